From an optimization exercise on the open Yosys and OpenROAD flow, aimed at small area; shortcuts taken in it are not production practice.
At most, simulation tests tie the RTL to the original design; equivalence was not proved.
The runs stand in the order in which they began. Some may have run side by side, so a run need not build on the results above it, and the first need not be the original design.
The series may have gaps, and a smaller design here may also do less where the tests do not look.
Only the layout flow was run in runs 1, 4, 9 and 10; the RTL was not checked for function there.

<file path="flow/run.sh">
#!/bin/bash
# synth_recipe.tcl (not shown) runs the flow's synth.tcl, then flattens the netlist and writes it again
# the make line also repeats each setting of config.mk as NAME=value (left out here)
make -C /OpenROAD-flow-scripts/flow DESIGN_CONFIG=/design/flow/config.mk WORK_HOME=/design/flow/orfs CLKGATE_MAP_FILE= SYNTH_SCRIPT=/design/flow/synth_recipe.tcl finish
</file>
<file path="flow/config.mk">
export PLATFORM = sky130hd
export DESIGN_NAME = ir_pulse_encoder
export DESIGN_NICKNAME = ir_pulse_encoder
export VERILOG_FILES = /design/flow/design.v
export SDC_FILE = /design/flow/constraint.sdc
export NUM_CORES = 4
export LEC_CHECK = 0
export CAP_MARGIN = 20
export CORE_MARGIN = 2
export CORE_UTILIZATION = 40
export PLACE_DENSITY = 0.6
export SLEW_MARGIN = 20
</file>
<file path="flow/constraint.sdc">
create_clock -name core_clock -period 5.0 [get_ports {clk}]
set_input_delay 1.0000 -clock core_clock [delete_from_list [all_inputs] [get_ports {clk}]]
set_output_delay 1.0000 -clock core_clock [all_outputs]
set_load 0.01 [all_outputs]
</file>
<file path="flow/design.v">
module ir_pulse_encoder (
    input  wire        clk,
    input  wire        rst,           
    input  wire        cmd_valid,
    output wire        cmd_ready,
    input  wire [31:0] cmd_data,
    output reg         rsp_valid,
    output reg  [2:0]  rsp_code,
    output reg         pay_req,
    output reg  [15:0] pay_addr,
    input  wire        pay_ack,
    input  wire [7:0]  pay_data,
    output reg         drv_valid,
    output reg  [31:0] drv_q0,
    output reg  [31:0] drv_q1,
    output reg  [31:0] drv_q2,
    input  wire        drv_done,
    input  wire        drv_fault
);
    localparam [2:0] PH_IDLE = 3'd0,
                     PH_HM   = 3'd1,
                     PH_HS   = 3'd2,
                     PH_BM   = 3'd3,
                     PH_BS   = 3'd4,
                     PH_GAP  = 3'd5;
    localparam [2:0] C_NONE     = 3'd0,
                     C_CFG_FREQ = 3'd1,
                     C_CFG_DUTY = 3'd2,
                     C_DRV      = 3'd4,
                     C_ILLEGAL  = 3'd5;
    localparam [2:0] S_LOAD  = 3'd0,    
                     S_CHECK = 3'd1,    
                     S_ISSUE = 3'd2,    
                     S_PAY   = 3'd3,    
                     S_DRV   = 3'd4;    
    reg [2:0]  state;
    reg [3:0]  wcnt;
    reg        w0_legal;
    reg        order;
    reg [7:0]  duty;
    reg [15:0] repeats;
    reg [15:0] nbytes;
    reg [31:0] freq;
    reg [31:0] hm, hs, bm, os, zs, gap;
    reg [2:0]  phase;
    reg [15:0] iter;
    reg [18:0] bitidx;
    wire [18:0] total    = {nbytes, 3'b000};
    wire [2:0]  bpos     = order ? bitidx[2:0] : ~bitidx[2:0];
    wire        pay_bit  = pay_data[bpos];
    assign cmd_ready = (state == S_LOAD);
    always @(posedge clk) begin
        if (rst) begin
            state     <= S_LOAD;
            wcnt      <= 4'd0;
            phase     <= PH_IDLE;
            rsp_valid <= 1'b0;
            rsp_code  <= 3'd0;
            pay_req   <= 1'b0;
            pay_addr  <= 16'd0;
            drv_valid <= 1'b0;
            drv_q0    <= 32'd0;
            drv_q1    <= 32'd0;
            drv_q2    <= 32'd0;
        end else begin
            rsp_valid <= 1'b0;
            pay_req   <= 1'b0;
            drv_valid <= 1'b0;
            case (state)
            S_LOAD: begin
                if (cmd_valid) begin
                    case (wcnt)
                    4'd0: begin
                        w0_legal <= (cmd_data[31:24] == 8'h01) && (cmd_data[23:9] == 15'd0);
                        order    <= cmd_data[8];
                        duty     <= cmd_data[7:0];
                    end
                    4'd1: begin
                        repeats <= cmd_data[31:16];
                        nbytes  <= cmd_data[15:0];
                    end
                    4'd2: freq <= cmd_data;
                    4'd3: hm   <= cmd_data;
                    4'd4: hs   <= cmd_data;
                    4'd5: bm   <= cmd_data;
                    4'd6: os   <= cmd_data;
                    4'd7: zs   <= cmd_data;
                    default: gap <= cmd_data;
                    endcase
                    if (wcnt == 4'd8) begin
                        wcnt  <= 4'd0;
                        state <= S_CHECK;
                    end else begin
                        wcnt <= wcnt + 4'd1;
                    end
                end
            end
            S_CHECK: begin
                if (!w0_legal) begin
                    rsp_valid <= 1'b1;
                    rsp_code  <= C_ILLEGAL;
                    state     <= S_LOAD;
                end else if (freq == 32'd0) begin
                    rsp_valid <= 1'b1;
                    rsp_code  <= C_CFG_FREQ;
                    state     <= S_LOAD;
                end else if (duty > 8'd100) begin
                    rsp_valid <= 1'b1;
                    rsp_code  <= C_CFG_DUTY;
                    state     <= S_LOAD;
                end else begin
                    phase  <= PH_HM;
                    iter   <= 16'd0;
                    bitidx <= 19'd0;
                    state  <= S_ISSUE;
                end
            end
            S_ISSUE: begin
                case (phase)
                PH_HM: begin
                    drv_valid <= 1'b1;
                    drv_q0    <= {1'b1, 23'd0, duty};
                    drv_q1    <= hm;
                    drv_q2    <= freq;
                    state     <= S_DRV;
                end
                PH_HS: begin
                    drv_valid <= 1'b1;
                    drv_q0    <= 32'd0;
                    drv_q1    <= hs;
                    drv_q2    <= 32'd0;
                    state     <= S_DRV;
                end
                PH_BM: begin
                    drv_valid <= 1'b1;
                    drv_q0    <= {1'b1, 23'd0, duty};
                    drv_q1    <= bm;
                    drv_q2    <= freq;
                    state     <= S_DRV;
                end
                PH_BS: begin
                    pay_req  <= 1'b1;
                    pay_addr <= bitidx[18:3];
                    state    <= S_PAY;
                end
                default: begin   
                    drv_valid <= 1'b1;
                    drv_q0    <= 32'd0;
                    drv_q1    <= gap;
                    drv_q2    <= 32'd0;
                    state     <= S_DRV;
                end
                endcase
            end
            S_PAY: begin
                if (pay_ack) begin
                    drv_valid <= 1'b1;
                    drv_q0    <= 32'd0;
                    drv_q1    <= pay_bit ? os : zs;
                    drv_q2    <= 32'd0;
                    state     <= S_DRV;
                end
            end
            S_DRV: begin
                if (drv_done) begin
                    if (drv_fault) begin
                        phase     <= PH_IDLE;
                        rsp_valid <= 1'b1;
                        rsp_code  <= C_DRV;
                        state     <= S_LOAD;
                    end else begin
                        state <= S_ISSUE;
                        case (phase)
                        PH_HM: phase <= PH_HS;
                        PH_HS: phase <= (nbytes == 16'd0) ? PH_GAP : PH_BM;
                        PH_BM: phase <= PH_BS;
                        PH_BS: begin
                            if (bitidx + 19'd1 < total) begin
                                bitidx <= bitidx + 19'd1;
                                phase  <= PH_BM;
                            end else begin
                                phase <= PH_GAP;
                            end
                        end
                        default: begin   
                            if (iter < repeats) begin
                                iter   <= iter + 16'd1;
                                bitidx <= 19'd0;
                                phase  <= PH_HM;
                            end else begin
                                phase     <= PH_IDLE;
                                rsp_valid <= 1'b1;
                                rsp_code  <= C_NONE;
                                state     <= S_LOAD;
                            end
                        end
                        endcase
                    end
                end
            end
            default: state <= S_LOAD;
            endcase
        end
    end
endmodule
</file>
==> metrics.cfg, run 1 <==
[status]
status=complete, no violations

[sta]
fin_crit_ns=3.60
setup_tns_ns=0
slew_violations=0
tightestPinTransition_ns=1.13
finClkSkew_ns=0.0215
hold_viol=0
setup_violations=0
rsz0062_at_grt=no
slew_headroom_pct=24.7
clock.fmax_mhz=278
finalCritPeriodShare_pct=72.0

[critical_path]
slowest_stage=edfxtp_1
cp.required_ns=5.24
rr_endpoint=bitidx[6]
path_cells=ha_1 -> nand4_1 -> nor2_1 -> and3_1 -> xor2_1 -> ha_1 -> nand4_1 -> inv_1 -> a221o_1 -> a211oi_1 -> nor2_1 -> nor2_1 -> buf_4
critPathTopFamily=simple AND/OR/NAND/NOR gates
crit_type=flop to flop
start_kind=flop
cp.buffers_inverters=2
rr_worst_depth=13
cp_max_fo=19
crit_path_end_kind=flop
critPathMostFrequentCell=nor2_1
cp.arrival_ns=3.84
r2r_slack_ns=1.40
rr_startpoint=bitidx[1]
slowest_delay_ns=0.46

[clock_tree]
cts_root_buf=clkbuf_16
cts_resized=0
cts.clk_slew.worst_paths_ns=0.06
cts_setup_buffers=0
cts_tree=done
cts_htree_levels=2
cts_sinks=406
cts-buffers-inserted=43
clockBufferDepth=3
clkLatencyLatePin_ns=0.56
cts_hold_repair.buffers=0

[grt]
overflow=0
grt_pass1_wl_um=63800
grt_pass1_vias=10600
grt_max_degree=69
antenna_found_initial=1
grtUsageTotal_pct=19.4

[detailed_routing]
viasPerCell=5.41
drt_iter0_drc=922
wl_um=42300
drc=0
vias=10700
drtPass1Iterations=5
wl_per_cell_um=21.5
ant_nets=0

[place]
port_buffers=141
place_congestion=0.832
hpwlAfterDp_um=26400

[die]
rows=74
die-area_um2=43200
io_pins=165
initial_utilization_pct=40.7
coreArea_um2=40900
die_x_um=208
die_h_um=208

[min_path]
hold_start=pay_addr[1]
hold_path_class=flop to flop
hold_depth=2
holdPathEnd=pay_addr[1]

[finish]
nets=1488
mostFrequentLayoutCells=edfxtp_1, nor2_1, clkdlybuf4s50_1
layout-drive-gt1-share_pct=12.0
mostFrequentLayoutCell=edfxtp_1
diodes=0
nFillCells=3560
syn_to_final_growth_pct=20.6

[logic_synthesis]
ys_seq_elements=406
syn_area_per_cell_um2=13.2
netlist_area_um2=16600
synthArstFlopShare_pct=0
synthDistinctLibCells=61
synth_warnings=1
synthFlopType=edfxtp_1
yosysSeqAreaShare_pct=66.9
synth_edf_count=301
syn_inst=1260

[run]
maxCapViolCount=0

[cell families (layout without fill, tap and decap cells)]
kind of cell               Yosys count  in the layout  share of synthesized area (%)
DFF                                406            406                           66.9
and+or+nand+nor                    365            365                           10.3
AOI/OAI and AO/OA                  252            252                           11.7
buffers and inverters              128            286                           3.75
muxes                               41             41                           2.88
adders and majority gates           36             36                           2.71
xor gates and xnor gates            31             31                           1.63
other                                1             23                         0.0225
[how the worst max path moves through the flow]
stage | end | start | depth (start not counted)
after global placement | repeats[7] | cmd_valid | 5
after global routing | bitidx[1] | bitidx[1] | 12
after floorplan | gap[0] | rst | 4
after detailed placement | bitidx[2] | bitidx[1] | 13
after CTS | bitidx[6] | bitidx[1] | 13
final | bitidx[6] | bitidx[1] | 13
[synth_stat cells (all sizes together) (3+ instances only)]
master	n	share of area, %
dfxtp	105	13
nand4	14	0.53
xor2	17	0.89
nor2b	16	0.60
o221a	32	2.2
a31oi	3	0.11
buf	44	1.9
mux2i	37	2.2
xnor2	14	0.74
clkbuf	47	1.1
a22oi	40	1.8
and3	11	0.42
o21a	3	0.14
a21oi	70	2.1
o211ai	3	0.14
o21ai	14	0.44
nor4b	4	0.30
a211oi	68	3.8
nor2	146	3.3
nor4	20	0.75
and2	14	0.53
and4	4	0.21
nand2	94	2.1
nand2b	7	0.26
a31o	4	0.21
ha	36	2.7
nand3	14	0.42
inv	37	0.83
edfxtp	301	54
mux4	4	0.63
nor3	10	0.30
[routing by layer]
| layer | track usage (%) | vias to the layer above | wire length, um |
|---|---|---|---|
| met5 | 0 | - | 0 |
| met3 | 3.77 | 67 | 2800 |
| met4 | 6.11 | 0 | 1020 |
| met2 | 30.9 | 372 | 19600 |
| met1 | 26.7 | 5260 | 18900 |
| li1 | - | 4970 | - |
[sequential cells by signal, indices dropped and copies added (netlist names), 3 cells and up]
| name | flops |
|---|---|
| bm | 32 |
| drv_q1 | 32 |
| drv_q2 | 32 |
| freq | 32 |
| gap | 32 |
| hm | 32 |
| hs | 32 |
| os | 32 |
| zs | 32 |
| bitidx | 19 |
| iter | 16 |
| nbytes | 16 |
| pay_addr | 16 |
| repeats | 16 |
| drv_q0 | 9 |
| duty | 8 |
| wcnt | 4 |
| phase | 3 |
| rsp_code | 3 |
| state | 3 |
[worst min-delay path, stage by stage (launching register included)]
cell and delay (ns):
dfxtp_1 0.31, nand2_1 0.05, a21oi_1 0.05
[cell type report]
type / count / area (um^2) / share of cell area (%)
flip-flops and latches: 406 / 11100 / 55.5
multi-input cells: 748 / 4990 / 24.9
repair buffers: 170 / 1660 / 8.29
clock buffers: 62 / 1260 / 6.27
well taps: 532 / 666 / 3.32
clock inverters: 17 / 204 / 1.02
inverters: 37 / 139 / 0.692
[metrics by stage]
stage	hold slack, ns	cells	setup WS [ns]	util [%]	area [um^2]
after global placement	0.446	1893	1.48	45.5	18600
after floorplan	0.481	1282	0.664	-	16700
after CTS	0.457	1972	1.39	49.0	20100
final	0.452	1972	1.40	49.0	20100
after global routing	0.472	1972	1.09	49.0	20100
after detailed placement	0.447	1893	1.41	45.5	18600
Power of run 1 is not shown: the default activity estimate is doubtful for this run.
==> inputs of run 2 (changes only) <==
==> flow/design.v (replaced) <==
module ir_pulse_encoder (
    input  wire        clk,
    input  wire        rst,           
    input  wire        cmd_valid,
    output wire        cmd_ready,
    input  wire [31:0] cmd_data,
    output wire        rsp_valid,
    output wire [2:0]  rsp_code,
    output wire        pay_req,
    output wire [15:0] pay_addr,
    input  wire        pay_ack,
    input  wire [7:0]  pay_data,
    output wire        drv_valid,
    output wire [31:0] drv_q0,
    output wire [31:0] drv_q1,
    output wire [31:0] drv_q2,
    input  wire        drv_done,
    input  wire        drv_fault
);
    localparam [4:0] S_W0    = 5'd6,
                     S_W1    = 5'd7,
                     S_W2    = 5'd8,
                     S_CHECK = 5'd9,
                     S_PRD   = 5'd10,
                     S_PACK  = 5'd11,
                     S_OK    = 5'd12,
                     S_FLT   = 5'd13,
                     S_RING  = 5'd16,
                     S_DRV   = 5'd24;
    reg [4:0]  s;
    reg [2:0]  c;                
    reg        illegal;
    reg        order;
    reg [7:0]  duty;
    reg [15:0] nbytes;
    reg [31:0] freq;
    reg [31:0] r0, r1, r2, r3, r4, r5;
    reg [15:0] rep;              
    reg [15:0] addr;             
    reg [2:0]  bcnt;             
    wire [2:0] idx      = s[2:0];
    wire       in_load  = (s[4:3] == 2'b00) && (idx <= 3'd5);
    wire       in_ring  = (s[4:3] == 2'b10);
    wire       in_drv   = (s[4:3] == 2'b11);
    wire       at_slot  = (c == idx);
    wire       is_mark  = ~idx[0] & ~idx[2];         
    assign cmd_ready = (s == S_W0) || (s == S_W1) || (s == S_W2) ||
                       (in_load && at_slot);
    wire take = cmd_valid && cmd_ready;
    wire bad_freq = (freq == 32'd0);
    wire bad_duty = (duty > 8'd100);
    wire refuse   = illegal | bad_freq | bad_duty;
    assign rsp_valid = ((s == S_CHECK) && refuse) || (s == S_OK) || (s == S_FLT);
    assign rsp_code  = (s == S_CHECK) ? (illegal  ? 3'd5 :
                                         bad_freq ? 3'd1 : 3'd2) :
                       (s == S_FLT)   ? 3'd4 : 3'd0;
    assign pay_req  = (s == S_PRD);
    assign pay_addr = addr;
    assign drv_valid = in_ring && at_slot && !(idx == 3'd2 && addr == nbytes);
    assign drv_q0    = {is_mark, 23'd0, duty & {8{is_mark}}};
    assign drv_q1    = r5;
    assign drv_q2    = freq & {32{is_mark}};
    wire [2:0] bpos    = order ? bcnt : ~bcnt;
    wire       pay_bit = pay_data[bpos];
    always @(posedge clk) begin
        r0 <= (in_load && at_slot && cmd_valid) ? cmd_data : r5;
        r1 <= r0;
        r2 <= r1;
        r3 <= r2;
        r4 <= r3;
        r5 <= r4;
    end
    always @(posedge clk) begin
        if (rst) begin
            s <= S_W0;
            c <= 3'd0;
        end else begin
            c <= (c == 3'd5) ? 3'd0 : c + 3'd1;
            case (s)
            S_W0: if (cmd_valid) begin
                illegal <= (cmd_data[31:24] != 8'h01) || (cmd_data[23:9] != 15'd0);
                order   <= cmd_data[8];
                duty    <= cmd_data[7:0];
                s       <= S_W1;
            end
            S_W1: if (cmd_valid) begin
                rep    <= cmd_data[31:16];
                nbytes <= cmd_data[15:0];
                s      <= S_W2;
            end
            S_W2: if (cmd_valid) begin
                freq <= cmd_data;
                s    <= 5'd0;
            end
            S_CHECK: begin
                addr <= 16'd0;
                bcnt <= 3'd0;
                s    <= refuse ? S_W0 : S_RING + 5'd0;
            end
            S_PRD: s <= S_PACK;
            S_PACK: if (pay_ack) s <= pay_bit ? S_RING + 5'd3 : S_RING + 5'd4;
            S_OK, S_FLT: s <= S_W0;
            default: begin
                if (in_load) begin
                    if (take) s <= (idx == 3'd5) ? S_CHECK : s + 5'd1;
                end else if (in_ring) begin
                    if (idx == 3'd2 && addr == nbytes) s <= S_RING + 5'd5;
                    else if (at_slot) s <= S_DRV + {2'b00, idx};
                end else if (in_drv) begin
                    if (drv_done) begin
                        if (drv_fault) s <= S_FLT;
                        else case (idx)
                        3'd0: s <= S_RING + 5'd1;
                        3'd1: s <= S_RING + 5'd2;
                        3'd2: s <= S_PRD;
                        3'd5: begin
                            if (rep == 16'd0) s <= S_OK;
                            else begin
                                rep  <= rep - 16'd1;
                                addr <= 16'd0;
                                bcnt <= 3'd0;
                                s    <= S_RING + 5'd0;
                            end
                        end
                        default: begin   
                            bcnt <= bcnt + 3'd1;
                            if (bcnt == 3'd7) addr <= addr + 16'd1;
                            s <= S_RING + 5'd2;
                        end
                        endcase
                    end
                end else begin
                    s <= S_W0;
                end
            end
            endcase
        end
    end
endmodule
==> metrics.cfg, run 2 <==
[grt]
grt_pass1_wl_um=32500  ; -49%
grtUsageTotal_pct=16.3  ; -3.1 points
antenna_found_initial=0  ; -1
grt_max_degree=43  ; -38%
grt_pass1_vias=5637  ; -47%
overflow=0  ; unchanged

[die]
die-area_um2=25400  ; -41%
initial_utilization_pct=41.0  ; +0.31 points
io_pins=165  ; unchanged
rows=56  ; -24%
die_x_um=159  ; -23%
die_h_um=159  ; -23%
coreArea_um2=23500  ; -42%

[detailed_routing]
vias=5794  ; -46%
viasPerCell=4.73  ; -13%
drt_iter0_drc=395  ; -57%
ant_nets=0  ; unchanged
wl_per_cell_um=17.0  ; -21%
drc=0  ; unchanged
drtPass1Iterations=5  ; unchanged
wl_um=20800  ; -51%

[critical_path]
cp.arrival_ns=3.19  ; -0.65 ns
rr_startpoint=s[3]
rr_endpoint=addr[14]
path_cells=or2_2 -> clkinv_1 -> and2_1 -> clkdlybuf4s50_1
r2r_slack_ns=2.16  ; +0.76 ns
slowest_delay_ns=0.75  ; +0.29 ns
critPathLaunch=s[0]
cp.required_ns=4.00  ; -1.24 ns
crit_type=flop to primary output
rr_worst_depth=4  ; -9
slowest_stage=clkinv_1
start_kind=flop
crit_path_end_kind=primary output
cp_max_fo=42  ; +23
worstSetupEndpoint=drv_q2[15]

[sta]
hold_viol=0  ; unchanged
setup_tns_ns=0  ; unchanged
setup_violations=0  ; unchanged
finClkSkew_ns=0.00991  ; -0.0116 ns
slew_headroom_pct=30.0  ; +5.3 points
slew_violations=0  ; unchanged
setup_slack_ns=0.813  ; -0.589 ns
clock.fmax_mhz=239  ; -14%
fin_crit_ns=4.19  ; +0.589 ns
tightestPinTransition_ns=1.05  ; -0.0809 ns
finalCritPeriodShare_pct=83.7  ; +12 points
rsz0062_at_grt=no

[logic_synthesis]
synth_warnings=1  ; unchanged
netlist_area_um2=9650  ; -42%
synth_area_leader_cell=dfxtp_1
synthArstFlopShare_pct=0  ; unchanged
ys_seq_elements=293  ; -28%
yosysSeqAreaShare_pct=70.5  ; +3.5 points
syn_inst=732  ; -42%
synth_top_area_share_pct=41.5  ; -13 points
synth_most_common_cell=dfxtp_1
synth_edf_count=93  ; -69%
synthFlopType=dfxtp_1
synth_area_leaders=dfxtp_1, edfxtp_1, mux2_2
synth_commonest_cells=dfxtp_1, edfxtp_1, nor2_1
synthDistinctLibCells=58  ; -4.9%
syn_area_per_cell_um2=13.2  ; -0.23%

[clock_tree]
cts_htree_levels=1  ; -1
cts_tree=done
cts_sinks=293  ; -28%
cts-buffers-inserted=28  ; -35%
cts.clk_slew.worst_paths_ns=0.07  ; about the same
cts_hold_repair.buffers=0  ; unchanged
cts_root_buf=clkbuf_16
clockBufferDepth=3  ; unchanged
cts_resized=0  ; unchanged
cts_setup_buffers=0  ; unchanged
clkLatencyLatePin_ns=0.53  ; -0.03 ns

[run]
maxCapViolCount=0  ; unchanged

[finish]
nets=937  ; -37%
fin_util_pct=52.2  ; +3.2 points
layout-drive-gt1-share_pct=10.8  ; -1.2 points
mostFrequentLayoutCell=dfxtp_1
diodes=0  ; unchanged
syn_to_final_growth_pct=27.5
mostFrequentLayoutCells=dfxtp_1, clkdlybuf4s50_1, edfxtp_1

[place]
pre_cts_ws_ns=1.49  ; +0.0847 ns
place_congestion=0.888  ; +6.8%
port_buffers=141  ; unchanged
hpwlAfterDp_um=14600  ; -45%

[status]
status=complete, no violations

[min_path]
hold_path_class=flop to flop

==> run 2: critical path, delay by kind of cell (launching register included) <==
kind,cells,cell delay (ns)
buffers and inverters,2,1.26
flip-flops,1,0.66
AND/OR/NAND/NOR,2,0.74
==> run 2: cells by family (layout without fill, tap and decap cells) <==
logic type | Yosys count | after routing | synth area share [%]
DFF | 293 | 293 | 70.5
adders and majority gates | 7 | 7 | 0.908
and+or+nand+nor | 217 | 217 | 12.1
buffers and inverters | 56 | 208 | 3.19
muxes | 37 | 37 | 4.25
other | 1 | 23 | 0.0389
AOI/OAI and AO/OA | 79 | 79 | 5.20
xor gates and xnor gates | 42 | 42 | 3.81
==> run 2: per-layer routing <==
layer | wire length (um) | vias up | track usage [%]
met5 | 0 | - | 0
met4 | 365 | 0 | 4.21
met3 | 1320 | 26 | 3.28
met2 | 9660 | 194 | 26.4
met1 | 9510 | 2742 | 22.4
li1 | - | 2832 | -
==> run 2: area by class of cell <==
class                   instances  area, um^2
multi-input cells             405        2650
well taps                     319         399
clock buffers                  42         887
fillers                      2041       11200
inverters                      10        37.5
clock inverters                10        63.8
repair buffers                146        1460
flip-flops and latches        293        6800
==> run 2: worst min path at each step <==
stage,from,to,slack (ns),cells after the start
after floorplan,r0[0],r1[0],0.31,0
after global placement,r4[3],r5[3],0.31,0
after detailed placement,r0[17],r1[17],0.31,0
after CTS,r4[12],r5[12],0.32,0
after global routing,r3[10],r4[10],0.33,0
final,r1[4],r2[4],0.32,0
==> run 2: through the flow <==
step | hold slack (ns) | std cells | cell area, um^2
finish | 0.320 | 1225 | 12300
global route | 0.327 | 1225 | 12300
CTS | 0.324 | 1224 | 12300
detailed placement | 0.312 | 1172 | 11300
global placement | 0.310 | 1172 | 11300
floorplan | 0.310 | 754 | 9730
Power of run 2 is not shown: the default activity estimate is doubtful for this run.
==> inputs of run 3 (changes only) <==
--- a/flow/config.mk
+++ b/flow/config.mk
@@ -7,6 +7,7 @@
 export LEC_CHECK = 0
 export CAP_MARGIN = 20
 export CORE_MARGIN = 2
-export CORE_UTILIZATION = 40
-export PLACE_DENSITY = 0.6
+export CORE_UTILIZATION = 60
+export CTS_BUF_LIST = sky130_fd_sc_hd__clkbuf_2 sky130_fd_sc_hd__clkbuf_4 sky130_fd_sc_hd__clkbuf_8
+export PLACE_DENSITY = 0.8
 export SLEW_MARGIN = 20
==> metrics.cfg, run 3 <==
[detailed_routing]
wl_per_cell_um=20.1  ; +18%
drt_iter0_drc=530  ; +34%
vias=6226  ; +7.5%
viasPerCell=5.42  ; +15%
ant_nets=0  ; unchanged
wl_um=23100  ; +11%
drc=0  ; unchanged
drtPass1Iterations=5  ; unchanged

[die]
io_pins=165  ; unchanged
die_h_um=131  ; -18%
die_x_um=131  ; -18%
die-area_um2=17100  ; -33%
initial_utilization_pct=61.2  ; +20 points
coreArea_um2=15800  ; -33%
rows=46  ; -18%

[critical_path]
rr_worst_depth=4  ; unchanged
cp_max_fo=5  ; -88%
rr_endpoint=nbytes[4]
cp.required_ns=4.00  ; about the same
cp.arrival_ns=3.15  ; -0.04 ns
rr_startpoint=s[2]
crit_path_end_kind=primary output
worstSetupEndpoint=rsp_valid
start_kind=flop
r2r_slack_ns=2.02  ; -0.14 ns
crit_type=flop to primary output
critPathLaunch=freq[16]

[place]
hpwlAfterDp_um=14900  ; +1.7%
place_congestion=0.859  ; -3.3%
port_buffers=141  ; unchanged
dpl_cell_area_um2=11200  ; -1.1%
pre_cts_ws_ns=1.39  ; -0.104 ns

[logic_synthesis]
synthDistinctLibCells=58  ; unchanged
ys_seq_elements=293  ; unchanged
synth_most_common_cell=dfxtp_1
synth_area_leaders=dfxtp_1, edfxtp_1, mux2_2
yosysSeqAreaShare_pct=70.5  ; unchanged
synth_warnings=1  ; unchanged
synthFlopType=dfxtp_1
syn_area_per_cell_um2=13.2  ; unchanged
synth_area_leader_cell=dfxtp_1
netlist_area_um2=9650  ; unchanged
syn_inst=732  ; unchanged
synth_commonest_cells=dfxtp_1, edfxtp_1, nor2_1
synth_top_area_share_pct=41.5  ; unchanged
synth_edf_count=93  ; unchanged
synthArstFlopShare_pct=0  ; unchanged

[grt]
grtUsageTotal_pct=26.9  ; +11 points
antenna_found_initial=0  ; unchanged
grt_pass1_wl_um=34600  ; +6.3%
overflow=0  ; unchanged
grt_pass1_vias=6235  ; +11%
grt_max_degree=43  ; unchanged

[sta]
hold_viol=0  ; unchanged
finalCritPeriodShare_pct=82.9  ; -0.81 points
finClkSkew_ns=0.0222  ; +0.0122 ns
clock.fmax_mhz=241  ; +0.98%
tightestPinTransition_ns=1.07  ; +0.0211 ns
setup_tns_ns=0  ; unchanged
setup_slack_ns=0.853  ; +0.0405 ns
fin_crit_ns=4.15  ; -0.0405 ns
slew_violations=0  ; unchanged
hold_slack_ns=0.324  ; +0.00455 ns
slew_headroom_pct=28.6  ; -1.4 points
rsz0062_at_grt=no
setup_violations=0  ; unchanged

[finish]
multi_input_area_um2=2650  ; about the same
mostFrequentLayoutCells=dfxtp_1, clkdlybuf4s50_1, edfxtp_1
nFillCells=948  ; -54%
design_area_um2=12200  ; -0.81%
regArea_um2=6800  ; unchanged
nets=952  ; +1.6%
layout-drive-gt1-share_pct=13.6  ; +2.8 points
mostFrequentLayoutCell=dfxtp_1
diodes=0  ; unchanged
syn_to_final_growth_pct=26.4

[clock_tree]
clockBufferDepth=3  ; unchanged
cts_resized=0  ; unchanged
cts_root_buf=clkbuf_8
cts.clk_slew.worst_paths_ns=0.08  ; about the same
cts_htree_levels=2  ; +1
clkLatencyLatePin_ns=0.55  ; +0.02 ns
cts_tree=done
cts-buffers-inserted=43  ; +54%
cts_sinks=293  ; unchanged
cts_hold_repair.buffers=0  ; unchanged
cts_setup_buffers=0  ; unchanged

[min_path]
hold_path_class=flop to flop

[run]
maxCapViolCount=0  ; unchanged

[status]
status=complete, no violations

## run 3: cell type report
| class | instances | area share, % |
|---|---|---|
| multi-input cells | 405 | 21.8 |
| clock buffers | 66 | 6.58 |
| clock inverters | 12 | 1.44 |
| repair buffers | 146 | 12.0 |
| flip-flops and latches | 293 | 55.7 |
| well taps | 216 | 2.22 |
| inverters | 10 | 0.308 |
## run 3: worst min-delay path by stage
stage | from | end | slack (ns) | depth (start not counted)
floorplan | r0[0] | r1[0] | 0.31 | 0
global placement | r4[4] | r5[4] | 0.31 | 0
detailed placement | r0[28] | r1[28] | 0.31 | 0
CTS | r3[5] | r4[5] | 0.32 | 0
global route | r4[8] | r5[8] | 0.33 | 0
finish | r2[4] | r3[4] | 0.32 | 0
## run 3: cells by family after synthesis
family          count (synthesis)  synth area share [%]
other cells                     1                0.0389
fa+ha+maj                       7                 0.908
flops                         293                  70.5
compound gates                 79                  5.20
xor+xnor                       42                  3.81
simple gates                  217                  12.1
buf+inv                        56                  3.19
mux                            37                  4.25
## run 3: per-stage QoR
stage	cells	utilization [%]
finish	1148	77.3
global placement	1069	71.0
floorplan	754	-
global route	1148	77.3
CTS	1147	77.2
detailed placement	1069	71.0
## run 3: worst max-delay path, cell delays in order (launching register included)
cell and delay, ns:
edfxtp_1 0.42, nor4_1 0.57, nand4_1 0.19, o21bai_1 0.39, o21ai_0 0.17, a211oi_1 0.28, clkdlybuf4s50_1 0.58
## run 3: routing by layer
metal / part of all wire (%) / wire, um / vias up / track usage [%]
li1: - / - / 2868 / -
met2: 47 / 10900 / 294 / 43.6
met1: 43 / 9920 / 2995 / 35.3
met3: 6.5 / 1500 / 69 / 6.64
met4: 3.3 / 768 / 0 / 10.5
met5: 0 / 0 / - / 0
Power of run 3 is not shown: the default activity estimate is doubtful for this run.
==> inputs of run 4 (changes only) <==
==> flow/design.v (replaced) <==
module ir_pulse_encoder (
    input  wire        clk,
    input  wire        rst,           
    input  wire        cmd_valid,
    output wire        cmd_ready,
    input  wire [31:0] cmd_data,
    output wire        rsp_valid,
    output wire [2:0]  rsp_code,
    output wire        pay_req,
    output wire [15:0] pay_addr,
    input  wire        pay_ack,
    input  wire [7:0]  pay_data,
    output wire        drv_valid,
    output wire [31:0] drv_q0,
    output wire [31:0] drv_q1,
    output wire [31:0] drv_q2,
    input  wire        drv_done,
    input  wire        drv_fault
);
    localparam [4:0] S_W0    = 5'd7,
                     S_W2    = 5'd8,
                     S_CHECK = 5'd9,
                     S_PRD   = 5'd10,
                     S_PACK  = 5'd11,
                     S_END   = 5'd12,
                     S_FLT   = 5'd13,
                     S_RING  = 5'd16,
                     S_DRV   = 5'd24;
    localparam [2:0] N_HM = 3'd0, N_HS = 3'd1, N_BM = 3'd2, N_W1 = 3'd3,
                     N_OS = 3'd4, N_ZS = 3'd5, N_GAP = 3'd6;
    reg [4:0]  s;
    reg [2:0]  c;                
    reg        illegal;
    reg        order;
    reg [7:0]  duty;
    reg [31:0] freq;
    reg [31:0] r0, r1, r2, r3, r4, r5, r6;
    reg [15:0] addr;             
    reg [2:0]  bcnt;             
    wire [2:0] idx      = s[2:0];
    wire       in_load  = (s[4:3] == 2'b00) && (idx != 3'd7);
    wire       in_ring  = (s[4:3] == 2'b10);
    wire       in_drv   = (s[4:3] == 2'b11);
    wire       at_slot  = (c == idx);
    wire       at_w1    = (c == N_BM);           
    wire       bytes_done = (addr == r5[15:0]);
    wire       last_iter  = (r5[31:16] == 16'd0);
    assign cmd_ready = (s == S_W0) || (s == S_W2) || (in_load && at_slot);
    wire take = cmd_valid && cmd_ready;
    wire bad_freq = (freq == 32'd0);
    wire bad_duty = (duty > 8'd100);
    wire refuse   = illegal | bad_freq | bad_duty;
    assign rsp_valid = ((s == S_CHECK) && refuse) ||
                       ((s == S_END) && at_w1 && last_iter) || (s == S_FLT);
    assign rsp_code  = (s == S_CHECK) ? (illegal  ? 3'd5 :
                                         bad_freq ? 3'd1 : 3'd2) :
                       (s == S_FLT)   ? 3'd4 : 3'd0;
    assign pay_req  = (s == S_PRD);
    assign pay_addr = addr;
    wire is_bm   = (idx == N_BM);
    wire is_mark = ~idx[0] & ~idx[2];            
    assign drv_valid = in_ring && at_slot && !(is_bm && bytes_done);
    assign drv_q0    = {is_mark, 23'd0, duty & {8{is_mark}}};
    assign drv_q1    = r6;
    assign drv_q2    = freq & {32{is_mark}};
    wire [2:0] bpos    = order ? bcnt : ~bcnt;
    wire       pay_bit = pay_data[bpos];
    wire next_iter = (s == S_END) && at_w1 && !last_iter;
    always @(posedge clk) begin
        r0 <= (in_load && at_slot && cmd_valid) ? cmd_data : r6;
        r1 <= r0;
        r2 <= r1;
        r3 <= r2;
        r4 <= r3;
        r5 <= r4;
        r6 <= {r5[31:16] - {15'd0, next_iter}, r5[15:0]};
    end
    always @(posedge clk) begin
        if (rst) begin
            s <= S_W0;
            c <= 3'd0;
        end else begin
            c <= (c == 3'd6) ? 3'd0 : c + 3'd1;
            case (s)
            S_W0: if (cmd_valid) begin
                illegal <= (cmd_data[31:24] != 8'h01) || (cmd_data[23:9] != 15'd0);
                order   <= cmd_data[8];
                duty    <= cmd_data[7:0];
                s       <= {2'b00, N_W1};
            end
            S_W2: if (cmd_valid) begin
                freq <= cmd_data;
                s    <= {2'b00, N_HM};
            end
            S_CHECK: begin
                addr <= 16'd0;
                bcnt <= 3'd0;
                s    <= refuse ? S_W0 : S_RING + N_HM;
            end
            S_PRD: s <= S_PACK;
            S_PACK: if (pay_ack) s <= pay_bit ? S_RING + N_OS : S_RING + N_ZS;
            S_END: if (at_w1) begin
                addr <= 16'd0;
                bcnt <= 3'd0;
                s    <= last_iter ? S_W0 : S_RING + N_HM;
            end
            S_FLT: s <= S_W0;
            default: begin
                if (in_load) begin
                    if (take) begin
                        case (idx)
                        N_W1:  s <= S_W2;
                        N_HM:  s <= {2'b00, N_HS};
                        N_HS:  s <= {2'b00, N_BM};
                        N_BM:  s <= {2'b00, N_OS};
                        N_OS:  s <= {2'b00, N_ZS};
                        N_ZS:  s <= {2'b00, N_GAP};
                        default: s <= S_CHECK;
                        endcase
                    end
                end else if (in_ring) begin
                    if (at_slot) s <= (is_bm && bytes_done) ? S_RING + N_GAP
                                                            : S_DRV + {2'b00, idx};
                end else if (in_drv) begin
                    if (drv_done) begin
                        if (drv_fault) s <= S_FLT;
                        else case (idx)
                        N_HM:  s <= S_RING + N_HS;
                        N_HS:  s <= S_RING + N_BM;
                        N_BM:  s <= S_PRD;
                        N_GAP: s <= S_END;
                        default: begin   
                            bcnt <= bcnt + 3'd1;
                            if (bcnt == 3'd7) addr <= addr + 16'd1;
                            s <= S_RING + N_BM;
                        end
                        endcase
                    end
                end else begin
                    s <= S_W0;
                end
            end
            endcase
        end
    end
endmodule
==> flow/flow/run.sh (new file) <==
#!/bin/bash
# Own layout flow: the standard ORFS flow (standard.sh, unchanged
# synthesis, floorplan, power grid, placement and routing) with two knobs:
#  - the port buffers are the smallest buffer, sky130_fd_sc_hd__buf_1;
#  - the clock tree uses clkbuf_8 cells on clusters of flip-flops and no
#    dummy loads.
# The make output goes to standard_flow.log; each ORFS step keeps its own
# log under orfs/logs/.
set -euo pipefail
CTS="-sink_clustering_enable -repair_clock_nets -dont_use_dummy_load"
CTS="$CTS -buf_list sky130_fd_sc_hd__clkbuf_8"
CTS="$CTS -sink_clustering_size 20 -sink_clustering_max_diameter 50"
bash standard.sh "BUFFER_PORTS_ARGS=-buffer_cell sky130_fd_sc_hd__buf_1" \
    "CTS_ARGS=$CTS" finish > standard_flow.log 2>&1
==> flow/standard.sh (new file) <==
#!/bin/bash
# synth_recipe.tcl (not shown) runs the flow's synth.tcl, then flattens the netlist and writes it again
# the make line also repeats each setting of config.mk as NAME=value (left out here)
make -C /OpenROAD-flow-scripts/flow DESIGN_CONFIG=/design/flow/config.mk WORK_HOME=/design/flow/orfs CLKGATE_MAP_FILE= SYNTH_SCRIPT=/design/flow/synth_recipe.tcl "${@:-finish}"
==> flow/config.mk (replaced) <==
export PLATFORM = sky130hd
export DESIGN_NAME = ir_pulse_encoder
export DESIGN_NICKNAME = ir_pulse_encoder
export VERILOG_FILES = /design/flow/design.v
export SDC_FILE = /design/flow/constraint.sdc
export NUM_CORES = 4
export LEC_CHECK = 0
export CAP_MARGIN = 20
export CORE_MARGIN = 2
export CORE_UTILIZATION = 40
export PLACE_DENSITY = 0.6
export SLEW_MARGIN = 20
removed: flow/run.sh
==> metrics.cfg, run 4 <==
[status]
status=complete, no violations

[finish]
nets=908  ; -4.6%
multi_input_area_um2=2600  ; -1.9%
mostFrequentLayoutCell=dfxtp_1
diodes=0  ; unchanged
mostFrequentLayoutCells=dfxtp_1, buf_1, edfxtp_1
layout-drive-gt1-share_pct=8.80  ; -4.8 points
syn_to_final_growth_pct=11.5
regArea_um2=6480  ; -4.7%
nFillCells=2101  ; +120%

[place]
place_congestion=0.883  ; +2.8%
hpwlAfterDp_um=13800  ; -7.5%
port_buffers=141  ; unchanged

[run]
maxCapViolCount=0  ; unchanged

[detailed_routing]
drc=0  ; unchanged
vias=5408  ; -13%
wl_um=18900  ; -18%
ant_nets=0  ; unchanged
drtPass1Iterations=4  ; -1
drt_iter0_drc=238  ; -55%
viasPerCell=4.76  ; -12%
wl_per_cell_um=16.6  ; -17%

[die]
rows=55  ; +20%
initial_utilization_pct=41.0  ; -20 points
die-area_um2=24500  ; +43%
coreArea_um2=22700  ; +44%
die_x_um=156  ; +20%
die_h_um=156  ; +20%
io_pins=165  ; unchanged

[critical_path]
cp.arrival_ns=2.94  ; -0.21 ns
crit_type=flop to primary output
crit_path_end_kind=primary output
cp.required_ns=4.00  ; about the same
cp_max_fo=43  ; +38
start_kind=flop

[logic_synthesis]
synth_top_area_share_pct=49.9  ; +8.4 points
synth_area_leaders=dfxtp_1, edfxtp_1, mux2_2
synthFlopType=dfxtp_1
synthArstFlopShare_pct=0  ; unchanged
synth_commonest_cells=dfxtp_1, edfxtp_1, nor2_1
synth_area_leader_cell=dfxtp_1
netlist_area_um2=9300  ; -3.6%
synth_warnings=1  ; unchanged
synth_edf_count=61  ; -34%
ys_seq_elements=293  ; unchanged
syn_area_per_cell_um2=13.1  ; -0.58%
synthDistinctLibCells=59  ; +1.7%
syn_inst=710  ; -3.0%
synth_most_common_cell=dfxtp_1
yosysSeqAreaShare_pct=69.6  ; -0.84 points

[sta]
finalCritPeriodShare_pct=78.9  ; -4.1 points
fin_crit_ns=3.94  ; -0.203 ns
hold_viol=0  ; unchanged
finClkSkew_ns=0.0863  ; +0.0642 ns
rsz0062_at_grt=no
slew_headroom_pct=30.1  ; +1.5 points
clock.fmax_mhz=254  ; +5.2%
slew_violations=0  ; unchanged
setup_violations=0  ; unchanged
tightestPinTransition_ns=1.05  ; -0.0220 ns
setup_tns_ns=0  ; unchanged

[clock_tree]
cts.clk_slew.worst_paths_ns=0.10  ; +0.02 ns
cts_root_buf=clkbuf_8
clkLatencyLatePin_ns=0.55  ; about the same
cts_setup_buffers=0  ; unchanged
cts_tree=done
clockBufferDepth=3  ; unchanged
cts_sinks=293  ; unchanged
cts_hold_repair.buffers=0  ; unchanged
cts_htree_levels=1  ; -1
cts_resized=0  ; unchanged
cts-buffers-inserted=24  ; -44%

[min_path]
hold_path_class=flop to flop

[grt]
grt_pass1_wl_um=28500  ; -17%
grtUsageTotal_pct=15.3  ; -12 points
grt_pass1_vias=5268  ; -16%
antenna_found_initial=0  ; unchanged
grt_max_degree=44  ; +2.3%
overflow=0  ; unchanged

==> run 4: changes by cell type in the layout (fill, tap and decap cells not counted), moves of 6 or more <==
| cell | change |
|---|---|
| a21oi_1 | -16 |
| clkdlybuf4s50_1 | -141 |
| and3_1 | -6 |
| o21ai_0 | -8 |
| dfxtp_1 | +32 |
| nand2_1 | -7 |
| clkbuf_8 | -25 |
| buf_1 | +141 |
| nor3_1 | +7 |
| edfxtp_1 | -32 |
| clkbuf_4 | -17 |
| nor2_1 | -10 |
==> run 4: path summary, 6_finish.rpt <==
check | to | slack [ns] | cells past startpoint | from
setup / recovery | drv_valid | 1.06 | 7 | s[2]
hold / removal | r4[4] | 0.28 | 0 | r3[4]
setup reg to reg | addr[14] | 2.05 | 4 | s[3]
hold reg to reg | r4[4] | 0.28 | 0 | r3[4]
==> run 4: through the flow <==
| step | instances | utilization (%) | instance area, um^2 | setup WS (ns) | hold WS (ns) |
|---|---|---|---|---|---|
| 2_1_floorplan | 732 | - | 9380 | 0.697 | 0.310 |
| 3_3_place_gp | 1113 | 44.2 | 10000 | 1.70 | 0.310 |
| 3_5_place_dp | 1113 | 44.2 | 10000 | 1.66 | 0.312 |
| 4_1_cts | 1137 | 45.7 | 10400 | 1.09 | 0.273 |
| 5_1_grt | 1137 | 45.7 | 10400 | 0.808 | 0.273 |
| 6_report | 1137 | 45.7 | 10400 | 1.06 | 0.277 |
==> run 4: critical path: stages (launching register included) <==
cell     delay [ns]
dfxtp_1        0.66
nor2_2         0.22
buf_4          0.35
nand3_1        0.12
nor4_1         0.66
a211o_1        0.24
nor2_1         0.04
buf_1          0.14
==> run 4: cell type report <==
cell class	instances	area share [%]
flip-flops and latches	293	62.4
multi-input cells	378	25.1
repair buffers	146	5.46
inverters	11	0.398
clock buffers	24	3.18
well taps	285	3.44
==> run 4: cell families after synthesis <==
logic type	synth area share, %
fa+ha+maj	1.08
simple gates	11.8
mux	5.00
other cells	0.0403
flops	69.6
buf+inv	3.56
compound gates	4.32
xor+xnor	4.61
==> run 4: routing by layer <==
layer,share of wire (%),global-route usage [%]
met1,46,20.3
met2,46,24.7
met3,4.8,3.13
met4,3.8,5.94
met5,0,0
Power of run 4 is not shown: the default activity estimate is doubtful for this run.
==> inputs of run 5 (changes only) <==
--- a/flow/design.v
+++ b/flow/design.v
@@ -17,8 +17,7 @@
     input  wire        drv_done,
     input  wire        drv_fault
 );
-    localparam [4:0] S_W0    = 5'd7,
-                     S_W2    = 5'd8,
+    localparam [4:0] S_W0    = 5'd8,
                      S_CHECK = 5'd9,
                      S_PRD   = 5'd10,
                      S_PACK  = 5'd11,
@@ -26,28 +25,28 @@
                      S_FLT   = 5'd13,
                      S_RING  = 5'd16,
                      S_DRV   = 5'd24;
-    localparam [2:0] N_HM = 3'd0, N_HS = 3'd1, N_BM = 3'd2, N_W1 = 3'd3,
-                     N_OS = 3'd4, N_ZS = 3'd5, N_GAP = 3'd6;
+    localparam [2:0] N_HM = 3'd0, N_FREQ = 3'd1, N_BM = 3'd2, N_W1 = 3'd3,
+                     N_HS = 3'd4, N_OS = 3'd5, N_ZS = 3'd6, N_GAP = 3'd7;
     reg [4:0]  s;
     reg [2:0]  c;                
     reg        illegal;
+    reg        freq_zero;
     reg        order;
     reg [7:0]  duty;
-    reg [31:0] freq;
-    reg [31:0] r0, r1, r2, r3, r4, r5, r6;
+    reg [31:0] r0, r1, r2, r3, r4, r5, r6, r7;
     reg [15:0] addr;             
     reg [2:0]  bcnt;             
     wire [2:0] idx      = s[2:0];
-    wire       in_load  = (s[4:3] == 2'b00) && (idx != 3'd7);
+    wire       in_load  = (s[4:3] == 2'b00);
     wire       in_ring  = (s[4:3] == 2'b10);
     wire       in_drv   = (s[4:3] == 2'b11);
     wire       at_slot  = (c == idx);
     wire       at_w1    = (c == N_BM);           
-    wire       bytes_done = (addr == r5[15:0]);
-    wire       last_iter  = (r5[31:16] == 16'd0);
-    assign cmd_ready = (s == S_W0) || (s == S_W2) || (in_load && at_slot);
+    wire       bytes_done = (addr == r6[15:0]);
+    wire       last_iter  = (r6[31:16] == 16'd0);
+    assign cmd_ready = (s == S_W0) || (in_load && at_slot);
     wire take = cmd_valid && cmd_ready;
-    wire bad_freq = (freq == 32'd0);
+    wire bad_freq = freq_zero;
     wire bad_duty = (duty > 8'd100);
     wire refuse   = illegal | bad_freq | bad_duty;
     assign rsp_valid = ((s == S_CHECK) && refuse) ||
@@ -57,40 +56,38 @@
                        (s == S_FLT)   ? 3'd4 : 3'd0;
     assign pay_req  = (s == S_PRD);
     assign pay_addr = addr;
+    wire is_hm   = (idx == N_HM);
     wire is_bm   = (idx == N_BM);
     wire is_mark = ~idx[0] & ~idx[2];            
     assign drv_valid = in_ring && at_slot && !(is_bm && bytes_done);
     assign drv_q0    = {is_mark, 23'd0, duty & {8{is_mark}}};
-    assign drv_q1    = r6;
-    assign drv_q2    = freq & {32{is_mark}};
+    assign drv_q1    = r7;
+    assign drv_q2    = (r6 & {32{is_hm}}) | (r0 & {32{is_bm}});
     wire [2:0] bpos    = order ? bcnt : ~bcnt;
     wire       pay_bit = pay_data[bpos];
     wire next_iter = (s == S_END) && at_w1 && !last_iter;
     always @(posedge clk) begin
-        r0 <= (in_load && at_slot && cmd_valid) ? cmd_data : r6;
+        r0 <= (in_load && at_slot && cmd_valid) ? cmd_data : r7;
         r1 <= r0;
         r2 <= r1;
         r3 <= r2;
         r4 <= r3;
         r5 <= r4;
-        r6 <= {r5[31:16] - {15'd0, next_iter}, r5[15:0]};
+        r6 <= r5;
+        r7 <= {r6[31:16] - {15'd0, next_iter}, r6[15:0]};
     end
     always @(posedge clk) begin
         if (rst) begin
             s <= S_W0;
             c <= 3'd0;
         end else begin
-            c <= (c == 3'd6) ? 3'd0 : c + 3'd1;
+            c <= c + 3'd1;
             case (s)
             S_W0: if (cmd_valid) begin
                 illegal <= (cmd_data[31:24] != 8'h01) || (cmd_data[23:9] != 15'd0);
                 order   <= cmd_data[8];
                 duty    <= cmd_data[7:0];
                 s       <= {2'b00, N_W1};
-            end
-            S_W2: if (cmd_valid) begin
-                freq <= cmd_data;
-                s    <= {2'b00, N_HM};
             end
             S_CHECK: begin
                 addr <= 16'd0;
@@ -109,7 +106,11 @@
                 if (in_load) begin
                     if (take) begin
                         case (idx)
-                        N_W1:  s <= S_W2;
+                        N_W1:  s <= {2'b00, N_FREQ};
+                        N_FREQ: begin
+                            freq_zero <= (cmd_data == 32'd0);
+                            s <= {2'b00, N_HM};
+                        end
                         N_HM:  s <= {2'b00, N_HS};
                         N_HS:  s <= {2'b00, N_BM};
                         N_BM:  s <= {2'b00, N_OS};
==> metrics.cfg, run 5 <==
[status]
status=complete, no violations

[critical_path]
cp.buffers_inverters=1  ; -1
start_kind=flop
critPathTopFamily=flip-flops
crit_path_end_kind=primary output
cp.required_ns=4.00  ; about the same
crit_type=flop to primary output
rr_startpoint=s[3]
slowest_stage=dfxtp_2
slowest_delay_ns=0.94  ; +0.28 ns
cp_max_fo=29  ; -33%
path_cells=xnor2_1 -> nand3_1 -> or3_1 -> o21ai_0 -> buf_1
critPathLaunch=s[1]
cp.arrival_ns=2.48  ; -0.46 ns

[grt]
grt_pass1_wl_um=28400  ; -0.34%
grt_max_degree=37  ; -16%
antenna_found_initial=0  ; unchanged
grtUsageTotal_pct=15.3  ; -0.058 points
overflow=0  ; unchanged
grt_pass1_vias=5208  ; -1.1%

[detailed_routing]
wl_um=18500  ; -2.2%
vias=5392  ; -0.30%
drc=0  ; unchanged
drt_iter0_drc=270  ; +13%
ant_nets=0  ; unchanged
viasPerCell=4.68  ; -1.5%
drtPass1Iterations=5  ; +1
wl_per_cell_um=16.1  ; -3.4%

[sta]
fin_crit_ns=3.48  ; -0.460 ns
setup_slack_ns=1.52  ; +0.460 ns
setup_tns_ns=0  ; unchanged
hold_viol=0  ; unchanged
rsz0062_at_grt=no
finClkSkew_ns=0.0483  ; -0.0381 ns
slew_violations=0  ; unchanged
hold_slack_ns=0.284  ; +0.00783 ns
clock.fmax_mhz=287  ; +13%
setup_violations=0  ; unchanged
slew_headroom_pct=28.5  ; -1.6 points
tightestPinTransition_ns=1.06  ; +0.0155 ns
finalCritPeriodShare_pct=69.7  ; -9.2 points

[logic_synthesis]
syn_inst=719  ; +1.3%
ys_seq_elements=294  ; +0.34%
synth_edf_count=30  ; -51%
syn_area_per_cell_um2=12.6  ; -3.9%
synth_compound_area_share_pct=3.72  ; -0.60 points
synth_area_leaders=dfxtp_1, edfxtp_1, mux2_2
synth_warnings=1  ; unchanged
synth_top_area_share_pct=58.4  ; +8.4 points
synth-adder-area-share_pct=0.967  ; -0.11 points
synth_commonest_cells=dfxtp_1, nor2_1, mux2i_1
synth_comb_area_leader=simple AND/OR/NAND/NOR gates
yosysSeqAreaShare_pct=68.3  ; -1.3 points
synth-xor-area-share_pct=4.64  ; +0.030 points
synthDistinctLibCells=53  ; -10%
synthFlopType=dfxtp_1
synthSimpleGateAreaFrac_pct=10.9  ; -0.85 points
synth_area_leader_cell=dfxtp_1
synthArstFlopShare_pct=0  ; unchanged
netlist_area_um2=9050  ; -2.7%
synth_most_common_cell=dfxtp_1
synthMuxAreaShare_pct=7.97  ; +3.0 points

[clock_tree]
cts_htree_levels=1  ; unchanged
cts.clk_slew.worst_paths_ns=0.11  ; about the same
cts_hold_repair.buffers=0  ; unchanged
cts_setup_buffers=0  ; unchanged
cts_resized=0  ; unchanged
cts-buffers-inserted=23  ; -4.2%
cts_sinks=294  ; +0.34%
clockBufferDepth=3  ; unchanged
cts_root_buf=clkbuf_8
clkLatencyLatePin_ns=0.54  ; about the same
cts_tree=done

[run]
maxCapViolCount=0  ; unchanged

[finish]
mostFrequentLayoutCells=dfxtp_1, buf_1, nor2_1
nets=921  ; +1.4%
mostFrequentLayoutCell=dfxtp_1
multi_input_area_um2=2640  ; +1.5%
layout-drive-gt1-share_pct=8.08  ; -0.72 points
syn_to_final_growth_pct=11.8
regArea_um2=6190  ; -4.5%
diodes=0  ; unchanged
nFillCells=2109  ; +0.38%

[die]
die_x_um=154  ; -1.3%
rows=55  ; unchanged
initial_utilization_pct=40.4  ; -0.60 points
die-area_um2=23900  ; -2.6%
io_pins=165  ; unchanged
coreArea_um2=22400  ; -1.2%
die_h_um=154  ; -1.3%

[place]
place_congestion=0.869  ; -1.6%
port_buffers=141  ; unchanged
hpwlAfterDp_um=13400  ; -2.9%
pre_cts_ws_ns=1.76  ; +0.0953 ns

[min_path]
hold_path_class=flop to flop
hold_start=r5[12]

[run 5: layer usage]
metal,part of all wire (%),track usage (%),up-vias
met1,48,21.8,2516
met2,43,23.1,174
li1,-,-,2676
met5,0,0,-
met4,2.2,3.97,0
met3,6.8,3.87,26
[run 5: path summary, 6_finish.rpt]
path | endpoint | slack, ns | depth (start not counted)
min reg2reg | r6[12] | 0.28 | 0
max reg2reg | addr[14] | 1.85 | 8
max | cmd_ready | 1.52 | 5
min | r6[12] | 0.28 | 0
[run 5: final cells by class]
class | count | area share, %
Clock buffer | 23 | 3.13
Multi-Input combinational cell | 389 | 26.1
Tap cell | 285 | 3.52
Sequential cell | 294 | 61.1
Inverter | 14 | 0.519
Timing Repair Buffer | 146 | 5.60
[run 5: logic make-up (layout without fill, tap and decap cells)]
family,count (synthesis),in the layout
mux,68,68
compound gates,50,50
xor+xnor,48,48
flops,294,294
fa+ha+maj,7,7
other cells,1,23
simple gates,193,193
buf+inv,58,183
[run 5: worst reg2reg max path: cells and delay by family, from the launching register on]
family / cells / cell delay [ns]
buffers and inverters: 2 / 0.46
AO/OA/AOI/OAI: 4 / 1.17
flip-flops: 1 / 0.60
AND/OR/NAND/NOR: 2 / 0.54
[run 5: stage by stage]
stage               cell area [um^2]  instances  util (%)
finish                         10100       1151      45.1
global route                   10100       1151      45.1
floorplan                       9140        741         -
detailed placement              9810       1128      43.7
global placement                9810       1128      43.7
CTS                            10100       1151      45.1
Power of run 5 is not shown: the default activity estimate is doubtful for this run.
==> inputs of run 6 (changes only) <==
--- a/flow/config.mk
+++ b/flow/config.mk
@@ -5,6 +5,7 @@
 export SDC_FILE = /design/flow/constraint.sdc
 export NUM_CORES = 4
 export LEC_CHECK = 0
+export ABC_AREA = 1
 export CAP_MARGIN = 20
 export CORE_MARGIN = 2
 export CORE_UTILIZATION = 40
==> metrics.cfg, run 6 <==
[status]
status=complete, no violations

[grt]
grt_pass1_vias=6173  ; +19%
grt_pass1_wl_um=33200  ; +17%
grtUsageTotal_pct=17.3  ; +2.1 points
overflow=0  ; unchanged
grt_max_degree=42  ; +14%
antenna_found_initial=0  ; unchanged

[finish]
mostFrequentLayoutCells=dfxtp_1, nand2_1, buf_1
layout-drive-gt1-share_pct=6.35  ; -1.7 points
stdcell_count=1437  ; +25%
mostFrequentLayoutCell=dfxtp_1
diodes=0  ; unchanged
nets=1173  ; +27%
syn_to_final_growth_pct=11.7  ; about the same

[sta]
setup_tns_ns=0  ; unchanged
finClkSkew_ns=0.0574  ; +0.00912 ns
rsz0062_at_grt=no
finalCritPeriodShare_pct=70.9  ; +1.2 points
fin_crit_ns=3.54  ; +0.0588 ns
hold_viol=0  ; unchanged
setup_violations=0  ; unchanged
clock.fmax_mhz=282  ; -1.7%
tightestPinTransition_ns=1.08  ; +0.0185 ns
slew_headroom_pct=27.7  ; -0.84 points
slew_violations=0  ; unchanged

[die]
coreArea_um2=23300  ; +4.0%
die_h_um=158  ; +2.1%
die_x_um=158  ; +2.1%
io_pins=165  ; unchanged
die-area_um2=24900  ; +4.3%
initial_utilization_pct=40.5  ; +0.14 points
rows=56  ; +1.8%

[logic_synthesis]
synthArstFlopShare_pct=0  ; unchanged
synth_commonest_cells=dfxtp_1, nand2_1, inv_1
synth_most_common_cell=dfxtp_1
synthSimpleGateAreaFrac_pct=19.3  ; +8.4 points
ys_seq_elements=294  ; unchanged
synthDistinctLibCells=44  ; -17%
synth_area_leaders=dfxtp_1, edfxtp_1, nand2_1
synthMuxAreaShare_pct=0  ; -8.0 points
synth_area_leader_cell=dfxtp_1
synthFlopType=dfxtp_1
synth_top_area_share_pct=55.9  ; -2.4 points
synth_warnings=1  ; unchanged
synth-xor-area-share_pct=2.40  ; -2.2 points
synth_edf_count=30  ; unchanged
yosysSeqAreaShare_pct=65.5  ; -2.9 points
syn_area_per_cell_um2=9.75  ; -23%
syn_inst=969  ; +35%
synth_compound_area_share_pct=4.62  ; +0.90 points
synth_comb_area_leader=simple AND/OR/NAND/NOR gates
synth-adder-area-share_pct=0.927  ; -0.040 points
netlist_area_um2=9450  ; +4.4%

[critical_path]
crit_type=flop to primary output
rr_startpoint=s[3]
path_cells=clkinv_2 -> nand2_4 -> nor2_8 -> nand2_1 -> nor2_1 -> nand3_1 -> nor2_1 -> nor2_1 -> nand3_1 -> inv_1 -> buf_1
rr_endpoint=r7[31]
slowest_delay_ns=0.54  ; -0.40 ns
cp_max_fo=35  ; +21%
r2r_slack_ns=2.18  ; +0.33 ns
cp.arrival_ns=2.54  ; +0.06 ns
crit_path_end_kind=primary output
cp.required_ns=4.00  ; about the same
rr_worst_depth=12  ; +4
critPathMostFrequentCell=nor2_1
start_kind=flop
slowest_stage=dfxtp_1

[detailed_routing]
vias=6474  ; +20%
wl_per_cell_um=15.0  ; -6.4%
viasPerCell=4.51  ; -3.8%
drc=0  ; unchanged
drt_iter0_drc=372  ; +38%
ant_nets=0  ; unchanged
wl_um=21600  ; +17%
drtPass1Iterations=5  ; unchanged

[place]
place_inst=1412  ; +25%
place_congestion=0.846  ; -2.6%
hpwlAfterDp_um=16200  ; +21%
port_buffers=141  ; unchanged

[clock_tree]
cts_tree=done
cts.clk_slew.worst_paths_ns=0.10  ; about the same
cts_htree_levels=1  ; unchanged
cts-buffers-inserted=25  ; +8.7%
clockBufferDepth=3  ; unchanged
cts_resized=0  ; unchanged
cts_setup_buffers=0  ; unchanged
cts_hold_repair.buffers=0  ; unchanged
cts_root_buf=clkbuf_8
cts_sinks=294  ; unchanged
clkLatencyLatePin_ns=0.55  ; about the same

[min_path]
hold_depth=0  ; unchanged
hold_start=r0[11]
hold_path_class=flop to flop
holdPathEnd=r1[11]

[run]
maxCapViolCount=0  ; unchanged

==> run 6: worst max-delay path, delay by kind of cell (launching register included) <==
family	cells	cell delay [ns]
and+or+nand+nor	8	1.06
DFF	1	0.54
buffers and inverters	3	0.43
==> run 6: cell families (layout without fill, tap and decap cells) <==
kind of cell	Yosys count	after routing
DFF	294	294
adders and majority gates	7	7
and+or+nand+nor	407	407
other	1	23
buffers and inverters	152	279
AOI/OAI and AO/OA	83	83
xor gates and xnor gates	25	25
==> run 6: area by class of cell <==
class | count | area [um^2]
fillers | 2267 | 12800
flip-flops and latches | 294 | 6190
multi-input cells | 545 | 2660
repair buffers | 144 | 552
inverters | 110 | 414
well taps | 319 | 399
clock buffers | 25 | 344
==> run 6: worst max-delay path by stage <==
stage | from | end | slack, ns | cells past startpoint
CTS | s[2] | drv_valid | 1.43 | 11
finish | s[2] | drv_valid | 1.46 | 11
global route | s[2] | drv_valid | 1.16 | 11
detailed placement | s[2] | drv_valid | 2.00 | 11
floorplan | rst | addr[0] | 2.08 | 4
global placement | s[2] | drv_valid | 2.04 | 11
==> run 6: metrics by stage <==
| step | util (%) | instance area (um^2) | hold slack, ns | setup WS [ns] |
|---|---|---|---|---|
| floorplan | - | 9530 | 0.310 | 2.08 |
| global placement | 43.8 | 10200 | 0.309 | 2.04 |
| detailed placement | 43.8 | 10200 | 0.312 | 2.00 |
| CTS | 45.2 | 10600 | 0.285 | 1.43 |
| global route | 45.2 | 10600 | 0.266 | 1.16 |
| finish | 45.2 | 10600 | 0.281 | 1.46 |
==> run 6: per-layer routing <==
metal	share of wire (%)	global-route usage, %	wire [um]	vias up
li1	-	-	-	3280
met1	47	23.9	10200	2969
met2	45	27.5	9660	175
met3	5.2	2.82	1130	50
met4	3.0	6.36	659	0
met5	0	0	0	-
Power of run 6 is not shown: the default activity estimate is doubtful for this run.
==> inputs of run 7 (changes only) <==
==> flow/flow/run.sh (replaced) <==
#!/bin/bash
# Own layout flow: the standard ORFS flow (standard.sh: unchanged
# synthesis, floorplan, power grid, placement and routing) with these knobs:
#  - the port buffers are the smallest buffer, sky130_fd_sc_hd__buf_1;
#  - constant outputs share one tie cell (no tie fanout repair);
#  - the clock tree uses one clock buffer type on clusters of flip-flops and
#    no dummy loads;
#  - after global routing, cells on paths with slack are sized down
#    (RECOVER_POWER).
# The make output goes to standard_flow.log; each ORFS step keeps its own
# log under orfs/logs/.
set -euo pipefail
CTS="-sink_clustering_enable -repair_clock_nets -dont_use_dummy_load"
CTS="$CTS -buf_list sky130_fd_sc_hd__clkbuf_16"
CTS="$CTS -sink_clustering_size 40 -sink_clustering_max_diameter 80"
bash standard.sh "BUFFER_PORTS_ARGS=-buffer_cell sky130_fd_sc_hd__buf_1" \
    "SKIP_REPAIR_TIE_FANOUT=1" "RECOVER_POWER=100" \
    "CTS_ARGS=$CTS" finish > standard_flow.log 2>&1
--- a/flow/config.mk
+++ b/flow/config.mk
@@ -5,7 +5,6 @@
 export SDC_FILE = /design/flow/constraint.sdc
 export NUM_CORES = 4
 export LEC_CHECK = 0
-export ABC_AREA = 1
 export CAP_MARGIN = 20
 export CORE_MARGIN = 2
 export CORE_UTILIZATION = 40
==> metrics.cfg, run 7 <==
[critical_path]
start_kind=flop
crit_path_end_kind=flop
cp.required_ns=5.06  ; +1.06 ns
cp_max_fo=21  ; -40%
cp.arrival_ns=3.96  ; +1.42 ns
crit_type=flop to flop
rr_worst_depth=8  ; -4
r2r_slack_ns=1.11  ; -1.07 ns

[status]
status=complete, but fails checks
so.violations=capacitance limit, slew limit

[die]
die_h_um=154  ; -2.1%
io_pins=165  ; unchanged
coreArea_um2=22400  ; -3.9%
die_x_um=154  ; -2.1%
rows=55  ; -1.8%
initial_utilization_pct=40.4  ; -0.14 points
die-area_um2=23900  ; -4.1%

[finish]
stdcell_count=1119  ; -22%
mostFrequentLayoutCells=dfxtp_1, buf_1, nor2_1
diodes=0  ; unchanged
syn_to_final_growth_pct=10.4
nFillCells=2139  ; -5.6%
layout-drive-gt1-share_pct=5.40  ; -0.95 points
nets=889  ; -24%
mostFrequentLayoutCell=dfxtp_1

[grt]
overflow=0  ; unchanged
antenna_found_initial=2  ; +2
grt_pass1_wl_um=28600  ; -14%
grtUsageTotal_pct=15.4  ; -2.0 points
grt_max_degree=41  ; -2.4%
grt_pass1_vias=5186  ; -16%

[logic_synthesis]
syn_inst=719  ; -26%
synth_most_common_cell=dfxtp_1
synthFlopType=dfxtp_1
syn_area_per_cell_um2=12.6  ; +29%
ys_seq_elements=294  ; unchanged
synthDistinctLibCells=53  ; +20%
synth_commonest_cells=dfxtp_1, nor2_1, mux2i_1
synth_warnings=1  ; unchanged
synth_edf_count=30  ; unchanged
netlist_area_um2=9050  ; -4.2%
synth_area_leader_cell=dfxtp_1
synthArstFlopShare_pct=0  ; unchanged
synth_area_leaders=dfxtp_1, edfxtp_1, mux2_2
yosysSeqAreaShare_pct=68.3  ; +2.9 points
synth_top_area_share_pct=58.4  ; +2.4 points

[sta]
finClkSkew_ns=0.0614  ; +0.00399 ns
clock.fmax_mhz=257  ; -9.0%
slew_violations=33  ; +33
setup_tns_ns=0  ; unchanged
hold_viol=0  ; unchanged
hold_slack_ns=0.304  ; +0.0235 ns
setup_violations=0  ; unchanged
slew_headroom_pct=-14.2  ; -42 points
tightestPinTransition_ns=1.71  ; +0.628 ns
fin_crit_ns=3.89  ; +0.351 ns
setup_slack_ns=1.11  ; -0.351 ns
rsz0062_at_grt=no
finalCritPeriodShare_pct=77.9  ; +7.0 points

[min_path]
hold_depth=0  ; unchanged
hold_path_class=flop to flop

[clock_tree]
clockBufferDepth=3  ; unchanged
cts_hold_repair.buffers=0  ; unchanged
cts-buffers-inserted=13  ; -48%
cts_root_buf=clkbuf_16
cts_tree=done
clkLatencyLatePin_ns=0.49  ; -0.06 ns
cts_sinks=294  ; unchanged
cts_setup_buffers=0  ; unchanged
cts.clk_slew.worst_paths_ns=0.12  ; +0.02 ns
cts_htree_levels=1  ; unchanged
cts_resized=0  ; unchanged

[detailed_routing]
viasPerCell=4.77  ; +5.8%
drtPass1Iterations=4  ; -1
ant_nets=0  ; unchanged
wl_per_cell_um=16.6  ; +10%
drc=0  ; unchanged
drt_iter0_drc=305  ; -18%
vias=5335  ; -18%
wl_um=18500  ; -14%

[run]
maxCapViolCount=1  ; +1

[place]
place_inst=1106  ; -22%
port_buffers=141  ; unchanged
hpwlAfterDp_um=13300  ; -18%
place_congestion=0.884  ; +4.4%
pre_cts_ws_ns=1.77  ; -0.238 ns

## run 7: path summary, 6_finish.rpt
kind	startpoint	end
max	s[3]	addr[3]
min	r5[15]	r6[15]
max reg2reg	s[3]	addr[3]
min reg2reg	r5[15]	r6[15]
## run 7: worst max-delay path, cell delays in order, from the launching register on
cell	delay, ns
dfxtp_1	0.60
nor2b_1	0.39
nand2_1	0.15
a21oi_1	0.14
clkbuf_1	0.76
a31oi_1	0.06
a2111oi_0	0.49
clkbuf_1	0.25
o21a_1	0.61
## run 7: routing by layer
layer	up-vias	track usage, %	share of wire, %
met5	-	0	0.15
met4	4	3.48	1.5
met3	28	4.23	7.6
met2	153	23.9	43
met1	2506	21.5	48
li1	2644	-	-
## run 7: kinds of logic (layout without fill, tap and decap cells)
| logic type | Yosys count | in the layout | share of synthesized area (%) |
|---|---|---|---|
| XOR/XNOR | 48 | 48 | 4.64 |
| multiplexers | 68 | 68 | 7.97 |
| buffers and inverters | 58 | 173 | 3.43 |
| AND/OR/NAND/NOR | 193 | 193 | 10.9 |
| flip-flops | 294 | 294 | 68.3 |
| other | 1 | 1 | 0.0414 |
| AO/OA/AOI/OAI | 50 | 50 | 3.72 |
| adder cells (fa/ha/maj) | 7 | 7 | 0.967 |
## run 7: metrics by stage
stage                     instance area (um^2)  util, %
after floorplan                           9050        -
after global placement                    9720     43.3
after detailed placement                  9720     43.3
after CTS                                10000     44.8
after global routing                     10000     44.6
final                                    10000     44.6
## run 7: cell type report
class / count / area, um^2 / area share (%)
sequential: 294 / 6190 / 61.9
multi-input combinational: 367 / 2520 / 25.2
timing repair buffer: 146 / 556 / 5.56
tap: 285 / 357 / 3.57
clock buffer: 13 / 325 / 3.25
inverter: 14 / 52.6 / 0.526
Power of run 7 is not shown: the default activity estimate is doubtful for this run.
==> inputs of run 8 (changes only) <==
--- a/flow/flow/run.sh
+++ b/flow/flow/run.sh
@@ -11,8 +11,8 @@
 # log under orfs/logs/.
 set -euo pipefail
 CTS="-sink_clustering_enable -repair_clock_nets -dont_use_dummy_load"
-CTS="$CTS -buf_list sky130_fd_sc_hd__clkbuf_16"
-CTS="$CTS -sink_clustering_size 40 -sink_clustering_max_diameter 80"
+CTS="$CTS -buf_list sky130_fd_sc_hd__clkbuf_8"
+CTS="$CTS -sink_clustering_size 20 -sink_clustering_max_diameter 50"
 bash standard.sh "BUFFER_PORTS_ARGS=-buffer_cell sky130_fd_sc_hd__buf_1" \
     "SKIP_REPAIR_TIE_FANOUT=1" "RECOVER_POWER=100" \
     "CTS_ARGS=$CTS" finish > standard_flow.log 2>&1
==> metrics.cfg, run 8 <==
[status]
status=complete, but fails checks
so.violations=capacitance limit, slew limit

[logic_synthesis]
ys_seq_elements=294  ; unchanged
yosysSeqAreaShare_pct=68.3  ; unchanged
syn_area_per_cell_um2=12.6  ; unchanged
synth_most_common_cell=dfxtp_1
syn_inst=719  ; unchanged
synth_area_leader_cell=dfxtp_1
netlist_area_um2=9050  ; unchanged
synth_commonest_cells=dfxtp_1, nor2_1, mux2i_1
synth_area_leaders=dfxtp_1, edfxtp_1, mux2_2
synth_warnings=1  ; unchanged
synthDistinctLibCells=53  ; unchanged
synth_edf_count=30  ; unchanged
synthArstFlopShare_pct=0  ; unchanged
synthFlopType=dfxtp_1
synth_top_area_share_pct=58.4  ; unchanged

[die]
rows=55  ; unchanged
die_h_um=154  ; unchanged
initial_utilization_pct=40.4  ; unchanged
io_pins=165  ; unchanged
die-area_um2=23900  ; unchanged
die_x_um=154  ; unchanged
coreArea_um2=22400  ; unchanged

[finish]
diodes=0  ; unchanged
mostFrequentLayoutCell=dfxtp_1
layout-drive-gt1-share_pct=6.97  ; +1.6 points
syn_to_final_growth_pct=11.0
nets=902  ; +1.5%
mostFrequentLayoutCells=dfxtp_1, buf_1, nor2_1

[sta]
slew_headroom_pct=-14.7  ; -0.53 points
setup_tns_ns=0  ; unchanged
setup_violations=0  ; unchanged
finClkSkew_ns=0.0744  ; +0.0130 ns
clock.fmax_mhz=242  ; -5.7%
rsz0062_at_grt=no
hold_slack_ns=0.263  ; -0.0412 ns
fin_crit_ns=4.13  ; +0.235 ns
tightestPinTransition_ns=1.72  ; +0.00791 ns
finalCritPeriodShare_pct=82.6  ; +4.7 points
hold_viol=0  ; unchanged
slew_violations=33  ; unchanged

[grt]
grt_max_degree=37  ; -9.8%
grt_pass1_vias=5323  ; +2.6%
grtUsageTotal_pct=15.7  ; +0.31 points
overflow=0  ; unchanged
grt_pass1_wl_um=29100  ; +1.9%
antenna_found_initial=2  ; unchanged

[detailed_routing]
vias=5408  ; +1.4%
drc=0  ; unchanged
viasPerCell=4.78  ; +0.20%
drtPass1Iterations=4  ; unchanged
ant_nets=0  ; unchanged
wl_per_cell_um=16.6  ; +0.33%
drt_iter0_drc=304  ; -0.33%
wl_um=18800  ; +1.5%

[critical_path]
path_cells=clkbuf_2 -> mux2i_1 -> nor2_1 -> buf_1
cp.required_ns=4.00  ; -1.06 ns
crit_path_end_kind=primary output
cp_max_fo=28  ; +33%
slowest_delay_ns=1.22  ; +0.46 ns
slowest_stage=dfxtp_1
crit_type=flop to primary output
start_kind=flop
cp.arrival_ns=3.13  ; -0.83 ns

[clock_tree]
cts_tree=done
cts_htree_levels=1  ; unchanged
cts_root_buf=clkbuf_8
cts-buffers-inserted=26  ; +13
cts_setup_buffers=0  ; unchanged
cts.clk_slew.worst_paths_ns=0.08  ; -0.04 ns
clockBufferDepth=3  ; unchanged
cts_hold_repair.buffers=0  ; unchanged
clkLatencyLatePin_ns=0.56  ; +0.07 ns
cts_resized=0  ; unchanged
cts_sinks=294  ; unchanged

[place]
port_buffers=141  ; unchanged
hpwlAfterDp_um=13300  ; unchanged
place_congestion=0.884  ; unchanged

[min_path]
hold_path_class=flop to flop

[run]
maxCapViolCount=1  ; unchanged

-- run 8: cell counts after synthesis --
Identical to the previous run, type by type.
-- run 8: path summary, 6_finish.rpt --
kind / from / to / slack (ns) / cells past startpoint
setup / recovery: s[1] / drv_q2[16] / 0.87 / 4
setup reg to reg: s[1] / addr[4] / 1.03 / 8
hold reg to reg: r2[30] / r3[30] / 0.26 / 0
hold / removal: r2[30] / r3[30] / 0.26 / 0
-- run 8: critical path: cells and delay by family (launching register included) --
family	cells	cell delay (ns)
buffers and inverters	2	1.04
DFF	1	1.22
muxes	1	0.18
and+or+nand+nor	1	0.18
-- run 8: final cells by class --
class                      instances  area, um^2
fill                            2134       12400
tap                              285         357
inverter                          14        52.6
multi-input combinational        367        2540
clock buffer                      26         358
timing repair buffer             146         553
sequential                       294        6190
-- run 8: stage by stage --
stage | cells | utilization [%] | instance area [um^2] | setup slack [ns]
after global routing | 1132 | 44.8 | 10000 | 0.692
after floorplan | 719 | - | 9050 | 1.98
after detailed placement | 1106 | 43.3 | 9720 | 1.77
final | 1132 | 44.8 | 10000 | 0.872
after global placement | 1106 | 43.3 | 9720 | 1.95
after CTS | 1132 | 44.9 | 10100 | 1.45
-- run 8: metal layers --
metal,vias up,share of wire [%],track usage [%]
met5,-,0.15,0
met2,176,43,24.3
met3,31,7.4,4.68
met4,4,2.0,4.06
met1,2534,47,21.5
li1,2663,-,-
-- run 8: logic make-up (layout without fill, tap and decap cells) --
logic type,Yosys count,in the layout,share of synthesized area [%]
buffers and inverters,58,186,3.43
multiplexers,68,68,7.97
flip-flops,294,294,68.3
adder cells (fa/ha/maj),7,7,0.967
XOR/XNOR,48,48,4.64
AND/OR/NAND/NOR,193,193,10.9
other,1,1,0.0414
AO/OA/AOI/OAI,50,50,3.72
Power of run 8 is not shown: the default activity estimate is doubtful for this run.
==> inputs of run 9 (changes only) <==
--- a/flow/design.v
+++ b/flow/design.v
@@ -36,6 +36,8 @@
     reg [31:0] r0, r1, r2, r3, r4, r5, r6, r7;
     reg [15:0] addr;             
     reg [2:0]  bcnt;             
+    wire       pos_clr;          
+    wire       pos_inc;          
     wire [2:0] idx      = s[2:0];
     wire       in_load  = (s[4:3] == 2'b00);
     wire       in_ring  = (s[4:3] == 2'b10);
@@ -66,6 +68,11 @@
     wire [2:0] bpos    = order ? bcnt : ~bcnt;
     wire       pay_bit = pay_data[bpos];
     wire next_iter = (s == S_END) && at_w1 && !last_iter;
+    assign pos_clr = (s == S_CHECK) || ((s == S_END) && at_w1);
+    assign pos_inc = in_drv && drv_done && !drv_fault && (idx == N_OS || idx == N_ZS);
+    always @(posedge clk) begin
+        {addr, bcnt} <= pos_clr ? 19'd0 : {addr, bcnt} + {18'd0, pos_inc};
+    end
     always @(posedge clk) begin
         r0 <= (in_load && at_slot && cmd_valid) ? cmd_data : r7;
         r1 <= r0;
@@ -89,18 +96,10 @@
                 duty    <= cmd_data[7:0];
                 s       <= {2'b00, N_W1};
             end
-            S_CHECK: begin
-                addr <= 16'd0;
-                bcnt <= 3'd0;
-                s    <= refuse ? S_W0 : S_RING + N_HM;
-            end
+            S_CHECK: s <= refuse ? S_W0 : S_RING + N_HM;
             S_PRD: s <= S_PACK;
             S_PACK: if (pay_ack) s <= pay_bit ? S_RING + N_OS : S_RING + N_ZS;
-            S_END: if (at_w1) begin
-                addr <= 16'd0;
-                bcnt <= 3'd0;
-                s    <= last_iter ? S_W0 : S_RING + N_HM;
-            end
+            S_END: if (at_w1) s <= last_iter ? S_W0 : S_RING + N_HM;
             S_FLT: s <= S_W0;
             default: begin
                 if (in_load) begin
@@ -130,11 +129,7 @@
                         N_HS:  s <= S_RING + N_BM;
                         N_BM:  s <= S_PRD;
                         N_GAP: s <= S_END;
-                        default: begin   
-                            bcnt <= bcnt + 3'd1;
-                            if (bcnt == 3'd7) addr <= addr + 16'd1;
-                            s <= S_RING + N_BM;
-                        end
+                        default: s <= S_RING + N_BM;   
                         endcase
                     end
                 end else begin
--- a/flow/flow/run.sh
+++ b/flow/flow/run.sh
@@ -5,8 +5,6 @@
 #  - constant outputs share one tie cell (no tie fanout repair);
 #  - the clock tree uses one clock buffer type on clusters of flip-flops and
 #    no dummy loads;
-#  - after global routing, cells on paths with slack are sized down
-#    (RECOVER_POWER).
 # The make output goes to standard_flow.log; each ORFS step keeps its own
 # log under orfs/logs/.
 set -euo pipefail
@@ -14,5 +12,5 @@
 CTS="$CTS -buf_list sky130_fd_sc_hd__clkbuf_8"
 CTS="$CTS -sink_clustering_size 20 -sink_clustering_max_diameter 50"
 bash standard.sh "BUFFER_PORTS_ARGS=-buffer_cell sky130_fd_sc_hd__buf_1" \
-    "SKIP_REPAIR_TIE_FANOUT=1" "RECOVER_POWER=100" \
+    "SKIP_REPAIR_TIE_FANOUT=1" \
     "CTS_ARGS=$CTS" finish > standard_flow.log 2>&1
==> metrics.cfg, run 9 <==
[place]
pre_cts_ws_ns=1.45  ; -0.317 ns
hpwlAfterDp_um=13400  ; +1.2%
port_buffers=141  ; unchanged
place_congestion=0.828  ; -6.4%
place_inst=1112  ; +0.54%

[detailed_routing]
wl_per_cell_um=16.3  ; -1.7%
routed.top_layer=met4
drc=0  ; unchanged
drt_iter0_drc=289  ; -4.9%
met1_length_um=8720  ; -2.2%
wl_um=18600  ; -1.1%
vias=5385  ; -0.43%
drtPass1Iterations=5  ; +1
ant_nets=0  ; unchanged
dr_wl_met2_um=8300  ; +2.4%
viasPerCell=4.73  ; -0.95%
route.met3.wl_um=1150  ; -18%

[sta]
setup_violations=0  ; unchanged
finClkSkew_ns=0.110  ; +0.0353 ns
rsz0062_at_grt=no
slew_violations=0  ; -100%
hold_viol=0  ; unchanged
tightestPinTransition_ns=1.05  ; -0.670 ns
finalCritPeriodShare_pct=81.8  ; -0.75 points
setup_tns_ns=0  ; unchanged
setup_slack_ns=0.910  ; +0.0375 ns
slew_headroom_pct=30.2  ; +45 points
clock.fmax_mhz=244  ; +0.92%
fin_crit_ns=4.09  ; -0.0375 ns

[die]
coreArea_um2=22000  ; -2.1%
die_h_um=154  ; -0.29%
die_x_um=154  ; -0.29%
rows=54  ; -1.8%
io_pins=165  ; unchanged
die-area_um2=23700  ; -0.59%
initial_utilization_pct=41.0  ; +0.62 points

[logic_synthesis]
yosysSeqAreaShare_pct=66.6  ; -1.7 points
synthArstFlopShare_pct=0  ; unchanged
synth_warnings=1  ; unchanged
synth_most_common_cell=dfxtp_1
netlist_area_um2=9000  ; -0.61%
synth_edf_count=11  ; -63%
syn_inst=738  ; +2.6%
synth_area_leaders=dfxtp_1, mux2_1, mux2i_1
synth_top_area_share_pct=63.0  ; +4.6 points
synth_commonest_cells=dfxtp_1, nor2_1, mux2i_1
syn_area_per_cell_um2=12.2  ; -3.2%
synthDistinctLibCells=61  ; +15%
synth_area_leader_cell=dfxtp_1
ys_seq_elements=294  ; unchanged
synthFlopType=dfxtp_1

[finish]
nets=912  ; +1.1%
layout-drive-gt1-share_pct=5.83  ; -1.1 points
syn_to_final_growth_pct=10.7
diodes=0  ; unchanged
fin_util_pct=45.4  ; +0.60 points
stdcell_count=1138  ; +0.53%
mostFrequentLayoutCells=dfxtp_1, buf_1, nor2_1
mostFrequentLayoutCell=dfxtp_1
nFillCells=2061  ; -3.4%

[min_path]
hold_start=r3[6]
hold_path_class=flop to flop

[clock_tree]
cts_sinks=294  ; unchanged
cts-buffers-inserted=26  ; unchanged
cts_htree_levels=1  ; unchanged
clockBufferDepth=3  ; unchanged
cts_hold_repair.buffers=0  ; unchanged
cts_resized=0  ; unchanged
cts_root_buf=clkbuf_8
cts_setup_buffers=0  ; unchanged
cts_tree=done
clkLatencyLatePin_ns=0.58  ; +0.02 ns
cts.clk_slew.worst_paths_ns=0.11  ; +0.03 ns

[critical_path]
critPathLaunch=s[2]
slowest_stage=dfxtp_1
crit_type=flop to primary output
cp.arrival_ns=3.09  ; -0.04 ns
crit_path_end_kind=primary output
rr_startpoint=s[3]
start_kind=flop
slowest_delay_ns=0.73  ; -0.49 ns
path_cells=or2_1 -> clkinv_2 -> nand4_4 -> nor4_4 -> nand3b_1 -> nand2_1 -> nor2_1 -> buf_1
cp.required_ns=4.00  ; about the same
cp_max_fo=20  ; -29%

[grt]
grt_max_degree=26  ; -30%
overflow=0  ; unchanged
grtUsageTotal_pct=15.6  ; -0.11 points
antenna_found_initial=0  ; -2
grt_pass1_wl_um=28900  ; -0.78%
grt_pass1_vias=5231  ; -1.7%

[status]
status=complete, no violations

[run]
maxCapViolCount=0  ; -1

[run 9: changes by cell type in the layout (fill, tap and decap cells not counted), moves of 7 or more]
| cell | change |
|---|---|
| mux2_1 | +28 |
| xor2_1 | -7 |
| mux2_2 | -26 |
| nand2_1 | +15 |
| and2_1 | +7 |
| and2_0 | -7 |
| dfxtp_1 | +18 |
| edfxtp_1 | -19 |
[run 9: kinds of logic after synthesis]
logic type,count (synthesis),synth area share [%]
XOR/XNOR,46,4.48
adder cells (fa/ha/maj),6,0.834
buffers and inverters,65,4.20
flip-flops,294,66.6
AO/OA/AOI/OAI,53,3.94
multiplexers,72,8.50
AND/OR/NAND/NOR,201,11.4
other,1,0.0417
[run 9: layer usage]
metal / vias to the layer above / global-route usage (%)
met5: - / 0
met2: 129 / 24.6
met1: 2547 / 21.0
met3: 34 / 4.26
li1: 2675 / -
met4: 0 / 4.49
[run 9: critical path: cells and delay by family (launching register included)]
family	cells	cell delay, ns
buffers and inverters	2	0.54
and+or+nand+nor	6	1.33
DFF	1	0.73
[run 9: layout make-up]
cell class,count,area (um^2),area share (%)
clock buffer,26,358,3.59
inverter,12,46.3,0.465
multi-input combinational,379,2640,26.5
sequential,294,6000,60.2
tap,280,350,3.52
timing repair buffer,147,574,5.76
[run 9: metrics by stage]
step,hold slack [ns],cell area [um^2]
2_1_floorplan,0.310,9000
4_1_cts,0.270,9970
3_5_place_dp,0.312,9610
3_3_place_gp,0.310,9610
5_1_grt,0.268,9970
6_report,0.270,9970
[run 9: path summary, 6_finish.rpt]
| check | to | slack (ns) | cells after the start |
|---|---|---|---|
| setup / recovery | drv_valid | 0.91 | 8 |
| hold / removal | r4[6] | 0.27 | 0 |
| setup reg to reg | r7[31] | 1.65 | 9 |
| hold reg to reg | r4[6] | 0.27 | 0 |
Power of run 9 is not shown: the default activity estimate is doubtful for this run.
==> inputs of run 10 (changes only) <==
--- a/flow/flow/run.sh
+++ b/flow/flow/run.sh
@@ -9,8 +9,8 @@
 # log under orfs/logs/.
 set -euo pipefail
 CTS="-sink_clustering_enable -repair_clock_nets -dont_use_dummy_load"
-CTS="$CTS -buf_list sky130_fd_sc_hd__clkbuf_8"
-CTS="$CTS -sink_clustering_size 20 -sink_clustering_max_diameter 50"
+CTS="$CTS -buf_list sky130_fd_sc_hd__clkbuf_16"
+CTS="$CTS -sink_clustering_size 30 -sink_clustering_max_diameter 60"
 bash standard.sh "BUFFER_PORTS_ARGS=-buffer_cell sky130_fd_sc_hd__buf_1" \
     "SKIP_REPAIR_TIE_FANOUT=1" \
     "CTS_ARGS=$CTS" finish > standard_flow.log 2>&1
==> metrics.cfg, run 10 <==
[logic_synthesis]
synthMuxAreaShare_pct=8.50  ; unchanged
synth_edf_count=11  ; unchanged
synth-adder-area-share_pct=0.834  ; unchanged
synth_compound_area_share_pct=3.93  ; unchanged
synth_area_leaders=dfxtp_1, mux2_1, mux2i_1
synthFlopType=dfxtp_1
netlist_area_um2=9000  ; unchanged
yosysSeqAreaShare_pct=66.6  ; unchanged
synth_top_area_share_pct=63.0  ; unchanged
syn_area_per_cell_um2=12.2  ; unchanged
synth_area_leader_cell=dfxtp_1
synth_commonest_cells=dfxtp_1, nor2_1, mux2i_1
synthSimpleGateAreaFrac_pct=11.4  ; unchanged
syn_inst=738  ; unchanged
synth_warnings=1  ; unchanged
synth_comb_area_leader=simple AND/OR/NAND/NOR gates
synthArstFlopShare_pct=0  ; unchanged
synthDistinctLibCells=61  ; unchanged
ys_seq_elements=294  ; unchanged
synth-xor-area-share_pct=4.48  ; unchanged
synth_most_common_cell=dfxtp_1

[place]
port_buffers=141  ; unchanged
hpwlAfterDp_um=13400  ; unchanged
dpl_cell_area_um2=9610  ; unchanged
place_congestion=0.828  ; unchanged

[clock_tree]
cts_hold_repair.buffers=0  ; unchanged
cts_tree=done
clkLatencyLatePin_ns=0.51  ; -0.07 ns
clockBufferDepth=3  ; unchanged
cts_setup_buffers=0  ; unchanged
cts-buffers-inserted=18  ; -31%
cts_resized=0  ; unchanged
cts_htree_levels=1  ; unchanged
cts.clk_slew.worst_paths_ns=0.09  ; -0.02 ns
cts_root_buf=clkbuf_16
cts_sinks=294  ; unchanged

[grt]
grt_pass1_vias=5150  ; -1.5%
grt_pass1_wl_um=28700  ; -0.83%
grt_max_degree=31  ; +19%
overflow=0  ; unchanged
grtUsageTotal_pct=15.4  ; -0.13 points
antenna_found_initial=0  ; unchanged

[die]
coreArea_um2=22000  ; unchanged
die_h_um=154  ; unchanged
die_x_um=154  ; unchanged
die-area_um2=23700  ; unchanged
io_pins=165  ; unchanged
initial_utilization_pct=41.0  ; unchanged
rows=54  ; unchanged

[sta]
finalCritPeriodShare_pct=81.1  ; -0.67 points
rsz0062_at_grt=no
setup_violations=0  ; unchanged
tightestPinTransition_ns=1.06  ; +0.0109 ns
slew_violations=0  ; unchanged
clock.fmax_mhz=247  ; +0.83%
setup_tns_ns=0  ; unchanged
hold_viol=0  ; unchanged
finClkSkew_ns=0.0571  ; -0.0525 ns
fin_crit_ns=4.06  ; -0.0337 ns
slew_headroom_pct=29.5  ; -0.73 points

[detailed_routing]
viasPerCell=4.73  ; about the same
ant_nets=0  ; unchanged
drc=0  ; unchanged
drtPass1Iterations=5  ; unchanged
wl_per_cell_um=16.3  ; -0.49%
drt_iter0_drc=286  ; -1.0%
vias=5345  ; -0.74%
wl_um=18400  ; -1.2%

[finish]
mostFrequentLayoutCells=dfxtp_1, buf_1, nor2_1
syn_to_final_growth_pct=11.8
diodes=0  ; unchanged
layout-drive-gt1-share_pct=4.94  ; -0.89 points
mostFrequentLayoutCell=dfxtp_1
design_area_um2=10100  ; +0.93%
nets=904  ; -0.88%

[status]
status=complete, no violations

[min_path]
hold_depth=0  ; unchanged
hold_path_class=flop to flop

[critical_path]
cp_max_fo=20  ; unchanged
cp.arrival_ns=3.06  ; -0.03 ns
start_kind=flop
rr_worst_depth=9  ; unchanged
crit_type=flop to primary output
cp.required_ns=4.00  ; about the same
crit_path_end_kind=primary output

[run]
maxCapViolCount=0  ; unchanged

run 10: cell counts after synthesis:
No cell type changed its count.
run 10: path summary, 6_finish.rpt:
| path | endpoint | slack, ns | start |
|---|---|---|---|
| setup reg to reg | r7[31] | 1.68 | s[3] |
| setup / recovery | drv_valid | 0.94 | s[2] |
| hold / removal | r6[10] | 0.30 | r5[10] |
| hold reg to reg | r6[10] | 0.30 | r5[10] |
run 10: kinds of logic (layout without fill, tap and decap cells):
group	Yosys count	count (layout)
multiplexers	72	72
other	1	1
buffers and inverters	65	177
XOR/XNOR	46	46
flip-flops	294	294
adder cells (fa/ha/maj)	6	6
AND/OR/NAND/NOR	201	201
AO/OA/AOI/OAI	53	53
run 10: final cells by class:
type | instances | area [um^2]
Clock buffer | 18 | 450
Timing Repair Buffer | 147 | 574
Multi-Input combinational cell | 379 | 2640
Fill cell | 2048 | 11900
Tap cell | 280 | 350
Sequential cell | 294 | 6000
Inverter | 12 | 46.3
run 10: per-layer routing:
layer	up-vias	part of all wire, %	track usage [%]
li1	2666	-	-
met1	2515	47	21.1
met2	134	44	24.3
met3	30	5.7	3.80
met4	0	2.6	4.72
met5	-	0	0
run 10: through the flow:
step           std cells  setup WS, ns  utilization [%]  hold WS [ns]
5_1_grt             1130         0.719             45.8         0.302
6_report            1130         0.943             45.8         0.296
4_1_cts             1130         0.927             45.8         0.298
2_1_floorplan        738          2.30                -         0.310
3_5_place_dp        1112          1.45             43.8         0.312
3_3_place_gp        1112          1.55             43.8         0.310
run 10: worst max-delay path, cell delays in order, from the launching register on:
cell and delay (ns):
dfxtp_1 0.72, or2_1 0.68, clkinv_2 0.37, nand4_4 0.19, nor4_4 0.05, nand3b_1 0.14
nand2_1 0.09, nor2_1 0.16, buf_1 0.17
Power of run 10 is not shown: the default activity estimate is doubtful for this run.
==> inputs of run 11 (changes only) <==
--- a/flow/design.v
+++ b/flow/design.v
@@ -30,7 +30,6 @@
     reg [4:0]  s;
     reg [2:0]  c;                
     reg        illegal;
-    reg        freq_zero;
     reg        order;
     reg [7:0]  duty;
     reg [31:0] r0, r1, r2, r3, r4, r5, r6, r7;
@@ -48,10 +47,11 @@
     wire       last_iter  = (r6[31:16] == 16'd0);
     assign cmd_ready = (s == S_W0) || (in_load && at_slot);
     wire take = cmd_valid && cmd_ready;
-    wire bad_freq = freq_zero;
+    wire at_freq  = (c == N_FREQ);              
+    wire bad_freq = (r7 == 32'd0);
     wire bad_duty = (duty > 8'd100);
     wire refuse   = illegal | bad_freq | bad_duty;
-    assign rsp_valid = ((s == S_CHECK) && refuse) ||
+    assign rsp_valid = ((s == S_CHECK) && at_freq && refuse) ||
                        ((s == S_END) && at_w1 && last_iter) || (s == S_FLT);
     assign rsp_code  = (s == S_CHECK) ? (illegal  ? 3'd5 :
                                          bad_freq ? 3'd1 : 3'd2) :
@@ -68,7 +68,7 @@
     wire [2:0] bpos    = order ? bcnt : ~bcnt;
     wire       pay_bit = pay_data[bpos];
     wire next_iter = (s == S_END) && at_w1 && !last_iter;
-    assign pos_clr = (s == S_CHECK) || ((s == S_END) && at_w1);
+    assign pos_clr = ((s == S_CHECK) && at_freq) || ((s == S_END) && at_w1);
     assign pos_inc = in_drv && drv_done && !drv_fault && (idx == N_OS || idx == N_ZS);
     always @(posedge clk) begin
         {addr, bcnt} <= pos_clr ? 19'd0 : {addr, bcnt} + {18'd0, pos_inc};
@@ -96,7 +96,7 @@
                 duty    <= cmd_data[7:0];
                 s       <= {2'b00, N_W1};
             end
-            S_CHECK: s <= refuse ? S_W0 : S_RING + N_HM;
+            S_CHECK: if (at_freq) s <= refuse ? S_W0 : S_RING + N_HM;
             S_PRD: s <= S_PACK;
             S_PACK: if (pay_ack) s <= pay_bit ? S_RING + N_OS : S_RING + N_ZS;
             S_END: if (at_w1) s <= last_iter ? S_W0 : S_RING + N_HM;
@@ -106,10 +106,7 @@
                     if (take) begin
                         case (idx)
                         N_W1:  s <= {2'b00, N_FREQ};
-                        N_FREQ: begin
-                            freq_zero <= (cmd_data == 32'd0);
-                            s <= {2'b00, N_HM};
-                        end
+                        N_FREQ: s <= {2'b00, N_HM};
                         N_HM:  s <= {2'b00, N_HS};
                         N_HS:  s <= {2'b00, N_BM};
                         N_BM:  s <= {2'b00, N_OS};
--- a/flow/flow/run.sh
+++ b/flow/flow/run.sh
@@ -9,8 +9,8 @@
 # log under orfs/logs/.
 set -euo pipefail
 CTS="-sink_clustering_enable -repair_clock_nets -dont_use_dummy_load"
-CTS="$CTS -buf_list sky130_fd_sc_hd__clkbuf_16"
-CTS="$CTS -sink_clustering_size 30 -sink_clustering_max_diameter 60"
+CTS="$CTS -buf_list sky130_fd_sc_hd__clkbuf_4"
+CTS="$CTS -sink_clustering_size 12 -sink_clustering_max_diameter 40"
 bash standard.sh "BUFFER_PORTS_ARGS=-buffer_cell sky130_fd_sc_hd__buf_1" \
     "SKIP_REPAIR_TIE_FANOUT=1" \
     "CTS_ARGS=$CTS" finish > standard_flow.log 2>&1
==> metrics.cfg, run 11 <==
[finish]
multi_input_area_um2=2630  ; -0.47%
syn_to_final_growth_pct=10.2
mostFrequentLayoutCell=dfxtp_1
stdcell_count=1142  ; +1.1%
regArea_um2=5970  ; -0.50%
nFillCells=2127  ; +3.9%
mostFrequentLayoutCells=dfxtp_1, buf_1, nor2_1
nets=916  ; +1.3%
layout-drive-gt1-share_pct=9.76  ; +4.8 points

[logic_synthesis]
synth_warnings=1  ; unchanged
synth_area_leaders=dfxtp_1, mux2_2, mux2i_1
synth_edf_count=10  ; -1
syn_inst=731  ; -0.95%
yosysSeqAreaShare_pct=66.8  ; +0.13 points
syn_area_per_cell_um2=12.2  ; +0.26%
synth_commonest_cells=dfxtp_1, nor2_1, mux2i_1
synthArstFlopShare_pct=0  ; unchanged
synth_most_common_cell=dfxtp_1
ys_seq_elements=293  ; -0.34%
synthDistinctLibCells=54  ; -11%
synth_top_area_share_pct=63.4  ; +0.44 points
synthFlopType=dfxtp_1
synth_area_leader_cell=dfxtp_1
netlist_area_um2=8940  ; -0.70%

[min_path]
hold_depth=0  ; unchanged
hold_path_class=flop to flop
hold_start=r1[23]
holdPathEnd=r2[23]

[critical_path]
r2r_slack_ns=1.79  ; +0.11 ns
crit_path_end_kind=primary output
slowest_delay_ns=0.81  ; +0.09 ns
cp_max_fo=39  ; +95%
rr_worst_depth=10  ; +1
rr_startpoint=s[1]
start_kind=flop
path_cells=or2_2 -> inv_2 -> a31oi_1 -> nor2_1 -> buf_1
crit_type=flop to primary output
rr_endpoint=addr[13]
slowest_stage=or2_2
cp.required_ns=4.00  ; about the same
cp.arrival_ns=2.85  ; -0.21 ns

[sta]
finClkSkew_ns=0.0911  ; +0.0339 ns
setup_violations=0  ; unchanged
setup_tns_ns=0  ; unchanged
tightestPinTransition_ns=0.909  ; -0.148 ns
fin_crit_ns=3.85  ; -0.203 ns
hold_viol=0  ; unchanged
slew_violations=0  ; unchanged
clock.fmax_mhz=259  ; +5.3%
slew_headroom_pct=39.4  ; +9.9 points
finalCritPeriodShare_pct=77.1  ; -4.1 points
rsz0062_at_grt=no

[detailed_routing]
wl_um=18900  ; +2.9%
wl_per_cell_um=16.6  ; +1.8%
drc=0  ; unchanged
vias=5460  ; +2.2%
drtPass1Iterations=4  ; -1
viasPerCell=4.78  ; +1.1%
drt_iter0_drc=248  ; -13%
ant_nets=0  ; unchanged

[die]
io_pins=165  ; unchanged
die-area_um2=23600  ; -0.68%
rows=54  ; unchanged
initial_utilization_pct=40.8  ; -0.16 points
die_h_um=153  ; -0.34%
coreArea_um2=21900  ; -0.31%
die_x_um=153  ; -0.34%

[place]
port_buffers=141  ; unchanged
hpwlAfterDp_um=13400  ; about the same
place_inst=1103  ; -0.81%
place_congestion=0.815  ; -1.5%

[status]
status=complete, no violations

[grt]
grt_max_degree=41  ; +32%
antenna_found_initial=1  ; +1
grt_pass1_vias=5338  ; +3.7%
grtUsageTotal_pct=16.0  ; +0.55 points
grt_pass1_wl_um=29300  ; +2.2%
overflow=0  ; unchanged

[run]
maxCapViolCount=0  ; unchanged

[clock_tree]
clockBufferDepth=3  ; unchanged
cts_setup_buffers=0  ; unchanged
clkLatencyLatePin_ns=0.63  ; +0.12 ns
cts_root_buf=clkbuf_4
cts_resized=0  ; unchanged
cts_tree=done
cts-buffers-inserted=36  ; +18
cts_hold_repair.buffers=0  ; unchanged
cts.clk_slew.worst_paths_ns=0.10  ; about the same
cts_htree_levels=2  ; +1
cts_sinks=293  ; -0.34%

==> run 11: metrics by stage <==
stage          setup WS (ns)  utilization (%)  hold slack (ns)  cell area, um^2
6_report                1.15             45.0            0.277             9850
5_1_grt                0.818             45.0            0.269             9850
4_1_cts                 1.05             44.8            0.282             9800
3_5_place_dp            1.70             43.6            0.312             9530
3_3_place_gp            1.74             43.6            0.310             9530
2_1_floorplan           2.39                -            0.310             8940
==> run 11: worst max-delay path, delay by kind of cell (launching register included) <==
kind	cells	cell delay, ns
and+or+nand+nor	2	0.86
DFF	1	0.70
buffers and inverters	2	0.46
AOI/OAI and AO/OA	1	0.26
==> run 11: worst max path at each step <==
stage          start  slack (ns)          to  depth (start not counted)
6_report        s[2]        1.15   cmd_ready                          5
5_1_grt         s[2]        0.82   cmd_ready                          5
4_1_cts         s[2]        1.05   cmd_ready                          5
3_5_place_dp    s[2]        1.70   cmd_ready                          5
3_3_place_gp    s[2]        1.74   cmd_ready                          5
2_1_floorplan   s[1]        2.39  drv_q2[13]                          6
==> run 11: final cells by class <==
| class | instances | share of cell area, % |
|---|---|---|
| well taps | 280 | 3.56 |
| inverters | 14 | 0.534 |
| clock buffers | 36 | 2.74 |
| diodes | 1 | 0.0254 |
| repair buffers | 144 | 5.85 |
| multi-input cells | 374 | 26.7 |
| flip-flops and latches | 293 | 60.6 |
==> run 11: cells by family (layout without fill, tap and decap cells) <==
family | Yosys count | count (layout) | share of synthesized area, %
and+or+nand+nor | 187 | 187 | 10.6
adders and majority gates | 7 | 7 | 0.980
xor gates and xnor gates | 51 | 51 | 5.00
other | 1 | 2 | 0.0420
AOI/OAI and AO/OA | 57 | 57 | 4.24
buffers and inverters | 64 | 194 | 3.99
DFF | 293 | 293 | 66.8
muxes | 71 | 71 | 8.43
==> run 11: per-layer routing <==
layer | GRT usage [%] | vias up | wire length, um
met5 | 0 | - | 0
met1 | 22.0 | 2572 | 9160
met2 | 24.3 | 138 | 8290
met4 | 6.29 | 0 | 455
li1 | - | 2714 | -
met3 | 4.03 | 36 | 1010
Power of run 11 is not shown: the default activity estimate is doubtful for this run.
==> inputs of run 12 (changes only) <==
--- a/flow/flow/run.sh
+++ b/flow/flow/run.sh
@@ -9,8 +9,8 @@
 # log under orfs/logs/.
 set -euo pipefail
 CTS="-sink_clustering_enable -repair_clock_nets -dont_use_dummy_load"
-CTS="$CTS -buf_list sky130_fd_sc_hd__clkbuf_4"
-CTS="$CTS -sink_clustering_size 12 -sink_clustering_max_diameter 40"
+CTS="$CTS -buf_list sky130_fd_sc_hd__clkbuf_8"
+CTS="$CTS -sink_clustering_size 22 -sink_clustering_max_diameter 60"
 bash standard.sh "BUFFER_PORTS_ARGS=-buffer_cell sky130_fd_sc_hd__buf_1" \
     "SKIP_REPAIR_TIE_FANOUT=1" \
     "CTS_ARGS=$CTS" finish > standard_flow.log 2>&1
==> metrics.cfg, run 12 <==
[status]
status=complete, no violations

[detailed_routing]
drt_iter0_drc=285  ; +15%
drtPass1Iterations=4  ; unchanged
vias=5372  ; -1.6%
drc=0  ; unchanged
wl_um=18700  ; -1.1%
wl_per_cell_um=16.7  ; +0.61%
ant_nets=0  ; unchanged
viasPerCell=4.78  ; about the same

[logic_synthesis]
synth_most_common_cell=dfxtp_1
synth-adder-area-share_pct=0.980  ; unchanged
synth_top_area_share_pct=63.4  ; unchanged
synthDistinctLibCells=54  ; unchanged
yosysSeqAreaShare_pct=66.8  ; unchanged
synth_comb_area_leader=simple AND/OR/NAND/NOR gates
synth_commonest_cells=dfxtp_1, nor2_1, mux2i_1
ys_seq_elements=293  ; unchanged
netlist_area_um2=8940  ; unchanged
syn_inst=731  ; unchanged
synthArstFlopShare_pct=0  ; unchanged
synthSimpleGateAreaFrac_pct=10.6  ; unchanged
synthFlopType=dfxtp_1
synthMuxAreaShare_pct=8.43  ; unchanged
synth_edf_count=10  ; unchanged
synth-xor-area-share_pct=5.00  ; unchanged
synth_area_leaders=dfxtp_1, mux2_2, mux2i_1
syn_area_per_cell_um2=12.2  ; unchanged
synth_warnings=1  ; unchanged
synth_compound_area_share_pct=4.24  ; unchanged
synth_area_leader_cell=dfxtp_1

[critical_path]
crit_path_end_kind=primary output
cp.buffers_inverters=2  ; unchanged
path_depth=5  ; unchanged
slowest_stage=or2_2
path_cells=or2_2 -> inv_2 -> a31oi_1 -> nor2_1 -> buf_1
cp_max_fo=39  ; unchanged
critPathTopFamily=simple AND/OR/NAND/NOR gates
slowest_delay_ns=0.82  ; about the same
crit_type=flop to primary output
cp.required_ns=4.00  ; about the same
rr_worst_depth=10  ; unchanged
cp.arrival_ns=2.78  ; -0.07 ns
start_kind=flop

[finish]
mostFrequentLayoutCells=dfxtp_1, buf_1, nor2_1
diodes=0  ; -1
nFillCells=2110  ; -0.80%
multi_input_area_um2=2630  ; unchanged
mostFrequentLayoutCell=dfxtp_1
regArea_um2=5970  ; unchanged
layout-drive-gt1-share_pct=7.83  ; -1.9 points
design_area_um2=9820  ; -0.25%
stdcell_count=1123  ; -1.7%
nets=898  ; -2.0%
syn_to_final_growth_pct=9.90

[clock_tree]
cts-buffers-inserted=18  ; -50%
cts_setup_buffers=0  ; unchanged
cts_root_buf=clkbuf_8
cts_sinks=293  ; unchanged
cts_resized=0  ; unchanged
cts_hold_repair.buffers=0  ; unchanged
clkLatencyLatePin_ns=0.53  ; -0.10 ns
cts_tree=done
cts.clk_slew.worst_paths_ns=0.10  ; about the same
clockBufferDepth=3  ; unchanged
cts_htree_levels=1  ; -1

[place]
place_congestion=0.815  ; unchanged
hpwlAfterDp_um=13400  ; unchanged
place_inst=1103  ; unchanged
dpl_cell_area_um2=9530  ; unchanged
port_buffers=141  ; unchanged

[sta]
fin_crit_ns=3.78  ; -0.0783 ns
setup_tns_ns=0  ; unchanged
setup_violations=0  ; unchanged
slew_headroom_pct=39.5  ; +0.064 points
slew_violations=0  ; unchanged
clock.fmax_mhz=265  ; +2.1%
rsz0062_at_grt=no
tightestPinTransition_ns=0.908  ; -0.000966 ns
hold_viol=0  ; unchanged
finClkSkew_ns=0.0404  ; -0.0507 ns
hold_slack_ns=0.307  ; +0.0307 ns
finalCritPeriodShare_pct=75.5  ; -1.6 points

[die]
coreArea_um2=21900  ; unchanged
die_h_um=153  ; unchanged
io_pins=165  ; unchanged
initial_utilization_pct=40.8  ; unchanged
rows=54  ; unchanged
die_x_um=153  ; unchanged
die-area_um2=23600  ; unchanged

[grt]
antenna_found_initial=0  ; -1
grt_max_degree=41  ; unchanged
overflow=0  ; unchanged
grt_pass1_vias=5180  ; -3.0%
grt_pass1_wl_um=28900  ; -1.3%
grtUsageTotal_pct=15.7  ; -0.32 points

[min_path]
hold_path_class=flop to flop
hold_depth=0  ; unchanged

[run]
maxCapViolCount=0  ; unchanged

-- run 12: cell counts after synthesis --
No cell type changed its count.
-- run 12: final timing paths --
kind          from   endpoint  slack (ns)
max           s[2]  cmd_ready        1.22
min          r5[2]      r6[2]        0.31
max reg2reg   s[1]   addr[13]        1.82
min reg2reg  r5[2]      r6[2]        0.31
-- run 12: cell families after synthesis --
| logic type | Yosys count |
|---|---|
| adder cells (fa/ha/maj) | 7 |
| flip-flops | 293 |
| AND/OR/NAND/NOR | 187 |
| other | 1 |
| multiplexers | 71 |
| XOR/XNOR | 51 |
| buffers and inverters | 64 |
| AO/OA/AOI/OAI | 57 |
-- run 12: stage by stage --
step | util [%] | setup slack (ns)
after floorplan | - | 2.39
after global placement | 43.6 | 1.74
after detailed placement | 43.6 | 1.70
after CTS | 44.7 | 1.16
after global routing | 44.9 | 0.923
final | 44.9 | 1.22
-- run 12: final cells by class --
type / count / area share (%)
sequential: 293 / 60.8
tap: 280 / 3.57
timing repair buffer: 144 / 5.86
inverter: 14 / 0.535
multi-input combinational: 374 / 26.8
clock buffer: 18 / 2.52
-- run 12: routing by layer --
| metal | track usage [%] | vias to the layer above | share of wire [%] |
|---|---|---|---|
| met1 | 21.9 | 2532 | 48 |
| met5 | 0 | - | 0 |
| li1 | - | 2662 | - |
| met2 | 24.4 | 149 | 44 |
| met4 | 4.89 | 0 | 2.1 |
| met3 | 3.46 | 29 | 5.3 |
Power of run 12 is not shown: the default activity estimate is doubtful for this run.
==> inputs of run 13 (changes only) <==
--- a/flow/flow/run.sh
+++ b/flow/flow/run.sh
@@ -9,8 +9,8 @@
 # log under orfs/logs/.
 set -euo pipefail
 CTS="-sink_clustering_enable -repair_clock_nets -dont_use_dummy_load"
-CTS="$CTS -buf_list sky130_fd_sc_hd__clkbuf_8"
-CTS="$CTS -sink_clustering_size 22 -sink_clustering_max_diameter 60"
+CTS="$CTS -buf_list sky130_fd_sc_hd__clkbuf_4"
+CTS="$CTS -sink_clustering_size 10 -sink_clustering_max_diameter 35"
 bash standard.sh "BUFFER_PORTS_ARGS=-buffer_cell sky130_fd_sc_hd__buf_1" \
     "SKIP_REPAIR_TIE_FANOUT=1" \
     "CTS_ARGS=$CTS" finish > standard_flow.log 2>&1
==> metrics.cfg, run 13 <==
[die]
coreArea_um2=21900  ; unchanged
die_x_um=153  ; unchanged
die-area_um2=23600  ; unchanged
die_h_um=153  ; unchanged
rows=54  ; unchanged
initial_utilization_pct=40.8  ; unchanged
io_pins=165  ; unchanged

[detailed_routing]
ant_nets=0  ; unchanged
drc=0  ; unchanged
viasPerCell=4.78  ; about the same
drt_iter0_drc=238  ; -16%
vias=5488  ; +2.2%
wl_per_cell_um=16.5  ; -1.2%
wl_um=18900  ; +0.88%
drtPass1Iterations=4  ; unchanged

[min_path]
hold_path_class=flop to flop

[sta]
finClkSkew_ns=0.0630  ; +0.0226 ns
slew_headroom_pct=40.0  ; +0.53 points
clock.fmax_mhz=260  ; -1.7%
hold_viol=0  ; unchanged
finalCritPeriodShare_pct=76.8  ; +1.3 points
tightestPinTransition_ns=0.900  ; -0.00800 ns
fin_crit_ns=3.84  ; +0.0640 ns
setup_tns_ns=0  ; unchanged
rsz0062_at_grt=no
setup_violations=0  ; unchanged
slew_violations=0  ; unchanged

[logic_synthesis]
yosysSeqAreaShare_pct=66.8  ; unchanged
syn_area_per_cell_um2=12.2  ; unchanged
synth_area_leaders=dfxtp_1, mux2_2, mux2i_1
synthFlopType=dfxtp_1
synth_top_area_share_pct=63.4  ; unchanged
syn_inst=731  ; unchanged
synthSimpleGateAreaFrac_pct=10.6  ; unchanged
synth_edf_count=10  ; unchanged
synth_area_leader_cell=dfxtp_1
synth_comb_area_leader=simple AND/OR/NAND/NOR gates
synth-xor-area-share_pct=5.00  ; unchanged
synth_most_common_cell=dfxtp_1
ys_seq_elements=293  ; unchanged
synth_commonest_cells=dfxtp_1, nor2_1, mux2i_1
synthMuxAreaShare_pct=8.43  ; unchanged
synth-adder-area-share_pct=0.980  ; unchanged
synthArstFlopShare_pct=0  ; unchanged
synth_compound_area_share_pct=4.24  ; unchanged
netlist_area_um2=8940  ; unchanged
synth_warnings=1  ; unchanged
synthDistinctLibCells=54  ; unchanged

[clock_tree]
cts_tree=done
cts_htree_levels=2  ; +1
cts_sinks=293  ; unchanged
cts_setup_buffers=0  ; unchanged
cts.clk_slew.worst_paths_ns=0.10  ; about the same
clkLatencyLatePin_ns=0.63  ; +0.10 ns
cts-buffers-inserted=41  ; +23
clockBufferDepth=3  ; unchanged
cts_hold_repair.buffers=0  ; unchanged
cts_root_buf=clkbuf_4
cts_resized=0  ; unchanged

[finish]
mostFrequentLayoutCells=dfxtp_1, buf_1, nor2_1
regArea_um2=5970  ; unchanged
multi_input_area_um2=2630  ; unchanged
mostFrequentLayoutCell=dfxtp_1
nFillCells=2118  ; +0.38%
nets=921  ; +2.6%
layout-drive-gt1-share_pct=10.3  ; +2.4 points
syn_to_final_growth_pct=10.6

[grt]
grt_pass1_vias=5409  ; +4.4%
grt_pass1_wl_um=29400  ; +1.7%
grtUsageTotal_pct=16.1  ; +0.38 points
grt_max_degree=41  ; unchanged
overflow=0  ; unchanged
antenna_found_initial=1  ; +1

[place]
port_buffers=141  ; unchanged
place_congestion=0.815  ; unchanged
hpwlAfterDp_um=13400  ; unchanged

[critical_path]
start_kind=flop
crit_type=flop to primary output
critPathTopFamily=simple AND/OR/NAND/NOR gates
cp.required_ns=4.00  ; about the same
slowest_delay_ns=0.80  ; -0.02 ns
path_cells=or2_2 -> inv_2 -> a31oi_1 -> nor2_1 -> buf_1
slowest_stage=or2_2
cp.arrival_ns=2.84  ; +0.06 ns
cp_max_fo=39  ; unchanged
crit_path_end_kind=primary output
cp.buffers_inverters=2  ; unchanged

[status]
status=complete, no violations

[run]
maxCapViolCount=0  ; unchanged

-- run 13: cell counts after synthesis --
No cell type changed its count.
-- run 13: cells by family after synthesis --
group / Yosys count
flip-flops: 293
AND/OR/NAND/NOR: 187
multiplexers: 71
buffers and inverters: 64
AO/OA/AOI/OAI: 57
XOR/XNOR: 51
adder cells (fa/ha/maj): 7
other: 1
-- run 13: path summary, 6_finish.rpt --
| path | slack, ns | cells past startpoint | to | start |
|---|---|---|---|---|
| min | 0.28 | 0 | r2[17] | r1[17] |
| min reg2reg | 0.28 | 0 | r2[17] | r1[17] |
| max reg2reg | 1.83 | 10 | addr[13] | s[1] |
| max | 1.16 | 5 | cmd_ready | s[2] |
-- run 13: stage by stage --
stage,hold WS (ns),instance area (um^2),setup WS (ns),utilization (%),instances
floorplan,0.310,8940,2.39,-,731
global placement,0.310,9530,1.74,43.6,1103
detailed placement,0.312,9530,1.70,43.6,1103
CTS,0.286,9840,1.06,45.0,1144
global route,0.287,9880,0.833,45.1,1147
finish,0.280,9880,1.16,45.1,1147
-- run 13: layer usage --
| metal | part of all wire, % | vias to the layer above | global-route usage [%] |
|---|---|---|---|
| met5 | 0 | - | 0 |
| met4 | 2.6 | 0 | 6.42 |
| met3 | 5.4 | 42 | 4.31 |
| met2 | 44 | 152 | 24.6 |
| met1 | 48 | 2562 | 21.7 |
| li1 | - | 2732 | - |
-- run 13: cell type report --
class	instances	area share, %
Inverter	14	0.532
Sequential cell	293	60.4
Multi-Input combinational cell	374	26.6
Timing Repair Buffer	144	5.82
Clock buffer	41	3.11
Tap cell	280	3.54
Antenna cell	1	0.0253
Power of run 13 is not shown: the default activity estimate is doubtful for this run.
==> inputs of run 14 (changes only) <==
--- a/flow/flow/run.sh
+++ b/flow/flow/run.sh
@@ -4,7 +4,7 @@
 #  - the port buffers are the smallest buffer, sky130_fd_sc_hd__buf_1;
 #  - constant outputs share one tie cell (no tie fanout repair);
 #  - the clock tree uses one clock buffer type on clusters of flip-flops and
-#    no dummy loads;
+#    no dummy loads.
 # The make output goes to standard_flow.log; each ORFS step keeps its own
 # log under orfs/logs/.
 set -euo pipefail
==> metrics.cfg, run 14 <==
[status]
status=complete, no violations

[critical_path]
rr_endpoint=addr[13]
slowest_stage=or2_2
path_cells=or2_2 -> inv_2 -> a31oi_1 -> nor2_1 -> buf_1
cp.required_ns=4.00  ; about the same
rr_startpoint=s[1]
cp_max_fo=39  ; unchanged
rr_worst_depth=10  ; unchanged
cp.arrival_ns=2.84  ; about the same
r2r_slack_ns=1.83  ; about the same
slowest_delay_ns=0.80  ; about the same
start_kind=flop
crit_path_end_kind=primary output
crit_type=flop to primary output

[die]
die-area_um2=23600  ; unchanged
coreArea_um2=21900  ; unchanged
initial_utilization_pct=40.8  ; unchanged
die_x_um=153  ; unchanged
rows=54  ; unchanged
die_h_um=153  ; unchanged
io_pins=165  ; unchanged

[grt]
antenna_found_initial=1  ; unchanged
grtUsageTotal_pct=16.1  ; unchanged
overflow=0  ; unchanged
grt_max_degree=41  ; unchanged
grt_pass1_wl_um=29400  ; unchanged
grt_pass1_vias=5409  ; unchanged

[clock_tree]
clkLatencyLatePin_ns=0.63  ; about the same
cts_root_buf=clkbuf_4
clockBufferDepth=3  ; unchanged
cts_hold_repair.buffers=0  ; unchanged
cts_resized=0  ; unchanged
cts.clk_slew.worst_paths_ns=0.10  ; about the same
cts-buffers-inserted=41  ; unchanged
cts_htree_levels=2  ; unchanged
cts_tree=done
cts_sinks=293  ; unchanged
cts_setup_buffers=0  ; unchanged

[logic_synthesis]
syn_inst=731  ; unchanged
yosysSeqAreaShare_pct=66.8  ; unchanged
synth_edf_count=10  ; unchanged
synthDistinctLibCells=54  ; unchanged
netlist_area_um2=8940  ; unchanged
synth_warnings=1  ; unchanged
synth_most_common_cell=dfxtp_1
synth_area_leader_cell=dfxtp_1
synth_commonest_cells=dfxtp_1, nor2_1, mux2i_1
synth_area_leaders=dfxtp_1, mux2_2, mux2i_1
synth_top_area_share_pct=63.4  ; unchanged
ys_seq_elements=293  ; unchanged
syn_area_per_cell_um2=12.2  ; unchanged
synthFlopType=dfxtp_1
synthArstFlopShare_pct=0  ; unchanged

[sta]
rsz0062_at_grt=no
slew_headroom_pct=40.0  ; unchanged
hold_viol=0  ; unchanged
slew_violations=0  ; unchanged
fin_crit_ns=3.84  ; unchanged
finClkSkew_ns=0.0630  ; unchanged
tightestPinTransition_ns=0.900  ; unchanged
finalCritPeriodShare_pct=76.8  ; unchanged
clock.fmax_mhz=260  ; unchanged
setup_violations=0  ; unchanged
setup_tns_ns=0  ; unchanged

[finish]
nets=921  ; unchanged
mostFrequentLayoutCell=dfxtp_1
multi_input_area_um2=2630  ; unchanged
layout-drive-gt1-share_pct=10.3  ; unchanged
nFillCells=2118  ; unchanged
syn_to_final_growth_pct=10.6  ; unchanged
regArea_um2=5970  ; unchanged
stdcell_count=1147  ; unchanged
fin_util_pct=45.1  ; unchanged
design_area_um2=9880  ; unchanged
mostFrequentLayoutCells=dfxtp_1, buf_1, nor2_1

[detailed_routing]
drtPass1Iterations=4  ; unchanged
drt_iter0_drc=238  ; unchanged
viasPerCell=4.78  ; unchanged
ant_nets=0  ; unchanged
wl_per_cell_um=16.5  ; unchanged
wl_um=18900  ; unchanged
vias=5488  ; unchanged
drc=0  ; unchanged

[place]
place_inst=1103  ; unchanged
port_buffers=141  ; unchanged
place_congestion=0.815  ; unchanged
hpwlAfterDp_um=13400  ; unchanged
dpl_cell_area_um2=9530  ; unchanged

[run]
maxCapViolCount=0  ; unchanged

[min_path]
hold_start=r1[17]
holdPathEnd=r2[17]
hold_depth=0  ; unchanged
hold_path_class=flop to flop

==> run 14: cell counts after synthesis <==
Identical to the previous run, type by type.
==> run 14: kinds of logic (layout without fill, tap and decap cells) <==
| group | after synthesis | count (layout) | share of synthesized area [%] |
|---|---|---|---|
| other | 1 | 2 | 0.0420 |
| AND/OR/NAND/NOR | 187 | 187 | 10.6 |
| XOR/XNOR | 51 | 51 | 5.00 |
| flip-flops | 293 | 293 | 66.8 |
| adder cells (fa/ha/maj) | 7 | 7 | 0.980 |
| buffers and inverters | 64 | 199 | 3.99 |
| AO/OA/AOI/OAI | 57 | 57 | 4.24 |
| multiplexers | 71 | 71 | 8.43 |
==> run 14: worst max-delay path by stage <==
stage               from    endpoint  slack [ns]  cells after the start
floorplan           s[1]  drv_q2[13]        2.39                      6
CTS                 s[2]   cmd_ready        1.06                      5
global placement    s[2]   cmd_ready        1.74                      5
detailed placement  s[2]   cmd_ready        1.70                      5
finish              s[2]   cmd_ready        1.16                      5
global route        s[2]   cmd_ready        0.83                      5
==> run 14: metal layers <==
layer  wire (um)  vias up  global-route usage (%)
met3        1020       42                    4.31
met2        8350      152                    24.6
met5           0        -                       0
li1            -     2732                       -
met4         491        0                    6.42
met1        9010     2562                    21.7
==> run 14: per-stage QoR <==
stage,setup WS (ns),hold slack (ns)
global placement,1.74,0.310
floorplan,2.39,0.310
finish,1.16,0.280
CTS,1.06,0.286
global route,0.833,0.287
detailed placement,1.70,0.312
==> run 14: final cells by class <==
class | instances | area share [%]
Inverter | 14 | 0.532
Timing Repair Buffer | 144 | 5.82
Multi-Input combinational cell | 374 | 26.6
Sequential cell | 293 | 60.4
Tap cell | 280 | 3.54
Clock buffer | 41 | 3.11
Antenna cell | 1 | 0.0253
==> run 14: critical path, delay by kind of cell, from the launching register on <==
kind	cells	cell delay, ns
AOI/OAI and AO/OA	1	0.25
buffers and inverters	2	0.45
DFF	1	0.70
and+or+nand+nor	2	0.85
Power of run 14 is not shown: the default activity estimate is doubtful for this run.
==> inputs of run 15 (changes only) <==
--- a/flow/config.mk
+++ b/flow/config.mk
@@ -7,6 +7,6 @@
 export LEC_CHECK = 0
 export CAP_MARGIN = 20
 export CORE_MARGIN = 2
-export CORE_UTILIZATION = 40
-export PLACE_DENSITY = 0.6
+export CORE_UTILIZATION = 65
+export PLACE_DENSITY = 0.75
 export SLEW_MARGIN = 20
==> metrics.cfg, run 15 <==
[clock_tree]
clkLatencyLatePin_ns=0.66  ; +0.03 ns
cts_sinks=293  ; unchanged
cts_setup_buffers=0  ; unchanged
cts.clk_slew.worst_paths_ns=0.09  ; about the same
cts-buffers-inserted=40  ; -2.4%
cts_tree=done
cts_resized=0  ; unchanged
cts_hold_repair.buffers=0  ; unchanged
cts_htree_levels=2  ; unchanged
cts_root_buf=clkbuf_4
clockBufferDepth=3  ; unchanged

[logic_synthesis]
yosysSeqAreaShare_pct=66.8  ; unchanged
synth_warnings=1  ; unchanged
synth_most_common_cell=dfxtp_1
synthDistinctLibCells=54  ; unchanged
ys_seq_elements=293  ; unchanged
synth_commonest_cells=dfxtp_1, nor2_1, mux2i_1
synthArstFlopShare_pct=0  ; unchanged
syn_inst=731  ; unchanged
synth_top_area_share_pct=63.4  ; unchanged
synth_edf_count=10  ; unchanged
netlist_area_um2=8940  ; unchanged
synth_area_leader_cell=dfxtp_1
syn_area_per_cell_um2=12.2  ; unchanged
synthFlopType=dfxtp_1
synth_area_leaders=dfxtp_1, mux2_2, mux2i_1

[sta]
hold_viol=0  ; unchanged
setup_violations=0  ; unchanged
hold_slack_ns=0.299  ; +0.0193 ns
finClkSkew_ns=0.119  ; +0.0561 ns
rsz0062_at_grt=no
setup_tns_ns=0  ; unchanged
tightestPinTransition_ns=1.08  ; +0.176 ns
slew_violations=0  ; unchanged
fin_crit_ns=3.69  ; -0.151 ns
slew_headroom_pct=28.2  ; -12 points
finalCritPeriodShare_pct=73.8  ; -3.0 points
clock.fmax_mhz=271  ; +4.1%
setup_slack_ns=1.31  ; +0.151 ns

[grt]
antenna_found_initial=1  ; unchanged
grt_max_degree=38  ; -7.3%
overflow=0  ; unchanged
grt_pass1_vias=5484  ; +1.4%
grt_pass1_wl_um=29000  ; -1.6%
grtUsageTotal_pct=25.9  ; +9.8 points

[place]
pre_cts_ws_ns=1.71  ; +0.00657 ns
port_buffers=141  ; unchanged
place_congestion=0.884  ; +8.5%
hpwlAfterDp_um=13100  ; -2.6%

[critical_path]
critPathTopFamily=flip-flops
critPathLaunch=s[1]
rr_worst_depth=4  ; -6
cp.arrival_ns=2.69  ; -0.15 ns
start_kind=flop
path_cells=buf_4 -> nor2_1 -> nand2_1 -> a21oi_1 -> a31o_2 -> buf_1
rr_startpoint=s[1]
rr_endpoint=r0[25]
cp.required_ns=4.00  ; about the same
slowest_delay_ns=0.85  ; +0.05 ns
r2r_slack_ns=1.76  ; -0.07 ns
slowest_stage=dfxtp_2
cp_max_fo=26  ; -33%
crit_type=flop to primary output
crit_path_end_kind=primary output
cp.buffers_inverters=2  ; unchanged

[detailed_routing]
viasPerCell=5.45  ; +14%
vias=5672  ; +3.4%
wl_um=18700  ; -0.70%
route.met3.wl_um=1280  ; +25%
routed.top_layer=met4
drtPass1Iterations=5  ; +1
ant_nets=0  ; unchanged
met1_length_um=8660  ; -3.9%
drc=0  ; unchanged
dr_wl_met2_um=8340  ; about the same
wl_per_cell_um=18.0  ; +9.4%
drt_iter0_drc=440  ; +85%

[finish]
mostFrequentLayoutCell=dfxtp_1
syn_to_final_growth_pct=8.71
mostFrequentLayoutCells=dfxtp_1, buf_1, nor2_1
nets=919  ; -0.22%
layout-drive-gt1-share_pct=9.95  ; -0.32 points
nFillCells=987  ; -53%

[die]
initial_utilization_pct=66.9  ; +26 points
die-area_um2=14700  ; -38%
die_x_um=121  ; -21%
die_h_um=121  ; -21%
coreArea_um2=13300  ; -39%
rows=42  ; -22%
io_pins=165  ; unchanged

[min_path]
hold_path_class=flop to flop
holdPathEnd=r6[13]
hold_depth=0  ; unchanged
hold_start=r5[13]

[run]
maxCapViolCount=0  ; unchanged

[status]
status=complete, no violations

==> run 15: cell counts after synthesis <==
Identical to the previous run, type by type.
==> run 15: logic make-up after synthesis <==
group                    Yosys count  synth area share (%)
flip-flops                       293                  66.8
AO/OA/AOI/OAI                     57                  4.24
adder cells (fa/ha/maj)            7                 0.980
AND/OR/NAND/NOR                  187                  10.6
buffers and inverters             64                  3.99
multiplexers                      71                  8.43
other                              1                0.0420
XOR/XNOR                          51                  5.00
==> run 15: per-layer routing <==
layer | vias to the layer above | GRT usage (%)
met5 | - | 0
met2 | 204 | 38.4
met3 | 35 | 7.05
li1 | 2728 | -
met4 | 0 | 9.77
met1 | 2705 | 36.4
==> run 15: stage by stage <==
stage	instance area (um^2)	cells	utilization (%)
CTS	9710	1040	72.8
detailed placement	9410	1000	70.5
global route	9710	1041	72.8
global placement	9410	1000	70.5
finish	9710	1041	72.8
floorplan	8940	731	-
==> run 15: area by class of cell <==
type / count / area (um^2) / share of cell area [%]
sequential: 293 / 5970 / 61.4
multi-input combinational: 374 / 2630 / 27.0
timing repair buffer: 143 / 544 / 5.60
clock buffer: 40 / 300 / 3.09
tap: 176 / 220 / 2.27
inverter: 14 / 52.6 / 0.541
antenna: 1 / 2.50 / 0.0258
==> run 15: how the worst max path moves through the flow <==
stage	endpoint	slack [ns]	cells past startpoint
6_report	rsp_valid	1.31	6
3_3_place_gp	addr[13]	1.84	10
4_1_cts	rsp_valid	1.28	6
3_5_place_dp	addr[13]	1.71	10
5_1_grt	drv_valid	1.09	6
2_1_floorplan	drv_q2[13]	2.39	6
Power of run 15 is not shown: the default activity estimate is doubtful for this run.
==> inputs of run 16 (changes only) <==
--- a/flow/config.mk
+++ b/flow/config.mk
@@ -7,6 +7,6 @@
 export LEC_CHECK = 0
 export CAP_MARGIN = 20
 export CORE_MARGIN = 2
-export CORE_UTILIZATION = 65
-export PLACE_DENSITY = 0.75
+export CORE_UTILIZATION = 80
+export PLACE_DENSITY = 0.88
 export SLEW_MARGIN = 20
==> metrics.cfg, run 16 <==
[logic_synthesis]
synth_top_area_share_pct=63.4  ; unchanged
synth_commonest_cells=dfxtp_1, nor2_1, mux2i_1
netlist_area_um2=8940  ; unchanged
synthDistinctLibCells=54  ; unchanged
syn_area_per_cell_um2=12.2  ; unchanged
syn_inst=731  ; unchanged
synthArstFlopShare_pct=0  ; unchanged
synth_edf_count=10  ; unchanged
synth_most_common_cell=dfxtp_1
synth_area_leaders=dfxtp_1, mux2_2, mux2i_1
synthFlopType=dfxtp_1
synth_area_leader_cell=dfxtp_1
yosysSeqAreaShare_pct=66.8  ; unchanged
synth_warnings=1  ; unchanged
ys_seq_elements=293  ; unchanged

[finish]
design_area_um2=9640  ; -0.79%
mostFrequentLayoutCells=dfxtp_1, buf_1, nor2_1
stdcell_count=1002  ; -3.7%
mostFrequentLayoutCell=dfxtp_1
diodes=0  ; -1
layout-drive-gt1-share_pct=9.63  ; -0.32 points
nets=917  ; -0.22%
syn_to_final_growth_pct=7.85

[clock_tree]
cts_root_buf=clkbuf_4
cts_sinks=293  ; unchanged
cts_hold_repair.buffers=0  ; unchanged
clkLatencyLatePin_ns=0.64  ; -0.02 ns
cts-buffers-inserted=36  ; -10%
cts_htree_levels=2  ; unchanged
cts_setup_buffers=0  ; unchanged
clockBufferDepth=3  ; unchanged
cts_tree=done
cts_resized=0  ; unchanged
cts.clk_slew.worst_paths_ns=0.11  ; +0.02 ns

[place]
port_buffers=141  ; unchanged
dpl_cell_area_um2=9370  ; -0.47%
place_inst=966  ; -3.4%
hpwlAfterDp_um=15000  ; +15%
place_congestion=0.870  ; -1.7%

[die]
rows=38  ; -9.5%
die-area_um2=12000  ; -18%
die_x_um=110  ; -9.5%
initial_utilization_pct=82.1  ; +15 points
die_h_um=110  ; -9.5%
coreArea_um2=10900  ; -18%
io_pins=165  ; unchanged

[run]
maxCapViolCount=0  ; unchanged

[critical_path]
cp_max_fo=6  ; -77%
slowest_stage=or4_1
start_kind=flop
cp.buffers_inverters=1  ; -1
crit_type=flop to primary output
cp.arrival_ns=2.76  ; +0.07 ns
crit_path_end_kind=primary output
critPathTopFamily=simple AND/OR/NAND/NOR gates
cp.required_ns=4.00  ; about the same
slowest_delay_ns=0.63  ; -0.22 ns
path_cells=or4_1 -> nor3_2 -> a41oi_1 -> nor4_1 -> a31o_2 -> buf_1

[status]
status=complete, no violations

[sta]
setup_violations=0  ; unchanged
setup_tns_ns=0  ; unchanged
hold_viol=0  ; unchanged
fin_crit_ns=3.76  ; +0.0734 ns
tightestPinTransition_ns=0.757  ; -0.320 ns
slew_headroom_pct=49.1  ; +21 points
clock.fmax_mhz=266  ; -1.9%
slew_violations=0  ; unchanged
finClkSkew_ns=0.0927  ; -0.0264 ns
hold_slack_ns=0.274  ; -0.0247 ns
finalCritPeriodShare_pct=75.2  ; +1.5 points
rsz0062_at_grt=no

[grt]
grt_pass1_wl_um=33700  ; +17%
grt_pass1_vias=6192  ; +13%
antenna_found_initial=0  ; -1
overflow=0  ; unchanged
grt_max_degree=33  ; -13%
grtUsageTotal_pct=38.1  ; +12 points

[detailed_routing]
wl_um=23400  ; +25%
drc=0  ; unchanged
ant_nets=0  ; unchanged
drt_iter0_drc=720  ; +64%
drtPass1Iterations=11  ; +6
vias=6248  ; +10%
wl_per_cell_um=23.3  ; +30%
viasPerCell=6.24  ; +14%

[min_path]
hold_path_class=flop to flop

run 16: cell count changes in the layout (fill, tap and decap cells not counted):
cell / previous run / this run
nand3_1: 16 / 17
buf_4: 2 / 4
nor4_4: 1 / 0
nand3_2: 1 / 0
nor4_2: 0 / 1
clkbuf_4: 40 / 36
diode_2: 1 / 0
run 16: per-layer routing:
layer  share of wire (%)  GRT usage (%)  vias to the layer above
li1                    -              -                     2710
met1                  38           46.9                     2974
met2                  49           65.0                      451
met3                 9.0           7.59                      113
met4                 4.4           16.9                        0
met5                   0              0                        -
run 16: cell families (layout without fill, tap and decap cells):
kind of cell | Yosys count | count (layout) | share of synthesized area (%)
AO/OA/AOI/OAI | 57 | 57 | 4.24
XOR/XNOR | 51 | 51 | 5.00
adder cells (fa/ha/maj) | 7 | 7 | 0.980
buffers and inverters | 64 | 195 | 3.99
flip-flops | 293 | 293 | 66.8
multiplexers | 71 | 71 | 8.43
other | 1 | 1 | 0.0420
AND/OR/NAND/NOR | 187 | 187 | 10.6
run 16: path summary, 6_finish.rpt:
path,start,slack (ns),depth (start not counted),end
hold reg to reg,r2[24],0.27,0,r3[24]
hold / removal,r2[24],0.27,0,r3[24]
setup reg to reg,s[1],1.63,10,addr[13]
setup / recovery,r6[20],1.24,6,rsp_valid
run 16: stage by stage:
step           setup WS (ns)  utilization [%]
2_1_floorplan           2.39                -
3_3_place_gp            1.99             86.0
3_5_place_dp            1.78             86.0
4_1_cts                 1.29             88.5
5_1_grt                 1.16             88.5
6_report                1.24             88.5
run 16: area by class of cell:
cell class                 count  area (um^2)
clock buffer                  36          270
fill                         471         1250
inverter                      14         52.6
multi-input combinational    374         2610
sequential                   293         5970
tap                          140          175
timing repair buffer         145          559
Power of run 16 is not shown: the default activity estimate is doubtful for this run.
==> inputs of run 17 (changes only) <==
==> flow/flow/run.sh (replaced) <==
#!/bin/bash
# Own layout flow: the standard ORFS flow (standard.sh, with the standard flow's
# synthesis script synth_recipe.tcl, floorplan, power grid, placement and
# routing) with these knobs:
#  - ABC maps the logic with an area-oriented script (flow/abc_map.script:
#    &nf with a relaxed delay target) instead of ORFS's delay-oriented
#    abc_speed.script. ORFS picks the script from $SCRIPTS_DIR, so the flow
#    runs on a copy of ORFS's scripts folder in which only abc_speed.script
#    is replaced. Registers are mapped before ABC runs and are untouched;
#  - the port buffers are the smallest buffer, sky130_fd_sc_hd__buf_1;
#  - constant outputs share one tie cell (no tie fanout repair);
#  - the clock tree uses one clock buffer type on clusters of flip-flops and
#    no dummy loads.
# The make output goes to standard_flow.log; each ORFS step keeps its own
# log under orfs/logs/.
set -euo pipefail
here=$(pwd)
rm -rf "$here/orfs_scripts"
cp -r --preserve=mode "$FLOW_HOME/scripts" "$here/orfs_scripts"
cp "$here/flow/abc_map.script" "$here/orfs_scripts/abc_speed.script"
CTS="-sink_clustering_enable -repair_clock_nets -dont_use_dummy_load"
CTS="$CTS -buf_list sky130_fd_sc_hd__clkbuf_4"
CTS="$CTS -sink_clustering_size 10 -sink_clustering_max_diameter 35"
bash standard.sh "SCRIPTS_DIR=$here/orfs_scripts" \
    "BUFFER_PORTS_ARGS=-buffer_cell sky130_fd_sc_hd__buf_1" \
    "SKIP_REPAIR_TIE_FANOUT=1" \
    "CTS_ARGS=$CTS" finish > standard_flow.log 2>&1
==> flow/flow/abc_map.script (new file) <==
&get -n
&st
&dch
&nf -R 1000 -p
&put
--- a/flow/config.mk
+++ b/flow/config.mk
@@ -7,6 +7,6 @@
 export LEC_CHECK = 0
 export CAP_MARGIN = 20
 export CORE_MARGIN = 2
-export CORE_UTILIZATION = 80
-export PLACE_DENSITY = 0.88
+export CORE_UTILIZATION = 65
+export PLACE_DENSITY = 0.75
 export SLEW_MARGIN = 20
==> metrics.cfg, run 17 <==
[logic_synthesis]
yosysSeqAreaShare_pct=70.6  ; +3.8 points
synthFlopType=dfxtp_1
syn_area_per_cell_um2=12.9  ; +5.9%
synth_area_leader_cell=dfxtp_1
synthArstFlopShare_pct=0  ; unchanged
synth_top_area_share_pct=67.0  ; +3.6 points
ys_seq_elements=293  ; unchanged
synthDistinctLibCells=43  ; -20%
synth_warnings=1  ; unchanged
synth_area_leaders=dfxtp_1, mux2_1, edfxtp_1
netlist_area_um2=8450  ; -5.4%
synth_edf_count=10  ; unchanged
synth_most_common_cell=dfxtp_1
synth_commonest_cells=dfxtp_1, nor2_1, a22o_1, mux2_1, xnor2_1
syn_inst=653  ; -11%

[finish]
layout-drive-gt1-share_pct=5.43  ; -4.2 points
syn_to_final_growth_pct=10.6
fin_util_pct=73.7  ; -15 points
diodes=0  ; unchanged
mostFrequentLayoutCell=dfxtp_1
mostFrequentLayoutCells=dfxtp_1, buf_1, nor2_1
nFillCells=899  ; +91%
nets=866  ; -5.6%

[die]
coreArea_um2=12700  ; +16%
die-area_um2=13900  ; +16%
initial_utilization_pct=66.7  ; -15 points
die_h_um=118  ; +7.6%
die_x_um=118  ; +7.6%
io_pins=165  ; unchanged
rows=41  ; +7.9%

[sta]
slew_headroom_pct=35.0  ; -14 points
tightestPinTransition_ns=0.971  ; +0.214 ns
hold_viol=0  ; unchanged
rsz0062_at_grt=no
setup_tns_ns=0  ; unchanged
finClkSkew_ns=0.0691  ; -0.0236 ns
setup_violations=0  ; unchanged
finalCritPeriodShare_pct=74.0  ; -1.2 points
clock.fmax_mhz=270  ; +1.7%
slew_violations=0  ; unchanged
fin_crit_ns=3.70  ; -0.0612 ns

[clock_tree]
cts_resized=0  ; unchanged
cts_htree_levels=2  ; unchanged
clkLatencyLatePin_ns=0.63  ; about the same
clockBufferDepth=3  ; unchanged
cts_setup_buffers=0  ; unchanged
cts_tree=done
cts_sinks=293  ; unchanged
cts_root_buf=clkbuf_4
cts.clk_slew.worst_paths_ns=0.10  ; about the same
cts-buffers-inserted=37  ; +2.8%
cts_hold_repair.buffers=0  ; unchanged

[critical_path]
crit_type=flop to primary output
cp.buffers_inverters=2  ; +1
path_cells=nor2_1 -> and2_1 -> buf_4 -> nand2_1 -> and3_1 -> buf_1
cp_max_fo=35  ; +29
slowest_delay_ns=0.55  ; -0.08 ns
start_kind=flop
crit_path_end_kind=primary output
cp.arrival_ns=2.70  ; -0.06 ns
cp.required_ns=4.00  ; about the same
slowest_stage=nor2_1
critPathTopFamily=simple AND/OR/NAND/NOR gates

[grt]
grt_pass1_wl_um=28000  ; -17%
grtUsageTotal_pct=25.3  ; -13 points
antenna_found_initial=0  ; unchanged
grt_pass1_vias=5496  ; -11%
grt_max_degree=36  ; +9.1%
overflow=0  ; unchanged

[detailed_routing]
viasPerCell=5.41  ; -13%
ant_nets=0  ; unchanged
wl_per_cell_um=17.6  ; -25%
drt_iter0_drc=384  ; -47%
wl_um=17300  ; -26%
vias=5316  ; -15%
drc=0  ; unchanged
drtPass1Iterations=6  ; -5

[status]
status=complete, no violations

[place]
place_congestion=0.926  ; +6.5%
hpwlAfterDp_um=12200  ; -19%
port_buffers=141  ; unchanged

[min_path]
hold_path_class=flop to flop

[run]
maxCapViolCount=0  ; unchanged

-- run 17: cell types whose count changed after synthesis, sizes merged, moves of 8 or more --
| cell | delta |
|---|---|
| clkbuf | -13 |
| mux2i | -35 |
| clkinv | +8 |
| xor2 | -22 |
| a22o | +31 |
| xnor2 | +16 |
| nor2 | -26 |
| inv | -14 |
| buf | -13 |
-- run 17: layout make-up --
type,count,area (um^2),area share (%)
sequential,293,5970,63.8
clock buffer,37,278,2.97
timing repair buffer,145,559,5.99
tap,172,215,2.30
inverter,8,30.0,0.321
multi-input combinational,328,2300,24.6
-- run 17: per-stage QoR --
stage | std cells | cell area, um^2 | setup WS [ns] | hold WS, ns
6_report | 983 | 9340 | 1.30 | 0.304
5_1_grt | 983 | 9340 | 1.07 | 0.310
4_1_cts | 983 | 9340 | 1.30 | 0.319
3_5_place_dp | 946 | 9070 | 1.52 | 0.312
3_3_place_gp | 946 | 9060 | 1.71 | 0.309
2_1_floorplan | 653 | 8450 | 1.43 | 0.310
-- run 17: per-layer routing --
metal / track usage, % / vias to the layer above / share of wire (%)
li1: - / 2565 / -
met1: 32.7 / 2531 / 43
met2: 42.0 / 188 / 49
met3: 6.06 / 32 / 5.8
met4: 8.73 / 0 / 2.1
met5: 0 / - / 0
-- run 17: final timing paths --
kind,startpoint,to,slack (ns),cells past startpoint
max,s[0],drv_valid,1.30,6
min,r3[1],r4[1],0.30,0
max reg2reg,s[1],s[0],1.81,8
min reg2reg,r3[1],r4[1],0.30,0
-- run 17: kinds of logic after synthesis --
logic type / count (synthesis) / share of synthesized area [%]
compound gates: 70 / 6.20
xor+xnor: 45 / 4.66
fa+ha+maj: 7 / 1.04
buf+inv: 32 / 2.49
flops: 293 / 70.6
mux: 34 / 4.50
other cells: 1 / 0.0444
simple gates: 171 / 10.5
Power of run 17 is not shown: the default activity estimate is doubtful for this run.
==> inputs of run 18 (changes only) <==
--- a/flow/design.v
+++ b/flow/design.v
@@ -43,12 +43,12 @@
     wire       in_drv   = (s[4:3] == 2'b11);
     wire       at_slot  = (c == idx);
     wire       at_w1    = (c == N_BM);           
-    wire       bytes_done = (addr == r6[15:0]);
-    wire       last_iter  = (r6[31:16] == 16'd0);
+    wire       bytes_done = (addr == ~r6[15:0]);
+    wire       last_iter  = (r6[31:16] == 16'hFFFF);
     assign cmd_ready = (s == S_W0) || (in_load && at_slot);
     wire take = cmd_valid && cmd_ready;
     wire at_freq  = (c == N_FREQ);              
-    wire bad_freq = (r7 == 32'd0);
+    wire bad_freq = (r7 == 32'hFFFFFFFF);
     wire bad_duty = (duty > 8'd100);
     wire refuse   = illegal | bad_freq | bad_duty;
     assign rsp_valid = ((s == S_CHECK) && at_freq && refuse) ||
@@ -63,8 +63,8 @@
     wire is_mark = ~idx[0] & ~idx[2];            
     assign drv_valid = in_ring && at_slot && !(is_bm && bytes_done);
     assign drv_q0    = {is_mark, 23'd0, duty & {8{is_mark}}};
-    assign drv_q1    = r7;
-    assign drv_q2    = (r6 & {32{is_hm}}) | (r0 & {32{is_bm}});
+    assign drv_q1    = ~r7;
+    assign drv_q2    = (~r6 & {32{is_hm}}) | (~r0 & {32{is_bm}});
     wire [2:0] bpos    = order ? bcnt : ~bcnt;
     wire       pay_bit = pay_data[bpos];
     wire next_iter = (s == S_END) && at_w1 && !last_iter;
@@ -74,14 +74,14 @@
         {addr, bcnt} <= pos_clr ? 19'd0 : {addr, bcnt} + {18'd0, pos_inc};
     end
     always @(posedge clk) begin
-        r0 <= (in_load && at_slot && cmd_valid) ? cmd_data : r7;
+        r0 <= (in_load && at_slot && cmd_valid) ? ~cmd_data : r7;
         r1 <= r0;
         r2 <= r1;
         r3 <= r2;
         r4 <= r3;
         r5 <= r4;
         r6 <= r5;
-        r7 <= {r6[31:16] - {15'd0, next_iter}, r6[15:0]};
+        r7 <= {r6[31:16] + {15'd0, next_iter}, r6[15:0]};
     end
     always @(posedge clk) begin
         if (rst) begin
==> flow/flow/run.sh (replaced) <==
#!/bin/bash
# Own layout flow: the standard ORFS flow (standard.sh, with the standard flow's
# synthesis script synth_recipe.tcl, floorplan, power grid, placement and
# routing) with these knobs:
#  - ABC maps the logic with an area-oriented script (flow/abc_map.script:
#    &nf with a relaxed delay target) instead of ORFS's delay-oriented
#    abc_speed.script. ORFS picks the script from $SCRIPTS_DIR, so the flow
#    runs on a copy of ORFS's scripts folder in which only abc_speed.script
#    is replaced. Registers are mapped before ABC runs and are untouched.
#    A register Yosys leaves unnamed gets a numbered name that depends on the
#    cell count, so the flow first runs the standard synthesis unchanged and
#    gives each register its name from there (flow/match_names.py);
#  - the port buffers are the smallest buffer, sky130_fd_sc_hd__buf_1;
#  - constant outputs share one tie cell (no tie fanout repair);
set -euo pipefail
here=$(pwd)
results="$here/orfs/results/$FLOW_PLATFORM/ir_pulse_encoder/base"

# reference: the standard synthesis, for the register names
bash standard.sh synth > standard_synth.log 2>&1
cp "$results/1_2_yosys.v" "$here/reference_yosys.v"
rm -rf "$here/orfs"

rm -rf "$here/orfs_scripts"
cp -r --preserve=mode "$FLOW_HOME/scripts" "$here/orfs_scripts"
cp "$here/flow/abc_map.script" "$here/orfs_scripts/abc_speed.script"
CTS="-sink_clustering_enable -repair_clock_nets -dont_use_dummy_load"
CTS="$CTS -buf_list sky130_fd_sc_hd__clkbuf_4"
CTS="$CTS -sink_clustering_size 10 -sink_clustering_max_diameter 35"
knobs=("SCRIPTS_DIR=$here/orfs_scripts"
       "BUFFER_PORTS_ARGS=-buffer_cell sky130_fd_sc_hd__buf_1"
       "SKIP_REPAIR_TIE_FANOUT=1"
       "CTS_ARGS=$CTS")

bash standard.sh "${knobs[@]}" "$results/1_2_yosys.v" > standard_flow_synth.log 2>&1
python3 "$here/flow/match_names.py" "$here/reference_yosys.v" "$results/1_2_yosys.v" > match_names.log 2>&1
bash standard.sh "${knobs[@]}" finish > standard_flow.log 2>&1
==> flow/flow/abc_map.script (replaced) <==
&get -n
&st
&dch
&nf -R 1000
&st
&dch
&nf -R 1000 -p
&put
==> flow/flow/match_names.py (new file) <==
#!/usr/bin/env python3
"""Give the registers of a Yosys netlist the instance names that the standard
synthesis gave them.

usage: match_names.py REFERENCE.v NETLIST.v

Both netlists come from the same RTL through the same Yosys script, except for
the ABC script that maps the logic. A register that Yosys leaves without a
name of its own gets an auto-generated name (_123_) whose number depends on how
many cells ABC made, so it can differ between the two. Each register of
NETLIST.v is matched to the register of REFERENCE.v that drives the same Q net
and, where the names differ, takes the reference name; a logic cell that
already holds that name is renamed out of the way. NETLIST.v is rewritten in
place.
"""
import re
import sys

CELL = re.compile(r'^(\s*)(sky130_fd_sc_hd__\w+)\s+(\\\S+\s|\S+)\s*\(', re.M)


def cells(text):
    """(type, name, start, end-of-name, Q net or None) for each cell."""
    out = []
    for m in CELL.finditer(text):
        end = text.index(');', m.end())
        q = re.search(r'\.Q\(([^()]*)\)', text[m.end():end])
        qnet = q.group(1).strip() if q else None
        out.append((m.group(2), m.group(3).strip(), m.start(3), m.end(3), qnet))
    return out


def is_reg(cell_type):
    return '__df' in cell_type or '__edf' in cell_type


def main():
    ref_text = open(sys.argv[1]).read()
    text = open(sys.argv[2]).read()
    ref = {q: name for t, name, _, _, q in cells(ref_text) if is_reg(t) and q}
    mine = cells(text)
    used = {name for _, name, _, _, _ in mine}
    renames = {}
    for t, name, _, _, q in mine:
        if is_reg(t) and q in ref and ref[q] != name:
            renames[name] = ref[q]
    if not renames:
        print('match_names: all register names already match')
        return
    targets = set(renames.values())
    # move any other cell holding a target name out of the way
    for t, name, _, _, _ in mine:
        if name in targets and name not in renames:
            new = name.rstrip('_') + '_m_'
            while new in used or new in targets:
                new = new.rstrip('_') + 'm_'
            renames[name] = new
            used.add(new)
    pieces, pos = [], 0
    for t, name, s, e, _ in mine:
        if name in renames:
            pieces.append(text[pos:s])
            new = renames[name]
            pieces.append(new + (' ' if new.startswith('\\') else ''))
            pos = e
    pieces.append(text[pos:])
    open(sys.argv[2], 'w').write(''.join(pieces))
    for old, new in sorted(renames.items()):
        print('match_names: %s -> %s' % (old, new))


if __name__ == '__main__':
    main()
==> metrics.cfg, run 18 <==
[die]
die-area_um2=13800  ; -0.93%
io_pins=165  ; unchanged
initial_utilization_pct=66.3  ; -0.37 points
coreArea_um2=12600  ; -0.40%
rows=41  ; unchanged
die_x_um=117  ; -0.47%
die_h_um=117  ; -0.47%

[logic_synthesis]
synth_warnings=1  ; unchanged
synthSimpleGateAreaFrac_pct=11.8  ; +1.3 points
syn_inst=704  ; +7.8%
synth_most_common_cell=dfxtp_1
synthArstFlopShare_pct=0  ; unchanged
syn_area_per_cell_um2=11.9  ; -8.1%
synth_commonest_cells=dfxtp_1, nand2_1, o21ai_0
synth_area_leaders=dfxtp_1, edfxtp_1, o22ai_1
synth_area_leader_cell=dfxtp_1
synthFlopType=dfxtp_1
synth_comb_area_leader=simple AND/OR/NAND/NOR gates
synthMuxAreaShare_pct=0.389  ; -4.1 points
synth_edf_count=10  ; unchanged
yosysSeqAreaShare_pct=71.3  ; +0.69 points
synthDistinctLibCells=42  ; -2.3%
synth-adder-area-share_pct=1.05  ; +0.010 points
synth-xor-area-share_pct=3.35  ; -1.3 points
netlist_area_um2=8370  ; -0.96%
ys_seq_elements=293  ; unchanged
synth_compound_area_share_pct=8.43  ; +2.2 points
synth_top_area_share_pct=67.7  ; +0.65 points

[clock_tree]
cts.clk_slew.worst_paths_ns=0.10  ; about the same
cts_root_buf=clkbuf_4
clkLatencyLatePin_ns=0.61  ; -0.02 ns
cts_hold_repair.buffers=0  ; unchanged
clockBufferDepth=3  ; unchanged
cts_setup_buffers=0  ; unchanged
cts-buffers-inserted=37  ; unchanged
cts_htree_levels=2  ; unchanged
cts_tree=done
cts_resized=0  ; unchanged
cts_sinks=293  ; unchanged

[finish]
multi_input_area_um2=2100  ; -8.5%
layout-drive-gt1-share_pct=4.99  ; -0.44 points
nFillCells=938  ; +4.3%
regArea_um2=5970  ; unchanged
syn_to_final_growth_pct=10.5  ; about the same
mostFrequentLayoutCells=dfxtp_1, buf_1, nand2_1
diodes=0  ; unchanged
nets=917  ; +5.9%
mostFrequentLayoutCell=dfxtp_1

[sta]
finClkSkew_ns=0.0856  ; +0.0165 ns
slew_violations=0  ; unchanged
rsz0062_at_grt=no
hold_viol=0  ; unchanged
finalCritPeriodShare_pct=84.9  ; +11 points
tightestPinTransition_ns=0.734  ; -0.236 ns
slew_headroom_pct=51.0  ; +16 points
setup_violations=0  ; unchanged
setup_tns_ns=0  ; unchanged
fin_crit_ns=4.25  ; +0.546 ns
clock.fmax_mhz=235  ; -13%

[critical_path]
cp.buffers_inverters=1  ; -1
crit_type=flop to primary output
path_depth=6  ; unchanged
rr_worst_depth=14  ; +6
cp.required_ns=4.00  ; about the same
slowest_delay_ns=0.63  ; +0.08 ns
critPathLaunch=s[2]
critPathTopFamily=simple AND/OR/NAND/NOR gates
critPathMostFrequentCell=or4_1
cp.arrival_ns=3.25  ; +0.55 ns
cp_max_fo=13  ; -63%
slowest_stage=or4_1
rr_startpoint=s[1]
crit_path_end_kind=primary output
start_kind=flop
path_cells=nor2_1 -> nand2_1 -> or4_1 -> or4_1 -> and3_1 -> buf_1

[detailed_routing]
drtPass1Iterations=5  ; -1
drt_iter0_drc=322  ; -16%
viasPerCell=5.41  ; about the same
vias=5595  ; +5.2%
wl_um=17500  ; +1.7%
wl_per_cell_um=17.0  ; -3.3%
drc=0  ; unchanged
ant_nets=0  ; unchanged

[grt]
grt_pass1_vias=5474  ; -0.40%
grt_pass1_wl_um=27600  ; -1.3%
grtUsageTotal_pct=25.3  ; -0.030 points
overflow=0  ; unchanged
antenna_found_initial=0  ; unchanged
grt_max_degree=66  ; +83%

[min_path]
hold_path_class=flop to flop
hold_depth=0  ; unchanged
hold_start=r3[18]

[place]
hpwlAfterDp_um=12500  ; +2.7%
place_congestion=0.865  ; -6.5%
port_buffers=141  ; unchanged

[status]
status=complete, no violations

[run]
maxCapViolCount=0  ; unchanged

## run 18: cell types whose count changed after synthesis, moves of 11 or more
cell      delta
a21oi_1     +11
a22o_1      -32
clkinv_1    +26
mux2_1      -32
nand2_1     +22
nor2_1      -14
o21ai_0     +29
o22ai_1     +34
xnor2_1     -17
## run 18: final cells by class
| cell class | count | share of cell area, % |
|---|---|---|
| Inverter | 34 | 1.38 |
| Clock buffer | 37 | 3.00 |
| Multi-Input combinational cell | 353 | 22.7 |
| Timing Repair Buffer | 145 | 6.05 |
| Tap cell | 172 | 2.33 |
| Sequential cell | 293 | 64.5 |
## run 18: cells by family (layout without fill, tap and decap cells)
| family | count (synthesis) | count (layout) |
|---|---|---|
| other | 1 | 1 |
| muxes | 2 | 2 |
| AOI/OAI and AO/OA | 119 | 119 |
| buffers and inverters | 58 | 216 |
| xor gates and xnor gates | 32 | 32 |
| and+or+nand+nor | 192 | 192 |
| DFF | 293 | 293 |
| adders and majority gates | 7 | 7 |
## run 18: per-stage QoR
step           worst slack, ns  util, %  cells  area, um^2  hold WS [ns]
2_1_floorplan             1.22        -    704        8370         0.310
3_3_place_gp              1.45     71.1    997        8970         0.310
3_5_place_dp              1.28     71.1    997        8970         0.312
4_1_cts                  0.758     73.3   1034        9250         0.305
5_1_grt                  0.584     73.3   1034        9250         0.310
6_report                 0.753     73.3   1034        9250         0.301
## run 18: path summary, 6_finish.rpt
check | endpoint | slack [ns]
hold / removal | r4[18] | 0.30
setup / recovery | drv_valid | 0.75
setup reg to reg | addr[15] | 1.76
hold reg to reg | r4[18] | 0.30
## run 18: metal layers
metal  GRT usage [%]  share of wire [%]
met3            5.86                5.8
met1            33.8                 45
met2            40.1                 47
met5               0                  0
met4            10.4                2.2
Power of run 18 is not shown: the default activity estimate is doubtful for this run.
==> inputs of run 19 (changes only) <==
--- a/flow/config.mk
+++ b/flow/config.mk
@@ -7,6 +7,6 @@
 export LEC_CHECK = 0
 export CAP_MARGIN = 20
 export CORE_MARGIN = 2
-export CORE_UTILIZATION = 65
-export PLACE_DENSITY = 0.75
+export CORE_UTILIZATION = 80
+export PLACE_DENSITY = 0.88
 export SLEW_MARGIN = 20
==> metrics.cfg, run 19 <==
[sta]
hold_viol=0  ; unchanged
clock.fmax_mhz=233  ; -0.84%
slew_violations=0  ; unchanged
setup_violations=0  ; unchanged
finalCritPeriodShare_pct=85.7  ; +0.72 points
slew_headroom_pct=49.1  ; -1.9 points
tightestPinTransition_ns=0.764  ; +0.0292 ns
rsz0062_at_grt=no
finClkSkew_ns=0.0693  ; -0.0163 ns
setup_tns_ns=0  ; unchanged
fin_crit_ns=4.28  ; +0.0358 ns

[logic_synthesis]
syn_area_per_cell_um2=11.9  ; unchanged
ys_seq_elements=293  ; unchanged
synthArstFlopShare_pct=0  ; unchanged
netlist_area_um2=8370  ; unchanged
synthFlopType=dfxtp_1
synth_most_common_cell=dfxtp_1
synth_commonest_cells=dfxtp_1, nand2_1, o21ai_0
synth_warnings=1  ; unchanged
synth_area_leader_cell=dfxtp_1
synth_edf_count=10  ; unchanged
yosysSeqAreaShare_pct=71.3  ; unchanged
syn_inst=704  ; unchanged
synthDistinctLibCells=42  ; unchanged
synth_top_area_share_pct=67.7  ; unchanged
synth_area_leaders=dfxtp_1, edfxtp_1, o22ai_1

[min_path]
hold_start=r5[10]
hold_path_class=flop to flop

[detailed_routing]
drc=0  ; unchanged
wl_per_cell_um=22.5  ; +33%
ant_nets=0  ; unchanged
viasPerCell=6.27  ; +16%
drtPass1Iterations=7  ; +2
drt_iter0_drc=524  ; +63%
vias=6259  ; +12%
wl_um=22500  ; +28%

[critical_path]
critPathMostFrequentCell=or4_1
critPathLaunch=s[2]
crit_path_end_kind=primary output
cp.required_ns=4.00  ; about the same
rr_startpoint=s[1]
crit_type=flop to primary output
cp.arrival_ns=3.28  ; +0.03 ns
start_kind=flop
slowest_delay_ns=0.62  ; about the same
slowest_stage=or4_1
critPathTopFamily=simple AND/OR/NAND/NOR gates
cp_max_fo=13  ; unchanged
path_cells=nor2_1 -> nand2_1 -> or4_1 -> or4_1 -> and3_1 -> buf_1
cp.buffers_inverters=1  ; unchanged

[grt]
grt_max_degree=66  ; unchanged
overflow=0  ; unchanged
antenna_found_initial=2  ; +2
grtUsageTotal_pct=40.4  ; +15 points
grt_pass1_vias=6341  ; +16%
grt_pass1_wl_um=34400  ; +25%

[clock_tree]
cts_htree_levels=2  ; unchanged
cts_resized=0  ; unchanged
cts.clk_slew.worst_paths_ns=0.11  ; about the same
cts_tree=done
cts_root_buf=clkbuf_4
cts_hold_repair.buffers=0  ; unchanged
cts_setup_buffers=0  ; unchanged
cts_sinks=293  ; unchanged
clkLatencyLatePin_ns=0.58  ; -0.03 ns
cts-buffers-inserted=36  ; -2.7%
clockBufferDepth=3  ; unchanged

[die]
die_x_um=106  ; -9.5%
coreArea_um2=10200  ; -19%
die-area_um2=11300  ; -18%
rows=37  ; -9.8%
io_pins=165  ; unchanged
die_h_um=106  ; -9.5%
initial_utilization_pct=81.8  ; +15 points

[finish]
syn_to_final_growth_pct=9.91
stdcell_count=999  ; -3.4%
mostFrequentLayoutCells=dfxtp_1, buf_1, nand2_1
design_area_um2=9200  ; -0.51%
layout-drive-gt1-share_pct=4.88  ; -0.11 points
nets=916  ; -0.11%
mostFrequentLayoutCell=dfxtp_1

[status]
status=complete, no violations

[place]
place_inst=961  ; -3.6%
port_buffers=141  ; unchanged
dpl_cell_area_um2=8920  ; -0.50%
place_congestion=0.920  ; +6.3%
hpwlAfterDp_um=14000  ; +12%

[run]
maxCapViolCount=0  ; unchanged

## run 19: cell counts after synthesis
Identical to the previous run, type by type.
## run 19: layout make-up
| cell class | instances | area, um^2 |
|---|---|---|
| tap | 136 | 170 |
| antenna | 2 | 5.00 |
| clock buffer | 36 | 270 |
| fill | 383 | 1030 |
| inverter | 34 | 128 |
| sequential | 293 | 5970 |
| timing repair buffer | 145 | 559 |
| multi-input combinational | 353 | 2100 |
## run 19: metal layers
layer / global-route usage, % / vias up / routed length, um
li1: - / 2716 / -
met1: 47.6 / 2946 / 7860
met2: 67.5 / 494 / 11200
met3: 11.2 / 103 / 2250
met4: 21.7 / 0 / 1160
met5: 0 / - / 0
## run 19: stage by stage
step | utilization [%] | hold slack [ns] | setup slack (ns)
floorplan | - | 0.310 | 1.22
global placement | 87.2 | 0.310 | 1.47
detailed placement | 87.2 | 0.312 | 1.21
CTS | 89.9 | 0.308 | 0.745
global route | 89.9 | 0.309 | 0.528
finish | 89.9 | 0.313 | 0.717
## run 19: worst paths after layout
| check | endpoint | cells past startpoint | slack [ns] |
|---|---|---|---|
| max | drv_valid | 6 | 0.72 |
| min | r6[10] | 0 | 0.31 |
| max reg2reg | addr[15] | 14 | 1.45 |
| min reg2reg | r6[10] | 0 | 0.31 |
## run 19: cells by family (layout without fill, tap and decap cells)
logic type                 after synthesis  after routing  synth area share, %
and+or+nand+nor                        192            192                 11.8
other                                    1              3               0.0448
AOI/OAI and AO/OA                      119            119                 8.43
muxes                                    2              2                0.389
DFF                                    293            293                 71.3
buffers and inverters                   58            215                 3.68
xor gates and xnor gates                32             32                 3.35
adders and majority gates                7              7                 1.05
Power of run 19 is not shown: the default activity estimate is doubtful for this run.
==> inputs of run 20 (changes only) <==
==> flow/flow/abc_map.script (replaced) <==
&get -n
&st
&dch
&nf -R 1000 -C 32 -F 8
&st
&dch
&nf -R 1000 -p -C 32 -F 8
&put
--- a/flow/config.mk
+++ b/flow/config.mk
@@ -7,6 +7,6 @@
 export LEC_CHECK = 0
 export CAP_MARGIN = 20
 export CORE_MARGIN = 2
-export CORE_UTILIZATION = 80
-export PLACE_DENSITY = 0.88
+export CORE_UTILIZATION = 65
+export PLACE_DENSITY = 0.75
 export SLEW_MARGIN = 20
==> metrics.cfg, run 20 <==
[logic_synthesis]
synthDistinctLibCells=45  ; +7.1%
yosysSeqAreaShare_pct=71.5  ; +0.18 points
synth_area_leader_cell=dfxtp_1
synth_warnings=1  ; unchanged
syn_area_per_cell_um2=11.9  ; +0.32%
ys_seq_elements=293  ; unchanged
synthArstFlopShare_pct=0  ; unchanged
synth_top_area_share_pct=67.9  ; +0.17 points
synth_most_common_cell=dfxtp_1
synthFlopType=dfxtp_1
synth_edf_count=10  ; unchanged
synth_commonest_cells=dfxtp_1, nand2_1, o21ai_0
syn_inst=700  ; -0.57%
netlist_area_um2=8350  ; -0.25%
synth_area_leaders=dfxtp_1, edfxtp_1, o22ai_1

[critical_path]
crit_path_end_kind=primary output
crit_type=flop to primary output
cp.arrival_ns=3.04  ; -0.24 ns
cp.required_ns=4.00  ; about the same
rr_worst_depth=9  ; -5
cp_max_fo=17  ; +4
start_kind=flop

[finish]
diodes=0  ; -2
stdcell_count=1030  ; +3.1%
nets=913  ; -0.33%
layout-drive-gt1-share_pct=4.90  ; +0.017 points
mostFrequentLayoutCell=dfxtp_1
mostFrequentLayoutCells=dfxtp_1, buf_1, nand2_1
syn_to_final_growth_pct=10.4
nFillCells=881  ; +130%

[sta]
clock.fmax_mhz=247  ; +5.9%
finalCritPeriodShare_pct=80.9  ; -4.8 points
rsz0062_at_grt=no
fin_crit_ns=4.04  ; -0.239 ns
slew_violations=0  ; unchanged
setup_tns_ns=0  ; unchanged
setup_slack_ns=0.956  ; +0.239 ns
tightestPinTransition_ns=0.711  ; -0.0523 ns
setup_violations=0  ; unchanged
slew_headroom_pct=52.5  ; +3.4 points
hold_viol=0  ; unchanged
finClkSkew_ns=0.0955  ; +0.0263 ns

[die]
coreArea_um2=12600  ; +23%
initial_utilization_pct=66.4  ; -15 points
die_h_um=117  ; +10%
die_x_um=117  ; +10%
die-area_um2=13800  ; +22%
rows=41  ; +11%
io_pins=165  ; unchanged

[grt]
grt_max_degree=66  ; unchanged
grt_pass1_vias=5539  ; -13%
grtUsageTotal_pct=26.2  ; -14 points
grt_pass1_wl_um=28600  ; -17%
antenna_found_initial=0  ; -2
overflow=0  ; unchanged

[clock_tree]
cts-buffers-inserted=37  ; +2.8%
clockBufferDepth=3  ; unchanged
clkLatencyLatePin_ns=0.62  ; +0.04 ns
cts_resized=0  ; unchanged
cts_tree=done
cts.clk_slew.worst_paths_ns=0.10  ; about the same
cts_hold_repair.buffers=0  ; unchanged
cts_sinks=293  ; unchanged
cts_htree_levels=2  ; unchanged
cts_setup_buffers=0  ; unchanged
cts_root_buf=clkbuf_4

[place]
place_inst=993  ; +3.3%
hpwlAfterDp_um=12900  ; -8.1%
pre_cts_ws_ns=1.43  ; +0.227 ns
port_buffers=141  ; unchanged
place_congestion=0.926  ; +0.62%

[detailed_routing]
ant_nets=0  ; unchanged
wl_per_cell_um=17.5  ; -22%
drc=0  ; unchanged
drt_iter0_drc=346  ; -34%
wl_um=18000  ; -20%
viasPerCell=5.47  ; -13%
drtPass1Iterations=4  ; -3
vias=5635  ; -10%

[status]
status=complete, no violations

[run]
maxCapViolCount=0  ; unchanged

[min_path]
hold_depth=0  ; unchanged
hold_path_class=flop to flop

-- run 20: logic make-up (layout without fill, tap and decap cells) --
family / after synthesis / in the layout / synth area share [%]
AND/OR/NAND/NOR: 184 / 184 / 11.2
multiplexers: 1 / 1 / 0.270
XOR/XNOR: 31 / 31 / 3.25
flip-flops: 293 / 293 / 71.5
buffers and inverters: 61 / 219 / 3.82
adder cells (fa/ha/maj): 7 / 7 / 1.05
other: 1 / 1 / 0.0449
AO/OA/AOI/OAI: 122 / 122 / 8.87
-- run 20: final timing paths --
kind / from / endpoint / slack, ns
worst max-delay path: s[2] / drv_valid / 0.96
worst min-delay path: r1[21] / r2[21] / 0.27
worst min register to register: r1[21] / r2[21] / 0.27
worst max register to register: s[2] / s[1] / 1.72
-- run 20: final cells by class --
| cell class | instances | area, um^2 | share of cell area [%] |
|---|---|---|---|
| clock buffer | 37 | 278 | 3.01 |
| inverter | 37 | 139 | 1.51 |
| multi-input combinational | 346 | 2060 | 22.4 |
| sequential | 293 | 5970 | 64.7 |
| tap | 172 | 215 | 2.33 |
| timing repair buffer | 145 | 559 | 6.07 |
-- run 20: stage by stage --
step                hold WS [ns]  area, um^2  util (%)
finish                     0.272        9220      73.4
global route               0.258        9220      73.4
CTS                        0.270        9220      73.4
detailed placement         0.312        8940      71.1
global placement           0.310        8940      71.1
floorplan                  0.310        8350         -
-- run 20: layer usage --
| metal | vias up | routed length, um | global-route usage [%] |
|---|---|---|---|
| li1 | 2717 | - | - |
| met2 | 180 | 8350 | 41.3 |
| met3 | 33 | 1170 | 6.91 |
| met5 | - | 0 | 0 |
| met1 | 2705 | 7970 | 34.8 |
| met4 | 0 | 530 | 10.5 |
-- run 20: critical path, stage by stage, from the launching register on --
cell	delay (ns)
dfxtp_1	0.42
nor2_1	0.58
nand2_1	0.61
nor4_1	0.40
nand3_1	0.17
nand2_1	0.15
nor2_1	0.05
buf_1	0.14
Power of run 20 is not shown: the default activity estimate is doubtful for this run.
==> inputs of run 21 (changes only) <==
==> flow/flow/abc_map.script (replaced) <==
&get -n
&st
&b
&dch
&nf -R 1000
&st
&dch
&nf -R 1000 -p
&put
==> metrics.cfg, run 21 <==
[critical_path]
rr_worst_depth=14  ; +5
cp.buffers_inverters=1  ; unchanged
slowest_delay_ns=0.60  ; about the same
critPathLaunch=s[0]
cp.arrival_ns=2.88  ; -0.16 ns
path_cells=nor2_1 -> nand2_1 -> nor2_1 -> nand4_1 -> nor4_1 -> nand4_1 -> nand2_1 -> nor2_1 -> buf_1
slowest_stage=nor2_1
rr_startpoint=s[0]
critPathTopFamily=simple AND/OR/NAND/NOR gates
critPathMostFrequentCell=nor2_1
cp.required_ns=4.00  ; about the same
crit_path_end_kind=primary output
crit_type=flop to primary output
cp_max_fo=17  ; unchanged
start_kind=flop
rr_endpoint=addr[15]
r2r_slack_ns=1.77  ; +0.05 ns

[finish]
layout-drive-gt1-share_pct=5.18  ; +0.28 points
mostFrequentLayoutCells=dfxtp_1, buf_1, nand2_1
design_area_um2=9240  ; +0.22%
mostFrequentLayoutCell=dfxtp_1
nets=924  ; +1.2%
syn_to_final_growth_pct=10.7
stdcell_count=1041  ; +1.1%
fin_util_pct=73.5  ; +0.16 points
diodes=0  ; unchanged

[logic_synthesis]
synth_commonest_cells=dfxtp_1, nand2_1, o21ai_0
synth_warnings=1  ; unchanged
syn_area_per_cell_um2=11.8  ; -1.2%
synth_most_common_cell=dfxtp_1
netlist_area_um2=8350  ; about the same
synth_top_area_share_pct=67.8  ; about the same
syn_inst=709  ; +1.3%
synthFlopType=dfxtp_1
yosysSeqAreaShare_pct=71.4  ; about the same
ys_seq_elements=293  ; unchanged
synthDistinctLibCells=42  ; -6.7%
synth_edf_count=10  ; unchanged
synthArstFlopShare_pct=0  ; unchanged
synth_area_leaders=dfxtp_1, edfxtp_1, o22ai_1
synth_area_leader_cell=dfxtp_1

[detailed_routing]
vias=5657  ; +0.39%
viasPerCell=5.43  ; -0.67%
wl_um=17800  ; -1.1%
drc=0  ; unchanged
wl_per_cell_um=17.1  ; -2.2%
drt_iter0_drc=443  ; +28%
drtPass1Iterations=4  ; unchanged
ant_nets=0  ; unchanged

[min_path]
hold_path_class=flop to flop
holdPathEnd=r2[3]
hold_start=r1[3]
hold_depth=0  ; unchanged

[clock_tree]
cts_htree_levels=2  ; unchanged
cts_sinks=293  ; unchanged
clockBufferDepth=3  ; unchanged
cts-buffers-inserted=38  ; +2.7%
cts_resized=0  ; unchanged
clkLatencyLatePin_ns=0.63  ; about the same
cts_root_buf=clkbuf_4
cts_tree=done
cts_hold_repair.buffers=0  ; unchanged
cts_setup_buffers=0  ; unchanged
cts.clk_slew.worst_paths_ns=0.09  ; about the same

[sta]
hold_viol=0  ; unchanged
fin_crit_ns=3.88  ; -0.169 ns
finClkSkew_ns=0.100  ; +0.00459 ns
setup_tns_ns=0  ; unchanged
rsz0062_at_grt=no
tightestPinTransition_ns=0.956  ; +0.245 ns
finalCritPeriodShare_pct=77.5  ; -3.4 points
clock.fmax_mhz=258  ; +4.4%
setup_violations=0  ; unchanged
slew_violations=0  ; unchanged
slew_headroom_pct=36.3  ; -16 points

[grt]
antenna_found_initial=0  ; unchanged
grtUsageTotal_pct=26.2  ; -0.063 points
grt_max_degree=66  ; unchanged
overflow=0  ; unchanged
grt_pass1_vias=5609  ; +1.3%
grt_pass1_wl_um=28300  ; -0.96%

[die]
die_x_um=117  ; about the same
die_h_um=117  ; about the same
rows=41  ; unchanged
coreArea_um2=12600  ; unchanged
die-area_um2=13800  ; about the same
initial_utilization_pct=66.4  ; about the same
io_pins=165  ; unchanged

[run]
maxCapViolCount=0  ; unchanged

[place]
place_inst=1003  ; +1.0%
hpwlAfterDp_um=12500  ; -3.2%
dpl_cell_area_um2=8950  ; +0.14%
place_congestion=0.892  ; -3.6%
port_buffers=141  ; unchanged

[status]
status=complete, no violations

-- run 21: cell types whose count changed after synthesis, moves of 3 or more --
cell      previous run  this run
and3_1              15        10
nor2_1              26        39
nor3_1              14        21
o211ai_1             0         3
-- run 21: how the worst max path moves through the flow --
| stage | to | depth (start not counted) | slack (ns) |
|---|---|---|---|
| final | drv_valid | 9 | 1.12 |
| after global routing | drv_valid | 9 | 0.85 |
| after CTS | drv_valid | 9 | 1.10 |
| after detailed placement | addr[15] | 14 | 1.46 |
| after global placement | addr[15] | 14 | 1.61 |
| after floorplan | addr[15] | 13 | 1.90 |
-- run 21: metrics by stage --
step | setup WS [ns] | hold slack [ns]
final | 1.12 | 0.274
after global routing | 0.855 | 0.275
after CTS | 1.10 | 0.273
after detailed placement | 1.46 | 0.312
after global placement | 1.61 | 0.310
after floorplan | 1.90 | 0.310
-- run 21: cells by family after synthesis --
logic type | share of synthesized area [%]
AO/OA/AOI/OAI | 8.48
XOR/XNOR | 3.15
adder cells (fa/ha/maj) | 1.05
buffers and inverters | 3.78
flip-flops | 71.4
multiplexers | 0.390
other | 0.0449
AND/OR/NAND/NOR | 11.7
-- run 21: layout make-up --
cell class	instances	area, um^2
well taps	172	215
inverters	36	135
fillers	930	3330
flip-flops and latches	293	5970
multi-input cells	356	2070
clock buffers	38	285
repair buffers	146	567
-- run 21: layer usage --
metal,vias to the layer above,global-route usage [%],part of all wire (%)
li1,2739,-,-
met1,2676,35.2,45
met2,210,40.9,46
met3,32,7.25,7.0
met4,0,9.41,2.2
met5,-,0,0
Power of run 21 is not shown: the default activity estimate is doubtful for this run.
==> inputs of run 22 (changes only) <==
--- a/flow/design.v
+++ b/flow/design.v
@@ -47,8 +47,8 @@
     wire       last_iter  = (r6[31:16] == 16'hFFFF);
     assign cmd_ready = (s == S_W0) || (in_load && at_slot);
     wire take = cmd_valid && cmd_ready;
-    wire at_freq  = (c == N_FREQ);              
-    wire bad_freq = (r7 == 32'hFFFFFFFF);
+    wire at_freq  = at_w1;                       
+    wire bad_freq = (r0 == 32'hFFFFFFFF);
     wire bad_duty = (duty > 8'd100);
     wire refuse   = illegal | bad_freq | bad_duty;
     assign rsp_valid = ((s == S_CHECK) && at_freq && refuse) ||
==> flow/flow/abc_map.script (replaced) <==
&get -n
&st
&dch
&nf -R 1000 -C 32 -F 8
&st
&dch
&nf -R 1000 -p -C 32 -F 8
&put
==> metrics.cfg, run 22 <==
[status]
status=complete, no violations

[logic_synthesis]
yosysSeqAreaShare_pct=71.7  ; +0.23 points
syn_area_per_cell_um2=11.9  ; +0.97%
ys_seq_elements=293  ; unchanged
synthFlopType=dfxtp_1
synth_commonest_cells=dfxtp_1, nand2_1, clkinv_1
synth_edf_count=10  ; unchanged
synth_area_leaders=dfxtp_1, edfxtp_1, o22ai_1
synth_most_common_cell=dfxtp_1
syn_inst=700  ; -1.3%
synth_warnings=1  ; unchanged
synth_top_area_share_pct=68.1  ; +0.21 points
synth_area_leader_cell=dfxtp_1
synthDistinctLibCells=45  ; +7.1%
netlist_area_um2=8320  ; -0.31%
synthArstFlopShare_pct=0  ; unchanged

[sta]
setup_tns_ns=0  ; unchanged
rsz0062_at_grt=no
finClkSkew_ns=0.0939  ; -0.00623 ns
slew_headroom_pct=49.2  ; +13 points
tightestPinTransition_ns=0.758  ; -0.198 ns
slew_violations=0  ; unchanged
setup_violations=0  ; unchanged
hold_viol=0  ; unchanged
finalCritPeriodShare_pct=76.8  ; -0.66 points
clock.fmax_mhz=260  ; +0.86%
fin_crit_ns=3.84  ; -0.0331 ns

[clock_tree]
cts_sinks=293  ; unchanged
cts_tree=done
clkLatencyLatePin_ns=0.60  ; -0.03 ns
cts-buffers-inserted=38  ; unchanged
cts_root_buf=clkbuf_4
cts_hold_repair.buffers=0  ; unchanged
clockBufferDepth=3  ; unchanged
cts_htree_levels=2  ; unchanged
cts_setup_buffers=0  ; unchanged
cts_resized=0  ; unchanged
cts.clk_slew.worst_paths_ns=0.10  ; about the same

[die]
io_pins=165  ; unchanged
die_x_um=117  ; -0.15%
rows=41  ; unchanged
die_h_um=117  ; -0.15%
die-area_um2=13700  ; -0.31%
coreArea_um2=12600  ; unchanged
initial_utilization_pct=66.2  ; -0.21 points

[grt]
met3_usage_pct=6.75  ; -0.50 points
grt_max_degree=65  ; -1.5%
antenna_found_initial=0  ; unchanged
use_met1_pct=32.3  ; -3.0 points
grt_busiest_layer=met2
overflow=0  ; unchanged
grt_pass1_wl_um=25800  ; -8.8%
gr-usage-met2_pct=40.5  ; -0.36 points
grt_pass1_vias=5330  ; -5.0%
grtUsageTotal_pct=24.8  ; -1.4 points

[detailed_routing]
vias=5531  ; -2.2%
drc=0  ; unchanged
viasPerCell=5.36  ; -1.3%
drtPass1Iterations=5  ; +1
wl_um=17100  ; -3.9%
ant_nets=0  ; unchanged
wl_per_cell_um=16.6  ; -2.9%
drt_iter0_drc=351  ; -21%

[min_path]
holdPathEnd=r2[17]
hold_path_class=flop to flop
hold_start=r1[17]
hold_depth=0  ; unchanged

[finish]
mostFrequentLayoutCell=dfxtp_1
stdcell_count=1031  ; -0.96%
layout-drive-gt1-share_pct=5.12  ; -0.056 points
nets=913  ; -1.2%
mostFrequentLayoutCells=dfxtp_1, buf_1, nand2_1
syn_to_final_growth_pct=10.7  ; about the same
diodes=0  ; unchanged

[place]
place_congestion=0.888  ; -0.50%
port_buffers=141  ; unchanged
hpwlAfterDp_um=12100  ; -2.9%
place_inst=993  ; -1.0%

[critical_path]
r2r_slack_ns=1.84  ; +0.07 ns
rr_startpoint=s[0]
rr_endpoint=addr[15]
rr_worst_depth=15  ; +1
crit_type=flop to primary output
cp.required_ns=4.00  ; about the same
cp.arrival_ns=2.84  ; -0.04 ns
start_kind=flop
crit_path_end_kind=primary output
cp_max_fo=6  ; -11

[run]
maxCapViolCount=0  ; unchanged

[run 22: cell types whose count changed in the layout (fill, tap and decap cells not counted), moves of 3 or more]
cell / before / now
nor3_1: 21 / 15
xor2_1: 8 / 13
nor2_1: 39 / 35
o21ai_0: 39 / 35
and3_1: 10 / 13
nand2_1: 54 / 51
nand3_1: 14 / 17
nand4_1: 16 / 13
[run 22: through the flow]
stage	utilization, %	hold slack, ns	worst slack, ns	area, um^2
global route	73.3	0.265	1.05	9210
floorplan	-	0.310	1.74	8320
finish	73.3	0.268	1.16	9210
detailed placement	71.0	0.312	1.44	8920
global placement	71.0	0.310	1.50	8920
CTS	73.3	0.276	1.18	9210
[run 22: cell type report]
type / instances / area [um^2]
Tap cell: 172 / 215
Timing Repair Buffer: 145 / 559
Inverter: 37 / 139
Sequential cell: 293 / 5970
Multi-Input combinational cell: 346 / 2050
Clock buffer: 38 / 285
Fill cell: 916 / 3360
[run 22: kinds of logic (layout without fill, tap and decap cells)]
kind of cell,count (synthesis),count (layout),synth area share (%)
XOR/XNOR,34,34,3.58
buffers and inverters,61,220,3.83
flip-flops,293,293,71.7
adder cells (fa/ha/maj),6,6,0.902
AND/OR/NAND/NOR,191,191,11.6
other,1,1,0.0450
multiplexers,2,2,0.391
AO/OA/AOI/OAI,112,112,7.98
[run 22: worst max-delay path, cell delays in order, from the launching register on]
cell      delay, ns
dfxtp_1        0.46
xnor2_1        0.14
a221oi_1       0.23
nand3_1        0.12
nor4_1         0.30
nand4_1        0.20
nor4_1         0.43
nand2b_1       0.22
nor2_1         0.05
buf_1          0.12
[run 22: layer usage]
metal | up-vias | share of wire, %
li1 | 2693 | -
met1 | 2608 | 44
met2 | 200 | 48
met3 | 30 | 6.3
met4 | 0 | 1.8
met5 | - | 0
[run 22: worst max path at each step]
| stage | startpoint | end | depth (start not counted) |
|---|---|---|---|
| 3_5_place_dp | drv_fault | addr[15] | 14 |
| 5_1_grt | addr[0] | drv_valid | 9 |
| 6_report | addr[0] | drv_valid | 9 |
| 4_1_cts | addr[0] | drv_valid | 9 |
| 2_1_floorplan | drv_fault | addr[15] | 13 |
| 3_3_place_gp | drv_fault | addr[15] | 14 |
Power of run 22 is not shown: the default activity estimate is doubtful for this run.
==> inputs of run 23 (changes only) <==
==> flow/flow/abc_map.script (replaced) <==
&get -n
&st
&dch
&nf -R 1000
&st
&dch
&nf -R 1000 -p
&put
==> metrics.cfg, run 23 <==
[status]
status=complete, no violations

[sta]
clock.fmax_mhz=254  ; -2.3%
finalCritPeriodShare_pct=78.7  ; +1.8 points
finClkSkew_ns=0.0697  ; -0.0242 ns
hold_viol=0  ; unchanged
setup_tns_ns=0  ; unchanged
tightestPinTransition_ns=0.678  ; -0.0803 ns
slew_violations=0  ; unchanged
rsz0062_at_grt=no
fin_crit_ns=3.93  ; +0.0920 ns
setup_violations=0  ; unchanged
slew_headroom_pct=54.8  ; +5.5 points

[place]
place_congestion=0.912  ; +2.7%
port_buffers=141  ; unchanged
hpwlAfterDp_um=12000  ; -0.42%

[critical_path]
slowest_delay_ns=0.50  ; +0.04 ns
slowest_stage=nor4_1
path_cells=xnor2_1 -> a221oi_1 -> nand3_1 -> nor4_1 -> nand4_1 -> nor4_1 -> nand2b_1 -> nor2_1 -> buf_1
cp_max_fo=6  ; unchanged
critPathMostFrequentCell=nor4_1
crit_path_end_kind=primary output
cp.required_ns=4.00  ; about the same
crit_type=flop to primary output
start_kind=flop
cp.arrival_ns=2.93  ; +0.09 ns

[detailed_routing]
viasPerCell=5.38  ; +0.35%
wl_um=16800  ; -1.7%
wl_per_cell_um=16.3  ; -1.8%
ant_nets=0  ; unchanged
vias=5556  ; +0.45%
drt_iter0_drc=356  ; +1.4%
drtPass1Iterations=9  ; +4
drc=0  ; unchanged

[clock_tree]
cts-buffers-inserted=37  ; -2.6%
cts_sinks=293  ; unchanged
cts_root_buf=clkbuf_4
cts_tree=done
cts_htree_levels=2  ; unchanged
cts_hold_repair.buffers=0  ; unchanged
cts.clk_slew.worst_paths_ns=0.10  ; about the same
cts_setup_buffers=0  ; unchanged
cts_resized=0  ; unchanged
clkLatencyLatePin_ns=0.60  ; about the same
clockBufferDepth=3  ; unchanged

[die]
coreArea_um2=12600  ; unchanged
io_pins=165  ; unchanged
die_h_um=117  ; about the same
die-area_um2=13700  ; +0.12%
rows=41  ; unchanged
initial_utilization_pct=66.3  ; +0.080 points
die_x_um=117  ; about the same

[grt]
overflow=0  ; unchanged
grt_pass1_wl_um=26300  ; +1.9%
antenna_found_initial=0  ; unchanged
grtUsageTotal_pct=25.3  ; +0.50 points
grt_pass1_vias=5316  ; -0.26%
grt_max_degree=66  ; +1.5%

[min_path]
hold_path_class=flop to flop

[logic_synthesis]
yosysSeqAreaShare_pct=71.6  ; -0.086 points
ys_seq_elements=293  ; unchanged
syn_area_per_cell_um2=11.9  ; about the same
synthFlopType=dfxtp_1
synth_top_area_share_pct=68.0  ; -0.082 points
synth_area_leader_cell=dfxtp_1
syn_inst=701  ; +0.14%
synth_most_common_cell=dfxtp_1
synth_warnings=1  ; unchanged
synth_commonest_cells=dfxtp_1, nand2_1, clkinv_1, nor2_1, o21ai_0
synthArstFlopShare_pct=0  ; unchanged
synth_edf_count=10  ; unchanged
netlist_area_um2=8330  ; +0.12%
synthDistinctLibCells=43  ; -4.4%
synth_area_leaders=dfxtp_1, edfxtp_1, o22ai_1

[finish]
nFillCells=897  ; -2.1%
regArea_um2=5970  ; unchanged
nets=914  ; +0.11%
mostFrequentLayoutCells=dfxtp_1, buf_1, nand2_1
multi_input_area_um2=2050  ; +0.31%
layout-drive-gt1-share_pct=5.00  ; -0.12 points
diodes=0  ; unchanged
syn_to_final_growth_pct=10.6  ; about the same
mostFrequentLayoutCell=dfxtp_1

[run]
maxCapViolCount=0  ; unchanged

## run 23: cell count changes in the layout (fill, tap and decap cells not counted), moves of 2 or more
cell	previous run	this run
a21oi_1	21	16
nand2_1	51	55
nand3_1	17	14
a31oi_1	4	6
o211ai_1	1	3
o31ai_1	1	3
## run 23: kinds of logic (layout without fill, tap and decap cells)
family | count (synthesis) | count (layout) | share of synthesized area [%]
AOI/OAI and AO/OA | 111 | 111 | 8.02
xor gates and xnor gates | 34 | 34 | 3.57
adders and majority gates | 6 | 6 | 0.901
buffers and inverters | 60 | 219 | 3.78
DFF | 293 | 293 | 71.6
muxes | 2 | 2 | 0.390
other | 1 | 1 | 0.0450
and+or+nand+nor | 194 | 194 | 11.7
## run 23: path summary, 6_finish.rpt
| path | startpoint | cells past startpoint | slack (ns) | end |
|---|---|---|---|---|
| worst max-delay path | addr[0] | 9 | 1.07 | drv_valid |
| worst min-delay path | r0[5] | 0 | 0.31 | r1[5] |
| worst max register to register | s[1] | 15 | 1.76 | addr[15] |
| worst min register to register | r0[5] | 0 | 0.31 | r1[5] |
## run 23: metrics by stage
stage	hold slack [ns]	utilization (%)	instances	area [um^2]	setup slack, ns
after floorplan	0.310	-	701	8330	1.75
after global placement	0.310	71.1	995	8940	1.43
after CTS	0.302	73.3	1032	9210	1.07
final	0.313	73.3	1032	9210	1.07
after global routing	0.303	73.3	1032	9210	0.766
after detailed placement	0.312	71.1	995	8940	1.36
## run 23: per-layer routing
layer  vias up  track usage, %  wire [um]
li1       2711               -          -
met1      2611            33.9       7360
met2       200            40.7       8140
met3        34            5.51        977
met4         0            9.41        350
met5         -               0          0
## run 23: critical path: cells and delay by family, from the launching register on
| kind | cells | cell delay, ns |
|---|---|---|
| xor gates and xnor gates | 1 | 0.12 |
| AOI/OAI and AO/OA | 1 | 0.25 |
| DFF | 1 | 0.46 |
| buffers and inverters | 1 | 0.13 |
| and+or+nand+nor | 6 | 1.38 |
## run 23: area by class of cell
type	instances	share of cell area [%]
Inverter	36	1.47
Timing Repair Buffer	146	6.15
Tap cell	172	2.34
Clock buffer	37	3.01
Multi-Input combinational cell	348	22.3
Sequential cell	293	64.7
Power of run 23 is not shown: the default activity estimate is doubtful for this run.
==> inputs of run 24 (changes only) <==
--- a/flow/flow/run.sh
+++ b/flow/flow/run.sh
@@ -26,7 +26,7 @@
 cp "$here/flow/abc_map.script" "$here/orfs_scripts/abc_speed.script"
 CTS="-sink_clustering_enable -repair_clock_nets -dont_use_dummy_load"
 CTS="$CTS -buf_list sky130_fd_sc_hd__clkbuf_4"
-CTS="$CTS -sink_clustering_size 10 -sink_clustering_max_diameter 35"
+CTS="$CTS -sink_clustering_size 12 -sink_clustering_max_diameter 35"
 knobs=("SCRIPTS_DIR=$here/orfs_scripts"
        "BUFFER_PORTS_ARGS=-buffer_cell sky130_fd_sc_hd__buf_1"
        "SKIP_REPAIR_TIE_FANOUT=1"
==> flow/flow/abc_map.script (replaced) <==
&get -n
&st
&dch
&nf -R 1000 -C 32 -F 8
&st
&dch
&nf -R 1000 -p -C 32 -F 8
&put
==> metrics.cfg, run 24 <==
[detailed_routing]
wl_per_cell_um=16.8  ; +2.7%
dr_wl_met2_um=8090  ; -0.59%
drtPass1Iterations=5  ; -4
drt_iter0_drc=375  ; +5.3%
drc=0  ; unchanged
met1_length_um=7700  ; +4.5%
wl_um=17200  ; +2.3%
route.met3.wl_um=1010  ; +3.4%
routed.top_layer=met4
vias=5499  ; -1.0%
viasPerCell=5.35  ; -0.64%
ant_nets=0  ; unchanged

[sta]
setup_tns_ns=0  ; unchanged
rsz0062_at_grt=no
clock.fmax_mhz=265  ; +4.3%
finalCritPeriodShare_pct=75.4  ; -3.3 points
tightestPinTransition_ns=0.758  ; +0.0798 ns
setup_slack_ns=1.23  ; +0.163 ns
slew_headroom_pct=49.3  ; -5.5 points
fin_crit_ns=3.77  ; -0.163 ns
hold_viol=0  ; unchanged
finClkSkew_ns=0.0854  ; +0.0158 ns
slew_violations=0  ; unchanged
setup_violations=0  ; unchanged

[clock_tree]
cts_hold_repair.buffers=0  ; unchanged
cts.clk_slew.worst_paths_ns=0.11  ; about the same
clockBufferDepth=3  ; unchanged
cts_resized=0  ; unchanged
clkLatencyLatePin_ns=0.62  ; +0.02 ns
cts_htree_levels=2  ; unchanged
cts_tree=done
cts_sinks=293  ; unchanged
cts-buffers-inserted=35  ; -5.4%
cts_root_buf=clkbuf_4
cts_setup_buffers=0  ; unchanged

[grt]
grt_max_degree=65  ; -1.5%
grtUsageTotal_pct=25.0  ; -0.27 points
antenna_found_initial=0  ; unchanged
grt_pass1_wl_um=25700  ; -2.5%
overflow=0  ; unchanged
grt_pass1_vias=5238  ; -1.5%

[critical_path]
critPathLaunch=addr[0]
cp_max_fo=6  ; unchanged
start_kind=flop
crit_type=flop to primary output
r2r_slack_ns=1.81  ; +0.05 ns
cp.required_ns=4.00  ; about the same
cp.arrival_ns=2.77  ; -0.16 ns
rr_startpoint=s[1]
crit_path_end_kind=primary output
rr_worst_depth=15  ; unchanged

[logic_synthesis]
synth_top_area_share_pct=68.1  ; +0.082 points
syn_area_per_cell_um2=11.9  ; about the same
synth_warnings=1  ; unchanged
synth_most_common_cell=dfxtp_1
syn_inst=700  ; -0.14%
synthArstFlopShare_pct=0  ; unchanged
synthDistinctLibCells=45  ; +4.7%
synth_area_leaders=dfxtp_1, edfxtp_1, o22ai_1
synth_area_leader_cell=dfxtp_1
synth_edf_count=10  ; unchanged
synthFlopType=dfxtp_1
synth_commonest_cells=dfxtp_1, nand2_1, clkinv_1
netlist_area_um2=8320  ; -0.12%
yosysSeqAreaShare_pct=71.7  ; +0.086 points
ys_seq_elements=293  ; unchanged

[finish]
nFillCells=921  ; +2.7%
syn_to_final_growth_pct=10.4
design_area_um2=9190  ; -0.27%
nets=910  ; -0.44%
layout-drive-gt1-share_pct=4.79  ; -0.21 points
regArea_um2=5970  ; unchanged
diodes=0  ; unchanged
mostFrequentLayoutCells=dfxtp_1, buf_1, nand2_1
multi_input_area_um2=2050  ; -0.30%
mostFrequentLayoutCell=dfxtp_1

[die]
die-area_um2=13700  ; -0.12%
rows=41  ; unchanged
die_x_um=117  ; about the same
die_h_um=117  ; about the same
initial_utilization_pct=66.2  ; -0.080 points
coreArea_um2=12600  ; unchanged
io_pins=165  ; unchanged

[place]
dpl_cell_area_um2=8920  ; -0.17%
port_buffers=141  ; unchanged
pre_cts_ws_ns=1.44  ; +0.0839 ns
place_congestion=0.888  ; -2.6%
hpwlAfterDp_um=12100  ; +0.43%

[status]
status=complete, no violations

[run]
maxCapViolCount=0  ; unchanged

[min_path]
hold_path_class=flop to flop
hold_start=r2[24]
hold_depth=0  ; unchanged

run 24: critical path: stages, from the launching register on:
cell      delay (ns)
dfxtp_1         0.44
xnor2_1         0.13
a221oi_1        0.23
nand3_1         0.12
nor4_1          0.29
nand4_1         0.19
nor4_1          0.40
nand2b_1        0.21
nor2_1          0.05
buf_1           0.13
run 24: worst paths after layout:
path	to
max	drv_valid
min	r3[24]
max reg2reg	addr[15]
min reg2reg	r3[24]
run 24: routing by layer:
layer	vias up	GRT usage (%)
li1	2688	-
met4	0	10.7
met5	-	0
met3	41	6.28
met1	2585	32.4
met2	185	40.3
run 24: metrics by stage:
| stage | hold WS, ns | cells | utilization, % |
|---|---|---|---|
| CTS | 0.292 | 1028 | 73.1 |
| global placement | 0.310 | 993 | 71.0 |
| global route | 0.291 | 1028 | 73.1 |
| detailed placement | 0.312 | 993 | 71.0 |
| floorplan | 0.310 | 700 | - |
| finish | 0.290 | 1028 | 73.1 |
run 24: cell type report:
cell class	count	share of cell area, %
clock buffer	35	2.86
sequential	293	64.9
multi-input combinational	346	22.3
tap	172	2.34
timing repair buffer	145	6.09
inverter	37	1.51
run 24: logic make-up (layout without fill, tap and decap cells):
group                    after synthesis  count (layout)  share of synthesized area (%)
adder cells (fa/ha/maj)                6               6                          0.902
flip-flops                           293             293                           71.7
buffers and inverters                 61             217                           3.83
XOR/XNOR                              34              34                           3.58
other                                  1               1                         0.0450
AND/OR/NAND/NOR                      191             191                           11.6
AO/OA/AOI/OAI                        112             112                           7.98
multiplexers                           2               2                          0.391
Power of run 24 is not shown: the default activity estimate is doubtful for this run.
==> inputs of run 25 (changes only) <==
--- a/flow/design.v
+++ b/flow/design.v
@@ -29,7 +29,6 @@
                      N_HS = 3'd4, N_OS = 3'd5, N_ZS = 3'd6, N_GAP = 3'd7;
     reg [4:0]  s;
     reg [2:0]  c;                
-    reg        illegal;
     reg        order;
     reg [7:0]  duty;
     reg [31:0] r0, r1, r2, r3, r4, r5, r6, r7;
@@ -37,6 +36,10 @@
     reg [2:0]  bcnt;             
     wire       pos_clr;          
     wire       pos_inc;          
+    wire       illegal = bcnt[0];
+    wire       take_w0 = (s == S_W0) && cmd_valid;
+    wire       w0_illegal = (cmd_data[31:24] != 8'h01) || (cmd_data[23:9] != 15'd0);
+    wire [18:0] pos_next = pos_clr ? 19'd0 : {addr, bcnt} + {18'd0, pos_inc};
     wire [2:0] idx      = s[2:0];
     wire       in_load  = (s[4:3] == 2'b00);
     wire       in_ring  = (s[4:3] == 2'b10);
@@ -71,7 +74,7 @@
     assign pos_clr = ((s == S_CHECK) && at_freq) || ((s == S_END) && at_w1);
     assign pos_inc = in_drv && drv_done && !drv_fault && (idx == N_OS || idx == N_ZS);
     always @(posedge clk) begin
-        {addr, bcnt} <= pos_clr ? 19'd0 : {addr, bcnt} + {18'd0, pos_inc};
+        {addr, bcnt} <= {pos_next[18:1], take_w0 ? w0_illegal : pos_next[0]};
     end
     always @(posedge clk) begin
         r0 <= (in_load && at_slot && cmd_valid) ? ~cmd_data : r7;
@@ -91,7 +94,6 @@
             c <= c + 3'd1;
             case (s)
             S_W0: if (cmd_valid) begin
-                illegal <= (cmd_data[31:24] != 8'h01) || (cmd_data[23:9] != 15'd0);
                 order   <= cmd_data[8];
                 duty    <= cmd_data[7:0];
                 s       <= {2'b00, N_W1};
--- a/flow/flow/run.sh
+++ b/flow/flow/run.sh
@@ -26,7 +26,7 @@
 cp "$here/flow/abc_map.script" "$here/orfs_scripts/abc_speed.script"
 CTS="-sink_clustering_enable -repair_clock_nets -dont_use_dummy_load"
 CTS="$CTS -buf_list sky130_fd_sc_hd__clkbuf_4"
-CTS="$CTS -sink_clustering_size 12 -sink_clustering_max_diameter 35"
+CTS="$CTS -sink_clustering_size 11 -sink_clustering_max_diameter 40"
 knobs=("SCRIPTS_DIR=$here/orfs_scripts"
        "BUFFER_PORTS_ARGS=-buffer_cell sky130_fd_sc_hd__buf_1"
        "SKIP_REPAIR_TIE_FANOUT=1"
==> metrics.cfg, run 25 <==
[detailed_routing]
wl_um=17300  ; +0.49%
wl_per_cell_um=16.7  ; -0.19%
vias=5564  ; +1.2%
drt_iter0_drc=450  ; +20%
viasPerCell=5.38  ; +0.50%
drc=0  ; unchanged
drtPass1Iterations=6  ; +1
ant_nets=0  ; unchanged

[logic_synthesis]
syn_area_per_cell_um2=11.8  ; -1.1%
synth_area_leaders=dfxtp_1, edfxtp_1, o22ai_1
synth_edf_count=9  ; -1
synth_compound_area_share_pct=7.97  ; -0.013 points
synth_warnings=1  ; unchanged
synth-adder-area-share_pct=0.904  ; +0.0019 points
synthFlopType=dfxtp_1
synthDistinctLibCells=43  ; -4.4%
synthMuxAreaShare_pct=0.527  ; +0.14 points
ys_seq_elements=292  ; -0.34%
synth-xor-area-share_pct=3.48  ; -0.098 points
synth_comb_area_leader=simple AND/OR/NAND/NOR gates
synth_most_common_cell=dfxtp_1
synth_commonest_cells=dfxtp_1, nand2_1, nor2_1
synth_top_area_share_pct=68.2  ; +0.14 points
syn_inst=706  ; +0.86%
yosysSeqAreaShare_pct=71.5  ; -0.21 points
netlist_area_um2=8310  ; -0.21%
synthSimpleGateAreaFrac_pct=11.8  ; +0.22 points
synth_area_leader_cell=dfxtp_1
synthArstFlopShare_pct=0  ; unchanged

[sta]
finalCritPeriodShare_pct=84.8  ; +9.3 points
fin_crit_ns=4.24  ; +0.466 ns
setup_violations=0  ; unchanged
slew_headroom_pct=48.6  ; -0.63 points
setup_tns_ns=0  ; unchanged
finClkSkew_ns=0.0643  ; -0.0211 ns
hold_viol=0  ; unchanged
tightestPinTransition_ns=0.767  ; +0.00949 ns
clock.fmax_mhz=236  ; -11%
slew_violations=0  ; unchanged
rsz0062_at_grt=no

[critical_path]
cp.arrival_ns=3.24  ; +0.47 ns
cp_max_fo=13  ; +7
crit_path_end_kind=primary output
start_kind=flop
cp.required_ns=4.00  ; about the same
r2r_slack_ns=1.51  ; -0.30 ns
crit_type=flop to primary output

[clock_tree]
cts_setup_buffers=0  ; unchanged
cts_sinks=292  ; -0.34%
cts_htree_levels=2  ; unchanged
cts-buffers-inserted=35  ; unchanged
clkLatencyLatePin_ns=0.61  ; about the same
cts_hold_repair.buffers=0  ; unchanged
cts.clk_slew.worst_paths_ns=0.11  ; about the same
cts_tree=done
clockBufferDepth=3  ; unchanged
cts_resized=0  ; unchanged
cts_root_buf=clkbuf_4

[grt]
grt_pass1_wl_um=26500  ; +3.2%
grt_max_degree=65  ; unchanged
antenna_found_initial=1  ; +1
grtUsageTotal_pct=25.3  ; +0.26 points
grt_pass1_vias=5429  ; +3.6%
overflow=0  ; unchanged

[finish]
mostFrequentLayoutCells=dfxtp_1, buf_1, nand2_1
layout-drive-gt1-share_pct=4.64  ; -0.15 points
mostFrequentLayoutCell=dfxtp_1
syn_to_final_growth_pct=10.3  ; about the same
nets=916  ; +0.66%

[place]
port_buffers=141  ; unchanged
hpwlAfterDp_um=12200  ; +0.61%
place_congestion=0.979  ; +10%

[die]
initial_utilization_pct=66.1  ; -0.14 points
die_x_um=117  ; -0.10%
rows=41  ; unchanged
die-area_um2=13700  ; -0.20%
die_h_um=117  ; -0.10%
coreArea_um2=12600  ; unchanged
io_pins=165  ; unchanged

[status]
status=complete, no violations

[run]
maxCapViolCount=0  ; unchanged

[min_path]
hold_path_class=flop to flop

==> run 25: final cells by class <==
type	instances	area (um^2)
Multi-Input combinational cell	354	2060
Timing Repair Buffer	145	559
Sequential cell	292	5940
Tap cell	172	215
Antenna cell	1	2.50
Inverter	36	135
Clock buffer	35	263
Fill cell	933	3400
==> run 25: cells by family after synthesis <==
logic type / Yosys count
fa+ha+maj: 6
compound gates: 113
other cells: 1
simple gates: 198
mux: 3
xor+xnor: 33
buf+inv: 60
flops: 292
==> run 25: path summary, 6_finish.rpt <==
check / start / end / cells after the start
worst max-delay path: s[0] / drv_valid / 7
worst min-delay path: r2[0] / r3[0] / 0
worst max register to register: s[1] / addr[15] / 15
worst min register to register: r2[0] / r3[0] / 0
==> run 25: worst max-delay path, cell delays in order (launching register included) <==
cell and delay, ns:
dfxtp_1 0.44, nor2_1 0.55, nand2_1 0.15, or4_1 0.55, nor4_1 0.50, nor2b_1 0.15, nor2b_1 0.17, buf_1 0.13
==> run 25: routing by layer <==
layer / vias to the layer above / track usage (%) / wire length (um)
met4: 0 / 9.65 / 405
met5: - / 0 / 0
met1: 2617 / 32.9 / 7430
li1: 2700 / - / -
met2: 203 / 41.8 / 8340
met3: 44 / 5.36 / 1130
==> run 25: stage by stage <==
stage	worst slack (ns)	hold WS [ns]	utilization [%]	area (um^2)	instances
CTS	0.742	0.270	72.9	9160	1034
global route	0.485	0.267	72.9	9170	1035
detailed placement	1.11	0.312	70.8	8900	999
global placement	1.30	0.310	70.8	8900	999
floorplan	1.42	0.310	-	8310	706
finish	0.762	0.269	72.9	9170	1035
Power of run 25 is not shown: the default activity estimate is doubtful for this run.
==> inputs of run 26 (changes only) <==
--- a/flow/design.v
+++ b/flow/design.v
@@ -29,6 +29,7 @@
                      N_HS = 3'd4, N_OS = 3'd5, N_ZS = 3'd6, N_GAP = 3'd7;
     reg [4:0]  s;
     reg [2:0]  c;                
+    reg        illegal;
     reg        order;
     reg [7:0]  duty;
     reg [31:0] r0, r1, r2, r3, r4, r5, r6, r7;
@@ -36,10 +37,6 @@
     reg [2:0]  bcnt;             
     wire       pos_clr;          
     wire       pos_inc;          
-    wire       illegal = bcnt[0];
-    wire       take_w0 = (s == S_W0) && cmd_valid;
-    wire       w0_illegal = (cmd_data[31:24] != 8'h01) || (cmd_data[23:9] != 15'd0);
-    wire [18:0] pos_next = pos_clr ? 19'd0 : {addr, bcnt} + {18'd0, pos_inc};
     wire [2:0] idx      = s[2:0];
     wire       in_load  = (s[4:3] == 2'b00);
     wire       in_ring  = (s[4:3] == 2'b10);
@@ -74,7 +71,7 @@
     assign pos_clr = ((s == S_CHECK) && at_freq) || ((s == S_END) && at_w1);
     assign pos_inc = in_drv && drv_done && !drv_fault && (idx == N_OS || idx == N_ZS);
     always @(posedge clk) begin
-        {addr, bcnt} <= {pos_next[18:1], take_w0 ? w0_illegal : pos_next[0]};
+        {addr, bcnt} <= pos_clr ? 19'd0 : {addr, bcnt} + {18'd0, pos_inc};
     end
     always @(posedge clk) begin
         r0 <= (in_load && at_slot && cmd_valid) ? ~cmd_data : r7;
@@ -94,6 +91,7 @@
             c <= c + 3'd1;
             case (s)
             S_W0: if (cmd_valid) begin
+                illegal <= (cmd_data[31:24] != 8'h01) || (cmd_data[23:9] != 15'd0);
                 order   <= cmd_data[8];
                 duty    <= cmd_data[7:0];
                 s       <= {2'b00, N_W1};
==> metrics.cfg, run 26 <==
[logic_synthesis]
synth_area_leaders=dfxtp_1, edfxtp_1, o22ai_1
synth_compound_area_share_pct=7.98  ; +0.013 points
synthDistinctLibCells=45  ; +4.7%
yosysSeqAreaShare_pct=71.7  ; +0.21 points
syn_area_per_cell_um2=11.9  ; +1.1%
synth-adder-area-share_pct=0.902  ; -0.0019 points
synth_comb_area_leader=simple AND/OR/NAND/NOR gates
syn_inst=700  ; -0.85%
synth-xor-area-share_pct=3.58  ; +0.098 points
synth_area_leader_cell=dfxtp_1
synth_warnings=1  ; unchanged
synth_edf_count=10  ; +1
synth_commonest_cells=dfxtp_1, nand2_1, clkinv_1
synthSimpleGateAreaFrac_pct=11.6  ; -0.22 points
synthArstFlopShare_pct=0  ; unchanged
synthMuxAreaShare_pct=0.391  ; -0.14 points
synthFlopType=dfxtp_1
synth_top_area_share_pct=68.1  ; -0.14 points
netlist_area_um2=8320  ; +0.21%
synth_most_common_cell=dfxtp_1
ys_seq_elements=293  ; +0.34%

[clock_tree]
cts_root_buf=clkbuf_4
cts_tree=done
clockBufferDepth=3  ; unchanged
cts_sinks=293  ; +0.34%
cts.clk_slew.worst_paths_ns=0.10  ; about the same
cts_resized=0  ; unchanged
cts_setup_buffers=0  ; unchanged
cts_htree_levels=2  ; unchanged
cts-buffers-inserted=35  ; unchanged
clkLatencyLatePin_ns=0.61  ; about the same
cts_hold_repair.buffers=0  ; unchanged

[sta]
hold_slack_ns=0.292  ; +0.0230 ns
fin_crit_ns=3.77  ; -0.466 ns
finClkSkew_ns=0.0675  ; +0.00321 ns
clock.fmax_mhz=265  ; +12%
rsz0062_at_grt=no
finalCritPeriodShare_pct=75.4  ; -9.3 points
setup_tns_ns=0  ; unchanged
slew_violations=0  ; unchanged
tightestPinTransition_ns=0.772  ; +0.00496 ns
setup_violations=0  ; unchanged
slew_headroom_pct=48.3  ; -0.33 points
hold_viol=0  ; unchanged

[grt]
grt_busiest_layer=met2
antenna_found_initial=0  ; -1
grt_pass1_vias=5269  ; -2.9%
use_met1_pct=32.7  ; -0.26 points
grt_max_degree=65  ; unchanged
overflow=0  ; unchanged
gr-usage-met2_pct=40.2  ; -1.6 points
met3_usage_pct=6.18  ; +0.82 points
grt_pass1_wl_um=25800  ; -2.7%
grtUsageTotal_pct=25.0  ; -0.27 points

[finish]
regArea_um2=5970  ; +0.51%
mostFrequentLayoutCells=dfxtp_1, buf_1, nand2_1
nFillCells=926  ; -0.75%
diodes=0  ; -1
layout-drive-gt1-share_pct=4.79  ; +0.15 points
mostFrequentLayoutCell=dfxtp_1
syn_to_final_growth_pct=10.4  ; about the same
nets=910  ; -0.66%
multi_input_area_um2=2050  ; -0.43%

[place]
port_buffers=141  ; unchanged
hpwlAfterDp_um=12100  ; -0.61%
place_congestion=0.888  ; -9.3%

[critical_path]
slowest_delay_ns=0.45  ; -0.10 ns
start_kind=flop
r2r_slack_ns=1.79  ; +0.28 ns
rr_endpoint=addr[15]
crit_path_end_kind=primary output
worstSetupEndpoint=drv_valid
path_cells=xnor2_1 -> a221oi_1 -> nand3_1 -> nor4_1 -> nand4_1 -> nor4_1 -> nand2b_1 -> nor2_1 -> buf_1
crit_type=flop to primary output
cp.arrival_ns=2.77  ; -0.47 ns
cp_max_fo=6  ; -7
rr_worst_depth=15  ; unchanged
critPathMostFrequentCell=nor4_1
critPathLaunch=addr[0]
rr_startpoint=s[1]
slowest_stage=dfxtp_1
cp.required_ns=4.00  ; about the same

[detailed_routing]
drtPass1Iterations=6  ; unchanged
wl_um=17200  ; -0.64%
ant_nets=0  ; unchanged
drt_iter0_drc=353  ; -22%
drc=0  ; unchanged
vias=5522  ; -0.75%
viasPerCell=5.37  ; about the same
wl_per_cell_um=16.7  ; about the same

[min_path]
hold_path_class=flop to flop

[die]
coreArea_um2=12600  ; unchanged
initial_utilization_pct=66.2  ; +0.14 points
die_x_um=117  ; +0.10%
rows=41  ; unchanged
die-area_um2=13700  ; +0.21%
io_pins=165  ; unchanged
die_h_um=117  ; +0.10%

[status]
status=complete, no violations

[run]
maxCapViolCount=0  ; unchanged

-- run 26: layer usage --
layer  share of wire (%)  vias up
li1                    -     2684
met1                  45     2601
met2                  47      194
met3                 5.9       43
met4                 2.3        0
met5                   0        -
-- run 26: cell type report --
class	instances	share of cell area, %
inverters	37	1.51
clock buffers	35	2.86
repair buffers	145	6.09
multi-input cells	346	22.3
well taps	172	2.34
flip-flops and latches	293	64.9
-- run 26: through the flow --
stage               setup WS, ns  utilization (%)  area, um^2  instances
floorplan                   1.74                -        8320        700
global placement            1.50             71.0        8920        993
detailed placement          1.44             71.0        8920        993
CTS                         1.17             73.1        9180       1028
global route                1.04             73.1        9190       1028
finish                      1.23             73.1        9190       1028
-- run 26: how the worst min path moves through the flow --
stage	from	end	slack (ns)	depth (start not counted)
6_report	r3[21]	r4[21]	0.29	0
5_1_grt	r5[1]	r6[1]	0.32	0
4_1_cts	r3[21]	r4[21]	0.29	0
3_5_place_dp	r2[18]	r3[18]	0.31	0
3_3_place_gp	r4[27]	r5[27]	0.31	0
2_1_floorplan	r1[0]	r2[0]	0.31	0
-- run 26: kinds of logic (layout without fill, tap and decap cells) --
family | count (synthesis) | count (layout)
AOI/OAI and AO/OA | 112 | 112
buffers and inverters | 61 | 217
xor gates and xnor gates | 34 | 34
DFF | 293 | 293
adders and majority gates | 6 | 6
muxes | 2 | 2
and+or+nand+nor | 191 | 191
other | 1 | 1
-- run 26: worst max-delay path: cells and delay by family, from the launching register on --
| kind | cells | cell delay (ns) |
|---|---|---|
| flip-flops | 1 | 0.45 |
| AO/OA/AOI/OAI | 1 | 0.23 |
| AND/OR/NAND/NOR | 6 | 1.25 |
| buffers and inverters | 1 | 0.12 |
| XOR/XNOR | 1 | 0.13 |
Power of run 26 is not shown: the default activity estimate is doubtful for this run.

==> what the ideal ports hide <==
The results above use ideal ports. As a check the final layouts listed here were re-extracted and re-timed, cells and wires unchanged. Step 1 assumes that a clkbuf_16 drives the clock port and a buf_2 every other input. Step 2 moves the port delays by t, midway between the first and last clock arrival at a register: inputs arrive t later, outputs are due t later. That takes back most of the time a late clock gives input paths. Three values: ideal ports, drivers, drivers and shift; two values: the first two.
| run | t, ns | slack for setup (ns) | slew at the worst register clock pin (ns) |
|---|---|---|---|
| run 1 | 0.605 | 1.401 / 1.401 / 1.401 | 0.06 / 0.06 |
| run 2 | 0.567 | 0.813 / 0.769 / 1.335 | 0.07 / 0.07 |
| run 3 | 0.582 | 0.853 / 0.814 / 1.396 | 0.08 / 0.08 |
| run 4 | 0.549 | 1.057 / 1.017 / 1.566 | 0.11 / 0.11 |
| run 5 | 0.552 | 1.516 / 1.477 / 1.764 | 0.11 / 0.11 |
| run 6 | 0.564 | 1.457 / 1.416 / 1.980 | 0.11 / 0.11 |
| run 7 | 0.508 | 1.107 / 1.107 / 1.107 | 0.13 / 0.13 |
| run 8 | 0.566 | 0.872 / 0.831 / 1.028 | 0.11 / 0.11 |
| run 9 | 0.565 | 0.910 / 0.868 / 1.433 | 0.11 / 0.11 |
| run 10 | 0.526 | 0.943 / 0.897 / 1.422 | 0.10 / 0.10 |
| run 11 | 0.631 | 1.146 / 1.107 / 1.738 | 0.12 / 0.12 |
| run 12 | 0.546 | 1.224 / 1.183 / 1.730 | 0.12 / 0.12 |
| run 13 | 0.637 | 1.160 / 1.121 / 1.759 | 0.10 / 0.10 |
| run 14 | 0.637 | 1.160 / 1.121 / 1.759 | 0.10 / 0.10 |
| run 15 | 0.635 | 1.311 / 1.274 / 1.757 | 0.11 / 0.11 |
| run 16 | 0.621 | 1.238 / 1.203 / 1.632 | 0.11 / 0.11 |
| run 17 | 0.635 | 1.299 / 1.265 / 1.530 | 0.10 / 0.10 |
| run 18 | 0.607 | 0.753 / 0.717 / 1.303 | 0.11 / 0.11 |
| run 19 | 0.591 | 0.717 / 0.677 / 1.020 | 0.11 / 0.11 |
| run 20 | 0.610 | 0.956 / 0.918 / 1.462 | 0.10 / 0.10 |
| run 21 | 0.609 | 1.125 / 1.089 / 1.417 | 0.11 / 0.11 |
| run 22 | 0.586 | 1.158 / 1.124 / 1.463 | 0.10 / 0.10 |
| run 23 | 0.597 | 1.066 / 1.031 / 1.369 | 0.10 / 0.10 |
| run 24 | 0.617 | 1.228 / 1.193 / 1.476 | 0.12 / 0.12 |
| run 25 | 0.613 | 0.762 / 0.728 / 1.087 | 0.12 / 0.12 |
| run 26 | 0.607 | 1.228 / 1.192 / 1.458 | 0.11 / 0.11 |
